This design comes from an exercise in tuning for small area, a short achievable clock period and few clock cycles per item on the open sky130 flow, not from production work. At most, simulation tests tie the RTL to the original design; equivalence was not proved. Runs are listed by start time; runs that overlapped did not see each other's results, and the first one shown may already differ from the original design. Not every run is shown, and edits may drop behaviour that the tests do not exercise. No functional check of the RTL was part of run 2. Power is estimated from default activity; no workload was simulated.

[flow/design.v]
module twn_round_f #(
    parameter [23:0] KEY = 24'h9E3779
) (
    input  wire [23:0] x,
    output wire [23:0] f
);
    wire [23:0] rot1 = {x[22:0], x[23]};
    wire [23:0] rot2 = {x[21:0], x[23:22]};
    wire [23:0] rot8 = {x[15:0], x[23:16]};
    assign f = (rot1 & rot8) ^ rot2 ^ KEY;
endmodule
module twn_diffuser (
    input  wire [47:0] x,
    output wire [47:0] fwd,
    output wire [47:0] inv
);
    wire [23:0] fl [0:8];
    wire [23:0] fr [0:8];
    wire [23:0] il [0:8];
    wire [23:0] ir [0:8];
    assign fl[0] = x[47:24];
    assign fr[0] = x[23:0];
    assign il[0] = x[47:24];
    assign ir[0] = x[23:0];
    genvar r;
    generate
        for (r = 0; r < 8; r = r + 1) begin : g_round
            localparam [23:0] KEY_FWD = 24'h9E3779 * (r + 1);
            localparam [23:0] KEY_INV = 24'h9E3779 * (8 - r);
            wire [23:0] f_fwd;
            wire [23:0] f_inv;
            twn_round_f #(.KEY(KEY_FWD)) u_f_fwd (.x(fr[r]), .f(f_fwd));
            assign fl[r+1] = fr[r];
            assign fr[r+1] = fl[r] ^ f_fwd;
            twn_round_f #(.KEY(KEY_INV)) u_f_inv (.x(il[r]), .f(f_inv));
            assign il[r+1] = ir[r] ^ f_inv;
            assign ir[r+1] = il[r];
        end
    endgenerate
    assign fwd = {fl[8], fr[8]};
    assign inv = {il[8], ir[8]};
endmodule
module twn_bitpacker (
    input  wire        clk,
    input  wire        rst,
    input  wire        en,         
    input  wire [1:0]  op,         
    input  wire [7:0]  imm,
    input  wire [63:0] a,
    output reg  [3:0]  status,
    output reg  [63:0] result
);
    localparam [3:0] ST_OK        = 4'd0;
    localparam [3:0] ST_OVERFLOW  = 4'd1;
    localparam [3:0] ST_UNDERFLOW = 4'd2;
    localparam [3:0] ST_TOO_WIDE  = 4'd3;
    localparam [3:0] ST_RANGE     = 4'd4;
    localparam [1:0] OP_INIT   = 2'd0;
    localparam [1:0] OP_APPEND = 2'd1;
    localparam [1:0] OP_READ   = 2'd2;
    localparam [1:0] OP_STAT   = 2'd3;
    reg [143:0] buf_q;
    reg [7:0]   cap_q;
    reg [7:0]   wp_q;
    reg [7:0]   rp_q;
    wire        width_bad = (imm == 8'd0) || (imm > 8'd64);
    wire [6:0]  w         = imm[6:0];                   
    wire [8:0]  wp_end    = {1'b0, wp_q} + {1'b0, imm};
    wire [8:0]  rp_end    = {1'b0, rp_q} + {1'b0, imm};
    wire [63:0] high_mask = ~64'd0 << w;                
    wire        too_wide  = (w != 7'd64) && ((a & high_mask) != 64'd0);
    wire        overflow  = wp_end > {1'b0, cap_q};
    wire [6:0]  lshift    = 7'd64 - w;
    wire [63:0] val_left  = a << lshift;                
    wire [63:0] mask_left = ~(~64'd0 >> w);             
    wire [143:0] wr_data  = {val_left, 80'd0} >> wp_q;
    wire [143:0] wr_mask  = {mask_left, 80'd0} >> wp_q;
    wire         underflow = rp_end > {1'b0, wp_q};
    wire [143:0] rd_left   = buf_q << rp_q;
    wire [63:0]  rd_value  = rd_left[143:80] >> lshift;
    wire [7:0]   avail     = wp_q - rp_q;
    always @(*) begin
        status = ST_OK;
        result = 64'd0;
        case (op)
            OP_INIT: begin
                if (imm > 8'd144) status = ST_RANGE;
            end
            OP_APPEND: begin
                if (width_bad)     status = ST_RANGE;
                else if (too_wide) status = ST_TOO_WIDE;
                else if (overflow) status = ST_OVERFLOW;
            end
            OP_READ: begin
                if (width_bad)      status = ST_RANGE;
                else if (underflow) status = ST_UNDERFLOW;
                else                result = rd_value;
            end
            default: begin
                result = {32'd0, avail, cap_q, rp_q, wp_q};
            end
        endcase
    end
    wire ok = en && (status == ST_OK);
    always @(posedge clk) begin
        if (rst) begin
            cap_q <= 8'd0;
            wp_q  <= 8'd0;
            rp_q  <= 8'd0;
        end else if (ok) begin
            case (op)
                OP_INIT: begin
                    cap_q <= imm;
                    wp_q  <= 8'd0;
                    rp_q  <= 8'd0;
                end
                OP_APPEND: wp_q <= wp_end[7:0];
                OP_READ:   rp_q <= rp_end[7:0];
                default: ;
            endcase
        end
    end
    always @(posedge clk) begin
        if (!rst && ok && op == OP_APPEND)
            buf_q <= (buf_q & ~wr_mask) | wr_data;
    end
endmodule
module twn_core (
    input  wire        clk,
    input  wire        rst,           
    input  wire        cmd_valid,
    output wire        cmd_ready,
    input  wire [15:0] cmd_cw,
    input  wire [63:0] cmd_a,
    output reg         rsp_valid,
    output reg  [3:0]  rsp_status,
    output reg  [63:0] rsp_result
);
    localparam [3:0] ST_OK      = 4'd0;
    localparam [3:0] ST_RANGE   = 4'd4;
    localparam [3:0] ST_ILLEGAL = 4'd8;
    wire [3:0] opc  = cmd_cw[15:12];
    wire [3:0] len  = cmd_cw[11:8];
    wire [7:0] imm  = cmd_cw[7:0];
    wire fmt_z_ok = (len == 4'd0) && (imm == 8'd0);
    wire fmt_i_ok = (len == 4'd0);
    wire is_nop  = (opc == 4'h0) && fmt_z_ok;
    wire is_init = (opc == 4'h6) && fmt_i_ok;
    wire is_app  = (opc == 4'h7) && fmt_i_ok;
    wire is_read = (opc == 4'h8) && fmt_i_ok;
    wire is_stat = (opc == 4'h9) && fmt_z_ok;
    wire is_fwd  = (opc == 4'hA) && fmt_z_ok;
    wire is_inv  = (opc == 4'hB) && fmt_z_ok;
    wire is_bp   = is_init || is_app || is_read || is_stat;
    wire accept = cmd_valid && cmd_ready;
    assign cmd_ready = 1'b1;
    wire [1:0]  bp_op = is_init ? 2'd0 : is_app ? 2'd1 : is_read ? 2'd2 : 2'd3;
    wire [3:0]  bp_status;
    wire [63:0] bp_result;
    twn_bitpacker u_bp (
        .clk    (clk),
        .rst    (rst),
        .en     (accept && is_bp),
        .op     (bp_op),
        .imm    (imm),
        .a      (cmd_a),
        .status (bp_status),
        .result (bp_result)
    );
    wire [47:0] diff_fwd;
    wire [47:0] diff_inv;
    wire        diff_range = (cmd_a[63:48] != 16'd0);
    twn_diffuser u_diff (
        .x   (cmd_a[47:0]),
        .fwd (diff_fwd),
        .inv (diff_inv)
    );
    reg [3:0]  status;
    reg [63:0] result;
    always @(*) begin
        status = ST_OK;
        result = 64'd0;
        if (is_bp) begin
            status = bp_status;
            result = bp_result;
        end else if (is_fwd || is_inv) begin
            if (diff_range)
                status = ST_RANGE;
            else
                result = {16'd0, is_fwd ? diff_fwd : diff_inv};
        end else if (!is_nop) begin
            status = ST_ILLEGAL;
        end
    end
    always @(posedge clk) begin
        if (rst) begin
            rsp_valid <= 1'b0;
        end else begin
            rsp_valid <= accept;
        end
        if (accept) begin
            rsp_status <= status;
            rsp_result <= result;
        end
    end
endmodule
[flow/run.sh]
#!/bin/bash
# synth_recipe.tcl (not shown) runs the flow's synth.tcl, then flattens the netlist and writes it again
# the make line also repeats each setting of config.mk as NAME=value (left out here)
make -C /OpenROAD-flow-scripts/flow DESIGN_CONFIG=/design/flow/config.mk WORK_HOME=/design/flow/orfs CLKGATE_MAP_FILE= SYNTH_SCRIPT=/design/flow/synth_recipe.tcl finish
[flow/config.mk]
export PLATFORM = sky130hd
export DESIGN_NAME = twn_core
export DESIGN_NICKNAME = twn_core
export VERILOG_FILES = /design/flow/design.v
export SDC_FILE = /design/flow/constraint.sdc
export NUM_CORES = 4
export LEC_CHECK = 0
export CAP_MARGIN = 20
export CORE_MARGIN = 2
export CORE_UTILIZATION = 40
export SLEW_MARGIN = 20
[flow/constraint.sdc]
create_clock -name core_clock -period 8.0 [get_ports {clk}]
set_input_delay 1.6000 -clock core_clock [delete_from_list [all_inputs] [get_ports {clk}]]
set_output_delay 1.6000 -clock core_clock [all_outputs]
set_load 0.01 [all_outputs]
==> results of run 1 <==
[cells in the mapped netlist (51+ instances only)]
library cell	instances	area, µm²
mux2_2	228	2570
a22oi_1	70	526
o22ai_1	169	1060
a22o_1	72	631
xor2_1	138	1210
buf_1	125	469
clkbuf_1	390	1460
nor2_1	875	3280
edfxtp_1	212	6370
xnor2_1	390	3420
a211oi_1	68	510
nand3_1	148	741
xnor3_1	138	3110
mux4_2	225	5070
inv_1	73	274
nor3_1	135	676
mux2i_1	467	4670
o211ai_1	70	526
o21ai_0	596	2980
o221ai_1	106	928
and2_1	51	319
nand2_1	883	3310
xnor2_2	73	1190
a21oi_1	491	2460
[layout by cell type, fill, tap and decap left out, drive strengths merged, types with 71 or more instances in the layout]
cell and count:
nand2 887, xnor3 148, clkdlybuf4s50 146, nor2 882
edfxtp 212, o21ai 613, a22o 72, nor3 137
buf 599, a211oi 75, mux4 225, o221ai 108
mux2i 467, xnor2 479, o22ai 169, o211ai 71
a22oi 73, nand3 148, inv 78, mux2 228
a21oi 491, xor2 153
[logic make-up (layout without fill, tap and decap cells)]
logic type / count (synthesis) / in the layout / synth area share (%)
buffers and inverters: 674 / 886 / 4.76
other: 1 / 5 / 0.00653
multiplexers: 920 / 920 / 21.4
adder cells (fa/ha/maj): 47 / 47 / 1.06
AO/OA/AOI/OAI: 2161 / 2161 / 24.4
AND/OR/NAND/NOR: 2417 / 2417 / 18.3
XOR/XNOR: 802 / 802 / 18.0
flip-flops: 237 / 237 / 12.0
[through the flow]
stage / TNS (ps) / hold WS [ps] / cell area, µm² / worst slack (ps) / cells
after floorplan: -76210 / 460 / 57600 / -537 / 7259
after global placement: 0 / 477 / 63800 / 77.8 / 9312
after detailed placement: 0 / 485 / 63800 / 88.8 / 9312
after CTS: 0 / 493 / 64900 / 684 / 9372
after global routing: 0 / 517 / 64900 / 418 / 9375
final: 0 / 497 / 64900 / 572 / 9378
[layout make-up]
| cell class | instances | share of cell area (%) |
|---|---|---|
| timing repair buffer | 745 | 9.55 |
| clock inverter | 21 | 0.407 |
| clock buffer | 39 | 1.35 |
| multi-input combinational | 6348 | 73.9 |
| sequential | 237 | 10.6 |
| tap | 1903 | 3.67 |
| antenna | 4 | 0.0154 |
| inverter | 81 | 0.509 |
[registers in the layout, summed over array words and instances (netlist names)]
name and count:
rsp_valid 1, u_bp.cap_q 8, u_bp.rp_q 8, rsp_status 4, rsp_result 64, u_bp.wp_q 8, u_bp.buf_q 144
[layer usage]
metal  vias up  track usage [%]
met5         -                0
met4        10             24.3
met3       860             8.16
met2      4530             66.6
met1     31300             56.1
li1      27500                -
[critical path: cells and delay by family]
family / cells / cell delay [ps]
AO/OA/AOI/OAI: 6 / 1440
XOR/XNOR: 8 / 2890
AND/OR/NAND/NOR: 3 / 410
buffers and inverters: 4 / 1310
[worst max path at each step]
stage,start,endpoint,cells after the start
final,cmd_a[36],rsp_result[4],21
after global routing,cmd_a[36],rsp_result[6],19
after CTS,cmd_a[24],rsp_result[32],19
after detailed placement,cmd_a[24],rsp_result[32],19
after global placement,cmd_a[24],rsp_result[32],19
after floorplan,cmd_cw[0],u_bp.wp_q[0],21
==> key figures, run 1 <==
Floorplanning
  • Die Span X: 383 µm
  • Die outline height: 383 µm
  • Core region area: 143000 µm²
  • Ports: 153
  • Initial Util: 40.1%
  • Die area: 147000 µm²
  • Row count: 139

GRT
  • Largest net degree at the start of global routing: 117
  • Initial antenna violation count: 9
  • Vias in the first global route: 58900
  • Total grt overflow: 0
  • First-pass GRT wire length: 457 mm
  • Total GRT Usage: 43.0%

Hold path
  • Hold Path Depth: 2
  • Hold Path Sink: u_bp.rp_q[7]
  • Hold crit path type: flip-flop to flip-flop
  • Hold path start: u_bp.rp_q[7]

Critical path
  • Crit path max fanout: 7
  • WP data arrival: 7680 ps
  • Reg-to-reg endpoint: rsp_result[3]
  • Critical path data required time: 8260 ps
  • Most Frequent Cell on Critical Path: buf_4
  • Kind of critical path: primary input to flip-flop
  • CP Launch Type: primary input
  • FF-to-FF path depth: 17
  • Crit. End Element: flip-flop
  • Register-to-register setup slack: 1150 ps
  • Reg-to-Reg Start: u_bp.rp_q[1]
  • CP max stage cell: clkdlybuf4s50_1
  • CP max stage delay: 730 ps
  • CP cell instances: clkdlybuf4s50_1, xnor2_2, xnor3_1, buf_4, or2_1, o32ai_2, a2bb2oi_1, a2bb2oi_1, xnor3_1, nand2_1, xor2_1, a21oi_1, xnor2_1, buf_4, xor2_1, xor2_2, buf_4, nor2_1, xnor2_1, a21oi_1, o221ai_1

Place
  • Post-DP HPWL: 262 mm
  • IO buf count: 151
  • GPL Wtd Cong: 1.04

Route
  • Routed met1 length: 128 mm
  • Max layer used: met5
  • Met3 Wirelength: 33.5 mm
  • Met2 WL: 143 mm
  • DRT iter0 DRCs: 9852
  • Wire length per cell: 34.9 µm
  • Post-route ant nets: 0
  • Total Wirelength: 327 mm
  • DRC: 0
  • DR pass1 iterations: 7
  • Drt via density: 6.84
  • Via count: 64200

Synthesis
  • Synthesized cell area: 57500 µm²
  • YS warnings: 3
  • Cells after Synth: 7259
  • Cell variety after synth: 116
  • Mean Syn Cell Area: 7.91 µm²
  • Post-synthesis register bit count: 237
  • Ys flop type: edfxtp_1
  • Async SR Flop Fraction: 0%
  • Synthesized Nets: 7388
  • EDFF count, synth: 212
  • Seq/Total Area, Yosys: 12.0%

Final layout
  • Ratio of cells with drive above 1 in the final layout: 18.2%
  • Layout area overhead: 13.0%
  • Footprint of the multi-input gates: 48000 µm²
  • Final Util: 45.4%
  • Seq. cell area: 6910 µm²
  • Fillcell total: 14400
  • Final nets: 7576

STA
  • Post-route clock period utilization: 92.8%
  • Worst Max-Slew Pin Slew: 1240 ps
  • Minimum clock period: 7430 ps
  • # setup viols final: 0
  • Slew Limit Fails: 0
  • Max Clk Rate: 135 MHz
  • Relative slew slack: 16.1%
  • Unrepaired setup endpoints after global routing: no
  • Final Hold Viols: 0
  • Clk_skew: 41.2 ps

Clock tree
  • CTS tree: built
  • H-Tree Depth: 2
  • Hold_buf cts: 0
  • CTS buffer count: 34
  • Post-CTS Resized: 0
  • Postcts setup bufs: 0
  • Clk root buf: clkbuf_16
  • Worst-Skew Late Latency: 610 ps
  • CTS sink count: 237
  • Clock transition at the registers of the reported paths: 60 ps
  • Clock Tree Buf Depth: 3

Outcome
  • Status: complete, no violations

Flow run
  • Max-cap viol count: 0
Testbench counts, summed over its fixed seeds: cycles 43,275, commands 43,267.
Power of run 1 is left out: the tool's default activity adds up to more than one toggle a clock period on the data nets, which glitch-free logic cannot reach.
==> run 2: changes to the inputs <==
==> flow/design.v (replaced) <==
module twn_round_f (
    input  wire [23:0] x,
    input  wire [23:0] key,
    output wire [23:0] f
);
    wire [23:0] rot1 = {x[22:0], x[23]};
    wire [23:0] rot2 = {x[21:0], x[23:22]};
    wire [23:0] rot8 = {x[15:0], x[23:16]};
    assign f = (rot1 & rot8) ^ rot2 ^ key;
endmodule
module twn_diffuser #(
    parameter integer FIRST = 0,
    parameter integer COUNT = 8
) (
    input  wire        inv,
    input  wire [47:0] x,
    output wire [47:0] y
);
    wire [23:0] l [0:COUNT];
    wire [23:0] r [0:COUNT];
    assign l[0] = x[47:24];
    assign r[0] = x[23:0];
    genvar i;
    generate
        for (i = 0; i < COUNT; i = i + 1) begin : g_round
            localparam [23:0] KEY_FWD = 24'h9E3779 * (FIRST + i + 1);
            localparam [23:0] KEY_INV = 24'h9E3779 * (8 - FIRST - i);
            wire [23:0] f;
            twn_round_f u_f (.x(r[i]), .key(inv ? KEY_INV : KEY_FWD), .f(f));
            assign l[i+1] = r[i];
            assign r[i+1] = l[i] ^ f;
        end
    endgenerate
    assign y = {l[COUNT], r[COUNT]};
endmodule
module twn_bitpacker (
    input  wire        clk,
    input  wire        rst,
    input  wire        en,         
    input  wire [1:0]  op,         
    input  wire [7:0]  imm,
    input  wire [63:0] a,
    output reg  [3:0]  status,
    input  wire [63:0] app_data,   
    output wire [63:0] rd_result,  
    output wire [31:0] stat_word   
);
    localparam [3:0] ST_OK        = 4'd0;
    localparam [3:0] ST_OVERFLOW  = 4'd1;
    localparam [3:0] ST_UNDERFLOW = 4'd2;
    localparam [3:0] ST_TOO_WIDE  = 4'd3;
    localparam [3:0] ST_RANGE     = 4'd4;
    localparam [1:0] OP_INIT   = 2'd0;
    localparam [1:0] OP_APPEND = 2'd1;
    localparam [1:0] OP_READ   = 2'd2;
    reg [143:0] buf_q;
    reg [7:0]   wp_q;
    reg [7:0]   avail_q;
    reg [7:0]   free_q;
    wire        width_bad = (imm == 8'd0) || (imm > 8'd64);
    wire [5:0]  wm1       = imm[5:0] - 6'd1;             
    reg  [63:0] above;
    integer j;
    always @(*)
        for (j = 0; j < 64; j = j + 1)
            above[j] = (j > wm1);
    wire        too_wide  = (imm[6] == 1'b0) && ((a & above) != 64'd0);
    wire [8:0]  free_rem  = {1'b0, free_q}  - {1'b0, imm};
    wire [8:0]  avail_rem = {1'b0, avail_q} - {1'b0, imm};
    wire        overflow  = free_rem[8];
    wire        underflow = avail_rem[8];
    always @(*) begin
        status = ST_OK;
        case (op)
            OP_INIT: begin
                if (imm > 8'd144) status = ST_RANGE;
            end
            OP_APPEND: begin
                if (width_bad)     status = ST_RANGE;
                else if (too_wide) status = ST_TOO_WIDE;
                else if (overflow) status = ST_OVERFLOW;
            end
            OP_READ: begin
                if (width_bad)      status = ST_RANGE;
                else if (underflow) status = ST_UNDERFLOW;
            end
            default: ;
        endcase
    end
    wire ok = en && (status == ST_OK);
    always @(posedge clk) begin
        if (rst) begin
            wp_q    <= 8'd0;
            avail_q <= 8'd0;
            free_q  <= 8'd0;
        end else if (ok) begin
            case (op)
                OP_INIT: begin
                    wp_q    <= 8'd0;
                    avail_q <= 8'd0;
                    free_q  <= imm;
                end
                OP_APPEND: begin
                    wp_q    <= wp_q + imm;
                    avail_q <= avail_q + imm;
                    free_q  <= free_rem[7:0];
                end
                OP_READ: avail_q <= avail_rem[7:0];
                default: ;
            endcase
        end
    end
    reg        app_q;        
    reg        rd_q;         
    reg [5:0]  wm1_q;        
    reg [7:0]  off_q;        
    always @(posedge clk) begin
        app_q <= ok && (op == OP_APPEND) && !rst;
        rd_q  <= ok && (op == OP_READ);
        wm1_q <= wm1;
        off_q <= avail_rem[7:0];
    end
    wire [143:0] shifted = {buf_q[142:0], 1'b0} << wm1_q;
    always @(posedge clk) begin
        if (app_q)
            buf_q <= shifted | {80'd0, app_data};
    end
    reg  [63:0] rmask;
    always @(*)
        for (j = 0; j < 64; j = j + 1)
            rmask[j] = rd_q && (j <= wm1_q);
    wire [143:0] rd_shift = buf_q >> off_q;
    assign rd_result = rd_shift[63:0] & rmask;
    wire [7:0] rp_now  = wp_q - avail_q;
    wire [7:0] cap_now = wp_q + free_q;
    assign stat_word = {avail_q, cap_now, rp_now, wp_q};
endmodule
module twn_core (
    input  wire        clk,
    input  wire        rst,           
    input  wire        cmd_valid,
    output wire        cmd_ready,
    input  wire [15:0] cmd_cw,
    input  wire [63:0] cmd_a,
    output reg         rsp_valid,
    output reg  [3:0]  rsp_status,
    output wire [63:0] rsp_result
);
    localparam [3:0] ST_OK      = 4'd0;
    localparam [3:0] ST_RANGE   = 4'd4;
    localparam [3:0] ST_ILLEGAL = 4'd8;
    localparam integer SPLIT = 4;     
    wire [3:0] opc  = cmd_cw[15:12];
    wire [3:0] len  = cmd_cw[11:8];
    wire [7:0] imm  = cmd_cw[7:0];
    wire fmt_z_ok = (len == 4'd0) && (imm == 8'd0);
    wire fmt_i_ok = (len == 4'd0);
    wire is_nop  = (opc == 4'h0) && fmt_z_ok;
    wire is_init = (opc == 4'h6) && fmt_i_ok;
    wire is_app  = (opc == 4'h7) && fmt_i_ok;
    wire is_read = (opc == 4'h8) && fmt_i_ok;
    wire is_stat = (opc == 4'h9) && fmt_z_ok;
    wire is_fwd  = (opc == 4'hA) && fmt_z_ok;
    wire is_inv  = (opc == 4'hB) && fmt_z_ok;
    wire is_bp   = is_init || is_app || is_read || is_stat;
    wire is_diff = is_fwd || is_inv;
    assign cmd_ready = 1'b1;
    wire accept = cmd_valid;
    wire [1:0]  bp_op = is_init ? 2'd0 : is_app ? 2'd1 : is_read ? 2'd2 : 2'd3;
    wire [3:0]  bp_status;
    wire [63:0] rd_result;
    wire [31:0] stat_word;
    wire        inv_a  = opc[0];
    wire        diff_range = (cmd_a[63:48] != 16'd0);
    wire [47:0] diff_in = inv_a ? {cmd_a[23:0], cmd_a[47:24]} : cmd_a[47:0];
    wire [47:0] diff_mid;
    twn_diffuser #(.FIRST(0), .COUNT(SPLIT)) u_diff_a (
        .inv (inv_a),
        .x   (diff_in),
        .y   (diff_mid)
    );
    reg [3:0] status;
    always @(*) begin
        if (is_bp)
            status = bp_status;
        else if (is_diff)
            status = diff_range ? ST_RANGE : ST_OK;
        else if (is_nop)
            status = ST_OK;
        else
            status = ST_ILLEGAL;
    end
    reg [63:0] data_q;      
    reg        diff_q;      
    reg        inv_q;
    reg        stat_q;      
    always @(posedge clk) begin
        if (rst)
            rsp_valid <= 1'b0;
        else
            rsp_valid <= accept;
        rsp_status <= status;
        data_q     <= is_diff ? {16'd0, diff_mid} : cmd_a;
        diff_q     <= is_diff && !diff_range;
        inv_q      <= inv_a;
        stat_q     <= is_stat;
    end
    twn_bitpacker u_bp (
        .clk       (clk),
        .rst       (rst),
        .en        (accept && is_bp),
        .op        (bp_op),
        .imm       (imm),
        .a         (cmd_a),
        .status    (bp_status),
        .app_data  (data_q),
        .rd_result (rd_result),
        .stat_word (stat_word)
    );
    wire [47:0] diff_out;
    twn_diffuser #(.FIRST(SPLIT), .COUNT(8 - SPLIT)) u_diff_b (
        .inv (inv_q),
        .x   (data_q[47:0]),
        .y   (diff_out)
    );
    wire [47:0] diff_res = inv_q ? {diff_out[23:0], diff_out[47:24]} : diff_out;
    assign rsp_result = rd_result
                      | (stat_q ? {32'd0, stat_word} : 64'd0)
                      | (diff_q ? {16'd0, diff_res}  : 64'd0);
endmodule
==> run 2 against run 1 <==
Effect of this change:
- utilization is 1.6 points lower
- worst hold slack worse by 14 ps
- synthesized area is 35% lower
- non-clock buffer count is 522 lower
- maximum frequency is 2.8% higher
- count of clock-buffer cells in the layout is 5 lower
- routed wire length is 47% lower
- cell count is 37% lower
- global-route usage is 8.0 points lower
- die area is 34% lower
- worst setup slack better by 200 ps
- sequential share of layout area is 5.6 points higher
==> key figures, run 2 <==
Clock tree
  • Hold_buf cts: 0 (unchanged)
  • Clock transition at the registers of the reported paths: 70 ps (about the same)
  • Clock Tree Buf Depth: 3 (unchanged)
  • Postcts setup bufs: 0 (unchanged)
  • Post-CTS Resized: 0 (unchanged)
  • H-Tree Depth: 1 (-1)
  • Worst-Skew Late Latency: 640 ps (+30 ps)
  • Clk root buf: clkbuf_16
  • CTS tree: built
  • CTS sink count: 256 (+8.0%)
  • CTS buffer count: 30 (-12%)

Synthesis
  • Synthesized cell area: 37500 µm² (-35%)
  • Post-synth top cells: nand2_1, nor2_1, mux2i_1, xnor2_1, o21ai_0
  • Seq/Total Area, Yosys: 17.5% (+5.5 points)
  • Async SR Flop Fraction: 0% (unchanged)
  • Post-synth top area share: 15.9% (+4.8 points)
  • Ys flop type: edfxtp_1
  • EDFF count, synth: 144 (-32%)
  • Mean Syn Cell Area: 7.88 µm² (-0.46%)
  • Largest area contributor in the netlist: mux4_2
  • Main area contributors after synthesis: mux4_2, edfxtp_1, mux2i_1
  • Most common cell in the netlist: nand2_1
  • Post-synthesis register bit count: 256 (+8.0%)
  • Cells after Synth: 4763 (-34%)
  • YS warnings: 4 (+1)
  • Synthesized Nets: 4905 (-34%)
  • Cell variety after synth: 85 (-27%)

Critical path
  • CP Launch Type: flip-flop
  • Crit. End Element: primary output
  • Reg-to-Reg Start: u_bp.avail_q[0]
  • Crit path max fanout: 67 (+60)
  • Reg-to-reg endpoint: u_bp.wp_q[7]
  • Critical path data required time: 6400 ps (-1860 ps)
  • FF-to-FF path depth: 16 (-1)
  • Kind of critical path: flip-flop to primary output
  • WP data arrival: 5630 ps (-2050 ps)
  • Register-to-register setup slack: 3830 ps (+2680 ps)

Floorplanning
  • Die area: 96300 µm² (-34%)
  • Die Span X: 310 µm (-19%)
  • Initial Util: 40.3% (+0.13 points)
  • Die outline height: 310 µm (-19%)
  • Core region area: 93200 µm² (-35%)
  • Row count: 112 (-19%)
  • Ports: 153 (unchanged)

Final layout
  • Top reg by flops: u_bp.buf_q
  • Post-route cell area: 40800 µm² (-37%)
  • Fillcell total: 9499 (-34%)
  • Layout area overhead: 8.63%
  • Final nets: 4772 (-37%)
  • Commonest non-fill, non-tap cells in the layout: nand2_1, nor2_1, mux2i_1
  • Largest regs: u_bp.buf_q: 144 flops, data_q: 64 flops
  • Max FFs per register: 144 (unchanged)
  • Ratio of cells with drive above 1 in the final layout: 10.9% (-7.4 points)
  • Commonest non-fill, non-tap cell in the layout: nand2_1

STA
  • Max Clk Rate: 138 MHz (+2.8%)
  • Unrepaired setup endpoints after global routing: no
  • Final Hold Viols: 0 (unchanged)
  • Post-route clock period utilization: 90.3% (-2.5 points)
  • Worst Max-Slew Pin Slew: 1260 ps (+12.2 ps)
  • Slew Limit Fails: 0 (unchanged)
  • # setup viols final: 0 (unchanged)
  • Minimum clock period: 7230 ps (-201 ps)
  • Clk_skew: 39.1 ps (-2.14 ps)
  • Hold_ws: 482 ps (-14.2 ps)
  • Relative slew slack: 15.1% (-1.0 points)
  • TNS Setup: 0 ps (unchanged)

GRT
  • Met1 Track Usage GR: 45.0% (-11 points)
  • GRT met2 Usage: 57.0% (-9.6 points)
  • Total GRT Usage: 35.0% (-8.0 points)
  • Initial antenna violation count: 2 (-7)
  • Total grt overflow: 0 (unchanged)
  • Vias in the first global route: 34400 (-42%)
  • Largest net degree at the start of global routing: 106 (-9.4%)
  • GRT met3 Usage: 5.83% (-2.3 points)
  • First-pass GRT wire length: 247 mm (-46%)
  • Busiest grt layer: met2

Route
  • Total Wirelength: 173 mm (-47%)
  • DRT iter0 DRCs: 4992 (-49%)
  • Drt via density: 6.26 (-8.5%)
  • DR pass1 iterations: 6 (-1)
  • Wire length per cell: 29.2 µm (-16%)
  • DRC: 0 (unchanged)
  • Via count: 37000 (-42%)
  • Post-route ant nets: 0 (unchanged)

Place
  • IO buf count: 151 (unchanged)
  • Placed standard-cell area: 39700 µm² (-38%)
  • GPL Wtd Cong: 1.04 (-0.31%)
  • Post-DP HPWL: 136 mm (-48%)

Hold path
  • Hold path start: data_q[56]
  • Hold Path Depth: 1 (-1)
  • Hold Path Sink: u_bp.buf_q[56]
  • Hold crit path type: flip-flop to flip-flop

Pwr
  • Max VDD drop: 164 µV
  • PwrDens: 198 nW/µm²
  • Total power: 0.00808 W
  • Leak: 16.0 nW

Flow run
  • Max-cap viol count: 0 (unchanged)

Outcome
  • Status: complete, no violations
run 2: changes by cell type after synthesis, moves of 96 or more:
cell,delta
nor3_1,-97
o22ai_1,-140
nor2_1,-243
a21oi_1,-247
mux2i_1,-96
nand3_1,-111
clkbuf_1,-143
o21ai_0,-263
mux2_2,-170
xnor3_1,-123
run 2: worst max-delay path, stage by stage (launching register included):
cell and delay [ps]:
dfxtp_4 930, buf_12 370, mux4_2 580, mux2i_1 200, nand2_1 70, o21ai_0 200, nor2_1 80, nor2_1 160
nand2_1 60, and3_1 210, o311ai_0 1060, o221ai_1 440, clkdlybuf4s50_1 590
run 2: layer usage:
layer	share of wire [%]	vias up
met3	8.9	432
li1	-	16700
met2	46	2108
met4	5.7	2
met1	39	17800
met5	0.0075	-
run 2: per-stage QoR:
step | std cells | util [%] | worst slack, ps
3_5_place_dp | 5851 | 42.6 | 970
2_1_floorplan | 4763 | - | 2610
5_1_grt | 5908 | 43.7 | 862
4_1_cts | 5907 | 43.7 | 1150
3_3_place_gp | 5851 | 42.6 | 1080
6_report | 5910 | 43.7 | 773
run 2: cell type report:
type	count	area [µm²]	share of cell area, %
Clock buffer	34	840	2.06
Antenna cell	2	5.00	0.0123
Clock inverter	22	200	0.491
Multi-Input combinational cell	4014	29000	71.3
Timing Repair Buffer	223	2080	5.09
Sequential cell	256	6610	16.2
Tap cell	1254	1570	3.85
Inverter	105	409	1.00
run 2: worst max-delay path by stage:
stage	depth (start not counted)	slack, ps	startpoint	endpoint
4_1_cts	12	1150	u_bp.off_q[0]	rsp_result[45]
3_5_place_dp	14	970	cmd_cw[1]	u_bp.wp_q[7]
2_1_floorplan	18	2610	cmd_cw[12]	u_bp.wp_q[7]
3_3_place_gp	14	1080	cmd_cw[1]	u_bp.wp_q[7]
6_report	12	770	u_bp.off_q[1]	rsp_result[45]
5_1_grt	12	860	u_bp.off_q[0]	rsp_result[45]
run 2: report_power, final:
| group | internal (W) | total (W) | switching, W | leakage [nW] |
|---|---|---|---|---|
| Combinational | 0.00187 | 0.00509 | 0.00322 | 13.2 |
| Clock | 0.000781 | 0.00147 | 0.000687 | 0.521 |
| Sequential | 0.00144 | 0.00152 | 0.0000891 | 2.23 |
run 2: logic make-up after synthesis:
kind of cell	after synthesis	synth area share, %
fa+ha+maj	62	2.17
other cells	1	0.00999
buf+inv	493	5.13
flops	256	17.5
compound gates	960	15.7
mux	694	27.5
xor+xnor	485	12.1
simple gates	1812	19.9
==> run 3: changes to the inputs <==
--- a/flow/design.v
+++ b/flow/design.v
@@ -39,10 +39,9 @@
     input  wire        en,         
     input  wire [1:0]  op,         
+    input  wire        rd_sel,     
     input  wire [7:0]  imm,
     input  wire [63:0] a,
     output reg  [3:0]  status,
-    input  wire [63:0] app_data,   
-    output wire [63:0] rd_result,  
-    output wire [31:0] stat_word   
+    output wire [63:0] result      
 );
     localparam [3:0] ST_OK        = 4'd0;
@@ -54,16 +53,16 @@
     localparam [1:0] OP_APPEND = 2'd1;
     localparam [1:0] OP_READ   = 2'd2;
+    localparam [1:0] OP_STAT   = 2'd3;
     reg [143:0] buf_q;
     reg [7:0]   wp_q;
     reg [7:0]   avail_q;
     reg [7:0]   free_q;
+    integer j, k;
     wire        width_bad = (imm == 8'd0) || (imm > 8'd64);
-    wire [5:0]  wm1       = imm[5:0] - 6'd1;             
-    reg  [63:0] above;
-    integer j;
+    reg  [63:0] lmask;
     always @(*)
         for (j = 0; j < 64; j = j + 1)
-            above[j] = (j > wm1);
-    wire        too_wide  = (imm[6] == 1'b0) && ((a & above) != 64'd0);
+            lmask[j] = imm[6] || (j < imm[5:0]);
+    wire        too_wide  = ((a & ~lmask) != 64'd0);
     wire [8:0]  free_rem  = {1'b0, free_q}  - {1'b0, imm};
     wire [8:0]  avail_rem = {1'b0, avail_q} - {1'b0, imm};
@@ -111,28 +110,24 @@
         end
     end
-    reg        app_q;        
-    reg        rd_q;         
-    reg [5:0]  wm1_q;        
-    reg [7:0]  off_q;        
+    wire [7:0] amt = rd_sel ? avail_rem[7:0] : (8'd144 - imm);
+    function automatic [143:0] rotr144(input [143:0] v, input integer s);
+        rotr144 = (v >> s) | (v << (144 - s));
+    endfunction
+    reg [143:0] rot;
+    always @(*) begin
+        rot = buf_q;
+        for (k = 0; k < 8; k = k + 1)
+            if (amt[k])
+                rot = rotr144(rot, (1 << k) % 144);
+    end
     always @(posedge clk) begin
-        app_q <= ok && (op == OP_APPEND) && !rst;
-        rd_q  <= ok && (op == OP_READ);
-        wm1_q <= wm1;
-        off_q <= avail_rem[7:0];
-    end
-    wire [143:0] shifted = {buf_q[142:0], 1'b0} << wm1_q;
-    always @(posedge clk) begin
-        if (app_q)
-            buf_q <= shifted | {80'd0, app_data};
-    end
-    reg  [63:0] rmask;
-    always @(*)
-        for (j = 0; j < 64; j = j + 1)
-            rmask[j] = rd_q && (j <= wm1_q);
-    wire [143:0] rd_shift = buf_q >> off_q;
-    assign rd_result = rd_shift[63:0] & rmask;
+        if (ok && op == OP_APPEND && !rst)
+            buf_q <= {rot[143:64], (rot[63:0] & ~lmask) | a};
+    end
     wire [7:0] rp_now  = wp_q - avail_q;
     wire [7:0] cap_now = wp_q + free_q;
-    assign stat_word = {avail_q, cap_now, rp_now, wp_q};
+    assign result = (op == OP_READ)  ? (rot[63:0] & lmask) :
+                    (op == OP_STAT)  ? {32'd0, avail_q, cap_now, rp_now, wp_q} :
+                                       64'd0;
 endmodule
 module twn_core (
@@ -150,5 +145,5 @@
     localparam [3:0] ST_RANGE   = 4'd4;
     localparam [3:0] ST_ILLEGAL = 4'd8;
-    localparam integer SPLIT = 4;     
+    localparam integer SPLIT = 5;     
     wire [3:0] opc  = cmd_cw[15:12];
     wire [3:0] len  = cmd_cw[11:8];
@@ -169,9 +164,19 @@
     wire [1:0]  bp_op = is_init ? 2'd0 : is_app ? 2'd1 : is_read ? 2'd2 : 2'd3;
     wire [3:0]  bp_status;
-    wire [63:0] rd_result;
-    wire [31:0] stat_word;
-    wire        inv_a  = opc[0];
+    wire [63:0] bp_result;
+    twn_bitpacker u_bp (
+        .clk    (clk),
+        .rst    (rst),
+        .en     (accept && is_bp),
+        .op     (bp_op),
+        .rd_sel (opc[3]),
+        .imm    (imm),
+        .a      (cmd_a),
+        .status (bp_status),
+        .result (bp_result)
+    );
+    wire        inv_a      = opc[0];
     wire        diff_range = (cmd_a[63:48] != 16'd0);
-    wire [47:0] diff_in = inv_a ? {cmd_a[23:0], cmd_a[47:24]} : cmd_a[47:0];
+    wire [47:0] diff_in    = inv_a ? {cmd_a[23:0], cmd_a[47:24]} : cmd_a[47:0];
     wire [47:0] diff_mid;
     twn_diffuser #(.FIRST(0), .COUNT(SPLIT)) u_diff_a (
@@ -191,8 +196,8 @@
             status = ST_ILLEGAL;
     end
-    reg [63:0] data_q;      
+    reg [63:0] res_q;       
     reg        diff_q;      
+    reg        bp_q;        
     reg        inv_q;
-    reg        stat_q;      
     always @(posedge clk) begin
         if (rst)
@@ -201,30 +206,16 @@
             rsp_valid <= accept;
         rsp_status <= status;
-        data_q     <= is_diff ? {16'd0, diff_mid} : cmd_a;
+        res_q      <= is_diff ? {16'd0, diff_mid} : bp_result;
         diff_q     <= is_diff && !diff_range;
+        bp_q       <= is_bp && (bp_status == ST_OK);
         inv_q      <= inv_a;
-        stat_q     <= is_stat;
-    end
-    twn_bitpacker u_bp (
-        .clk       (clk),
-        .rst       (rst),
-        .en        (accept && is_bp),
-        .op        (bp_op),
-        .imm       (imm),
-        .a         (cmd_a),
-        .status    (bp_status),
-        .app_data  (data_q),
-        .rd_result (rd_result),
-        .stat_word (stat_word)
-    );
+    end
     wire [47:0] diff_out;
     twn_diffuser #(.FIRST(SPLIT), .COUNT(8 - SPLIT)) u_diff_b (
         .inv (inv_q),
-        .x   (data_q[47:0]),
+        .x   (res_q[47:0]),
         .y   (diff_out)
     );
     wire [47:0] diff_res = inv_q ? {diff_out[23:0], diff_out[47:24]} : diff_out;
-    assign rsp_result = rd_result
-                      | (stat_q ? {32'd0, stat_word} : 64'd0)
-                      | (diff_q ? {16'd0, diff_res}  : 64'd0);
-endmodule
+    assign rsp_result = diff_q ? {16'd0, diff_res} : bp_q ? res_q : 64'd0;
+endmodule
--- a/flow/config.mk
+++ b/flow/config.mk
@@ -6,6 +6,8 @@
 export NUM_CORES = 4
 export LEC_CHECK = 0
+export ABC_CLOCK_PERIOD_IN_PS = 4000
 export CAP_MARGIN = 20
 export CORE_MARGIN = 2
 export CORE_UTILIZATION = 40
+export SETUP_SLACK_MARGIN = 2.5
 export SLEW_MARGIN = 20
==> run 3 against run 2 <==
Effect of this change:
- count of clock-buffer cells in the layout up 2
- cell count is 23% lower
- clock power up 5%
- critical path type is now primary input to flip-flop
- worst hold slack got worse by 2.6 ps
- power up 14%
- still clean
- critical path depth rose by 4
- largest cell class unchanged
- synthesized cell count fell by 29%
- global-route usage down 1.6 points
- maximum frequency grew 32%
==> key figures, run 3 <==
Outcome
  • Status: complete, no violations

GRT
  • Initial antenna violation count: 8 (+6)
  • Total grt overflow: 0 (unchanged)
  • Total GRT Usage: 33.4% (-1.6 points)
  • Largest net degree at the start of global routing: 100 (-5.7%)
  • First-pass GRT wire length: 209 mm (-15%)
  • Vias in the first global route: 28200 (-18%)

Final layout
  • Layout area overhead: 19.0%
  • Ratio of cells with drive above 1 in the final layout: 23.6% (+13 points)
  • Max FFs per register: 144 (unchanged)
  • Largest regs: u_bp.buf_q: 144 flops, res_q: 64 flops
  • Commonest non-fill, non-tap cells in the layout: mux2i_1, xnor2_1, nand2_1
  • Final nets: 3594 (-25%)
  • Post-route cell area: 39900 µm² (-2.2%)
  • Commonest non-fill, non-tap cell in the layout: mux2i_1
  • Top reg by flops: u_bp.buf_q
  • Final Util: 47.9% (+4.1 points)

Floorplanning
  • Die area: 86100 µm² (-11%)
  • Row count: 106 (-5.4%)
  • Initial Util: 40.2% (about the same)
  • Die Span X: 293 µm (-5.4%)
  • Core region area: 83300 µm² (-11%)
  • Die outline height: 293 µm (-5.4%)
  • Ports: 153 (unchanged)

Clock tree
  • Hold_buf cts: 0 (unchanged)
  • CTS tree: built
  • CTS sink count: 240 (-6.3%)
  • Clk root buf: clkbuf_16
  • H-Tree Depth: 1 (unchanged)
  • Worst-Skew Late Latency: 620 ps (-20 ps)
  • CTS buffer count: 31 (+3.3%)
  • Clock Tree Buf Depth: 3 (unchanged)
  • Clock transition at the registers of the reported paths: 60 ps (about the same)

Place
  • Post-DP HPWL: 117 mm (-14%)
  • Placed standard-cell area: 36300 µm² (-8.5%)
  • GPL Wtd Cong: 1.04 (+0.13%)
  • Pre-CTS setup slack: 744 ps (-226 ps)
  • IO buf count: 151 (unchanged)

Route
  • DRT iter0 DRCs: 3915 (-22%)
  • DR pass1 iterations: 6 (unchanged)
  • Post-route ant nets: 0 (unchanged)
  • DRC: 0 (unchanged)
  • Wire length per cell: 32.9 µm (+13%)
  • Drt via density: 6.67 (+6.6%)
  • Via count: 30500 (-18%)
  • Total Wirelength: 150 mm (-13%)

Critical path
  • FF-to-FF path depth: 17 (+1)
  • Critical path data required time: 8310 ps (+1910 ps)
  • Crit path max fanout: 24 (-64%)
  • Kind of critical path: primary input to flip-flop
  • Most Frequent Cell on Critical Path: buf_4
  • CP bufs+invs: 5 (+3)
  • CP Launch Type: primary input
  • Levels on crit path: 16 (+4)
  • CP cell instances: clkdlybuf4s50_1, buf_8, nand2_1, o21ai_0, a21oi_1, a22oi_1, nand4_1, nor4_4, buf_4, o2111ai_1, a21oi_4, nor2_1, nor2_2, and3_4, buf_4, buf_16
  • CP max stage cell: clkdlybuf4s50_1
  • Crit. End Element: flip-flop
  • WP data arrival: 5800 ps (+170 ps)
  • Top delay family on crit path: simple AND/OR/NAND/NOR gates
  • CP max stage delay: 570 ps (-490 ps)

STA
  • Relative slew slack: 26.0% (+11 points)
  • Post-route clock period utilization: 68.6% (-22 points)
  • Unrepaired setup endpoints after global routing: yes
  • TNS Setup: 0 ps (unchanged)
  • Slew Limit Fails: 0 (unchanged)
  • Max Clk Rate: 182 MHz (+32%)
  • Fin worst setup slack: 2510 ps (+1740 ps)
  • # setup viols final: 0 (unchanged)
  • Clk_skew: 20.5 ps (-18.6 ps)
  • Worst Max-Slew Pin Slew: 1100 ps (-153 ps)
  • Final Hold Viols: 0 (unchanged)
  • Hold_ws: 480 ps (-2.57 ps)
  • Minimum clock period: 5490 ps (-1740 ps)

Synthesis
  • Synthesized cell area: 33500 µm² (-11%)
  • Largest area contributor in the netlist: mux2i_1
  • Ys flop type: edfxtp_1
  • Synthesized Nets: 3511 (-28%)
  • Mean Syn Cell Area: 9.94 µm² (+26%)
  • Post-synth top cells: mux2i_1, xnor2_1, nand2_1, mux4_2, a21oi_1
  • Cell variety after synth: 106 (+25%)
  • YS warnings: 4 (unchanged)
  • Seq/Total Area, Yosys: 18.6% (+1.1 points)
  • Most common cell in the netlist: mux2i_1
  • Post-synthesis register bit count: 240 (-6.3%)
  • Post-synth top area share: 24.6% (+8.6 points)
  • Main area contributors after synthesis: mux2i_1, edfxtp_1, mux4_2
  • Cells after Synth: 3370 (-29%)
  • EDFF count, synth: 144 (unchanged)
  • Async SR Flop Fraction: 0% (unchanged)

Pwr
  • Max VDD drop: 247 µV (+50%)
  • Leak: 16.6 nW (+3.8%)
  • PwrDens: 231 nW/µm² (+17%)

Hold path
  • Hold crit path type: flip-flop to flip-flop
  • Hold Path Depth: 2 (+1)

Flow run
  • Max-cap viol count: 0 (unchanged)
run 3: cell count changes in the layout (fill, tap and decap cells not counted), moves of 46 or more:
cell     delta
nand2_1   -703
nor2_1    -492
mux2i_1   +304
o21ai_0   -244
mux2i_2   +127
xnor2_1   -120
mux4_2     -73
a21oi_1    -68
buf_4      +65
a22o_1     +57
xnor2_2    +53
xor2_1     -49
inv_1      -46
run 3: power breakdown:
part           internal [W]  switching [W]  total, W
logic               0.00259        0.00373   0.00632
clock network      0.000893       0.000648   0.00154
registers           0.00136     0.00000554   0.00137
total               0.00484        0.00438   0.00923
run 3: tightest hold or removal path, stage by stage, from the launching register on:
cell and delay, ps:
dfxtp_1 330, nand2_1 60, a21oi_1 50
run 3: cell families after synthesis:
kind of cell	synth area share, %
other cells	0.0112
xor+xnor	13.2
fa+ha+maj	2.55
compound gates	12.8
flops	18.6
buf+inv	4.51
mux	38.6
simple gates	9.66
run 3: routing by layer:
metal	global-route usage (%)	part of all wire, %	vias to the layer above
li1	-	-	12900
met1	45.0	39	15000
met2	50.8	43	2081
met3	6.40	11	452
met4	17.7	6.8	2
met5	0	0.0080	-
run 3: per-stage QoR:
stage          total power, W  cells
3_3_place_gp          0.00706   4434
4_1_cts               0.00882   4529
5_1_grt               0.00948   4561
6_report              0.00923   4562
2_1_floorplan         0.00531   3370
3_5_place_dp          0.00703   4434
run 3: path summary, 6_finish.rpt:
| kind | start | end | slack (ps) |
|---|---|---|---|
| max reg2reg | u_bp.avail_q[0] | res_q[27] | 3260 |
| max | cmd_cw[2] | u_bp.buf_q[109] | 2510 |
| min reg2reg | u_bp.free_q[0] | u_bp.free_q[0] | 480 |
| min | u_bp.free_q[0] | u_bp.free_q[0] | 480 |
run 3: final cells by class:
class	instances	area (µm²)
fillers	7730	43400
multi-input cells	2798	27400
flip-flops and latches	240	6270
repair buffers	330	3510
well taps	1080	1350
clock buffers	36	815
clock inverters	21	263
inverters	52	201
diodes	5	12.5
run 3: what timing repair did:
action	in CTS	in global routing
gates resized for setup	172	192
cloned	7	2
pin swaps	11	12
setup endpoints to repair	421	317
setup buffers	31	26
Testbench counts for the RTL of run 3, summed over its fixed seeds: cycles 43,275, commands 43,267.
==> run 4: changes to the inputs <==
--- a/flow/design.v
+++ b/flow/design.v
@@ -60,8 +60,17 @@
     integer j, k;
     wire        width_bad = (imm == 8'd0) || (imm > 8'd64);
+    reg  [63:0] therm;
     reg  [63:0] lmask;
-    always @(*)
-        for (j = 0; j < 64; j = j + 1)
-            lmask[j] = imm[6] || (j < imm[5:0]);
+    integer b;
+    always @(*) begin
+        therm = 64'd0;
+        for (b = 0; b < 6; b = b + 1)
+            for (j = (1 << (b + 1)) - 1; j >= 0; j = j - 1)
+                if (j >= (1 << b))
+                    therm[j] = imm[b] & therm[j - (1 << b)];
+                else
+                    therm[j] = imm[b] | therm[j];
+        lmask = therm | {64{imm[6]}};
+    end
     wire        too_wide  = ((a & ~lmask) != 64'd0);
     wire [8:0]  free_rem  = {1'b0, free_q}  - {1'b0, imm};
@@ -110,5 +119,14 @@
         end
     end
-    wire [7:0] amt = rd_sel ? avail_rem[7:0] : (8'd144 - imm);
+    wire [7:0] base = rd_sel ? avail_q : 8'd144;
+    reg  [7:0] amt;
+    reg        borrow;
+    always @(*) begin
+        borrow = 1'b0;
+        for (k = 0; k < 8; k = k + 1) begin
+            amt[k] = base[k] ^ imm[k] ^ borrow;
+            borrow = (base[k] ~^ imm[k]) ? borrow : imm[k];
+        end
+    end
     function automatic [143:0] rotr144(input [143:0] v, input integer s);
         rotr144 = (v >> s) | (v << (144 - s));
==> run 4 against run 3 <==
Effect of this change:
- clock power is 8% higher
- critical path type unchanged
- clock skew grew 19 ps
- synthesized area rose by 6.2%
==> key figures, run 4 <==
Final layout
  • Largest regs: u_bp.buf_q: 144 flops, res_q: 64 flops
  • Layout area overhead: 17.6%
  • Top reg by flops: u_bp.buf_q
  • Commonest non-fill, non-tap cells in the layout: mux2i_1, nand2_1, nor2_1
  • Ratio of cells with drive above 1 in the final layout: 19.5% (-4.1 points)
  • Commonest non-fill, non-tap cell in the layout: mux2i_1
  • Final nets: 4275 (+19%)
  • Max FFs per register: 144 (unchanged)

Synthesis
  • Synthesized cell area: 35600 µm² (+6.2%)
  • YS warnings: 4 (unchanged)
  • Cells after Synth: 4078 (+21%)
  • Post-synth top cells: mux2i_1, nand2_1, xnor2_1, nor2_1, a21oi_1
  • Ys flop type: edfxtp_1
  • Largest area contributor in the netlist: mux2i_1
  • Synthesized Nets: 4217 (+20%)
  • Post-synthesis register bit count: 240 (unchanged)
  • Mean Syn Cell Area: 8.73 µm² (-12%)
  • EDFF count, synth: 144 (unchanged)
  • Main area contributors after synthesis: mux2i_1, edfxtp_1, xnor2_1
  • Most common cell in the netlist: mux2i_1
  • Async SR Flop Fraction: 0% (unchanged)
  • Cell variety after synth: 114 (+7.5%)
  • Seq/Total Area, Yosys: 17.6% (-1.1 points)
  • Post-synth top area share: 17.4% (-7.2 points)

STA
  • Clk_skew: 39.5 ps (+19.0 ps)
  • Unrepaired setup endpoints after global routing: yes
  • Slew Limit Fails: 0 (unchanged)
  • Relative slew slack: 19.3% (-6.7 points)
  • TNS Setup: 0 ps (unchanged)
  • Max Clk Rate: 179 MHz (-1.7%)
  • Post-route clock period utilization: 69.7% (+1.2 points)
  • Minimum clock period: 5580 ps (+92.0 ps)
  • Final Hold Viols: 0 (unchanged)
  • Hold_ws: 556 ps (+76.2 ps)
  • Worst Max-Slew Pin Slew: 1200 ps (+98.2 ps)
  • # setup viols final: 0 (unchanged)

Floorplanning
  • Ports: 153 (unchanged)
  • Initial Util: 40.3% (+0.092 points)
  • Core region area: 88200 µm² (+5.9%)
  • Row count: 109 (+2.8%)
  • Die Span X: 302 µm (+3.0%)
  • Die outline height: 302 µm (+3.0%)
  • Die area: 91400 µm² (+6.1%)

Route
  • Post-route ant nets: 0 (unchanged)
  • DRT iter0 DRCs: 5606 (+43%)
  • DR pass1 iterations: 10 (+4)
  • Total Wirelength: 177 mm (+18%)
  • Wire length per cell: 33.3 µm (+0.97%)
  • Drt via density: 6.77 (+1.4%)
  • DRC: 0 (unchanged)
  • Via count: 36100 (+18%)

Place
  • IO buf count: 151 (unchanged)
  • Post-DP HPWL: 133 mm (+13%)
  • GPL Wtd Cong: 1.05 (+0.73%)

Critical path
  • Kind of critical path: primary input to flip-flop
  • Critical path data required time: 8340 ps (+30 ps)
  • CP max stage cell: mux4_2
  • CP Launch Type: primary input
  • WP data arrival: 5920 ps (+120 ps)
  • CP cell instances: clkdlybuf4s15_1, ha_4, clkdlybuf4s18_2, a211oi_4, buf_4, a2111o_2, nand2_8, buf_12, buf_4, mux4_2, mux2_2, mux2_2, mux2i_1, mux2i_1, mux2i_1
  • Crit path max fanout: 6 (-75%)
  • Most Frequent Cell on Critical Path: mux2i_1
  • CP max stage delay: 610 ps (+40 ps)
  • Crit. End Element: flip-flop

GRT
  • Vias in the first global route: 32900 (+17%)
  • Total grt overflow: 0 (unchanged)
  • First-pass GRT wire length: 245 mm (+17%)
  • Initial antenna violation count: 10 (+2)
  • Total GRT Usage: 37.2% (+3.7 points)
  • Largest net degree at the start of global routing: 80 (-20%)

Clock tree
  • CTS buffer count: 31 (unchanged)
  • CTS tree: built
  • Worst-Skew Late Latency: 650 ps (+30 ps)
  • Clock transition at the registers of the reported paths: 60 ps (about the same)
  • H-Tree Depth: 1 (unchanged)
  • Clock Tree Buf Depth: 3 (unchanged)
  • Clk root buf: clkbuf_16
  • CTS sink count: 240 (unchanged)

Hold path
  • Hold crit path type: flip-flop to flip-flop

Flow run
  • Max-cap viol count: 0 (unchanged)

Pwr
  • Leak: 17.2 nW (+3.7%)
  • PwrDens: 227 nW/µm² (-2.0%)
  • Max VDD drop: 218 µV (-12%)

Outcome
  • Status: complete, no violations
==> run 4: cell types whose count changed after synthesis, sizes merged, moves of 83 or more <==
cell   change
nor2     +139
mux4      -89
and2      +83
mux2     +129
nand2    +202
mux2i    -208
==> run 4: logic make-up after synthesis <==
logic type      after synthesis  synth area share, %
buf+inv                     412                 5.58
xor+xnor                    468                 13.5
simple gates               1114                 14.8
flops                       240                 17.6
other cells                   1               0.0105
compound gates              904                 17.4
fa+ha+maj                    63                 2.30
mux                         876                 28.9
==> run 4: power breakdown <==
| group | internal [W] | switching, W |
|---|---|---|
| combinational | 0.00256 | 0.00390 |
| sequential | 0.00136 | 0.00000394 |
| clock | 0.00103 | 0.000644 |
| total | 0.00495 | 0.00455 |
==> run 4: metal layers <==
layer / GRT usage, % / part of all wire (%) / vias to the layer above / wire length (µm)
li1: - / - / 15100 / -
met1: 50.5 / 39 / 17500 / 68700
met2: 53.0 / 40 / 2828 / 71700
met3: 11.3 / 14 / 568 / 25000
met4: 19.0 / 6.6 / 14 / 11700
met5: 0 / 0.11 / - / 198
==> run 4: repair_timing <==
item                                    in CTS  in global routing
hold buffers                                 0                  0
pin swaps                                   16                  7
gates resized for setup                    178                159
gates cloned                                 8                  4
setup buffers                               43                 23
endpoints found under the setup margin     399                277
==> run 4: final cells by class <==
| cell class | count | area (µm²) |
|---|---|---|
| Fill cell | 8381 | 46400 |
| Multi-Input combinational cell | 3429 | 28900 |
| Sequential cell | 240 | 6250 |
| Timing Repair Buffer | 365 | 3800 |
| Tap cell | 1165 | 1460 |
| Clock buffer | 39 | 900 |
| Clock inverter | 18 | 295 |
| Inverter | 69 | 265 |
| Antenna cell | 5 | 12.5 |
==> run 4: per-stage QoR <==
step                setup WS [ps]  cell area (µm²)  power (W)  instances  utilization, %
floorplan                    2510            35700    0.00543       4078               -
global placement              621            38300    0.00720       5190            43.4
global route                 2420            41800    0.00970       5325            47.4
detailed placement            803            38300    0.00718       5190            43.4
CTS                          2500            40900    0.00907       5298            46.3
finish                       2420            41800    0.00949       5330            47.4
==> run 4: worst paths after layout <==
check                                     start               to  slack [ps]  cells after the start
worst max-delay path                  cmd_cw[0]  u_bp.buf_q[118]        2420                     15
worst min-delay path             u_bp.free_q[3]   u_bp.free_q[3]         560                      2
worst max register to register  u_bp.avail_q[0]  u_bp.buf_q[118]        2880                     16
worst min register to register   u_bp.free_q[3]   u_bp.free_q[3]         560                      2
==> run 4: worst max-delay path: cells and delay by family <==
family / cells / cell delay, ps
muxes: 6 / 2230
buffers and inverters: 5 / 1130
AOI/OAI and AO/OA: 2 / 490
adders and majority gates: 1 / 250
and+or+nand+nor: 1 / 190
Testbench counts for the RTL of run 4, summed over its fixed seeds: cycles 43,275, commands 43,267.
==> run 5: changes to the inputs <==
--- a/flow/design.v
+++ b/flow/design.v
@@ -145,5 +145,5 @@
     wire [7:0] rp_now  = wp_q - avail_q;
     wire [7:0] cap_now = wp_q + free_q;
-    assign result = (op == OP_READ)  ? (rot[63:0] & lmask) :
+    assign result = (op == OP_READ)  ? rot[63:0] :
                     (op == OP_STAT)  ? {32'd0, avail_q, cap_now, rp_now, wp_q} :
                                        64'd0;
@@ -217,4 +217,6 @@
     reg        diff_q;      
     reg        bp_q;        
+    reg        rd_q;        
+    reg [6:0]  w_q;         
     reg        inv_q;
     always @(posedge clk) begin
@@ -227,4 +229,6 @@
         diff_q     <= is_diff && !diff_range;
         bp_q       <= is_bp && (bp_status == ST_OK);
+        rd_q       <= opc[3] && !opc[0];
+        w_q        <= imm[6:0];
         inv_q      <= inv_a;
     end
@@ -236,4 +240,16 @@
     );
     wire [47:0] diff_res = inv_q ? {diff_out[23:0], diff_out[47:24]} : diff_out;
-    assign rsp_result = diff_q ? {16'd0, diff_res} : bp_q ? res_q : 64'd0;
-endmodule
+    reg  [63:0] therm;
+    integer b, j;
+    always @(*) begin
+        therm = 64'd0;
+        for (b = 0; b < 6; b = b + 1)
+            for (j = (1 << (b + 1)) - 1; j >= 0; j = j - 1)
+                if (j >= (1 << b))
+                    therm[j] = w_q[b] & therm[j - (1 << b)];
+                else
+                    therm[j] = w_q[b] | therm[j];
+    end
+    wire [63:0] keep = therm | {64{w_q[6] | !rd_q}};
+    assign rsp_result = diff_q ? {16'd0, diff_res} : bp_q ? (res_q & keep) : 64'd0;
+endmodule
==> run 5 against run 4 <==
Effect of this change:
- still clean on timing, DRC and antenna
- global-route usage is 1.5 points higher
- synthesized area fell by 0.95%
- utilization grew 0.052 points
- worst hold slack worse by 16 ps
- synthesized cell count is 7.3% higher
- worst setup slack better by 66 ps
- final area shrank 1.3%
- sequential share of layout area grew 0.62 points
- first-iteration DRC count rose by 15%
- sequential power grew 4%
- critical endpoint is now res_q[11]
- largest cell class unchanged
- largest power group unchanged
==> key figures, run 5 <==
Clock tree
  • H-Tree Depth: 2 (+1)
  • CTS buffer count: 35 (+13%)
  • CTS tree: built
  • Clock transition at the registers of the reported paths: 60 ps (about the same)
  • Worst-Skew Late Latency: 580 ps (-70 ps)
  • CTS sink count: 248 (+3.3%)
  • Clk root buf: clkbuf_16
  • Clock Tree Buf Depth: 3 (unchanged)

STA
  • Worst Max-Slew Pin Slew: 1250 ps (+46.3 ps)
  • Max Clk Rate: 181 MHz (+1.2%)
  • TNS Setup: 0 ps (unchanged)
  • Relative slew slack: 16.4% (-2.9 points)
  • # setup viols final: 0 (unchanged)
  • Minimum clock period: 5510 ps (-65.8 ps)
  • Slew Limit Fails: 0 (unchanged)
  • Hold_ws: 540 ps (-16.2 ps)
  • Post-route clock period utilization: 68.9% (-0.82 points)
  • Clk_skew: 47.9 ps (+8.46 ps)
  • Unrepaired setup endpoints after global routing: yes
  • Final Hold Viols: 0 (unchanged)

Critical path
  • WP data arrival: 5980 ps (+60 ps)
  • CP Launch Type: primary input
  • Crit. End Element: flip-flop
  • Critical path data required time: 8470 ps (+130 ps)
  • Kind of critical path: primary input to flip-flop
  • Crit path max fanout: 24 (+18)

Pwr
  • PwrDens: 224 nW/µm² (-1.1%)
  • Leak: 16.5 nW (-4.0%)
  • Max VDD drop: 248 µV (+14%)

GRT
  • Total GRT Usage: 38.6% (+1.5 points)
  • Vias in the first global route: 34000 (+3.5%)
  • First-pass GRT wire length: 254 mm (+3.9%)
  • Total grt overflow: 0 (unchanged)
  • Initial antenna violation count: 6 (-4)
  • Largest net degree at the start of global routing: 102 (+28%)

Floorplanning
  • Row count: 108 (-0.92%)
  • Die area: 90500 µm² (-0.93%)
  • Initial Util: 40.5% (+0.17 points)
  • Ports: 153 (unchanged)
  • Die Span X: 301 µm (-0.47%)
  • Core region area: 87000 µm² (-1.4%)
  • Die outline height: 301 µm (-0.47%)

Final layout
  • Layout area overhead: 17.2%
  • Commonest non-fill, non-tap cell in the layout: mux2i_1
  • Top reg by flops: u_bp.buf_q
  • Post-route cell area: 41300 µm² (-1.3%)
  • Ratio of cells with drive above 1 in the final layout: 17.8% (-1.7 points)
  • Commonest non-fill, non-tap cells in the layout: mux2i_1, nand2_1, nor2_1
  • Final Util: 47.5% (+0.052 points)
  • Final nets: 4510 (+5.5%)
  • Largest regs: u_bp.buf_q: 144 flops, res_q: 64 flops
  • Max FFs per register: 144 (unchanged)

Synthesis
  • Most common cell in the netlist: mux2i_1
  • Seq/Total Area, Yosys: 18.2% (+0.62 points)
  • Async SR Flop Fraction: 0% (unchanged)
  • Post-synth top cells: mux2i_1, nand2_1, nor2_1, xnor2_1, a21oi_1
  • Post-synthesis register bit count: 248 (+3.3%)
  • Largest area contributor in the netlist: mux2i_1
  • Post-synth top area share: 14.1% (-3.3 points)
  • Cells after Synth: 4374 (+7.3%)
  • Main area contributors after synthesis: mux2i_1, edfxtp_1, xnor2_1
  • YS warnings: 4 (unchanged)
  • Mean Syn Cell Area: 8.06 µm² (-7.7%)
  • EDFF count, synth: 144 (unchanged)
  • Synthesized cell area: 35200 µm² (-0.95%)
  • Ys flop type: edfxtp_1
  • Synthesized Nets: 4513 (+7.0%)
  • Cell variety after synth: 93 (-18%)

Flow run
  • Max-cap viol count: 0 (unchanged)

Place
  • Placed standard-cell area: 37900 µm² (-1.2%)
  • GPL Wtd Cong: 1.04 (-0.48%)
  • Post-DP HPWL: 137 mm (+2.6%)
  • IO buf count: 151 (unchanged)

Route
  • Drt via density: 6.75 (-0.22%)
  • Wire length per cell: 32.6 µm (-1.8%)
  • Via count: 37500 (+4.0%)
  • DRC: 0 (unchanged)
  • DRT iter0 DRCs: 6456 (+15%)
  • DR pass1 iterations: 6 (-4)
  • Post-route ant nets: 0 (unchanged)
  • Total Wirelength: 181 mm (+2.3%)

Outcome
  • Status: complete, no violations

Hold path
  • Hold crit path type: flip-flop to flip-flop
[run 5: metrics by stage]
step                      total power (W)  std cells  setup WS [ps]
after global routing              0.00951       5552           2370
after CTS                         0.00889       5546           2500
final                             0.00927       5553           2490
after floorplan                   0.00525       4374            218
after global placement            0.00709       5421            748
after detailed placement          0.00706       5421            758
[run 5: final cells by class]
cell class                      instances  area, µm²
Clock buffer                           43        947
Timing Repair Buffer                  325       3340
Sequential cell                       248       6430
Antenna cell                            1       2.50
Clock inverter                         20        161
Tap cell                             1155       1450
Inverter                               53        206
Fill cell                            8540      45700
Multi-Input combinational cell       3708      28800
[run 5: power by group]
group          internal (W)  total (W)  switching (W)
Clock              0.000886    0.00157       0.000679
Sequential          0.00140    0.00141      0.0000136
Combinational       0.00241    0.00629        0.00388
Total               0.00470    0.00927        0.00457
[run 5: per-layer routing]
metal,track usage (%),vias up,wire (µm)
met2,54.6,2921,73100
met3,9.47,501,23500
li1,-,16100,-
met1,54.2,18000,73300
met5,0,-,32
met4,19.6,4,11300
[run 5: path summary, 6_finish.rpt]
| kind | from | endpoint | slack, ps | cells after the start |
|---|---|---|---|---|
| max | cmd_cw[9] | res_q[11] | 2490 | 12 |
| max reg2reg | u_bp.avail_q[0] | u_bp.buf_q[104] | 3240 | 13 |
| min | u_bp.free_q[6] | u_bp.free_q[6] | 540 | 2 |
| min reg2reg | u_bp.free_q[6] | u_bp.free_q[6] | 540 | 2 |
[run 5: kinds of logic after synthesis]
family | count (synthesis) | synth area share [%]
muxes | 708 | 22.0
adders and majority gates | 63 | 2.31
DFF | 248 | 18.2
other | 1 | 0.0106
AOI/OAI and AO/OA | 1232 | 23.0
and+or+nand+nor | 1244 | 16.2
xor gates and xnor gates | 455 | 13.2
buffers and inverters | 423 | 5.18
[run 5: worst max-delay path: stages]
cell and delay, ps:
clkdlybuf4s50_1 410, nor4_1 540, nand3_1 590, ha_1 420, buf_4 270, inv_1 140, buf_4 230, nand2_1 140
nor2_1 950, nand2_1 310, o221a_2 250, o21ai_0 100
[run 5: repair_timing]
item / in CTS / in global routing
endpoints found under the setup margin: 407 / 256
hold buffers: 0 / 0
pin swaps: 27 / 12
gates cloned: 13 / 0
resized for setup: 245 / 167
setup buffers: 49 / 6
Testbench counts for the RTL of run 5, summed over its fixed seeds: cycles 43,275, commands 43,267.
==> run 6: changes to the inputs <==
==> flow/design.v: back to that of run 3 <==
==> flow/flow/run.sh (new file) <==
#!/bin/bash
# The standard layout, with the ports buffered by buf_2 cells instead of the
# buffer_ports default. Everything else is the standard flow's own flow (standard.sh).
set -euo pipefail
bash standard.sh "BUFFER_PORTS_ARGS=-buffer_cell sky130_fd_sc_hd__buf_2" finish > orfs_make.log 2>&1
==> flow/standard.sh (new file) <==
#!/bin/bash
# synth_recipe.tcl (not shown) runs the flow's synth.tcl, then flattens the netlist and writes it again
# the make line also repeats each setting of config.mk as NAME=value (left out here)
make -C /OpenROAD-flow-scripts/flow DESIGN_CONFIG=/design/flow/config.mk WORK_HOME=/design/flow/orfs CLKGATE_MAP_FILE= SYNTH_SCRIPT=/design/flow/synth_recipe.tcl "${@:-finish}"
removed: flow/run.sh
==> run 6 against run 5 <==
Effect of this change:
- still clean
- routed wire length decreased by 19%
- final area is 8.1% lower
- die area is 4.9% lower
- count of clock-buffer cells in the layout is 1 lower
- register-to-register slack better by 60 ps
- worst setup slack worse by 110 ps
- non-clock buffer count decreased by 53
==> key figures, run 6 <==
Route
  • Wire length per cell: 32.6 µm (about the same)
  • Post-route ant nets: 0 (unchanged)
  • Via count: 30300 (-19%)
  • Drt via density: 6.71 (-0.69%)
  • Total Wirelength: 147 mm (-19%)
  • DRC: 0 (unchanged)
  • DR pass1 iterations: 6 (unchanged)
  • DRT iter0 DRCs: 4370 (-32%)

Final layout
  • Footprint of the multi-input gates: 26900 µm² (-6.7%)
  • Max FFs per register: 144 (unchanged)
  • Fillcell total: 7854 (-8.0%)
  • Final nets: 3541 (-21%)
  • Top reg by flops: u_bp.buf_q
  • Ratio of cells with drive above 1 in the final layout: 23.7% (+5.9 points)
  • Cell Count, Final, Fillers Out: 4513 (-19%)
  • Seq. cell area: 6250 µm² (-2.8%)
  • Layout area overhead: 13.3%
  • Final Util: 45.6% (-1.9 points)
  • Commonest non-fill, non-tap cells in the layout: mux2i_1, xnor2_1, nand2_1
  • Largest regs: u_bp.buf_q: 144 flops, res_q: 64 flops
  • Commonest non-fill, non-tap cell in the layout: mux2i_1

Place
  • Post-DP HPWL: 113 mm (-17%)
  • GPL Wtd Cong: 1.07 (+2.8%)
  • IO buf count: 151 (unchanged)
  • Placed insts: 4404 (-19%)

Hold path
  • Hold path start: u_bp.free_q[0]
  • Hold crit path type: flip-flop to flip-flop
  • Hold Path Depth: 2 (unchanged)
  • Hold Path Sink: u_bp.free_q[0]

Clock tree
  • Clock transition at the registers of the reported paths: 60 ps (about the same)
  • CTS tree: built
  • CTS sink count: 240 (-3.2%)
  • CTS buffer count: 34 (-2.9%)
  • Hold_buf cts: 0 (unchanged)
  • Worst-Skew Late Latency: 570 ps (about the same)
  • Clk root buf: clkbuf_16
  • H-Tree Depth: 2 (unchanged)
  • Clock Tree Buf Depth: 3 (unchanged)

Critical path
  • Kind of critical path: primary input to flip-flop
  • CP Launch Type: primary input
  • Reg-to-Reg Start: u_bp.avail_q[0]
  • WP data arrival: 6110 ps (+130 ps)
  • Critical path origin: cmd_cw[2]
  • Crit path max fanout: 23 (-4.2%)
  • Register-to-register setup slack: 3300 ps (+60 ps)
  • Crit. End Element: flip-flop
  • FF-to-FF path depth: 16 (+3)
  • Critical path data required time: 8480 ps (about the same)
  • Reg-to-reg endpoint: res_q[55]

Synthesis
  • Async SR Flop Fraction: 0% (unchanged)
  • Cells after Synth: 3370 (-23%)
  • Seq/Total Area, Yosys: 18.6% (+0.46 points)
  • Post-synth top area share: 24.6% (+10 points)
  • Cell variety after synth: 106 (+14%)
  • Ys flop type: edfxtp_1
  • Mean Syn Cell Area: 9.94 µm² (+23%)
  • Synthesized cell area: 33500 µm² (-4.9%)
  • Synthesized Nets: 3511 (-22%)
  • Post-synthesis register bit count: 240 (-3.2%)
  • Post-synth top cells: mux2i_1, xnor2_1, nand2_1, mux4_2, a21oi_1
  • EDFF count, synth: 144 (unchanged)
  • Largest area contributor in the netlist: mux2i_1
  • Most common cell in the netlist: mux2i_1
  • YS warnings: 4 (unchanged)
  • Main area contributors after synthesis: mux2i_1, edfxtp_1, mux4_2

Floorplanning
  • Die area: 86100 µm² (-4.9%)
  • Die outline height: 293 µm (-2.5%)
  • Ports: 153 (unchanged)
  • Die Span X: 293 µm (-2.5%)
  • Core region area: 83300 µm² (-4.3%)
  • Initial Util: 40.2% (-0.27 points)
  • Row count: 106 (-1.9%)

STA
  • Minimum clock period: 5620 ps (+113 ps)
  • Max Clk Rate: 178 MHz (-2.0%)
  • Hold_ws: 490 ps (-50.1 ps)
  • TNS Setup: 0 ps (unchanged)
  • Worst Max-Slew Pin Slew: 1130 ps (-123 ps)
  • Final Hold Viols: 0 (unchanged)
  • Relative slew slack: 25.0% (+8.5 points)
  • # setup viols final: 0 (unchanged)
  • Clk_skew: 26.6 ps (-21.4 ps)
  • Post-route clock period utilization: 70.3% (+1.4 points)
  • Unrepaired setup endpoints after global routing: yes
  • Slew Limit Fails: 0 (unchanged)

GRT
  • Initial antenna violation count: 7 (+1)
  • Largest net degree at the start of global routing: 108 (+5.9%)
  • Total GRT Usage: 32.8% (-5.8 points)
  • Vias in the first global route: 27800 (-18%)
  • Total grt overflow: 0 (unchanged)
  • First-pass GRT wire length: 205 mm (-19%)

Pwr
  • Leak: 16.0 nW (-2.8%)
  • Combinational Power Share: 66.7% (-1.2 points)
  • Max VDD drop: 269 µV (+8.7%)
  • Internal power: 0.00476 W (+1.3%)
  • PwrDens: 236 nW/µm² (+5.2%)
  • Net Switching: 0.00421 W (-8.0%)
  • Net Sw Frac: 46.9% (-2.4 points)
  • Reg power frac: 15.2% (about the same)
  • Clock share of power: 18.1% (+1.2 points)

Outcome
  • Status: complete, no violations

Flow run
  • Max-cap viol count: 0 (unchanged)
-- run 6: what timing repair did --
item | 4_1_cts | 5_1_grt
setup buffers | 17 | 13
cloned | 7 | 3
endpoints found under the setup margin | 311 | 235
pin swaps | 4 | 5
gates resized for setup | 80 | 128
-- run 6: power by group through the flow --
stage	clock network [W]	logic, W	registers, W
after floorplan	0	0.00392	0.00139
after global placement	0	0.00546	0.00139
after detailed placement	0	0.00546	0.00139
after CTS	0.00162	0.00561	0.00137
after global routing	0.00167	0.00618	0.00137
final	0.00162	0.00598	0.00137
-- run 6: cells by family (layout without fill, tap and decap cells) --
kind of cell               count (synthesis)  after routing  synth area share, %
AOI/OAI and AO/OA                        633            633                 12.8
adders and majority gates                 66             66                 2.55
DFF                                      240            240                 18.6
and+or+nand+nor                          640            640                 9.66
buffers and inverters                    334            386                 4.51
muxes                                   1044           1048                 38.6
xor gates and xnor gates                 412            412                 13.2
other                                      1              8               0.0112
-- run 6: stage by stage --
stage / power [W] / instance area, µm² / setup slack (ps)
global route: 0.00921 / 38000 / 2390
finish: 0.00896 / 38000 / 2380
detailed placement: 0.00685 / 35300 / 944
floorplan: 0.00531 / 33500 / 2520
global placement: 0.00686 / 35300 / 865
CTS: 0.00859 / 37200 / 2500
-- run 6: final cells by class --
class	instances	area share, %
Antenna cell	7	0.0461
Clock buffer	42	2.49
Clock inverter	20	0.557
Inverter	52	0.527
Multi-Input combinational cell	2800	70.8
Sequential cell	240	16.5
Tap cell	1080	3.56
Timing Repair Buffer	272	5.60
-- run 6: metal layers --
layer | global-route usage [%] | wire length (µm)
met1 | 45.2 | 59400
met2 | 47.6 | 61700
met3 | 6.33 | 15500
met4 | 19.5 | 10800
met5 | 0 | 0
-- run 6: worst max path at each step --
| stage | endpoint | slack [ps] | depth (start not counted) |
|---|---|---|---|
| after detailed placement | u_bp.buf_q[138] | 940 | 15 |
| after floorplan | u_bp.buf_q[0] | 2520 | 17 |
| after global placement | u_bp.buf_q[74] | 860 | 14 |
| final | res_q[22] | 2380 | 15 |
| after global routing | res_q[21] | 2390 | 17 |
| after CTS | res_q[27] | 2500 | 12 |
-- run 6: critical path, stage by stage --
cell	delay, ps
buf_2	110
buf_4	230
nor2_1	630
a21oi_1	300
nor3b_1	630
a21oi_4	60
buf_12	190
buf_12	140
buf_12	160
mux2i_1	250
mux2i_1	210
mux4_2	580
mux2i_1	550
a31oi_1	270
a21oi_1	170
Testbench counts for the RTL of run 6, summed over its fixed seeds: cycles 43,275, commands 43,267.
==> run 7: changes to the inputs <==
--- a/flow/config.mk
+++ b/flow/config.mk
@@ -10,4 +10,4 @@
 export CORE_MARGIN = 2
 export CORE_UTILIZATION = 40
-export SETUP_SLACK_MARGIN = 2.5
+export SETUP_SLACK_MARGIN = 2.8
 export SLEW_MARGIN = 20
==> run 7 against run 6 <==
Effect of this change:
- sequential share of layout area down 0.91 points
- worst setup slack better by 320 ps
- worst hold slack worse by 12 ps
- clock skew up 11 ps
- via count up 2.5%
- die area unchanged
- synthesized area unchanged
- largest cell class unchanged
==> key figures, run 7 <==
Final layout
  • Max FFs per register: 144 (unchanged)
  • Cell Count, Final, Fillers Out: 4604 (+2.0%)
  • Footprint of the multi-input gates: 28100 µm² (+4.7%)
  • Top reg by flops: u_bp.buf_q
  • Commonest non-fill, non-tap cells in the layout: mux2i_1, xnor2_1, nand2_1
  • Final Util: 48.3% (+2.7 points)
  • Layout area overhead: 20.0%
  • Commonest non-fill, non-tap cell in the layout: mux2i_1
  • Seq. cell area: 6250 µm² (about the same)
  • Fillcell total: 7651 (-2.6%)
  • Largest regs: u_bp.buf_q: 144 flops, res_q: 64 flops
  • Final nets: 3631 (+2.5%)
  • Ratio of cells with drive above 1 in the final layout: 30.3% (+6.6 points)

Critical path
  • Reg-to-reg endpoint: u_bp.buf_q[4]
  • Register-to-register setup slack: 3370 ps (+70 ps)
  • Crit path max fanout: 16 (-30%)
  • Most Frequent Cell on Critical Path: mux2i_1
  • Reg-to-Reg Start: u_bp.avail_q[0]
  • Top delay family on crit path: multiplexers
  • CP Launch Type: primary input
  • Critical path origin: cmd_cw[0]
  • CP bufs+invs: 4 (-1)
  • Setup crit end: u_bp.buf_q[4]
  • Levels on crit path: 15 (unchanged)
  • WP data arrival: 5620 ps (-490 ps)
  • FF-to-FF path depth: 14 (-2)
  • Crit. End Element: flip-flop
  • Critical path data required time: 8310 ps (-170 ps)
  • Kind of critical path: primary input to flip-flop
  • CP max stage cell: mux2i_1
  • CP max stage delay: 560 ps (-70 ps)
  • CP cell instances: buf_6, clkinvlp_4, ha_4, nand2b_1, a21oi_2, a21oi_4, buf_6, buf_4, mux2i_1, mux2i_1, mux2i_1, mux2i_1, mux2i_1, mux2i_4, a31o_2

Clock tree
  • Worst-Skew Late Latency: 590 ps (+20 ps)
  • Clock transition at the registers of the reported paths: 70 ps (about the same)
  • CTS buffer count: 34 (unchanged)
  • CTS tree: built
  • Hold_buf cts: 0 (unchanged)
  • Clk root buf: clkbuf_16
  • CTS sink count: 240 (unchanged)
  • H-Tree Depth: 2 (unchanged)
  • Clock Tree Buf Depth: 3 (unchanged)

Synthesis
  • Post-synth top cells: mux2i_1, xnor2_1, nand2_1, mux4_2, a21oi_1
  • Cells after Synth: 3370 (unchanged)
  • Ys flop type: edfxtp_1
  • Async SR Flop Fraction: 0% (unchanged)
  • Seq/Total Area, Yosys: 18.6% (unchanged)
  • Largest area contributor in the netlist: mux2i_1
  • Synthesized Nets: 3511 (unchanged)
  • YS warnings: 4 (unchanged)
  • Mean Syn Cell Area: 9.94 µm² (unchanged)
  • EDFF count, synth: 144 (unchanged)
  • Main area contributors after synthesis: mux2i_1, edfxtp_1, mux4_2
  • Synthesized cell area: 33500 µm² (unchanged)
  • Cell variety after synth: 106 (unchanged)
  • Post-synthesis register bit count: 240 (unchanged)
  • Post-synth top area share: 24.6% (unchanged)
  • Most common cell in the netlist: mux2i_1

Pwr
  • Net Switching: 0.00444 W (+5.4%)
  • Max VDD drop: 204 µV (-24%)
  • Combinational Power Share: 67.1% (+0.4 points)
  • Leak: 16.6 nW (+3.2%)
  • Clock share of power: 18.6% (+0.5 points)
  • Internal power: 0.00516 W (+8.5%)
  • PwrDens: 239 nW/µm² (+1.1%)
  • Net Sw Frac: 46.2% (-0.71 points)
  • Reg power frac: 14.2% (-1.0 points)

Floorplanning
  • Die outline height: 293 µm (unchanged)
  • Ports: 153 (unchanged)
  • Core region area: 83300 µm² (unchanged)
  • Initial Util: 40.2% (unchanged)
  • Row count: 106 (unchanged)
  • Die Span X: 293 µm (unchanged)
  • Die area: 86100 µm² (unchanged)

STA
  • TNS Setup: 0 ps (unchanged)
  • # setup viols final: 0 (unchanged)
  • Post-route clock period utilization: 66.3% (-4.0 points)
  • Worst Max-Slew Pin Slew: 1060 ps (-65.2 ps)
  • Clk_skew: 37.4 ps (+10.9 ps)
  • Final Hold Viols: 0 (unchanged)
  • Fin worst setup slack: 2700 ps (+320 ps)
  • Max Clk Rate: 189 MHz (+6.0%)
  • Relative slew slack: 29.3% (+4.3 points)
  • Unrepaired setup endpoints after global routing: no
  • Minimum clock period: 5300 ps (-320 ps)
  • Slew Limit Fails: 0 (unchanged)

Outcome
  • Status: complete, no violations

Route
  • DRT iter0 DRCs: 4579 (+4.8%)
  • Via count: 31000 (+2.5%)
  • DRC: 0 (unchanged)
  • Total Wirelength: 151 mm (+2.8%)
  • Drt via density: 6.74 (+0.51%)
  • Wire length per cell: 32.9 µm (+0.76%)
  • DR pass1 iterations: 6 (unchanged)
  • Post-route ant nets: 0 (unchanged)

Hold path
  • Hold crit path type: flip-flop to flip-flop

Place
  • Pre-CTS setup slack: 1110 ps (+165 ps)
  • GPL Wtd Cong: 1.12 (+4.7%)
  • IO buf count: 151 (unchanged)
  • Placed insts: 4429 (+0.57%)
  • Post-DP HPWL: 115 mm (+2.0%)

GRT
  • Largest net degree at the start of global routing: 71 (-34%)
  • Total GRT Usage: 33.6% (+0.75 points)
  • Vias in the first global route: 28700 (+3.2%)
  • Total grt overflow: 0 (unchanged)
  • Initial antenna violation count: 12 (+5)
  • First-pass GRT wire length: 210 mm (+2.5%)

Flow run
  • Max-cap viol count: 0 (unchanged)
-- run 7: cell counts after synthesis --
Identical to the previous run, type by type.
-- run 7: repair_timing --
item | 4_1_cts | 5_1_grt
cloned | 6 | 6
resized for setup | 195 | 254
endpoints found under the setup margin | 397 | 311
pin swaps | 12 | 15
setup buffers | 49 | 44
-- run 7: cells by family after synthesis --
family	Yosys count	share of synthesized area [%]
AOI/OAI and AO/OA	633	12.8
muxes	1044	38.6
xor gates and xnor gates	412	13.2
buffers and inverters	334	4.51
DFF	240	18.6
and+or+nand+nor	640	9.66
other	1	0.0112
adders and majority gates	66	2.55
-- run 7: tightest hold or removal path: stages (launching register included) --
cell     delay (ps)
dfxtp_1         320
nand2_1          60
a21oi_1          50
-- run 7: power by group through the flow --
stage          logic (W)  registers, W  clock network (W)
3_3_place_gp     0.00552       0.00139                  0
2_1_floorplan    0.00392       0.00139                  0
4_1_cts          0.00585       0.00137            0.00179
5_1_grt          0.00666       0.00137            0.00183
3_5_place_dp     0.00551       0.00139                  0
6_report         0.00644       0.00137            0.00179
-- run 7: layout make-up --
class,instances,area share (%)
Antenna cell,8,0.0498
Clock buffer,38,2.26
Clock inverter,24,0.934
Inverter,52,0.501
Multi-Input combinational cell,2802,70.0
Sequential cell,240,15.6
Tap cell,1080,3.36
Timing Repair Buffer,360,7.35
-- run 7: through the flow --
step	power (W)	area, µm²	hold slack (ps)
global route	0.00986	40200	518
floorplan	0.00531	33600	449
finish	0.00959	40200	478
global placement	0.00691	35500	466
CTS	0.00901	38300	478
detailed placement	0.00691	35500	469
-- run 7: worst min-delay path by stage --
stage,end,cells past startpoint,from,slack [ps]
after global routing,u_bp.free_q[0],2,u_bp.free_q[0],520
final,u_bp.free_q[0],2,u_bp.free_q[0],480
after floorplan,u_bp.free_q[0],2,u_bp.free_q[0],450
after global placement,u_bp.free_q[0],2,u_bp.free_q[0],470
after CTS,u_bp.free_q[0],2,u_bp.free_q[0],480
after detailed placement,u_bp.free_q[0],2,u_bp.free_q[0],470
-- run 7: layer usage --
layer	routed length (µm)	GRT usage, %	share of wire (%)	vias to the layer above
li1	-	-	-	13000
met1	58400	44.7	39	15300
met2	63300	49.0	42	2220
met3	18600	8.98	12	554
met4	11200	19.4	7.4	6
met5	40	0	0.026	-
==> run 8: changes to the inputs <==
--- a/flow/design.v
+++ b/flow/design.v
@@ -43,5 +43,6 @@
     input  wire [63:0] a,
     output reg  [3:0]  status,
-    output wire [63:0] result      
+    output wire [63:0] rd_bits,    
+    output wire [31:0] stat_word   
 );
     localparam [3:0] ST_OK        = 4'd0;
@@ -60,8 +61,17 @@
     integer j, k;
     wire        width_bad = (imm == 8'd0) || (imm > 8'd64);
+    reg  [63:0] therm;
     reg  [63:0] lmask;
-    always @(*)
-        for (j = 0; j < 64; j = j + 1)
-            lmask[j] = imm[6] || (j < imm[5:0]);
+    integer b;
+    always @(*) begin
+        therm = 64'd0;
+        for (b = 0; b < 6; b = b + 1)
+            for (j = (1 << (b + 1)) - 1; j >= 0; j = j - 1)
+                if (j >= (1 << b))
+                    therm[j] = imm[b] & therm[j - (1 << b)];
+                else
+                    therm[j] = imm[b] | therm[j];
+        lmask = therm | {64{imm[6]}};
+    end
     wire        too_wide  = ((a & ~lmask) != 64'd0);
     wire [8:0]  free_rem  = {1'b0, free_q}  - {1'b0, imm};
@@ -110,5 +120,14 @@
         end
     end
-    wire [7:0] amt = rd_sel ? avail_rem[7:0] : (8'd144 - imm);
+    wire [7:0] base = rd_sel ? avail_q : 8'd144;
+    reg  [7:0] amt;
+    reg        borrow;
+    always @(*) begin
+        borrow = 1'b0;
+        for (k = 0; k < 8; k = k + 1) begin
+            amt[k] = base[k] ^ imm[k] ^ borrow;
+            borrow = (base[k] ~^ imm[k]) ? borrow : imm[k];
+        end
+    end
     function automatic [143:0] rotr144(input [143:0] v, input integer s);
         rotr144 = (v >> s) | (v << (144 - s));
@@ -127,7 +146,6 @@
     wire [7:0] rp_now  = wp_q - avail_q;
     wire [7:0] cap_now = wp_q + free_q;
-    assign result = (op == OP_READ)  ? (rot[63:0] & lmask) :
-                    (op == OP_STAT)  ? {32'd0, avail_q, cap_now, rp_now, wp_q} :
-                                       64'd0;
+    assign rd_bits   = rot[63:0];
+    assign stat_word = {avail_q, cap_now, rp_now, wp_q};
 endmodule
 module twn_core (
@@ -164,5 +182,6 @@
     wire [1:0]  bp_op = is_init ? 2'd0 : is_app ? 2'd1 : is_read ? 2'd2 : 2'd3;
     wire [3:0]  bp_status;
-    wire [63:0] bp_result;
+    wire [63:0] rd_bits;
+    wire [31:0] stat_word;
     twn_bitpacker u_bp (
         .clk    (clk),
@@ -174,5 +193,6 @@
         .a      (cmd_a),
         .status (bp_status),
-        .result (bp_result)
+        .rd_bits   (rd_bits),
+        .stat_word (stat_word)
     );
     wire        inv_a      = opc[0];
@@ -199,4 +219,6 @@
     reg        diff_q;      
     reg        bp_q;        
+    reg        rd_q;        
+    reg [6:0]  w_q;         
     reg        inv_q;
     always @(posedge clk) begin
@@ -206,7 +228,10 @@
             rsp_valid <= accept;
         rsp_status <= status;
-        res_q      <= is_diff ? {16'd0, diff_mid} : bp_result;
+        res_q      <= opc[1] ? {16'd0, diff_mid} :
+                      opc[0] ? {32'd0, stat_word} : rd_bits;
         diff_q     <= is_diff && !diff_range;
-        bp_q       <= is_bp && (bp_status == ST_OK);
+        bp_q       <= (is_read || is_stat) && (bp_status == ST_OK);
+        rd_q       <= opc[3] && !opc[0];
+        w_q        <= imm[6:0];
         inv_q      <= inv_a;
     end
@@ -218,4 +243,16 @@
     );
     wire [47:0] diff_res = inv_q ? {diff_out[23:0], diff_out[47:24]} : diff_out;
-    assign rsp_result = diff_q ? {16'd0, diff_res} : bp_q ? res_q : 64'd0;
-endmodule
+    reg  [63:0] therm;
+    integer b, j;
+    always @(*) begin
+        therm = 64'd0;
+        for (b = 0; b < 6; b = b + 1)
+            for (j = (1 << (b + 1)) - 1; j >= 0; j = j - 1)
+                if (j >= (1 << b))
+                    therm[j] = w_q[b] & therm[j - (1 << b)];
+                else
+                    therm[j] = w_q[b] | therm[j];
+    end
+    wire [63:0] keep = therm | {64{w_q[6] | !rd_q}};
+    assign rsp_result = diff_q ? {16'd0, diff_res} : bp_q ? (res_q & keep) : 64'd0;
+endmodule
==> run 8 against run 7 <==
Effect of this change:
- clock skew barely moved
- combinational power rose by 93%
- non-clock buffer count fell by 50
- count of clock-buffer cells in the layout rose by 6
- routed wire length rose by 17%
- worst hold slack improved by 79 ps
- critical path type unchanged
- largest power group unchanged
==> key figures, run 8 <==
STA
  • Minimum clock period: 5300 ps (-0.0100 ps)
  • Post-route clock period utilization: 66.3% (about the same)
  • Fin worst setup slack: 2700 ps (+0.0100 ps)
  • Clk_skew: 37.6 ps (+0.180 ps)
  • Final Hold Viols: 0 (unchanged)
  • Slew Limit Fails: 0 (unchanged)
  • Max Clk Rate: 189 MHz (about the same)
  • Unrepaired setup endpoints after global routing: yes
  • # setup viols final: 0 (unchanged)
  • Relative slew slack: 16.5% (-13 points)
  • TNS Setup: 0 ps (unchanged)
  • Worst Max-Slew Pin Slew: 1240 ps (+181 ps)

Floorplanning
  • Ports: 153 (unchanged)
  • Die Span X: 299 µm (+1.9%)
  • Core region area: 86500 µm² (+3.8%)
  • Die area: 89500 µm² (+3.9%)
  • Initial Util: 40.3% (+0.052 points)
  • Die outline height: 299 µm (+1.9%)
  • Row count: 108 (+1.9%)

Hold path
  • Hold crit path type: flip-flop to flip-flop
  • Hold path start: u_bp.free_q[0]

Critical path
  • Crit path max fanout: 29 (+13)
  • Crit. End Element: flip-flop
  • Critical path data required time: 8430 ps (+120 ps)
  • Kind of critical path: primary input to flip-flop
  • Reg-to-Reg Start: u_bp.avail_q[1]
  • WP data arrival: 5740 ps (+120 ps)
  • Critical path origin: cmd_cw[1]
  • CP Launch Type: primary input

Route
  • Total Wirelength: 177 mm (+17%)
  • Drt via density: 6.65 (-1.4%)
  • DRT iter0 DRCs: 5472 (+20%)
  • DRC: 0 (unchanged)
  • Via count: 35400 (+14%)
  • DR pass1 iterations: 6 (unchanged)
  • Wire length per cell: 33.3 µm (+1.2%)
  • Post-route ant nets: 0 (unchanged)

Flow run
  • Max-cap viol count: 0 (unchanged)

Synthesis
  • Post-synthesis register bit count: 248 (+3.3%)
  • Ys flop type: edfxtp_1
  • Synthesized cell area: 34800 µm² (+4.0%)
  • Largest area contributor in the netlist: mux2i_1
  • Async SR Flop Fraction: 0% (unchanged)
  • EDFF count, synth: 144 (unchanged)
  • Seq/Total Area, Yosys: 18.4% (-0.25 points)
  • Post-synth top area share: 18.8% (-5.7 points)
  • Mean Syn Cell Area: 8.48 µm² (-15%)
  • Cells after Synth: 4110 (+22%)
  • Main area contributors after synthesis: mux2i_1, edfxtp_1, mux2_2
  • Most common cell in the netlist: mux2i_1
  • Post-synth top cells: mux2i_1, nor2_1, mux2_2, xnor2_1, nand2_1
  • Synthesized Nets: 4248 (+21%)
  • Cell variety after synth: 107 (+0.94%)
  • YS warnings: 4 (unchanged)

Clock tree
  • Clock transition at the registers of the reported paths: 70 ps (about the same)
  • Clock Tree Buf Depth: 3 (unchanged)
  • Worst-Skew Late Latency: 590 ps (about the same)
  • CTS tree: built
  • CTS buffer count: 34 (unchanged)
  • H-Tree Depth: 2 (unchanged)
  • Clk root buf: clkbuf_16
  • CTS sink count: 248 (+3.3%)

Pwr
  • Leak: 16.7 nW (+1.1%)
  • Total power: 0.0160 W (+67%)
  • PwrDens: 399 nW/µm² (+67%)
  • Max VDD drop: 443 µV (+120%)

GRT
  • Total grt overflow: 0 (unchanged)
  • Total GRT Usage: 37.5% (+3.9 points)
  • First-pass GRT wire length: 243 mm (+16%)
  • Vias in the first global route: 32200 (+12%)
  • Largest net degree at the start of global routing: 92 (+30%)
  • Initial antenna violation count: 10 (-2)

Final layout
  • Max FFs per register: 144 (unchanged)
  • Commonest non-fill, non-tap cell in the layout: mux2i_1
  • Layout area overhead: 15.0%
  • Final Util: 46.3% (-1.9 points)
  • Final nets: 4271 (+18%)
  • Top reg by flops: u_bp.buf_q
  • Commonest non-fill, non-tap cells in the layout: mux2i_1, nor2_1, nand2_1
  • Largest regs: u_bp.buf_q: 144 flops, res_q: 64 flops
  • Ratio of cells with drive above 1 in the final layout: 22.0% (-8.3 points)

Place
  • GPL Wtd Cong: 1.06 (-6.1%)
  • Post-DP HPWL: 134 mm (+17%)
  • IO buf count: 151 (unchanged)
  • Pre-CTS setup slack: 887 ps (-222 ps)

Outcome
  • Status: complete, no violations
-- run 8: cell type report --
| type | instances | area [µm²] |
|---|---|---|
| Fill cell | 8504 | 46400 |
| Multi-Input combinational cell | 3470 | 28200 |
| Sequential cell | 248 | 6420 |
| Timing Repair Buffer | 310 | 2530 |
| Tap cell | 1155 | 1450 |
| Clock buffer | 44 | 972 |
| Inverter | 69 | 262 |
| Clock inverter | 18 | 226 |
| Antenna cell | 2 | 5.00 |
-- run 8: critical path, cell delays in order --
cell and delay (ps):
buf_2 190, buf_12 250, xor2_4 320, xor2_4 190, buf_12 190, buf_4 220
mux2i_1 570, mux2i_1 200, mux2i_1 450, mux2_2 300, o22ai_1 90, o21ai_1 490
nand3_1 270, a32oi_1 380
-- run 8: report_power, final --
group          total [W]  switching [W]  internal [W]
combinational     0.0124        0.00752       0.00485
sequential       0.00192       0.000365       0.00155
clock            0.00169       0.000692       0.00100
-- run 8: repair_timing --
action	CTS	global route
gates resized for setup	115	118
hold buffers	0	0
pin swaps	16	14
setup buffers	32	18
cloned	6	3
endpoints found under the setup margin	409	273
-- run 8: per-stage QoR --
stage / hold slack [ps] / std cells / instance area (µm²)
after floorplan: 478 / 4110 / 35700
after global placement: 521 / 5193 / 37100
after detailed placement: 536 / 5193 / 37100
after CTS: 551 / 5293 / 39300
after global routing: 591 / 5314 / 40100
final: 556 / 5316 / 40100
-- run 8: metal layers --
layer  wire (µm)  GRT usage [%]  vias up
met3       23100           8.97      560
met5          89              0        -
met2       72200           54.1     2655
met4       12300           21.2       12
li1            -              -    15100
met1       69300           51.1    17000
-- run 8: cells by family after synthesis --
family	after synthesis	share of synthesized area, %
buffers and inverters	396	5.15
XOR/XNOR	425	13.0
adder cells (fa/ha/maj)	61	2.28
flip-flops	248	18.4
multiplexers	970	29.3
other	1	0.0108
AO/OA/AOI/OAI	981	18.0
AND/OR/NAND/NOR	1028	13.8
-- run 8: final timing paths --
path                                       end  slack [ps]  cells past startpoint
worst min register to register  u_bp.free_q[0]         560                      2
worst max register to register       res_q[22]        3220                     12
worst min-delay path            u_bp.free_q[0]         560                      2
worst max-delay path                 res_q[22]        2700                     14
Testbench counts for the RTL of run 8, summed over its fixed seeds: cycles 43,275, commands 43,267.
==> run 9: changes to the inputs <==
--- a/flow/design.v
+++ b/flow/design.v
@@ -61,17 +61,8 @@
     integer j, k;
     wire        width_bad = (imm == 8'd0) || (imm > 8'd64);
-    reg  [63:0] therm;
     reg  [63:0] lmask;
-    integer b;
-    always @(*) begin
-        therm = 64'd0;
-        for (b = 0; b < 6; b = b + 1)
-            for (j = (1 << (b + 1)) - 1; j >= 0; j = j - 1)
-                if (j >= (1 << b))
-                    therm[j] = imm[b] & therm[j - (1 << b)];
-                else
-                    therm[j] = imm[b] | therm[j];
-        lmask = therm | {64{imm[6]}};
-    end
+    always @(*)
+        for (j = 0; j < 64; j = j + 1)
+            lmask[j] = imm[6] || (j < imm[5:0]);
     wire        too_wide  = ((a & ~lmask) != 64'd0);
     wire [8:0]  free_rem  = {1'b0, free_q}  - {1'b0, imm};
@@ -120,14 +111,5 @@
         end
     end
-    wire [7:0] base = rd_sel ? avail_q : 8'd144;
-    reg  [7:0] amt;
-    reg        borrow;
-    always @(*) begin
-        borrow = 1'b0;
-        for (k = 0; k < 8; k = k + 1) begin
-            amt[k] = base[k] ^ imm[k] ^ borrow;
-            borrow = (base[k] ~^ imm[k]) ? borrow : imm[k];
-        end
-    end
+    wire [7:0] amt = rd_sel ? avail_rem[7:0] : (8'd144 - imm);
     function automatic [143:0] rotr144(input [143:0] v, input integer s);
         rotr144 = (v >> s) | (v << (144 - s));
@@ -244,14 +226,8 @@
     wire [47:0] diff_res = inv_q ? {diff_out[23:0], diff_out[47:24]} : diff_out;
     reg  [63:0] therm;
-    integer b, j;
-    always @(*) begin
-        therm = 64'd0;
-        for (b = 0; b < 6; b = b + 1)
-            for (j = (1 << (b + 1)) - 1; j >= 0; j = j - 1)
-                if (j >= (1 << b))
-                    therm[j] = w_q[b] & therm[j - (1 << b)];
-                else
-                    therm[j] = w_q[b] | therm[j];
-    end
+    integer j;
+    always @(*)
+        for (j = 0; j < 64; j = j + 1)
+            therm[j] = (j < w_q[5:0]);
     wire [63:0] keep = therm | {64{w_q[6] | !rd_q}};
     assign rsp_result = diff_q ? {16'd0, diff_res} : bp_q ? (res_q & keep) : 64'd0;
==> run 9 against run 8 <==
Effect of this change:
- combinational power about the same
- synthesized cell count decreased by 14%
- flip-flop and latch count unchanged
- synthesized area decreased by 1.6%
- critical path depth decreased by 1
- critical path type unchanged
==> key figures, run 9 <==
Clock tree
  • CTS sink count: 248 (unchanged)
  • CTS tree: built
  • Clock Tree Buf Depth: 3 (unchanged)
  • CTS buffer count: 30 (-12%)
  • Worst-Skew Late Latency: 630 ps (+40 ps)
  • H-Tree Depth: 1 (-1)
  • Hold_buf cts: 0 (unchanged)
  • Clock transition at the registers of the reported paths: 70 ps (about the same)
  • Clk root buf: clkbuf_16

Synthesis
  • Cell variety after synth: 100 (-6.5%)
  • Seq/Total Area, Yosys: 18.7% (+0.29 points)
  • Ys flop type: edfxtp_1
  • Post-synth top cells: mux2i_1, xnor2_1, nand2_1, a21oi_1, mux4_2
  • Cells after Synth: 3524 (-14%)
  • Synthesized Nets: 3664 (-14%)
  • YS warnings: 4 (unchanged)
  • Synthesized cell area: 34300 µm² (-1.6%)
  • Post-synth top area share: 24.7% (+5.8 points)
  • Post-synthesis register bit count: 248 (unchanged)
  • Most common cell in the netlist: mux2i_1
  • Mean Syn Cell Area: 9.73 µm² (+15%)
  • Largest area contributor in the netlist: mux2i_1
  • Main area contributors after synthesis: mux2i_1, edfxtp_1, mux4_2
  • EDFF count, synth: 144 (unchanged)
  • Async SR Flop Fraction: 0% (unchanged)

Route
  • Via count: 31900 (-9.7%)
  • Drt via density: 6.67 (+0.37%)
  • DR pass1 iterations: 6 (unchanged)
  • Wire length per cell: 33.7 µm (+1.3%)
  • Total Wirelength: 161 mm (-8.8%)
  • DRC: 0 (unchanged)
  • Post-route ant nets: 0 (unchanged)
  • DRT iter0 DRCs: 4651 (-15%)

GRT
  • Total grt overflow: 0 (unchanged)
  • Busiest grt layer: met2
  • Total GRT Usage: 35.2% (-2.3 points)
  • Vias in the first global route: 29900 (-7.1%)
  • Initial antenna violation count: 4 (-6)
  • GRT met2 Usage: 52.6% (-1.5 points)
  • Met1 Track Usage GR: 45.6% (-5.6 points)
  • First-pass GRT wire length: 225 mm (-7.3%)
  • GRT met3 Usage: 7.94% (-1.0 points)
  • Largest net degree at the start of global routing: 68 (-26%)

STA
  • Hold_ws: 534 ps (-22.7 ps)
  • Relative slew slack: 26.9% (+10 points)
  • Unrepaired setup endpoints after global routing: yes
  • Slew Limit Fails: 0 (unchanged)
  • Post-route clock period utilization: 65.7% (-0.63 points)
  • Max Clk Rate: 190 MHz (+0.96%)
  • TNS Setup: 0 ps (unchanged)
  • Worst Max-Slew Pin Slew: 1080 ps (-156 ps)
  • Minimum clock period: 5250 ps (-50.4 ps)
  • Final Hold Viols: 0 (unchanged)
  • Clk_skew: 34.9 ps (-2.72 ps)
  • # setup viols final: 0 (unchanged)

Outcome
  • Status: complete, no violations

Place
  • Post-DP HPWL: 125 mm (-7.2%)
  • GPL Wtd Cong: 1.06 (+0.40%)
  • IO buf count: 151 (unchanged)

Final layout
  • Footprint of the multi-input gates: 28300 µm² (+0.39%)
  • Max FFs per register: 144 (unchanged)
  • Ratio of cells with drive above 1 in the final layout: 28.0% (+6.0 points)
  • Top reg by flops: u_bp.buf_q
  • Largest regs: u_bp.buf_q: 144 flops, res_q: 64 flops
  • Layout area overhead: 18.2%
  • Final nets: 3753 (-12%)
  • Seq. cell area: 6410 µm² (about the same)
  • Commonest non-fill, non-tap cells in the layout: mux2i_1, xnor2_1, nand2_1
  • Fillcell total: 7987 (-6.1%)
  • Commonest non-fill, non-tap cell in the layout: mux2i_1

Pwr
  • PwrDens: 392 nW/µm² (-1.5%)
  • Max VDD drop: 371 µV (-16%)
  • Leak: 16.6 nW (-1.0%)

Critical path
  • CP Launch Type: primary input
  • WP data arrival: 5700 ps (-40 ps)
  • Critical path origin: cmd_cw[12]
  • Reg-to-Reg Start: u_bp.avail_q[0]
  • Kind of critical path: primary input to flip-flop
  • Crit. End Element: flip-flop
  • Crit path max fanout: 58 (+100%)
  • Critical path data required time: 8450 ps (+20 ps)

Floorplanning
  • Row count: 107 (-0.93%)
  • Die area: 88100 µm² (-1.5%)
  • Die outline height: 297 µm (-0.78%)
  • Die Span X: 297 µm (-0.78%)
  • Ports: 153 (unchanged)
  • Core region area: 85000 µm² (-1.7%)
  • Initial Util: 40.3% (+0.054 points)

Hold path
  • Hold crit path type: flip-flop to flip-flop
  • Hold path start: u_bp.free_q[3]

Flow run
  • Max-cap viol count: 0 (unchanged)
[run 9: critical path, stage by stage]
cell and delay, ps:
buf_12 210, buf_12 250, and3b_1 200, mux2i_1 320, o211ai_1 220, xnor2_1 650, a21oi_1 170, xor3_1 490
xnor2_1 130, xnor2_1 640, xnor2_1 180, xnor2_1 430, a21oi_1 150
[run 9: per-stage QoR]
step / utilization [%] / power (W) / cells / worst slack (ps) / instance area, µm²
finish: 47.7 / 0.0159 / 4785 / 2750 / 40500
global route: 47.7 / 0.0166 / 4781 / 2660 / 40500
CTS: 45.8 / 0.0148 / 4731 / 2800 / 39000
detailed placement: 42.7 / 0.0127 / 4625 / 1100 / 36300
global placement: 42.7 / 0.0127 / 4625 / 1060 / 36300
floorplan: - / 0.00961 / 3524 / 2600 / 34400
[run 9: cell families (layout without fill, tap and decap cells)]
| kind of cell | after synthesis | in the layout | synth area share, % |
|---|---|---|---|
| muxes | 1067 | 1068 | 38.3 |
| and+or+nand+nor | 739 | 740 | 10.9 |
| AOI/OAI and AO/OA | 650 | 650 | 12.7 |
| xor gates and xnor gates | 409 | 409 | 12.6 |
| buffers and inverters | 346 | 457 | 4.39 |
| DFF | 248 | 248 | 18.7 |
| adders and majority gates | 64 | 64 | 2.42 |
| other | 1 | 5 | 0.0109 |
[run 9: layer usage]
metal,up-vias,share of wire (%)
met5,-,0.0081
met4,2,8.3
met3,519,11
met2,2354,43
met1,15600,38
li1,13500,-
[run 9: final timing paths]
| path | depth (start not counted) | end | slack [ps] |
|---|---|---|---|
| max | 13 | res_q[8] | 2750 |
| min | 2 | u_bp.free_q[3] | 530 |
| max reg2reg | 16 | res_q[10] | 3320 |
| min reg2reg | 2 | u_bp.free_q[3] | 530 |
[run 9: cell type report]
type	instances	area share (%)
antenna	4	0.0247
clock buffer	33	1.96
inverter	59	0.589
clock inverter	23	0.747
multi-input combinational	2932	69.9
tap	1144	3.53
sequential	248	15.8
timing repair buffer	342	7.46
[run 9: repair_timing]
action | in CTS | in global routing
pin swaps | 7 | 7
gates cloned | 8 | 5
hold endpoints to repair | 0 | 0
endpoints found under the setup margin | 418 | 331
setup buffers | 42 | 45
gates resized for setup | 185 | 219
[run 9: where the power goes]
group          internal (W)  total [W]  switching, W
sequential          0.00156    0.00185      0.000292
clock              0.000916    0.00157      0.000657
combinational       0.00515     0.0125       0.00733
Testbench counts for the RTL of run 9, summed over its fixed seeds: cycles 43,275, commands 43,267.
==> run 10: changes to the inputs <==
--- a/flow/design.v
+++ b/flow/design.v
@@ -57,5 +57,5 @@
     reg [143:0] buf_q;
     reg [7:0]   wp_q;
-    reg [7:0]   avail_q;
+    reg [7:0]   gap_q;
     reg [7:0]   free_q;
     integer j, k;
@@ -67,7 +67,7 @@
     wire        too_wide  = ((a & ~lmask) != 64'd0);
     wire [8:0]  free_rem  = {1'b0, free_q}  - {1'b0, imm};
-    wire [8:0]  avail_rem = {1'b0, avail_q} - {1'b0, imm};
+    wire [8:0]  gap_sum   = {1'b0, gap_q} + {1'b0, imm};    
     wire        overflow  = free_rem[8];
-    wire        underflow = avail_rem[8];
+    wire        underflow = (gap_sum > 9'd144);
     always @(*) begin
         status = ST_OK;
@@ -92,5 +92,5 @@
         if (rst) begin
             wp_q    <= 8'd0;
-            avail_q <= 8'd0;
+            gap_q   <= 8'd144;
             free_q  <= 8'd0;
         end else if (ok) begin
@@ -98,20 +98,20 @@
                 OP_INIT: begin
                     wp_q    <= 8'd0;
-                    avail_q <= 8'd0;
+                    gap_q   <= 8'd144;
                     free_q  <= imm;
                 end
                 OP_APPEND: begin
                     wp_q    <= wp_q + imm;
-                    avail_q <= avail_q + imm;
+                    gap_q   <= gap_q - imm;
                     free_q  <= free_rem[7:0];
                 end
-                OP_READ: avail_q <= avail_rem[7:0];
+                OP_READ: gap_q <= gap_sum[7:0];
                 default: ;
             endcase
         end
     end
-    wire [7:0] amt = rd_sel ? avail_rem[7:0] : (8'd144 - imm);
-    function automatic [143:0] rotr144(input [143:0] v, input integer s);
-        rotr144 = (v >> s) | (v << (144 - s));
+    wire [7:0] amt = imm + (rd_sel ? gap_q : 8'd0);
+    function automatic [143:0] rotl144(input [143:0] v, input integer s);
+        rotl144 = (v << s) | (v >> (144 - s));
     endfunction
     reg [143:0] rot;
@@ -120,5 +120,5 @@
         for (k = 0; k < 8; k = k + 1)
             if (amt[k])
-                rot = rotr144(rot, (1 << k) % 144);
+                rot = rotl144(rot, (1 << k) % 144);
     end
     always @(posedge clk) begin
@@ -126,4 +126,5 @@
             buf_q <= {rot[143:64], (rot[63:0] & ~lmask) | a};
     end
+    wire [7:0] avail_q = 8'd144 - gap_q;
     wire [7:0] rp_now  = wp_q - avail_q;
     wire [7:0] cap_now = wp_q + free_q;
@@ -226,8 +227,14 @@
     wire [47:0] diff_res = inv_q ? {diff_out[23:0], diff_out[47:24]} : diff_out;
     reg  [63:0] therm;
-    integer j;
-    always @(*)
-        for (j = 0; j < 64; j = j + 1)
-            therm[j] = (j < w_q[5:0]);
+    integer b, j;
+    always @(*) begin
+        therm = 64'd0;
+        for (b = 0; b < 6; b = b + 1)
+            for (j = (1 << (b + 1)) - 1; j >= 0; j = j - 1)
+                if (j >= (1 << b))
+                    therm[j] = w_q[b] & therm[j - (1 << b)];
+                else
+                    therm[j] = w_q[b] | therm[j];
+    end
     wire [63:0] keep = therm | {64{w_q[6] | !rd_q}};
     assign rsp_result = diff_q ? {16'd0, diff_res} : bp_q ? (res_q & keep) : 64'd0;
==> run 10 against run 9 <==
Effect of this change:
- sequential power rose by 2%
- utilization grew 1.5 points
- die area rose by 3.7%
- clock skew rose by 7.5 ps
- largest power group unchanged
- still clean on timing, DRC and antenna
- combinational power decreased by 8%
- global-route usage rose by 2.1 points
==> key figures, run 10 <==
Final layout
  • Commonest non-fill, non-tap cells in the layout: nand2_1, nor2_1, mux2i_1
  • Post-route cell area: 43400 µm² (+7.1%)
  • Largest regs: u_bp.buf_q: 144 flops, res_q: 64 flops
  • Max FFs per register: 144 (unchanged)
  • Commonest non-fill, non-tap cell in the layout: nand2_1
  • Final nets: 4494 (+20%)
  • Top reg by flops: u_bp.buf_q
  • Seq. cell area: 6410 µm² (unchanged)
  • Fillcell total: 8319 (+4.2%)
  • Layout area overhead: 22.0%
  • Footprint of the multi-input gates: 30400 µm² (+7.4%)
  • Ratio of cells with drive above 1 in the final layout: 28.2% (+0.18 points)

GRT
  • Busiest grt layer: met2
  • First-pass GRT wire length: 247 mm (+9.7%)
  • Largest net degree at the start of global routing: 95 (+40%)
  • Initial antenna violation count: 7 (+3)
  • GRT met3 Usage: 11.1% (+3.2 points)
  • Total grt overflow: 0 (unchanged)
  • Vias in the first global route: 33900 (+13%)
  • Met1 Track Usage GR: 48.2% (+2.6 points)
  • Total GRT Usage: 37.3% (+2.1 points)
  • GRT met2 Usage: 54.0% (+1.3 points)

Clock tree
  • CTS tree: built
  • H-Tree Depth: 2 (+1)
  • CTS sink count: 248 (unchanged)
  • Hold_buf cts: 0 (unchanged)
  • Worst-Skew Late Latency: 600 ps (-30 ps)
  • Clk root buf: clkbuf_16
  • Clock Tree Buf Depth: 3 (unchanged)
  • CTS buffer count: 35 (+17%)
  • Clock transition at the registers of the reported paths: 60 ps (about the same)

Route
  • Total Wirelength: 177 mm (+9.4%)
  • Wire length per cell: 31.9 µm (-5.5%)
  • DR pass1 iterations: 6 (unchanged)
  • Post-route ant nets: 0 (unchanged)
  • DRT iter0 DRCs: 5314 (+14%)
  • DRC: 0 (unchanged)
  • Via count: 36900 (+16%)
  • Drt via density: 6.66 (-0.28%)

STA
  • # setup viols final: 0 (unchanged)
  • Clk_skew: 42.4 ps (+7.48 ps)
  • Unrepaired setup endpoints after global routing: yes
  • Minimum clock period: 5360 ps (+107 ps)
  • Post-route clock period utilization: 67.0% (+1.3 points)
  • Final Hold Viols: 0 (unchanged)
  • Hold_ws: 497 ps (-37.0 ps)
  • TNS Setup: 0 ps (unchanged)
  • Fin worst setup slack: 2640 ps (-107 ps)
  • Max Clk Rate: 187 MHz (-2.0%)
  • Slew Limit Fails: 0 (unchanged)
  • Worst Max-Slew Pin Slew: 1090 ps (+6.56 ps)
  • Relative slew slack: 26.7% (-0.16 points)

Synthesis
  • YS warnings: 4 (unchanged)
  • Seq/Total Area, Yosys: 18.0% (-0.67 points)
  • Cells after Synth: 4251 (+21%)
  • Post-synthesis register bit count: 248 (unchanged)
  • Synthesized Nets: 4397 (+20%)
  • Mean Syn Cell Area: 8.37 µm² (-14%)
  • Largest area contributor in the netlist: mux2i_1
  • Cell variety after synth: 106 (+6.0%)
  • Post-synth top cells: nand2_1, mux2i_1, nor2_1, o21ai_0, a21oi_1
  • Ys flop type: edfxtp_1
  • Main area contributors after synthesis: mux2i_1, edfxtp_1, mux4_2
  • Synthesized cell area: 35600 µm² (+3.7%)
  • Post-synth top area share: 13.0% (-12 points)
  • Most common cell in the netlist: nand2_1
  • EDFF count, synth: 144 (unchanged)
  • Async SR Flop Fraction: 0% (unchanged)

Place
  • GPL Wtd Cong: 1.10 (+4.1%)
  • Pre-CTS setup slack: 1090 ps (-11.3 ps)
  • Post-DP HPWL: 132 mm (+5.9%)
  • IO buf count: 151 (unchanged)
  • Placed standard-cell area: 37800 µm² (+3.9%)

Critical path
  • Critical path data required time: 8420 ps (-30 ps)
  • Kind of critical path: primary input to flip-flop
  • Crit path max fanout: 7 (-88%)
  • CP max stage cell: fa_4
  • CP bufs+invs: 7 (+5)
  • Crit. End Element: flip-flop
  • CP cell instances: buf_12, and2_4, ha_4, fa_4, buf_12, buf_16, buf_12, mux2_4, mux2i_4, inv_1, mux4_2, buf_6, mux2i_4, mux2i_1, mux2i_1, buf_4, mux2i_4, a211oi_4, a21oi_2
  • WP data arrival: 5780 ps (+80 ps)
  • CP Launch Type: primary input
  • Top delay family on crit path: multiplexers
  • CP max stage delay: 800 ps (+150 ps)

Pwr
  • Max VDD drop: 331 µV (-11%)
  • PwrDens: 351 nW/µm² (-11%)
  • Leak: 17.5 nW (+5.6%)

Floorplanning
  • Core region area: 88200 µm² (+3.8%)
  • Die outline height: 302 µm (+1.8%)
  • Die area: 91300 µm² (+3.7%)
  • Die Span X: 302 µm (+1.8%)
  • Row count: 109 (+1.9%)
  • Initial Util: 40.3% (about the same)
  • Ports: 153 (unchanged)

Outcome
  • Status: complete, no violations

Hold path
  • Hold crit path type: flip-flop to flip-flop

Flow run
  • Max-cap viol count: 0 (unchanged)
## run 10: path summary, 6_finish.rpt
kind | startpoint | end | slack, ps | depth (start not counted)
min reg2reg | u_bp.free_q[0] | u_bp.free_q[0] | 500 | 2
max reg2reg | u_bp.gap_q[0] | u_bp.buf_q[29] | 3260 | 20
max | cmd_cw[15] | res_q[7] | 2640 | 19
min | u_bp.free_q[0] | u_bp.free_q[0] | 500 | 2
## run 10: final cells by class
type,instances,area share [%]
antenna,4,0.0231
sequential,248,14.8
inverter,72,0.652
multi-input combinational,3603,70.1
clock buffer,45,2.40
tap,1165,3.36
clock inverter,17,0.605
timing repair buffer,388,8.07
## run 10: power by group
part	switching (W)	internal (W)	leakage, nW
registers	0.000347	0.00154	2.15
clock network	0.000704	0.00112	0.649
logic	0.00687	0.00466	14.7
## run 10: metal layers
metal  routed length (µm)  vias to the layer above  share of wire, %
li1                     -                    15800                 -
met3                22800                      621                13
met5                   30                        -             0.017
met2                72500                     2756                41
met1                66800                    17700                38
met4                14500                        4               8.2
## run 10: kinds of logic (layout without fill, tap and decap cells)
family / Yosys count / in the layout / share of synthesized area [%]
multiplexers: 780 / 780 / 27.0
buffers and inverters: 402 / 522 / 4.55
AND/OR/NAND/NOR: 1304 / 1304 / 16.3
adder cells (fa/ha/maj): 67 / 67 / 2.48
XOR/XNOR: 429 / 431 / 13.4
flip-flops: 248 / 248 / 18.0
other: 1 / 5 / 0.0105
AO/OA/AOI/OAI: 1020 / 1020 / 18.3
## run 10: what timing repair did
item	CTS	global route
cloned	15	2
endpoints found under the setup margin	405	329
resized for setup	395	298
pin swaps	34	44
setup buffers	81	39
## run 10: stage by stage
stage | total power [W] | instances | utilization [%]
6_report | 0.0152 | 5542 | 49.2
2_1_floorplan | 0.00907 | 4251 | -
3_5_place_dp | 0.0120 | 5339 | 42.8
5_1_grt | 0.0158 | 5538 | 49.2
4_1_cts | 0.0143 | 5497 | 47.2
3_3_place_gp | 0.0121 | 5339 | 42.8
## run 10: tightest hold or removal path: stages, from the launching register on
cell and delay [ps]:
dfxtp_1 320, nand3_1 70, a21oi_1 50
Testbench counts for the RTL of run 10, summed over its fixed seeds: cycles 43,275, commands 43,267.
==> run 11: changes to the inputs <==
==> flow/design.v: back to that of run 9 <==
--- a/flow/config.mk
+++ b/flow/config.mk
@@ -9,5 +9,6 @@
 export CAP_MARGIN = 20
 export CORE_MARGIN = 2
-export CORE_UTILIZATION = 40
+export CORE_UTILIZATION = 55
+export PLACE_DENSITY = 0.7
 export SETUP_SLACK_MARGIN = 2.8
 export SLEW_MARGIN = 20
==> run 11 against run 10 <==
Effect of this change:
- via count shrank 12%
- routed wire length shrank 9.7%
- critical path type unchanged
- power grew 8.0%
- synthesized cell count shrank 17%
- non-clock buffer count shrank 77
- clock skew shrank 15 ps
- sequential share of layout area grew 1.4 points
- worst hold slack gained 28 ps
- count of clock-buffer cells in the layout shrank 10
- worst setup slack gained 120 ps
==> key figures, run 11 <==
Outcome
  • Status: complete, no violations

Synthesis
  • Cell variety after synth: 100 (-5.7%)
  • Post-synth top cells: mux2i_1, xnor2_1, nand2_1, a21oi_1, mux4_2
  • Post-synth top area share: 24.7% (+12 points)
  • Cells after Synth: 3524 (-17%)
  • Ys flop type: edfxtp_1
  • Main area contributors after synthesis: mux2i_1, edfxtp_1, mux4_2
  • YS warnings: 4 (unchanged)
  • Post-synthesis register bit count: 248 (unchanged)
  • Mean Syn Cell Area: 9.73 µm² (+16%)
  • Synthesized Nets: 3664 (-17%)
  • Seq/Total Area, Yosys: 18.7% (+0.67 points)
  • Async SR Flop Fraction: 0% (unchanged)
  • Synthesized cell area: 34300 µm² (-3.6%)
  • EDFF count, synth: 144 (unchanged)
  • Most common cell in the netlist: mux2i_1
  • Largest area contributor in the netlist: mux2i_1

Final layout
  • Commonest non-fill, non-tap cell in the layout: mux2i_1
  • Post-route cell area: 39800 µm² (-8.3%)
  • Final Util: 64.5% (+15 points)
  • Largest regs: u_bp.buf_q: 144 flops, res_q: 64 flops
  • Fillcell total: 5101 (-39%)
  • Layout area overhead: 16.0%
  • Final nets: 3724 (-17%)
  • Top reg by flops: u_bp.buf_q
  • Commonest non-fill, non-tap cells in the layout: mux2i_1, xnor2_1, nand2_1
  • Ratio of cells with drive above 1 in the final layout: 27.7% (-0.48 points)
  • Max FFs per register: 144 (unchanged)

Hold path
  • Hold crit path type: flip-flop to flip-flop

Clock tree
  • CTS tree: built
  • CTS sink count: 248 (unchanged)
  • Hold_buf cts: 0 (unchanged)
  • CTS buffer count: 30 (-14%)
  • Worst-Skew Late Latency: 620 ps (+20 ps)
  • H-Tree Depth: 1 (-1)
  • Clock transition at the registers of the reported paths: 70 ps (about the same)
  • Clock Tree Buf Depth: 3 (unchanged)
  • Clk root buf: clkbuf_16

GRT
  • Vias in the first global route: 29800 (-12%)
  • Largest net degree at the start of global routing: 95 (unchanged)
  • Total GRT Usage: 48.0% (+11 points)
  • First-pass GRT wire length: 220 mm (-11%)
  • Total grt overflow: 0 (unchanged)
  • Initial antenna violation count: 9 (+2)

STA
  • Max Clk Rate: 191 MHz (+2.3%)
  • Worst Max-Slew Pin Slew: 1270 ps (+180 ps)
  • TNS Setup: 0 ps (unchanged)
  • Final Hold Viols: 0 (unchanged)
  • # setup viols final: 0 (unchanged)
  • Hold_ws: 524 ps (+27.8 ps)
  • Unrepaired setup endpoints after global routing: yes
  • Clk_skew: 27.8 ps (-14.6 ps)
  • Relative slew slack: 14.3% (-12 points)
  • Post-route clock period utilization: 65.5% (-1.5 points)
  • Minimum clock period: 5240 ps (-121 ps)
  • Slew Limit Fails: 0 (unchanged)

Floorplanning
  • Row count: 91 (-17%)
  • Die outline height: 254 µm (-16%)
  • Die area: 64400 µm² (-30%)
  • Initial Util: 55.6% (+15 points)
  • Core region area: 61700 µm² (-30%)
  • Ports: 153 (unchanged)
  • Die Span X: 254 µm (-16%)

Critical path
  • CP max stage delay: 580 ps (-220 ps)
  • CP bufs+invs: 4 (-3)
  • Register-to-register setup slack: 3390 ps (+130 ps)
  • Crit path max fanout: 13 (+6)
  • Crit. End Element: flip-flop
  • Most Frequent Cell on Critical Path: mux2i_1
  • Top delay family on crit path: multiplexers
  • Kind of critical path: primary input to flip-flop
  • CP Launch Type: primary input
  • Critical path data required time: 8370 ps (-50 ps)
  • CP cell instances: buf_4, ha_2, inv_1, fa_2, mux2_8, buf_12, buf_16, mux4_2, mux2i_2, mux2i_1, mux2i_2, mux2i_1, mux2i_1, mux2i_1, a21o_1
  • CP max stage cell: fa_2
  • WP data arrival: 5610 ps (-170 ps)

Route
  • Via count: 32500 (-12%)
  • Total Wirelength: 159 mm (-9.7%)
  • DR pass1 iterations: 8 (+2)
  • Post-route ant nets: 0 (unchanged)
  • Drt via density: 7.30 (+9.6%)
  • DRT iter0 DRCs: 5243 (-1.3%)
  • DRC: 0 (unchanged)
  • Wire length per cell: 35.8 µm (+12%)

Pwr
  • Leak: 16.4 nW (-6.1%)
  • PwrDens: 414 nW/µm² (+18%)
  • Max VDD drop: 522 µV (+58%)

Place
  • IO buf count: 151 (unchanged)
  • GPL Wtd Cong: 1.06 (-4.1%)
  • Post-DP HPWL: 121 mm (-8.6%)
  • Placed standard-cell area: 35900 µm² (-5.0%)

Flow run
  • Max-cap viol count: 0 (unchanged)
run 11: per-layer routing:
metal,GRT usage (%),vias to the layer above,wire length [µm]
met2,68.9,2726,65800
met1,62.3,15700,58600
li1,-,13400,-
met5,0,-,65
met3,14.8,649,21500
met4,31.2,10,13500
run 11: where the power goes:
part | switching, W | total (W) | internal (W)
Sequential | 0.000337 | 0.00190 | 0.00157
Clock | 0.000645 | 0.00145 | 0.000801
Combinational | 0.00794 | 0.0131 | 0.00518
run 11: area by class of cell:
type	count	area (µm²)	area share (%)
Antenna cell	5	12.5	0.0314
Inverter	59	246	0.619
Clock buffer	35	811	2.04
Tap cell	837	1050	2.63
Sequential cell	248	6420	16.1
Timing Repair Buffer	311	2700	6.78
Multi-Input combinational cell	2932	28300	71.2
Timing Repair inverter	2	10.0	0.0252
Clock inverter	21	206	0.519
run 11: logic make-up (layout without fill, tap and decap cells):
group	count (synthesis)	count (layout)	synth area share (%)
and+or+nand+nor	739	740	10.9
buffers and inverters	346	428	4.39
other	1	6	0.0109
muxes	1067	1068	38.3
DFF	248	248	18.7
AOI/OAI and AO/OA	650	650	12.7
xor gates and xnor gates	409	409	12.6
adders and majority gates	64	64	2.42
run 11: worst paths after layout:
path                    from             end  cells after the start
max                cmd_cw[0]  u_bp.buf_q[57]                     15
min           u_bp.free_q[4]  u_bp.free_q[4]                      2
max reg2reg  u_bp.avail_q[0]        res_q[6]                     16
min reg2reg   u_bp.free_q[4]  u_bp.free_q[4]                      2
run 11: worst reg2reg max path: stages, from the launching register on:
cell and delay (ps):
dfxtp_1 440, inv_1 70, ha_2 190, inv_1 80, fa_2 480, mux2_8 400, buf_12 190, buf_16 160
mux4_2 460, mux2i_4 120, buf_12 160, mux2i_1 210, mux2i_1 160, mux4_2 560, mux2i_4 270, nand2_1 90
a221oi_1 440
run 11: stage by stage:
stage	std cells	power (W)	setup WS, ps
after global placement	4311	0.0131	1380
after floorplan	3524	0.00961	2600
after global routing	4446	0.0170	2720
after CTS	4411	0.0151	2790
final	4450	0.0165	2760
after detailed placement	4311	0.0131	1350
run 11: timing repair:
| action | in CTS | in global routing |
|---|---|---|
| endpoints found under the hold margin | 0 | 0 |
| pin swaps | 5 | 8 |
| resized for setup | 179 | 227 |
| setup endpoints to repair | 412 | 262 |
| cloned | 11 | 3 |
| setup buffers | 33 | 31 |
Testbench counts for the RTL of run 11, summed over its fixed seeds: cycles 43,275, commands 43,267.
==> run 12: changes to the inputs <==
--- a/flow/design.v
+++ b/flow/design.v
@@ -1,5 +1,4 @@
 module twn_round_f (
     input  wire [23:0] x,
-    input  wire [23:0] key,
     output wire [23:0] f
 );
@@ -7,5 +6,5 @@
     wire [23:0] rot2 = {x[21:0], x[23:22]};
     wire [23:0] rot8 = {x[15:0], x[23:16]};
-    assign f = (rot1 & rot8) ^ rot2 ^ key;
+    assign f = (rot1 & rot8) ^ rot2;
 endmodule
 module twn_diffuser #(
@@ -27,7 +26,7 @@
             localparam [23:0] KEY_INV = 24'h9E3779 * (8 - FIRST - i);
             wire [23:0] f;
-            twn_round_f u_f (.x(r[i]), .key(inv ? KEY_INV : KEY_FWD), .f(f));
+            twn_round_f u_f (.x(r[i]), .f(f));
             assign l[i+1] = r[i];
-            assign r[i+1] = l[i] ^ f;
+            assign r[i+1] = l[i] ^ f ^ (inv ? KEY_INV : KEY_FWD);
         end
     endgenerate
@@ -43,6 +42,5 @@
     input  wire [63:0] a,
     output reg  [3:0]  status,
-    output wire [63:0] rd_bits,    
-    output wire [31:0] stat_word   
+    output wire [63:0] result      
 );
     localparam [3:0] ST_OK        = 4'd0;
@@ -59,5 +57,5 @@
     reg [7:0]   avail_q;
     reg [7:0]   free_q;
-    integer j, k;
+    integer j;
     wire        width_bad = (imm == 8'd0) || (imm > 8'd64);
     reg  [63:0] lmask;
@@ -112,14 +110,20 @@
     end
     wire [7:0] amt = rd_sel ? avail_rem[7:0] : (8'd144 - imm);
-    function automatic [143:0] rotr144(input [143:0] v, input integer s);
-        rotr144 = (v >> s) | (v << (144 - s));
-    endfunction
-    reg [143:0] rot;
-    always @(*) begin
-        rot = buf_q;
-        for (k = 0; k < 8; k = k + 1)
-            if (amt[k])
-                rot = rotr144(rot, (1 << k) % 144);
-    end
+    wire [144*9-1:0] st;     
+    assign st[143:0] = buf_q;
+    genvar g, i;
+    generate
+        for (g = 0; g < 8; g = g + 1) begin : g_stage
+            localparam integer R = (1 << g) % 144;
+            wire sel   = amt[g];
+            wire sel_n = ~amt[g];
+            for (i = 0; i < 144; i = i + 1) begin : g_bit
+                twn_oai22 u_c (.a1(st[144*g + i]), .a2(sel),
+                               .b1(st[144*g + (i + R) % 144]), .b2(sel_n),
+                               .y(st[144*(g+1) + i]));
+            end
+        end
+    endgenerate
+    wire [143:0] rot = st[144*8 +: 144];
     always @(posedge clk) begin
         if (ok && op == OP_APPEND && !rst)
@@ -128,6 +132,16 @@
     wire [7:0] rp_now  = wp_q - avail_q;
     wire [7:0] cap_now = wp_q + free_q;
-    assign rd_bits   = rot[63:0];
-    assign stat_word = {avail_q, cap_now, rp_now, wp_q};
+    assign result = (op == OP_READ)  ? (rot[63:0] & lmask) :
+                    (op == OP_STAT)  ? {32'd0, avail_q, cap_now, rp_now, wp_q} :
+                                       64'd0;
+endmodule
+module twn_oai22 (
+    input  wire a1,
+    input  wire a2,
+    input  wire b1,
+    input  wire b2,
+    output wire y
+);
+    assign y = ~((a1 | a2) & (b1 | b2));
 endmodule
 module twn_core (
@@ -164,6 +178,5 @@
     wire [1:0]  bp_op = is_init ? 2'd0 : is_app ? 2'd1 : is_read ? 2'd2 : 2'd3;
     wire [3:0]  bp_status;
-    wire [63:0] rd_bits;
-    wire [31:0] stat_word;
+    wire [63:0] bp_result;
     twn_bitpacker u_bp (
         .clk    (clk),
@@ -175,6 +188,5 @@
         .a      (cmd_a),
         .status (bp_status),
-        .rd_bits   (rd_bits),
-        .stat_word (stat_word)
+        .result (bp_result)
     );
     wire        inv_a      = opc[0];
@@ -201,6 +213,4 @@
     reg        diff_q;      
     reg        bp_q;        
-    reg        rd_q;        
-    reg [6:0]  w_q;         
     reg        inv_q;
     always @(posedge clk) begin
@@ -210,10 +220,7 @@
             rsp_valid <= accept;
         rsp_status <= status;
-        res_q      <= opc[1] ? {16'd0, diff_mid} :
-                      opc[0] ? {32'd0, stat_word} : rd_bits;
+        res_q      <= is_diff ? {16'd0, diff_mid} : bp_result;
         diff_q     <= is_diff && !diff_range;
-        bp_q       <= (is_read || is_stat) && (bp_status == ST_OK);
-        rd_q       <= opc[3] && !opc[0];
-        w_q        <= imm[6:0];
+        bp_q       <= is_bp && (bp_status == ST_OK);
         inv_q      <= inv_a;
     end
@@ -225,10 +232,4 @@
     );
     wire [47:0] diff_res = inv_q ? {diff_out[23:0], diff_out[47:24]} : diff_out;
-    reg  [63:0] therm;
-    integer j;
-    always @(*)
-        for (j = 0; j < 64; j = j + 1)
-            therm[j] = (j < w_q[5:0]);
-    wire [63:0] keep = therm | {64{w_q[6] | !rd_q}};
-    assign rsp_result = diff_q ? {16'd0, diff_res} : bp_q ? (res_q & keep) : 64'd0;
-endmodule
+    assign rsp_result = diff_q ? {16'd0, diff_res} : bp_q ? res_q : 64'd0;
+endmodule
--- a/flow/config.mk
+++ b/flow/config.mk
@@ -9,6 +9,6 @@
 export CAP_MARGIN = 20
 export CORE_MARGIN = 2
-export CORE_UTILIZATION = 55
-export PLACE_DENSITY = 0.7
+export CORE_UTILIZATION = 40
 export SETUP_SLACK_MARGIN = 2.8
 export SLEW_MARGIN = 20
+export SYNTH_HIERARCHICAL = 1
==> run 12 against run 11 <==
Effect of this change:
- still clean
- clock skew up 16 ps
- routed wire length is 3.1% lower
- final area decreased by 7.4%
- sequential power fell by 29%
- synthesized area fell by 22%
- die area increased by 6.6%
- global-route usage is 8.0 points lower
- power rose by 2.9%
- critical path type unchanged
- highest routed layer unchanged
==> key figures, run 12 <==
STA
  • Worst Max-Slew Pin Slew: 1160 ps (-107 ps)
  • Post-route clock period utilization: 75.8% (+10 points)
  • # setup viols final: 0 (unchanged)
  • Minimum clock period: 6060 ps (+825 ps)
  • Relative slew slack: 22.2% (+7.8 points)
  • Slew Limit Fails: 0 (unchanged)
  • Max Clk Rate: 165 MHz (-14%)
  • TNS Setup: 0 ps (unchanged)
  • Final Hold Viols: 0 (unchanged)
  • Unrepaired setup endpoints after global routing: yes
  • Clk_skew: 43.7 ps (+15.9 ps)

Place
  • IO buf count: 151 (unchanged)
  • Placed insts: 4172 (-3.2%)
  • Post-DP HPWL: 104 mm (-13%)
  • GPL Wtd Cong: 1.10 (+3.9%)

Synthesis
  • Post-synthesis compound-gate area fraction: 36.8% (+24 points)
  • EDFF count, synth: 144 (unchanged)
  • Largest area contributor in the netlist: o22ai_1
  • Post-synth top area share: 27.4% (+2.7 points)
  • Async SR Flop Fraction: 0% (unchanged)
  • Main area contributors after synthesis: o22ai_1, edfxtp_1, xnor2_1
  • Mean Syn Cell Area: 8.41 µm² (-14%)
  • Cells after Synth: 3163 (-10%)
  • Synthesized cell area: 26600 µm² (-22%)
  • Post-synth top cells: o22ai_1, xnor2_1, nand2_1, edfxtp_1, mux2_2
  • YS warnings: 10 (+6)
  • Seq/Total Area, Yosys: 23.5% (+4.8 points)
  • Most common cell in the netlist: o22ai_1
  • Simple-Gate Fraction of Synth Area: 9.26% (-1.6 points)
  • Largest family of logic cells by synthesized area: compound AO/OA/AOI/OAI gates
  • Post-synthesis register bit count: 240 (-3.2%)
  • Ys flop type: edfxtp_1
  • Synthesized Nets: 3304 (-9.8%)
  • Mux contribution to synthesized area: 6.48% (-32 points)
  • Adder-Cell Fraction of Synth Area: 2.90% (+0.48 points)
  • Cell variety after synth: 86 (-14%)
  • XOR/XNOR Fraction of Synth Area: 18.3% (+5.6 points)

Floorplanning
  • Core region area: 65900 µm² (+6.7%)
  • Ports: 153 (unchanged)
  • Die area: 68600 µm² (+6.6%)
  • Die Span X: 262 µm (+3.2%)
  • Row count: 94 (+3.3%)
  • Die outline height: 262 µm (+3.2%)
  • Initial Util: 40.4% (-15 points)

GRT
  • Total GRT Usage: 39.9% (-8.0 points)
  • Largest net degree at the start of global routing: 145 (+53%)
  • Initial antenna violation count: 5 (-4)
  • First-pass GRT wire length: 201 mm (-9.0%)
  • Total grt overflow: 0 (unchanged)
  • Vias in the first global route: 28800 (-3.5%)

Final layout
  • Footprint of the multi-input gates: 23400 µm² (-17%)
  • Commonest non-fill, non-tap cells in the layout: o22ai_1, buf_4, xnor2_2
  • Seq. cell area: 6330 µm² (-1.5%)
  • Final nets: 3822 (+2.6%)
  • Cell Count, Final, Fillers Out: 4571 (+2.7%)
  • Layout area overhead: 38.5%
  • Commonest non-fill, non-tap cell in the layout: o22ai_1
  • Max FFs per register: 144 (unchanged)
  • Ratio of cells with drive above 1 in the final layout: 36.0% (+8.3 points)
  • Largest regs: u_bp.buf_q: 144 flops, res_q: 64 flops
  • Top reg by flops: u_bp.buf_q
  • Fillcell total: 5672 (+11%)

Route
  • DR pass1 iterations: 9 (+1)
  • Drt via density: 7.35 (+0.71%)
  • DRT iter0 DRCs: 5730 (+9.3%)
  • Wire length per cell: 33.8 µm (-5.6%)
  • Via count: 33600 (+3.4%)
  • Total Wirelength: 155 mm (-3.1%)
  • DRC: 0 (unchanged)
  • Post-route ant nets: 0 (unchanged)

Clock tree
  • H-Tree Depth: 1 (unchanged)
  • CTS tree: built
  • Clk root buf: clkbuf_16
  • Worst-Skew Late Latency: 630 ps (about the same)
  • Clock Tree Buf Depth: 3 (unchanged)
  • Clock transition at the registers of the reported paths: 80 ps (about the same)
  • CTS sink count: 240 (-3.2%)
  • CTS buffer count: 31 (+3.3%)
  • Hold_buf cts: 0 (unchanged)

Critical path
  • Critical path data required time: 8510 ps (+140 ps)
  • Register-to-register setup slack: 2830 ps (-560 ps)
  • Kind of critical path: primary input to flip-flop
  • WP data arrival: 6580 ps (+970 ps)
  • Crit. End Element: flip-flop
  • Crit path max fanout: 7 (-6)
  • CP Launch Type: primary input

Pwr
  • Internal power: 0.00898 W (+19%)
  • Net Switching: 0.00797 W (-11%)
  • Max VDD drop: 767 µV (+47%)
  • PwrDens: 460 nW/µm² (+11%)
  • Reg power frac: 7.9% (-3.6 points)
  • Net Sw Frac: 47.0% (-7.2 points)
  • Leak: 14.5 nW (-12%)
  • Clock share of power: 8.8% (about the same)
  • Combinational Power Share: 83.3% (+3.6 points)

Hold path
  • Hold crit path type: flip-flop to flip-flop

Flow run
  • Max-cap viol count: 0 (unchanged)

Outcome
  • Status: complete, no violations
-- run 12: final cells by class --
cell class,instances,share of cell area [%]
timing repair inverter,2,0.0475
inverter,58,0.917
multi-input combinational,2773,63.5
timing repair buffer,575,12.6
antenna,2,0.0136
sequential,240,17.2
clock buffer,40,2.48
clock inverter,17,0.356
tap,864,2.93
-- run 12: modules after synthesis (local to each module, per instance), a selection --
module | flip-flops and latches | times used | cells | cell area [µm²]
twn_core | 72 | 1 | 364 | 4070
twn_bitpacker | 168 | 1 | 973 | 9930
twn_round_f | 0 | 8 | 48 | 300
twn_oai22 | 0 | 1152 | 1 | 6.26
-- run 12: critical path: stages --
cell	delay [ps]
buf_16	130
buf_8	120
buf_4	150
mux2_2	390
xnor2_2	270
xnor2_2	140
buf_4	170
xnor2_1	310
xnor2_2	150
xnor2_2	400
nand2_1	180
xnor2_1	180
xnor3_2	400
nand2_1	170
xnor2_2	230
xor2_1	210
buf_4	230
xnor2_4	180
xor2_2	240
xnor3_2	360
mux2_1	320
-- run 12: repair_timing --
item / in CTS / in global routing
hold endpoints to repair: 0 / 0
resized for setup: 404 / 330
pin swaps: 198 / 228
endpoints found under the setup margin: 423 / 217
setup buffers: 215 / 112
gates cloned: 6 / 7
-- run 12: path summary, 6_finish.rpt --
path	startpoint	end	cells past startpoint
worst min-delay path	u_bp.free_q[0]	u_bp.free_q[0]	2
worst min register to register	u_bp.free_q[0]	u_bp.free_q[0]	2
worst max register to register	u_bp.avail_q[0]	res_q[3]	17
worst max-delay path	cmd_cw[12]	res_q[21]	21
-- run 12: power by group through the flow --
stage	clock network (W)	logic (W)	registers (W)
detailed placement	0	0.00864	0.00138
floorplan	0	0.00633	0.00137
finish	0.00148	0.0141	0.00134
global route	0.00153	0.0144	0.00134
global placement	0	0.00878	0.00138
CTS	0.00149	0.0114	0.00134
-- run 12: metrics by stage --
stage / worst slack, ps / hold slack, ps / total power [W] / instance area (µm²) / util [%]
global route: 2050 / 558 / 0.0173 / 36900 / 56.0
detailed placement: 124 / 517 / 0.0100 / 28900 / 43.9
floorplan: -726 / 449 / 0.00770 / 26700 / -
CTS: 2660 / 530 / 0.0142 / 34100 / 51.7
finish: 1940 / 528 / 0.0170 / 36900 / 56.0
global placement: -161 / 497 / 0.0102 / 28900 / 43.9
-- run 12: kinds of logic (layout without fill, tap and decap cells) --
kind of cell | count (synthesis) | count (layout)
multiplexers | 154 | 154
XOR/XNOR | 507 | 507
adder cells (fa/ha/maj) | 58 | 58
AO/OA/AOI/OAI | 1516 | 1516
buffers and inverters | 150 | 692
AND/OR/NAND/NOR | 536 | 536
flip-flops | 240 | 240
other | 2 | 4
-- run 12: per-layer routing --
layer,wire length [µm],share of wire (%),up-vias,track usage (%)
li1,-,-,13900,-
met1,56000,36,15700,53.0
met2,62300,40,3086,58.0
met3,22200,14,825,10.3
met4,14000,9.1,6,24.5
met5,139,0.090,-,0
Testbench counts for the RTL of run 12, summed over its fixed seeds: cycles 43,275, commands 43,267.
==> run 13: changes to the inputs <==
--- a/flow/config.mk
+++ b/flow/config.mk
@@ -9,5 +9,6 @@
 export CAP_MARGIN = 20
 export CORE_MARGIN = 2
-export CORE_UTILIZATION = 40
+export CORE_UTILIZATION = 55
+export PLACE_DENSITY = 0.7
 export SETUP_SLACK_MARGIN = 2.8
 export SLEW_MARGIN = 20
==> run 13 against run 12 <==
Effect of this change:
- the flow now stops in 5_1_grt
- synthesized cell count unchanged
- synthesized area unchanged
==> key figures, run 13 <==
Outcome
  • Status: aborted with a tool error
  • Last stage: 5_1_grt
  • Err: [ERROR GRT-0232] Routing congestion too high. Check the congestion heatmap in the GUI.

Synthesis
  • Largest family of logic cells by synthesized area: compound AO/OA/AOI/OAI gates
  • Cell variety after synth: 86 (unchanged)
  • Post-synth top cells: o22ai_1, xnor2_1, nand2_1, edfxtp_1, mux2_2
  • Post-synth top area share: 27.4% (unchanged)
  • Most common cell in the netlist: o22ai_1
  • XOR/XNOR Fraction of Synth Area: 18.3% (unchanged)
  • Mean Syn Cell Area: 8.41 µm² (unchanged)
  • Largest area contributor in the netlist: o22ai_1
  • Synthesized Nets: 3304 (unchanged)
  • Main area contributors after synthesis: o22ai_1, edfxtp_1, xnor2_1
  • Seq/Total Area, Yosys: 23.5% (unchanged)
  • Async SR Flop Fraction: 0% (unchanged)
  • Ys flop type: edfxtp_1
  • YS warnings: 10 (unchanged)
  • Synthesized cell area: 26600 µm² (unchanged)
  • Post-synthesis register bit count: 240 (unchanged)
  • Cells after Synth: 3163 (unchanged)
  • Post-synthesis compound-gate area fraction: 36.8% (unchanged)
  • EDFF count, synth: 144 (unchanged)
  • Adder-Cell Fraction of Synth Area: 2.90% (unchanged)
  • Simple-Gate Fraction of Synth Area: 9.26% (unchanged)
  • Mux contribution to synthesized area: 6.48% (unchanged)

Floorplanning
  • Ports: 153 (unchanged)
  • Die outline height: 224 µm (-14%)
  • Initial Util: 55.7% (+15 points)
  • Row count: 80 (-15%)
  • Die Span X: 224 µm (-14%)

STA
  • Worst_ep kind: sequential cell input
  • Worst_ep grt: res_q[7]$_DFF_P_/D

Clock tree
  • CTS buffer count: 28 (-9.7%)
  • Clock Tree Buf Depth: 3 (unchanged)
  • Clk root buf: clkbuf_16
  • CTS sink count: 240 (unchanged)
  • H-Tree Depth: 1 (unchanged)

Place
  • GPL Wtd Cong: 1.21 (+10%)
  • Post-DP HPWL: 102 mm (-2.1%)
  • Placed insts: 3929 (-5.8%)
  • Pre-CTS setup slack: 93.7 ps (-30.7 ps)
  • IO buf count: 151 (unchanged)

GRT
  • Total GRT Usage: 72.6%
  • Total grt overflow: 144
  • Largest net degree at the start of global routing: 145
run 13: metal layers:
layer  GRT overflow  global-route usage [%]
met1              2                    74.6
met3              2                    55.2
met2             77                    90.0
met4             63                    70.3
met5              0                    19.1
run 13: per-stage QoR:
| step | util, % | cell area, µm² |
|---|---|---|
| after CTS | 71.1 | 33900 |
| after detailed placement | 59.9 | 28600 |
| after global placement | 59.9 | 28600 |
| after floorplan | - | 26700 |
run 13: kinds of logic after synthesis:
logic type / Yosys count
compound gates: 1516
buf+inv: 150
fa+ha+maj: 58
mux: 154
other cells: 2
simple gates: 536
xor+xnor: 507
flops: 240
run 13: repair_timing:
action                     in CTS
setup buffers                 179
pin swaps                     168
hold buffers                    0
setup endpoints to repair     326
gates cloned                    7
gates resized for setup       474
run 13: worst max path at each step:
stage,from,end,slack (ps)
CTS,cmd_cw[12],res_q[19],2580
detailed placement,cmd_cw[12],res_q[4],90
global placement,cmd_cw[12],res_q[4],-240
floorplan,cmd_cw[0],res_q[31],-730
run 13: per-module statistics from Yosys (local to each module, per instance), excerpt:
module | area, µm² | cells | flip-flops and latches
twn_bitpacker | 9930 | 973 | 168
twn_oai22 | 6.26 | 1 | 0
twn_core | 4070 | 364 | 72
twn_round_f | 300 | 48 | 0
==> run 14: changes to the inputs <==
--- a/flow/design.v
+++ b/flow/design.v
@@ -1,3 +1,5 @@
-module twn_round_f (
+module twn_round_f #(
+    parameter [23:0] KEY = 24'h9E3779
+) (
     input  wire [23:0] x,
     output wire [23:0] f
@@ -6,5 +8,5 @@
     wire [23:0] rot2 = {x[21:0], x[23:22]};
     wire [23:0] rot8 = {x[15:0], x[23:16]};
-    assign f = (rot1 & rot8) ^ rot2;
+    assign f = (rot1 & rot8) ^ rot2 ^ KEY;
 endmodule
 module twn_diffuser #(
@@ -16,4 +18,7 @@
     output wire [47:0] y
 );
+    function automatic [23:0] f_nokey(input [23:0] v);
+        f_nokey = ({v[22:0], v[23]} & {v[15:0], v[23:16]}) ^ {v[21:0], v[23:22]};
+    endfunction
     wire [23:0] l [0:COUNT];
     wire [23:0] r [0:COUNT];
@@ -25,8 +30,6 @@
             localparam [23:0] KEY_FWD = 24'h9E3779 * (FIRST + i + 1);
             localparam [23:0] KEY_INV = 24'h9E3779 * (8 - FIRST - i);
-            wire [23:0] f;
-            twn_round_f u_f (.x(r[i]), .f(f));
             assign l[i+1] = r[i];
-            assign r[i+1] = l[i] ^ f ^ (inv ? KEY_INV : KEY_FWD);
+            assign r[i+1] = l[i] ^ f_nokey(r[i]) ^ (inv ? KEY_INV : KEY_FWD);
         end
     endgenerate
--- a/flow/config.mk
+++ b/flow/config.mk
@@ -9,6 +9,5 @@
 export CAP_MARGIN = 20
 export CORE_MARGIN = 2
-export CORE_UTILIZATION = 55
-export PLACE_DENSITY = 0.7
+export CORE_UTILIZATION = 35
 export SETUP_SLACK_MARGIN = 2.8
 export SLEW_MARGIN = 20
==> run 14 against run 13 <==
Effect of this change:
- the run now finishes clean
- synthesized area up 6.0%
- synthesized cell count up 1.7%
==> key figures, run 14 <==
GRT
  • GRT met2 Usage: 48.6%
  • Initial antenna violation count: 8
  • Largest net degree at the start of global routing: 145
  • Met1 Track Usage GR: 44.7%
  • Total GRT Usage: 33.1%
  • Busiest grt layer: met2
  • Vias in the first global route: 27800
  • GRT met3 Usage: 6.24%
  • First-pass GRT wire length: 201 mm
  • Total grt overflow: 0

Synthesis
  • Post-synth top cells: o22ai_1, xnor2_1, nand2_1, edfxtp_1, mux2_2
  • YS warnings: 10 (unchanged)
  • Async SR Flop Fraction: 0% (unchanged)
  • Ys flop type: edfxtp_1
  • Synthesized Nets: 3357 (+1.6%)
  • Mean Syn Cell Area: 8.77 µm² (+4.3%)
  • Post-synth top area share: 25.8% (-1.6 points)
  • Main area contributors after synthesis: o22ai_1, edfxtp_1, xnor2_1
  • Most common cell in the netlist: o22ai_1
  • Post-synthesis register bit count: 240 (unchanged)
  • Seq/Total Area, Yosys: 22.1% (-1.3 points)
  • Largest area contributor in the netlist: o22ai_1
  • Cell variety after synth: 107 (+24%)
  • EDFF count, synth: 144 (unchanged)
  • Synthesized cell area: 28200 µm² (+6.0%)
  • Cells after Synth: 3216 (+1.7%)

Final layout
  • Top reg by flops: u_bp.buf_q
  • Commonest non-fill, non-tap cell in the layout: o22ai_1
  • Fillcell total: 8100
  • Largest regs: u_bp.buf_q: 144 flops, res_q: 64 flops
  • Post-route cell area: 33200 µm²
  • Layout area overhead: 17.7%
  • Ratio of cells with drive above 1 in the final layout: 21.2%
  • Max FFs per register: 144
  • Commonest non-fill, non-tap cells in the layout: o22ai_1, xnor2_1, nand2_1
  • Final nets: 3553

Critical path
  • CP max stage delay: 560 ps
  • Most Frequent Cell on Critical Path: o22ai_1
  • CP Launch Type: primary input
  • Critical path data required time: 8440 ps
  • Kind of critical path: primary input to flip-flop
  • WP data arrival: 5820 ps
  • Crit. End Element: flip-flop
  • CP cell instances: buf_4, ha_4, inv_2, fa_2, mux2_4, buf_12, buf_12, o22ai_1, o22ai_1, o22ai_1, o22ai_1, o22ai_1, o22ai_1, o22ai_1, a221o_1, mux2_4
  • Reg-to-reg endpoint: res_q[52]
  • Crit path max fanout: 52
  • Top delay family on crit path: compound AO/OA/AOI/OAI gates
  • FF-to-FF path depth: 16
  • Reg-to-Reg Start: u_bp.avail_q[0]
  • Register-to-register setup slack: 3140 ps
  • CP max stage cell: fa_2
  • CP bufs+invs: 4

STA
  • # setup viols final: 0
  • Clk_skew: 52.4 ps
  • Post-route clock period utilization: 67.3%
  • Max Clk Rate: 186 MHz
  • Final Hold Viols: 0
  • Fin worst setup slack: 2620 ps
  • Relative slew slack: 23.4%
  • Slew Limit Fails: 0
  • Worst Max-Slew Pin Slew: 1150 ps
  • Minimum clock period: 5380 ps
  • Hold_ws: 527 ps
  • Unrepaired setup endpoints after global routing: yes

Floorplanning
  • Die area: 82900 µm²
  • Initial Util: 35.2% (-21 points)
  • Die Span X: 288 µm (+29%)
  • Row count: 104 (+30%)
  • Core region area: 80200 µm²
  • Die outline height: 288 µm (+29%)
  • Ports: 153 (unchanged)

Pwr
  • Max VDD drop: 412 µV
  • Leak: 12.2 nW
  • PwrDens: 320 nW/µm²

Route
  • Drt via density: 7.04
  • DRT iter0 DRCs: 4660
  • Post-route ant nets: 0
  • DR pass1 iterations: 7
  • Total Wirelength: 147 mm
  • DRC: 0
  • Via count: 31700
  • Wire length per cell: 32.6 µm

Clock tree
  • CTS buffer count: 34 (+21%)
  • Hold_buf cts: 0 (unchanged)
  • CTS tree: built
  • H-Tree Depth: 2 (+1)
  • Clk root buf: clkbuf_16
  • Clock transition at the registers of the reported paths: 60 ps
  • Clock Tree Buf Depth: 3 (unchanged)
  • Worst-Skew Late Latency: 580 ps
  • CTS sink count: 240 (unchanged)

Place
  • Post-DP HPWL: 111 mm (+8.8%)
  • Placed standard-cell area: 30700 µm² (+7.3%)
  • GPL Wtd Cong: 1.09 (-10%)
  • IO buf count: 151 (unchanged)
  • Pre-CTS setup slack: 1450 ps (+1350 ps)

Hold path
  • Hold crit path type: flip-flop to flip-flop
  • Hold Path Sink: u_bp.avail_q[4]
  • Hold path start: u_bp.avail_q[4]
  • Hold Path Depth: 2

Flow run
  • Max-cap viol count: 0

Outcome
  • Status: complete, no violations
-- run 14: area by class of cell --
type	count	area, µm²	area share, %
antenna	4	10.0	0.0301
inverter	72	362	1.09
tap	1060	1330	3.99
multi-input combinational	2812	22300	67.1
timing repair buffer	247	1820	5.49
clock buffer	44	910	2.74
timing repair inverter	5	51.3	0.155
clock inverter	16	186	0.562
sequential	240	6250	18.8
-- run 14: what timing repair did --
action / in CTS / in global routing
setup endpoints to repair: 321 / 185
gates cloned: 1 / 9
pin swaps: 2 / 5
setup buffers: 7 / 16
gates resized for setup: 51 / 146
-- run 14: metal layers --
layer	routed length, µm	part of all wire (%)
met2	60300	41
met3	16900	12
met1	57700	39
met5	33	0.022
met4	11700	8.0
-- run 14: through the flow --
stage	power [W]	std cells	TNS [ps]	utilization [%]
6_report	0.0106	4500	0	41.4
3_5_place_dp	0.00842	4403	0	38.3
4_1_cts	0.0101	4471	0	40.0
5_1_grt	0.0110	4496	0	41.4
2_1_floorplan	0.00643	3216	-191840	-
3_3_place_gp	0.00843	4402	0	38.3
-- run 14: modules after synthesis, one instance, submodules excluded, a selection --
module         area, µm²  times used  flops+latches  cells
twn_oai22           6.26        1152              0      1
twn_core            4070           1             72    364
twn_bitpacker      10100           1            168    970
-- run 14: worst max-delay path by stage --
| stage | to | cells after the start | slack (ps) | from |
|---|---|---|---|---|
| after floorplan | res_q[15] | 14 | -880 | cmd_cw[0] |
| after global placement | res_q[8] | 16 | 1450 | cmd_cw[0] |
| after detailed placement | res_q[8] | 16 | 1450 | cmd_cw[0] |
| after CTS | res_q[19] | 18 | 2760 | cmd_cw[0] |
| after global routing | res_q[15] | 16 | 2630 | cmd_cw[0] |
| final | res_q[15] | 16 | 2620 | cmd_cw[0] |
-- run 14: logic make-up (layout without fill, tap and decap cells) --
logic type | Yosys count | after routing | share of synthesized area (%)
muxes | 180 | 182 | 7.10
xor gates and xnor gates | 451 | 451 | 19.2
AOI/OAI and AO/OA | 1547 | 1547 | 35.7
adders and majority gates | 65 | 65 | 2.98
DFF | 240 | 240 | 22.1
buffers and inverters | 166 | 384 | 2.77
other | 2 | 6 | 0.0266
and+or+nand+nor | 565 | 565 | 10.1
-- run 14: worst min-delay path, stage by stage, from the launching register on --
cell and delay, ps:
dfxtp_1 350, nand2_1 70, mux2i_1 60
-- run 14: power breakdown --
part	internal, W	switching (W)
sequential	0.00135	0.00000475
combinational	0.00317	0.00454
clock	0.000906	0.000653
Testbench counts for the RTL of run 14, summed over its fixed seeds: cycles 43,275, commands 43,267.
==> run 15: changes to the inputs <==
--- a/flow/config.mk
+++ b/flow/config.mk
@@ -10,5 +10,5 @@
 export CORE_MARGIN = 2
 export CORE_UTILIZATION = 35
-export SETUP_SLACK_MARGIN = 2.8
+export SETUP_SLACK_MARGIN = 3.1
 export SLEW_MARGIN = 20
 export SYNTH_HIERARCHICAL = 1
==> run 15 against run 14 <==
Effect of this change:
- synthesized area stayed put
- largest cell class unchanged
- first-iteration DRC count up 12%
- global-route usage grew 0.98 points
- sequential share of layout area is 0.86 points lower
- highest routed layer unchanged
- combinational power up 5.7%
==> key figures, run 15 <==
Clock tree
  • Clock Tree Buf Depth: 3 (unchanged)
  • CTS sink count: 240 (unchanged)
  • Clk root buf: clkbuf_16
  • CTS tree: built
  • Worst-Skew Late Latency: 580 ps (about the same)
  • Clock transition at the registers of the reported paths: 60 ps (about the same)
  • CTS buffer count: 34 (unchanged)
  • H-Tree Depth: 2 (unchanged)

Synthesis
  • Async SR Flop Fraction: 0% (unchanged)
  • Synthesized cell area: 28200 µm² (unchanged)
  • Synthesized Nets: 3357 (unchanged)
  • Largest family of logic cells by synthesized area: compound AO/OA/AOI/OAI gates
  • Seq/Total Area, Yosys: 22.1% (unchanged)
  • Largest area contributor in the netlist: o22ai_1
  • Mux contribution to synthesized area: 7.10% (unchanged)
  • Post-synth top area share: 25.8% (unchanged)
  • EDFF count, synth: 144 (unchanged)
  • Post-synthesis compound-gate area fraction: 35.7% (unchanged)
  • Ys flop type: edfxtp_1
  • Cells after Synth: 3216 (unchanged)
  • XOR/XNOR Fraction of Synth Area: 19.2% (unchanged)
  • Mean Syn Cell Area: 8.77 µm² (unchanged)
  • YS warnings: 10 (unchanged)
  • Simple-Gate Fraction of Synth Area: 10.1% (unchanged)
  • Adder-Cell Fraction of Synth Area: 2.98% (unchanged)
  • Cell variety after synth: 107 (unchanged)
  • Post-synthesis register bit count: 240 (unchanged)
  • Main area contributors after synthesis: o22ai_1, edfxtp_1, xnor2_1
  • Most common cell in the netlist: o22ai_1
  • Post-synth top cells: o22ai_1, xnor2_1, nand2_1, edfxtp_1, mux2_2

Route
  • Drt via density: 7.16 (+1.6%)
  • Wire length per cell: 33.5 µm (+2.8%)
  • Total Wirelength: 152 mm (+3.7%)
  • Post-route ant nets: 0 (unchanged)
  • Via count: 32500 (+2.5%)
  • DRC: 0 (unchanged)
  • DRT iter0 DRCs: 5215 (+12%)
  • DR pass1 iterations: 10 (+3)

Floorplanning
  • Die outline height: 288 µm (unchanged)
  • Row count: 104 (unchanged)
  • Ports: 153 (unchanged)
  • Core region area: 80200 µm² (unchanged)
  • Die area: 82900 µm² (unchanged)
  • Initial Util: 35.2% (unchanged)
  • Die Span X: 288 µm (unchanged)

Critical path
  • Reg-to-reg endpoint: res_q[0]
  • FF-to-FF path depth: 16 (unchanged)
  • Crit path max fanout: 26 (-50%)
  • Kind of critical path: primary input to flip-flop
  • Critical path data required time: 8490 ps (+50 ps)
  • Crit. End Element: flip-flop
  • CP Launch Type: primary input
  • Reg-to-Reg Start: u_bp.avail_q[0]
  • WP data arrival: 5620 ps (-200 ps)
  • Register-to-register setup slack: 3360 ps (+220 ps)

GRT
  • Vias in the first global route: 28600 (+2.9%)
  • Initial antenna violation count: 5 (-3)
  • Total GRT Usage: 34.1% (+0.98 points)
  • Largest net degree at the start of global routing: 145 (unchanged)
  • Total grt overflow: 0 (unchanged)
  • First-pass GRT wire length: 207 mm (+2.9%)

Place
  • Post-DP HPWL: 111 mm (unchanged)
  • Pre-CTS setup slack: 1450 ps (unchanged)
  • IO buf count: 151 (unchanged)
  • GPL Wtd Cong: 1.09 (unchanged)

STA
  • Unrepaired setup endpoints after global routing: yes
  • Fin worst setup slack: 2880 ps (+256 ps)
  • Slew Limit Fails: 0 (unchanged)
  • # setup viols final: 0 (unchanged)
  • Hold_ws: 519 ps (-7.89 ps)
  • Post-route clock period utilization: 64.1% (-3.2 points)
  • Relative slew slack: 24.2% (+0.85 points)
  • Worst Max-Slew Pin Slew: 1130 ps (-12.7 ps)
  • Clk_skew: 51.0 ps (-1.42 ps)
  • Minimum clock period: 5130 ps (-256 ps)
  • Max Clk Rate: 195 MHz (+5.0%)
  • Final Hold Viols: 0 (unchanged)
  • TNS Setup: 0 ps (unchanged)

Final layout
  • Final Util: 43.5% (+2.1 points)
  • Layout area overhead: 23.7%
  • Top reg by flops: u_bp.buf_q
  • Max FFs per register: 144 (unchanged)
  • Final nets: 3595 (+1.2%)
  • Commonest non-fill, non-tap cell in the layout: o22ai_1
  • Largest regs: u_bp.buf_q: 144 flops, res_q: 64 flops
  • Commonest non-fill, non-tap cells in the layout: o22ai_1, nand2_1, xnor2_1
  • Ratio of cells with drive above 1 in the final layout: 26.8% (+5.6 points)

Pwr
  • Leak: 13.0 nW (+6.2%)
  • Max VDD drop: 426 µV (+3.3%)
  • PwrDens: 317 nW/µm² (-0.95%)

Outcome
  • Status: complete, no violations

Hold path
  • Hold Path Sink: u_bp.avail_q[4]
  • Hold crit path type: flip-flop to flip-flop
  • Hold Path Depth: 2 (unchanged)
  • Hold path start: u_bp.avail_q[4]

Flow run
  • Max-cap viol count: 0 (unchanged)
==> run 15: how the worst max path moves through the flow <==
stage | from | endpoint | slack, ps | depth (start not counted)
6_report | cmd_cw[0] | res_q[0] | 2880 | 17
3_5_place_dp | cmd_cw[0] | res_q[8] | 1450 | 16
2_1_floorplan | cmd_cw[0] | res_q[15] | -880 | 14
5_1_grt | cmd_cw[0] | res_q[55] | 2820 | 17
3_3_place_gp | cmd_cw[0] | res_q[8] | 1450 | 16
4_1_cts | cmd_cw[0] | res_q[8] | 3020 | 17
==> run 15: per-layer routing <==
| layer | GRT usage (%) | share of wire, % |
|---|---|---|
| met5 | 0 | 0.018 |
| met4 | 21.3 | 8.5 |
| met3 | 6.77 | 12 |
| met2 | 50.0 | 41 |
| met1 | 45.8 | 38 |
==> run 15: cell type report <==
cell class,count,area [µm²]
clock buffers,44,910
flip-flops and latches,240,6270
clock inverters,16,186
well taps,1060,1330
multi-input cells,2812,23400
inverters,72,388
fillers,7939,45300
repair buffers,286,2370
diodes,1,2.50
repair inverters,8,77.6
==> run 15: through the flow <==
stage,power [W],instance area (µm²),instances
2_1_floorplan,0.00643,28400,3216
3_3_place_gp,0.00843,30700,4402
3_5_place_dp,0.00842,30700,4403
4_1_cts,0.0105,33600,4495
5_1_grt,0.0114,34900,4538
6_report,0.0111,34900,4539
==> run 15: kinds of logic (layout without fill, tap and decap cells) <==
family	after synthesis	count (layout)
buf+inv	166	426
fa+ha+maj	65	65
other cells	2	3
xor+xnor	451	451
compound gates	1547	1547
flops	240	240
simple gates	565	565
mux	180	182
==> run 15: power by group <==
part,internal [W],total (W),switching (W)
logic,0.00342,0.00815,0.00473
registers,0.00135,0.00135,0.00000401
clock network,0.000906,0.00156,0.000650
==> run 15: critical path, cell delays in order <==
cell and delay (ps):
buf_6 160, ha_4 160, inv_2 40, fa_2 560, mux2_4 230, buf_12 190, inv_6 130, o22ai_1 320
o22ai_2 210, o22ai_1 440, o22ai_1 210, o22ai_1 250, o22ai_2 140, o22ai_2 310, nand3_1 110, o21ai_1 270
mux2_2 260
==> run 15: repair_timing <==
action | in CTS | in global routing
gates cloned | 7 | 12
gates resized for setup | 264 | 155
hold buffers | 0 | 0
setup buffers | 25 | 31
pin swaps | 28 | 18
setup endpoints to repair | 413 | 253
==> run 15: per-module statistics from Yosys, one instance, submodules excluded, excerpt <==
module,copies in the design,flops+latches
twn_bitpacker,1,168
twn_oai22,1152,0
twn_core,1,72
==> run 16: changes to the inputs <==
--- a/flow/design.v
+++ b/flow/design.v
@@ -45,5 +45,6 @@
     input  wire [63:0] a,
     output reg  [3:0]  status,
-    output wire [63:0] result      
+    output wire [63:0] rd_bits,    
+    output wire [31:0] stat_word   
 );
     localparam [3:0] ST_OK        = 4'd0;
@@ -135,7 +136,6 @@
     wire [7:0] rp_now  = wp_q - avail_q;
     wire [7:0] cap_now = wp_q + free_q;
-    assign result = (op == OP_READ)  ? (rot[63:0] & lmask) :
-                    (op == OP_STAT)  ? {32'd0, avail_q, cap_now, rp_now, wp_q} :
-                                       64'd0;
+    assign rd_bits   = rot[63:0];
+    assign stat_word = {avail_q, cap_now, rp_now, wp_q};
 endmodule
 module twn_oai22 (
@@ -181,5 +181,6 @@
     wire [1:0]  bp_op = is_init ? 2'd0 : is_app ? 2'd1 : is_read ? 2'd2 : 2'd3;
     wire [3:0]  bp_status;
-    wire [63:0] bp_result;
+    wire [63:0] rd_bits;
+    wire [31:0] stat_word;
     twn_bitpacker u_bp (
         .clk    (clk),
@@ -191,5 +192,6 @@
         .a      (cmd_a),
         .status (bp_status),
-        .result (bp_result)
+        .rd_bits   (rd_bits),
+        .stat_word (stat_word)
     );
     wire        inv_a      = opc[0];
@@ -216,4 +218,6 @@
     reg        diff_q;      
     reg        bp_q;        
+    reg        rd_q;        
+    reg [6:0]  w_q;         
     reg        inv_q;
     always @(posedge clk) begin
@@ -223,7 +227,10 @@
             rsp_valid <= accept;
         rsp_status <= status;
-        res_q      <= is_diff ? {16'd0, diff_mid} : bp_result;
+        res_q      <= opc[1] ? {16'd0, diff_mid} :
+                      opc[0] ? {32'd0, stat_word} : rd_bits;
         diff_q     <= is_diff && !diff_range;
-        bp_q       <= is_bp && (bp_status == ST_OK);
+        bp_q       <= (is_read || is_stat) && (bp_status == ST_OK);
+        rd_q       <= opc[3] && !opc[0];
+        w_q        <= imm[6:0];
         inv_q      <= inv_a;
     end
@@ -235,4 +242,10 @@
     );
     wire [47:0] diff_res = inv_q ? {diff_out[23:0], diff_out[47:24]} : diff_out;
-    assign rsp_result = diff_q ? {16'd0, diff_res} : bp_q ? res_q : 64'd0;
-endmodule
+    reg  [63:0] therm;
+    integer j;
+    always @(*)
+        for (j = 0; j < 64; j = j + 1)
+            therm[j] = (j < w_q[5:0]);
+    wire [63:0] keep = therm | {64{w_q[6] | !rd_q}};
+    assign rsp_result = diff_q ? {16'd0, diff_res} : bp_q ? (res_q & keep) : 64'd0;
+endmodule
--- a/flow/config.mk
+++ b/flow/config.mk
@@ -10,5 +10,5 @@
 export CORE_MARGIN = 2
 export CORE_UTILIZATION = 35
-export SETUP_SLACK_MARGIN = 3.1
+export SETUP_SLACK_MARGIN = 2.8
 export SLEW_MARGIN = 20
 export SYNTH_HIERARCHICAL = 1
==> run 16 against run 15 <==
Effect of this change:
- sequential share of layout area grew 1.3 points
- clock skew grew 14 ps
- global-route usage shrank 1.9 points
- register-to-register slack lost 110 ps
- synthesized cell count grew 2.8%
- flip-flop and latch count grew 8
- power grew 57%
- die area grew 2.2%
- routed wire length shrank 3.2%
==> key figures, run 16 <==
Synthesis
  • Cell variety after synth: 108 (+0.93%)
  • Cells after Synth: 3307 (+2.8%)
  • Async SR Flop Fraction: 0% (unchanged)
  • Most common cell in the netlist: o22ai_1
  • Synthesized Nets: 3448 (+2.7%)
  • Post-synth top area share: 25.0% (-0.74 points)
  • Mean Syn Cell Area: 8.72 µm² (-0.57%)
  • Main area contributors after synthesis: o22ai_1, edfxtp_1, xnor2_1
  • Post-synthesis register bit count: 248 (+3.3%)
  • YS warnings: 10 (unchanged)
  • Largest area contributor in the netlist: o22ai_1
  • Post-synth top cells: o22ai_1, xnor2_1, nand2_1, edfxtp_1, dfxtp_1
  • Seq/Total Area, Yosys: 22.2% (+0.070 points)
  • EDFF count, synth: 144 (unchanged)
  • Ys flop type: edfxtp_1
  • Synthesized cell area: 28800 µm² (+2.2%)

Floorplanning
  • Row count: 105 (+0.96%)
  • Die area: 84700 µm² (+2.2%)
  • Ports: 153 (unchanged)
  • Initial Util: 35.2% (+0.045 points)
  • Core region area: 81800 µm² (+2.1%)
  • Die outline height: 291 µm (+1.1%)
  • Die Span X: 291 µm (+1.1%)

Final layout
  • Commonest non-fill, non-tap cell in the layout: o22ai_1
  • Top reg by flops: u_bp.buf_q
  • Final Util: 40.6% (-2.9 points)
  • Layout area overhead: 15.3%
  • Largest regs: u_bp.buf_q: 144 flops, res_q: 64 flops
  • Max FFs per register: 144 (unchanged)
  • Commonest non-fill, non-tap cells in the layout: o22ai_1, xnor2_1, nand2_1
  • Cell Count, Final, Fillers Out: 4535 (-0.088%)
  • Final nets: 3577 (-0.50%)
  • Ratio of cells with drive above 1 in the final layout: 19.9% (-6.9 points)

Critical path
  • Kind of critical path: primary input to flip-flop
  • Register-to-register setup slack: 3250 ps (-110 ps)
  • CP max stage cell: o22ai_2
  • Critical path data required time: 8450 ps (-40 ps)
  • CP cell instances: buf_4, inv_1, ha_2, o21ai_0, a21boi_1, o21ai_1, nor2b_1, xnor2_2, nand2_2, o21a_2, o22ai_1, o22ai_1, o22ai_2, mux2i_1, o21ai_1
  • CP max stage delay: 490 ps (-70 ps)
  • FF-to-FF path depth: 15 (-1)
  • CP Launch Type: primary input
  • Top delay family on crit path: compound AO/OA/AOI/OAI gates
  • Crit path max fanout: 21 (-19%)
  • CP bufs+invs: 2 (-2)
  • Reg-to-Reg Start: u_bp.avail_q[0]
  • WP data arrival: 5770 ps (+150 ps)
  • Reg-to-reg endpoint: u_bp.buf_q[44]
  • Crit. End Element: flip-flop

Clock tree
  • Worst-Skew Late Latency: 640 ps (+60 ps)
  • CTS buffer count: 29 (-15%)
  • Clk root buf: clkbuf_16
  • Clock Tree Buf Depth: 3 (unchanged)
  • H-Tree Depth: 1 (-1)
  • Clock transition at the registers of the reported paths: 60 ps (about the same)
  • CTS tree: built
  • CTS sink count: 248 (+3.3%)

GRT
  • Initial antenna violation count: 10 (+5)
  • Total grt overflow: 0 (unchanged)
  • Total GRT Usage: 32.1% (-1.9 points)
  • Vias in the first global route: 28600 (-0.0070%)
  • Largest net degree at the start of global routing: 145 (unchanged)
  • First-pass GRT wire length: 202 mm (-2.2%)

Route
  • DRT iter0 DRCs: 5661 (+8.6%)
  • DR pass1 iterations: 13 (+3)
  • Post-route ant nets: 0 (unchanged)
  • Wire length per cell: 32.5 µm (-3.1%)
  • Total Wirelength: 147 mm (-3.2%)
  • Drt via density: 7.16 (about the same)
  • DRC: 0 (unchanged)
  • Via count: 32500 (-0.083%)

Pwr
  • Internal power: 0.00850 W (+50%)
  • Clock share of power: 8.2% (-5.9 points)
  • Total power: 0.0174 W (+57%)
  • PwrDens: 522 nW/µm² (+65%)
  • Net Switching: 0.00886 W (+65%)
  • Leak: 11.9 nW (-8.2%)
  • Net Sw Frac: 51.0% (+2.4 points)
  • Max VDD drop: 449 µV (+5.4%)
  • Reg power frac: 10.9% (-1.3 points)
  • Combinational Power Share: 80.9% (+7.2 points)

Place
  • IO buf count: 151 (unchanged)
  • Placed insts: 4436 (+0.75%)
  • Post-DP HPWL: 109 mm (-1.9%)
  • GPL Wtd Cong: 1.06 (-2.7%)

STA
  • Unrepaired setup endpoints after global routing: yes
  • Final Hold Viols: 0 (unchanged)
  • Max Clk Rate: 188 MHz (-3.8%)
  • Minimum clock period: 5330 ps (+200 ps)
  • Slew Limit Fails: 0 (unchanged)
  • # setup viols final: 0 (unchanged)
  • Worst Max-Slew Pin Slew: 967 ps (-167 ps)
  • Clk_skew: 64.9 ps (+13.9 ps)
  • Post-route clock period utilization: 66.6% (+2.5 points)
  • Relative slew slack: 35.5% (+11 points)

Flow run
  • Max-cap viol count: 0 (unchanged)

Hold path
  • Hold Path Sink: u_bp.free_q[7]
  • Hold path start: u_bp.free_q[7]
  • Hold crit path type: flip-flop to flip-flop
  • Hold Path Depth: 2 (unchanged)

Outcome
  • Status: complete, no violations
[run 16: cell count changes after synthesis, sizes merged, moves of 9 or more]
cell | previous run | this run
a22o | 51 | 37
a32o | 18 | 38
and3 | 27 | 9
buf | 44 | 119
mux2 | 149 | 99
mux2i | 31 | 53
nand2b | 20 | 29
nor2 | 97 | 85
nor2b | 48 | 31
o21ai | 64 | 105
[run 16: worst reg2reg max path, cell delays in order, from the launching register on]
cell	delay [ps]
dfxtp_1	530
inv_1	140
ha_4	330
mux2i_4	130
inv_6	510
buf_4	390
o22ai_1	120
o22ai_1	430
o22ai_1	220
o22ai_1	270
o22ai_1	170
o22ai_1	220
o22ai_1	160
o22ai_1	490
o21ai_0	180
o21bai_1	280
[run 16: per-module statistics from Yosys (local to each module, per instance), excerpt]
module / times used / flip-flops and latches / area [µm²]
twn_bitpacker: 1 / 168 / 9690
twn_oai22: 1152 / 0 / 6.26
twn_core: 1 / 80 / 5080
[run 16: cell type report]
class                      instances  area, µm²
tap                             1070       1340
timing repair buffer             250       1870
inverter                          72        350
antenna                            6       15.0
fill                            8178      48600
multi-input combinational       2835      22300
clock buffer                      35        758
clock inverter                    19        224
sequential                       248       6410
[run 16: power by group through the flow]
stage                     Clock, W  Sequential, W  Combinational, W
after floorplan                  0        0.00171           0.00992
after global placement           0        0.00190            0.0130
after detailed placement         0        0.00190            0.0130
after CTS                  0.00142        0.00187            0.0133
after global routing       0.00147        0.00188            0.0146
final                      0.00142        0.00190            0.0140
[run 16: repair_timing]
item | 4_1_cts | 5_1_grt
setup endpoints to repair | 378 | 306
gates resized for setup | 90 | 86
hold endpoints to repair | 0 | 0
hold buffers | 0 | 0
setup buffers | 7 | 14
cloned | 10 | 8
pin swaps | 5 | 9
[run 16: logic make-up (layout without fill, tap and decap cells)]
kind of cell | Yosys count | after routing | synth area share, %
buffers and inverters | 236 | 376 | 4.37
AND/OR/NAND/NOR | 554 | 554 | 9.88
flip-flops | 248 | 248 | 22.2
other | 2 | 8 | 0.0260
AO/OA/AOI/OAI | 1595 | 1605 | 36.0
adder cells (fa/ha/maj) | 65 | 65 | 2.92
multiplexers | 152 | 154 | 5.75
XOR/XNOR | 455 | 455 | 18.9
[run 16: how the worst max path moves through the flow]
stage | start | to | cells past startpoint
2_1_floorplan | cmd_cw[15] | u_bp.buf_q[33] | 12
3_3_place_gp | cmd_cw[3] | u_bp.buf_q[26] | 14
3_5_place_dp | cmd_cw[3] | u_bp.buf_q[26] | 14
4_1_cts | cmd_cw[2] | res_q[22] | 17
5_1_grt | cmd_cw[0] | u_bp.buf_q[44] | 16
6_report | cmd_cw[2] | res_q[30] | 15
[run 16: stage by stage]
| stage | setup WS, ps | setup TNS, ps | cell area [µm²] | hold slack, ps |
|---|---|---|---|---|
| after floorplan | -1030 | -171970 | 29000 | 467 |
| after global placement | 1310 | 0 | 30800 | 539 |
| after detailed placement | 1380 | 0 | 30800 | 536 |
| after CTS | 2770 | 0 | 32500 | 550 |
| after global routing | 2710 | 0 | 33200 | 556 |
| final | 2670 | 0 | 33300 | 565 |
[run 16: layer usage]
layer | GRT usage [%] | part of all wire, % | vias up
met5 | 0 | 0.11 | -
met4 | 20.4 | 8.3 | 10
met3 | 7.73 | 13 | 645
met2 | 46.5 | 40 | 2733
met1 | 42.8 | 38 | 15300
li1 | - | - | 13800
Testbench counts for the RTL of run 16, summed over its fixed seeds: cycles 43,275, commands 43,267.
==> run 17: changes to the inputs <==
--- a/flow/config.mk
+++ b/flow/config.mk
@@ -10,5 +10,6 @@
 export CORE_MARGIN = 2
 export CORE_UTILIZATION = 35
-export SETUP_SLACK_MARGIN = 2.8
+export CTS_BUF_LIST = sky130_fd_sc_hd__clkbuf_8
+export SETUP_SLACK_MARGIN = 2.9
 export SLEW_MARGIN = 20
 export SYNTH_HIERARCHICAL = 1
==> run 17 against run 16 <==
Effect of this change:
- still clean on timing, DRC and antenna
- routed wire length up 1.5%
- maximum frequency grew 1.6%
- count of clock-buffer cells in the layout grew 13
- flip-flop and latch count is the same
- cell count up 1.0%
- sequential share of layout area is 0.18 points lower
- combinational power about the same
- die area stayed put
- sequential power about the same
- utilization is 0.51 points higher
- final area rose by 1.3%
- register-to-register slack improved by 50 ps
- critical path type unchanged
- largest cell class unchanged
==> key figures, run 17 <==
Synthesis
  • Cell variety after synth: 108 (unchanged)
  • Post-synth top area share: 25.0% (unchanged)
  • Simple-Gate Fraction of Synth Area: 9.88% (unchanged)
  • Ys flop type: edfxtp_1
  • Synthesized cell area: 28800 µm² (unchanged)
  • Post-synthesis compound-gate area fraction: 36.0% (unchanged)
  • Mux contribution to synthesized area: 5.75% (unchanged)
  • Post-synth top cells: o22ai_1, xnor2_1, nand2_1, edfxtp_1, dfxtp_1
  • Most common cell in the netlist: o22ai_1
  • Cells after Synth: 3307 (unchanged)
  • Async SR Flop Fraction: 0% (unchanged)
  • Seq/Total Area, Yosys: 22.2% (unchanged)
  • Post-synthesis register bit count: 248 (unchanged)
  • XOR/XNOR Fraction of Synth Area: 18.9% (unchanged)
  • EDFF count, synth: 144 (unchanged)
  • YS warnings: 10 (unchanged)
  • Largest family of logic cells by synthesized area: compound AO/OA/AOI/OAI gates
  • Adder-Cell Fraction of Synth Area: 2.92% (unchanged)
  • Main area contributors after synthesis: o22ai_1, edfxtp_1, xnor2_1
  • Synthesized Nets: 3448 (unchanged)
  • Mean Syn Cell Area: 8.72 µm² (unchanged)
  • Largest area contributor in the netlist: o22ai_1

Clock tree
  • CTS tree: built
  • Clock transition at the registers of the reported paths: 60 ps (about the same)
  • H-Tree Depth: 2 (+1)
  • Hold_buf cts: 0 (unchanged)
  • CTS sink count: 248 (unchanged)
  • Clock Tree Buf Depth: 3 (unchanged)
  • Clk root buf: clkbuf_8
  • CTS buffer count: 44 (+52%)
  • Worst-Skew Late Latency: 690 ps (+50 ps)

GRT
  • GRT met2 Usage: 46.4% (-0.093 points)
  • Initial antenna violation count: 11 (+1)
  • GRT met3 Usage: 9.01% (+1.3 points)
  • First-pass GRT wire length: 202 mm (+0.23%)
  • Vias in the first global route: 28800 (+0.80%)
  • Total grt overflow: 0 (unchanged)
  • Total GRT Usage: 32.3% (+0.14 points)
  • Busiest grt layer: met2
  • Met1 Track Usage GR: 42.2% (-0.58 points)
  • Largest net degree at the start of global routing: 145 (unchanged)

STA
  • TNS Setup: 0 ps (unchanged)
  • Relative slew slack: 16.7% (-19 points)
  • Worst Max-Slew Pin Slew: 1240 ps (+274 ps)
  • Minimum clock period: 5240 ps (-86.3 ps)
  • Unrepaired setup endpoints after global routing: yes
  • Post-route clock period utilization: 65.5% (-1.1 points)
  • Final Hold Viols: 0 (unchanged)
  • Slew Limit Fails: 0 (unchanged)
  • Max Clk Rate: 191 MHz (+1.6%)
  • Clk_skew: 66.6 ps (+1.74 ps)
  • # setup viols final: 0 (unchanged)

Hold path
  • Hold path start: u_bp.free_q[0]
  • Hold crit path type: flip-flop to flip-flop
  • Hold Path Sink: u_bp.free_q[0]
  • Hold Path Depth: 2 (unchanged)

Critical path
  • Crit path max fanout: 54 (+160%)
  • Kind of critical path: primary input to flip-flop
  • CP max stage cell: fa_2
  • CP Launch Type: primary input
  • WP data arrival: 5740 ps (-30 ps)
  • Reg-to-reg endpoint: res_q[22]
  • Reg-to-Reg Start: u_bp.avail_q[0]
  • Critical path data required time: 8510 ps (+60 ps)
  • Register-to-register setup slack: 3300 ps (+50 ps)
  • Most Frequent Cell on Critical Path: o22ai_1
  • CP cell instances: buf_4, ha_4, inv_1, fa_2, mux2_8, buf_4, clkbuf_16, o22ai_1, o22ai_1, o22ai_1, o22ai_1, o22ai_1, o22ai_1, o22ai_1, buf_4, mux2i_1, o21ai_1
  • Critical path origin: cmd_cw[0]
  • Crit. End Element: flip-flop
  • FF-to-FF path depth: 17 (+2)
  • CP max stage delay: 500 ps (about the same)

Final layout
  • Max FFs per register: 144 (unchanged)
  • Commonest non-fill, non-tap cells in the layout: o22ai_1, nand2_1, xnor2_1
  • Cell Count, Final, Fillers Out: 4582 (+1.0%)
  • Commonest non-fill, non-tap cell in the layout: o22ai_1
  • Top reg by flops: u_bp.buf_q
  • Final Util: 41.1% (+0.51 points)
  • Layout area overhead: 16.7%
  • Final nets: 3616 (+1.1%)
  • Ratio of cells with drive above 1 in the final layout: 22.0% (+2.1 points)
  • Largest regs: u_bp.buf_q: 144 flops, res_q: 64 flops

Place
  • IO buf count: 151 (unchanged)
  • Placed insts: 4436 (unchanged)
  • Post-DP HPWL: 109 mm (unchanged)
  • GPL Wtd Cong: 1.06 (unchanged)

Route
  • Via count: 33000 (+1.7%)
  • Post-route ant nets: 0 (unchanged)
  • Drt via density: 7.20 (+0.64%)
  • Total Wirelength: 149 mm (+1.5%)
  • DRC: 0 (unchanged)
  • Wire length per cell: 32.6 µm (+0.44%)
  • DR pass1 iterations: 12 (-1)
  • DRT iter0 DRCs: 5978 (+5.6%)

Floorplanning
  • Row count: 105 (unchanged)
  • Ports: 153 (unchanged)
  • Initial Util: 35.2% (unchanged)
  • Die area: 84700 µm² (unchanged)
  • Die outline height: 291 µm (unchanged)
  • Die Span X: 291 µm (unchanged)
  • Core region area: 81800 µm² (unchanged)

Pwr
  • Max VDD drop: 451 µV (+0.33%)
  • Total power: 0.0175 W (+0.86%)
  • PwrDens: 520 nW/µm² (-0.39%)
  • Leak: 12.2 nW (+2.1%)

Outcome
  • Status: complete, no violations

Flow run
  • Max-cap viol count: 0 (unchanged)
[run 17: through the flow]
step	hold WS [ps]	area, µm²	worst slack, ps
final	562	33700	2760
after global routing	556	33700	2660
after CTS	550	32500	2900
after detailed placement	536	30800	1380
after global placement	539	30800	1310
after floorplan	467	29000	-1030
[run 17: how the worst max path moves through the flow]
stage	to	slack [ps]	depth (start not counted)
4_1_cts	u_bp.buf_q[3]	2900	15
5_1_grt	u_bp.buf_q[61]	2660	14
2_1_floorplan	u_bp.buf_q[33]	-1030	12
3_3_place_gp	u_bp.buf_q[26]	1310	14
3_5_place_dp	u_bp.buf_q[26]	1380	14
6_report	res_q[22]	2760	17
[run 17: kinds of logic (layout without fill, tap and decap cells)]
kind of cell	after synthesis	count (layout)
and+or+nand+nor	554	554
buffers and inverters	236	424
xor gates and xnor gates	455	455
AOI/OAI and AO/OA	1595	1605
other	2	6
DFF	248	248
muxes	152	155
adders and majority gates	65	65
[run 17: layout make-up]
class | instances | area, µm²
multi-input cells | 2836 | 22500
repair inverters | 2 | 22.5
flip-flops and latches | 248 | 6430
clock buffers | 48 | 661
inverters | 72 | 364
diodes | 4 | 10.0
fillers | 8152 | 48200
well taps | 1070 | 1340
clock inverters | 31 | 253
repair buffers | 271 | 2080
[run 17: worst max-delay path, delay by kind of cell]
kind | cells | cell delay, ps
AO/OA/AOI/OAI | 8 | 1950
buffers and inverters | 5 | 940
multiplexers | 2 | 510
adder cells (fa/ha/maj) | 2 | 670
[run 17: timing repair]
| action | in CTS | in global routing |
|---|---|---|
| pin swaps | 8 | 16 |
| gates cloned | 10 | 13 |
| setup buffers | 7 | 33 |
| gates resized for setup | 106 | 124 |
| setup endpoints to repair | 398 | 321 |
[run 17: modules after synthesis, one instance, submodules excluded, a selection]
module / copies in the design / cell area, µm² / flops+latches
twn_bitpacker: 1 / 9690 / 168
twn_core: 1 / 5080 / 80
twn_oai22: 1152 / 6.26 / 0
[run 17: per-layer routing]
metal | vias up | part of all wire (%) | wire length, µm
li1 | 13800 | - | -
met1 | 15600 | 37 | 55700
met2 | 2815 | 40 | 59800
met3 | 693 | 14 | 20600
met4 | 16 | 8.8 | 13100
met5 | - | 0.14 | 209
[run 17: power by group]
part	internal [W]	switching, W	total (W)
logic	0.00631	0.00799	0.0143
registers	0.00157	0.000333	0.00191
clock network	0.000663	0.000646	0.00131
total	0.00855	0.00897	0.0175
==> run 18: changes to the inputs <==
--- a/flow/config.mk
+++ b/flow/config.mk
@@ -10,6 +10,5 @@
 export CORE_MARGIN = 2
 export CORE_UTILIZATION = 35
-export CTS_BUF_LIST = sky130_fd_sc_hd__clkbuf_8
-export SETUP_SLACK_MARGIN = 2.9
+export SETUP_SLACK_MARGIN = 3.1
 export SLEW_MARGIN = 20
 export SYNTH_HIERARCHICAL = 1
==> run 18 against run 17 <==
Effect of this change:
- still clean on timing, DRC and antenna
- clock power rose by 8%
- sequential share of layout area down 0.73 points
- combinational power is 4% higher
- worst hold slack got worse by 0.88 ps
- clock skew up 7.1 ps
- global-route usage rose by 1.1 points
- first-iteration DRC count increased by 2.2%
- synthesized cell count unchanged
- flip-flop and latch count is the same
- utilization increased by 1.8 points
- critical endpoint is now u_bp.buf_q[62]
- highest routed layer unchanged
==> key figures, run 18 <==
Outcome
  • Status: complete, no violations

Synthesis
  • Cells after Synth: 3307 (unchanged)
  • Post-synthesis register bit count: 248 (unchanged)
  • Cell variety after synth: 108 (unchanged)
  • Ys flop type: edfxtp_1
  • EDFF count, synth: 144 (unchanged)
  • Seq/Total Area, Yosys: 22.2% (unchanged)
  • Post-synth top cells: o22ai_1, xnor2_1, nand2_1, edfxtp_1, dfxtp_1
  • YS warnings: 10 (unchanged)
  • Mean Syn Cell Area: 8.72 µm² (unchanged)
  • Async SR Flop Fraction: 0% (unchanged)
  • Synthesized Nets: 3448 (unchanged)
  • Most common cell in the netlist: o22ai_1
  • Largest area contributor in the netlist: o22ai_1
  • Main area contributors after synthesis: o22ai_1, edfxtp_1, xnor2_1
  • Post-synth top area share: 25.0% (unchanged)
  • Synthesized cell area: 28800 µm² (unchanged)

Pwr
  • PwrDens: 519 nW/µm² (-0.29%)
  • Total power: 0.0182 W (+4.0%)
  • Max VDD drop: 453 µV (+0.62%)
  • Leak: 12.7 nW (+4.4%)

Hold path
  • Hold crit path type: flip-flop to flip-flop
  • Hold Path Sink: u_bp.free_q[7]
  • Hold Path Depth: 2 (unchanged)
  • Hold path start: u_bp.free_q[7]

Clock tree
  • Clock Tree Buf Depth: 3 (unchanged)
  • CTS buffer count: 29 (-34%)
  • Clock transition at the registers of the reported paths: 60 ps (about the same)
  • H-Tree Depth: 1 (-1)
  • CTS tree: built
  • Hold_buf cts: 0 (unchanged)
  • CTS sink count: 248 (unchanged)
  • Worst-Skew Late Latency: 650 ps (-40 ps)
  • Clk root buf: clkbuf_16

Critical path
  • Critical path origin: cmd_cw[0]
  • WP data arrival: 5680 ps (-60 ps)
  • Critical path data required time: 8380 ps (-130 ps)
  • FF-to-FF path depth: 14 (-3)
  • Kind of critical path: primary input to flip-flop
  • Register-to-register setup slack: 3270 ps (-30 ps)
  • Reg-to-Reg Start: u_bp.avail_q[0]
  • CP Launch Type: primary input
  • Reg-to-reg endpoint: u_bp.buf_q[62]
  • Crit. End Element: flip-flop
  • Crit path max fanout: 54 (unchanged)

GRT
  • First-pass GRT wire length: 209 mm (+3.3%)
  • Total grt overflow: 0 (unchanged)
  • Total GRT Usage: 33.4% (+1.1 points)
  • Vias in the first global route: 29400 (+2.1%)
  • Largest net degree at the start of global routing: 123 (-15%)
  • Initial antenna violation count: 11 (unchanged)

Floorplanning
  • Row count: 105 (unchanged)
  • Die area: 84700 µm² (unchanged)
  • Ports: 153 (unchanged)
  • Initial Util: 35.2% (unchanged)
  • Die Span X: 291 µm (unchanged)
  • Die outline height: 291 µm (unchanged)
  • Core region area: 81800 µm² (unchanged)

Final layout
  • Largest regs: u_bp.buf_q: 144 flops, res_q: 64 flops
  • Final Util: 42.9% (+1.8 points)
  • Commonest non-fill, non-tap cell in the layout: o22ai_1
  • Cell Count, Final, Fillers Out: 4584 (+0.044%)
  • Ratio of cells with drive above 1 in the final layout: 26.1% (+4.1 points)
  • Commonest non-fill, non-tap cells in the layout: o22ai_1, nand2_1, xnor2_1
  • Top reg by flops: u_bp.buf_q
  • Layout area overhead: 21.7%
  • Max FFs per register: 144 (unchanged)
  • Final nets: 3624 (+0.22%)

STA
  • Final Hold Viols: 0 (unchanged)
  • Clk_skew: 73.8 ps (+7.13 ps)
  • # setup viols final: 0 (unchanged)
  • Slew Limit Fails: 0 (unchanged)
  • Worst Max-Slew Pin Slew: 937 ps (-304 ps)
  • TNS Setup: 0 ps (unchanged)
  • Relative slew slack: 37.5% (+21 points)
  • Post-route clock period utilization: 66.2% (+0.73 points)
  • Max Clk Rate: 189 MHz (-1.1%)
  • Minimum clock period: 5300 ps (+58.0 ps)
  • Unrepaired setup endpoints after global routing: yes

Route
  • Total Wirelength: 152 mm (+1.9%)
  • DRC: 0 (unchanged)
  • DRT iter0 DRCs: 6112 (+2.2%)
  • Drt via density: 7.30 (+1.3%)
  • Wire length per cell: 33.2 µm (+1.9%)
  • DR pass1 iterations: 12 (unchanged)
  • Post-route ant nets: 0 (unchanged)
  • Via count: 33500 (+1.4%)

Place
  • IO buf count: 151 (unchanged)
  • Placed insts: 4436 (unchanged)
  • Post-DP HPWL: 109 mm (unchanged)
  • GPL Wtd Cong: 1.06 (unchanged)

Flow run
  • Max-cap viol count: 0 (unchanged)
[run 18: cells by family after synthesis]
kind of cell,after synthesis,synth area share (%)
buf+inv,236,4.37
xor+xnor,455,18.9
compound gates,1595,36.0
flops,248,22.2
simple gates,554,9.88
other cells,2,0.0260
mux,152,5.75
fa+ha+maj,65,2.92
[run 18: worst max-delay path by stage]
stage               cells after the start  slack, ps             end
finish                                 14       2700  u_bp.buf_q[62]
global route                           14       2840  u_bp.buf_q[62]
CTS                                    17       3080       res_q[30]
detailed placement                     14       1380  u_bp.buf_q[26]
global placement                       14       1310  u_bp.buf_q[26]
floorplan                              12      -1030  u_bp.buf_q[33]
[run 18: power breakdown]
group / total, W / leakage [nW] / internal [W] / switching, W
clock: 0.00142 / 0.478 / 0.000809 / 0.000615
combinational: 0.0149 / 10.1 / 0.00664 / 0.00822
sequential: 0.00192 / 2.17 / 0.00158 / 0.000340
total: 0.0182 / 12.7 / 0.00903 / 0.00918
[run 18: modules after synthesis, one instance, submodules excluded, a selection]
module	area, µm²	times used
twn_bitpacker	9690	1
twn_core	5080	1
twn_oai22	6.26	1152
[run 18: layout make-up]
| cell class | instances | area, µm² |
|---|---|---|
| sequential | 248 | 6450 |
| clock buffer | 35 | 758 |
| antenna | 8 | 20.0 |
| inverter | 72 | 365 |
| clock inverter | 19 | 224 |
| tap | 1070 | 1340 |
| multi-input combinational | 2836 | 23500 |
| timing repair buffer | 294 | 2430 |
| timing repair inverter | 2 | 27.5 |
| fill | 8003 | 46700 |
[run 18: metal layers]
metal	wire length, µm	GRT usage (%)	part of all wire (%)
met2	60700	48.0	40
met1	56100	43.5	37
met3	21300	9.43	14
met4	14000	22.3	9.2
met5	205	0.340	0.13
[run 18: critical path: stages]
cell and delay [ps]:
buf_6 170, ha_4 160, inv_1 50, fa_2 610, mux2_8 330, buf_16 290
o22ai_1 180, o22ai_1 330, o22ai_1 170, o22ai_1 280, o22ai_1 240, o22ai_2 590
o22ai_1 300, a31o_2 320
[run 18: timing repair]
| action | CTS | global route |
|---|---|---|
| gates resized for setup | 204 | 212 |
| endpoints found under the setup margin | 420 | 362 |
| pin swaps | 17 | 31 |
| setup buffers | 25 | 35 |
| gates cloned | 22 | 4 |
[run 18: metrics by stage]
step	setup WS, ps	instance area (µm²)	hold WS (ps)
after floorplan	-1030	29000	467
after global placement	1310	30800	539
after detailed placement	1380	30800	536
after CTS	3080	33500	550
after global routing	2840	35100	556
final	2700	35100	561
==> run 19: changes to the inputs <==
--- a/flow/config.mk
+++ b/flow/config.mk
@@ -9,6 +9,6 @@
 export CAP_MARGIN = 20
 export CORE_MARGIN = 2
-export CORE_UTILIZATION = 35
-export SETUP_SLACK_MARGIN = 3.1
+export CORE_UTILIZATION = 30
+export SETUP_SLACK_MARGIN = 2.8
 export SLEW_MARGIN = 20
 export SYNTH_HIERARCHICAL = 1
==> run 19 against run 18 <==
Effect of this change:
- critical path depth grew 2
- count of clock-buffer cells in the layout is the same
- power shrank 5.1%
- worst hold slack gained 36 ps
- still clean on timing, DRC and antenna
- global-route usage shrank 5.9 points
- worst setup slack gained 5.7 ps
- non-clock buffer count shrank 54
- routed wire length shrank 5.5%
- synthesized cell count is the same
- utilization shrank 8.0 points
- critical endpoint is now res_q[4]
- first-iteration DRC count shrank 25%
- maximum frequency grew 0.11%
==> key figures, run 19 <==
Hold path
  • Hold crit path type: flip-flop to flip-flop
  • Hold path start: u_bp.free_q[7]

STA
  • Fin worst setup slack: 2710 ps (+5.72 ps)
  • TNS Setup: 0 ps (unchanged)
  • # setup viols final: 0 (unchanged)
  • Clk_skew: 19.7 ps (-54.1 ps)
  • Final Hold Viols: 0 (unchanged)
  • Slew Limit Fails: 0 (unchanged)
  • Relative slew slack: 29.4% (-8.2 points)
  • Minimum clock period: 5290 ps (-5.72 ps)
  • Max Clk Rate: 189 MHz (+0.11%)
  • Post-route clock period utilization: 66.1% (-0.072 points)
  • Unrepaired setup endpoints after global routing: yes
  • Worst Max-Slew Pin Slew: 1050 ps (+115 ps)

Final layout
  • Layout area overhead: 15.0%
  • Largest regs: u_bp.buf_q: 144 flops, res_q: 64 flops
  • Seq. cell area: 6410 µm² (-0.60%)
  • Commonest non-fill, non-tap cell in the layout: o22ai_1
  • Fillcell total: 9831 (+23%)
  • Footprint of the multi-input gates: 22000 µm² (-6.5%)
  • Cell Count, Final, Fillers Out: 4708 (+2.7%)
  • Top reg by flops: u_bp.buf_q
  • Ratio of cells with drive above 1 in the final layout: 18.9% (-7.2 points)
  • Final nets: 3559 (-1.8%)
  • Final Util: 34.9% (-8.0 points)
  • Max FFs per register: 144 (unchanged)
  • Commonest non-fill, non-tap cells in the layout: o22ai_1, xnor2_1, nand2_1

Clock tree
  • H-Tree Depth: 1 (unchanged)
  • CTS tree: built
  • Clock Tree Buf Depth: 3 (unchanged)
  • CTS sink count: 248 (unchanged)
  • Clk root buf: clkbuf_16
  • Hold_buf cts: 0 (unchanged)
  • Clock transition at the registers of the reported paths: 60 ps (about the same)
  • CTS buffer count: 31 (+6.9%)
  • Worst-Skew Late Latency: 600 ps (-50 ps)

Pwr
  • Clock share of power: 8.7% (+0.9 points)
  • Max VDD drop: 400 µV (-12%)
  • Leak: 11.8 nW (-7.4%)
  • Internal power: 0.00847 W (-6.2%)
  • Total power: 0.0173 W (-5.1%)
  • Reg power frac: 10.9% (+0.4 points)
  • Net Sw Frac: 51.0% (+0.57 points)
  • PwrDens: 521 nW/µm² (+0.40%)
  • Net Switching: 0.00881 W (-4.0%)
  • Combinational Power Share: 80.5% (-1.1 points)

Route
  • Wire length per cell: 30.6 µm (-7.9%)
  • Total Wirelength: 144 mm (-5.5%)
  • DRC: 0 (unchanged)
  • DRT iter0 DRCs: 4572 (-25%)
  • DR pass1 iterations: 7 (-5)
  • Post-route ant nets: 0 (unchanged)
  • Via count: 31300 (-6.4%)
  • Drt via density: 6.65 (-8.9%)

Synthesis
  • YS warnings: 10 (unchanged)
  • Synthesized cell area: 28800 µm² (unchanged)
  • Post-synthesis register bit count: 248 (unchanged)
  • Mean Syn Cell Area: 8.72 µm² (unchanged)
  • Synthesized Nets: 3448 (unchanged)
  • Main area contributors after synthesis: o22ai_1, edfxtp_1, xnor2_1
  • Cell variety after synth: 108 (unchanged)
  • Largest area contributor in the netlist: o22ai_1
  • Async SR Flop Fraction: 0% (unchanged)
  • Ys flop type: edfxtp_1
  • Post-synth top cells: o22ai_1, xnor2_1, nand2_1, edfxtp_1, dfxtp_1
  • Seq/Total Area, Yosys: 22.2% (unchanged)
  • Post-synth top area share: 25.0% (unchanged)
  • Most common cell in the netlist: o22ai_1
  • Cells after Synth: 3307 (unchanged)
  • EDFF count, synth: 144 (unchanged)

Floorplanning
  • Die Span X: 314 µm (+7.9%)
  • Die outline height: 314 µm (+7.9%)
  • Die area: 98600 µm² (+16%)
  • Initial Util: 30.3% (-4.9 points)
  • Core region area: 95200 µm² (+16%)
  • Row count: 113 (+7.6%)
  • Ports: 153 (unchanged)

Place
  • GPL Wtd Cong: 1.06 (-0.15%)
  • Pre-CTS setup slack: 1780 ps (+402 ps)
  • Post-DP HPWL: 112 mm (+3.1%)
  • IO buf count: 151 (unchanged)
  • Placed insts: 4636 (+4.5%)

GRT
  • Initial antenna violation count: 5 (-6)
  • Vias in the first global route: 27800 (-5.5%)
  • First-pass GRT wire length: 200 mm (-4.3%)
  • Total grt overflow: 0 (unchanged)
  • Largest net degree at the start of global routing: 145 (+18%)
  • Total GRT Usage: 27.5% (-5.9 points)

Flow run
  • Max-cap viol count: 0 (unchanged)

Critical path
  • WP data arrival: 5770 ps (+90 ps)
  • Critical path data required time: 8480 ps (+100 ps)
  • Crit. End Element: flip-flop
  • Critical path origin: cmd_cw[0]
  • CP Launch Type: primary input
  • Kind of critical path: primary input to flip-flop
  • Crit path max fanout: 53 (-1.9%)
  • Reg-to-Reg Start: u_bp.avail_q[0]

Outcome
  • Status: complete, no violations
==> run 19: changes by cell type in the layout (fill, tap and decap cells not counted), moves of 16 or more <==
cell	before	now
o22ai_1	997	1100
o22ai_2	138	51
buf_4	108	60
xnor2_1	188	227
xnor2_2	83	52
dfxtp_1	77	102
dfxtp_2	24	2
o22ai_4	19	3
==> run 19: repair_timing <==
action / CTS / global route
endpoints found under the setup margin: 287 / 294
pin swaps: 1 / 2
gates cloned: 3 / 2
resized for setup: 71 / 77
setup buffers: 5 / 4
==> run 19: per-module statistics from Yosys (local to each module, per instance), a selection <==
module         flops+latches  area (µm²)
twn_oai22                  0        6.26
twn_bitpacker            168        9690
twn_core                  80        5080
==> run 19: final timing paths <==
kind / to / slack, ps / cells past startpoint
max: res_q[4] / 2710 / 16
min: u_bp.free_q[7] / 600 / 2
max reg2reg: u_bp.buf_q[91] / 3370 / 13
min reg2reg: u_bp.free_q[7] / 600 / 2
==> run 19: power by group through the flow <==
stage	Clock [W]	Combinational [W]	Sequential (W)
2_1_floorplan	0	0.00992	0.00171
3_3_place_gp	0	0.0131	0.00189
3_5_place_dp	0	0.0131	0.00189
4_1_cts	0.00150	0.0133	0.00186
5_1_grt	0.00156	0.0146	0.00187
6_report	0.00150	0.0139	0.00188
==> run 19: routing by layer <==
layer / wire [µm] / up-vias / GRT usage, %
met5: 48 / - / 0
met3: 16200 / 427 / 6.05
met1: 58600 / 15000 / 37.5
li1: - / 13700 / -
met2: 59400 / 2141 / 40.4
met4: 9710 / 8 / 14.9
==> run 19: cells by family after synthesis <==
| family | synth area share, % |
|---|---|
| buffers and inverters | 4.37 |
| other | 0.0260 |
| multiplexers | 5.75 |
| flip-flops | 22.2 |
| AND/OR/NAND/NOR | 9.88 |
| adder cells (fa/ha/maj) | 2.92 |
| XOR/XNOR | 18.9 |
| AO/OA/AOI/OAI | 36.0 |
==> run 19: area by class of cell <==
| type | instances | share of cell area, % |
|---|---|---|
| sequential | 248 | 19.3 |
| multi-input combinational | 2825 | 66.2 |
| clock inverter | 21 | 0.724 |
| antenna | 2 | 0.0151 |
| clock buffer | 35 | 2.45 |
| inverter | 72 | 1.05 |
| tap | 1265 | 4.77 |
| timing repair buffer | 240 | 5.49 |
==> run 19: metrics by stage <==
stage / hold slack [ps] / area, µm²
2_1_floorplan: 467 / 29000
3_3_place_gp: 575 / 31100
3_5_place_dp: 585 / 31100
4_1_cts: 595 / 32600
5_1_grt: 614 / 33200
6_report: 597 / 33200
==> run 19: worst max-delay path, cell delays in order <==
cell and delay (ps):
clkbuf_4 250, ha_4 170, inv_1 40, fa_1 580, mux2_4 330, inv_12 130, buf_16 220, o22ai_1 400
o22ai_1 190, o22ai_1 290, o22ai_1 170, o22ai_1 280, o22ai_1 160, o22ai_1 510, mux2i_1 140, o21ai_1 280

port drivers added, routing unchanged:
Ports are ideal in the flow. The routed layouts listed here were re-timed in OpenROAD.
Step 1 (the two cells are an assumption about what drives the block):
set clk [get_ports {clk}]
set_driving_cell -lib_cell sky130_fd_sc_hd__clkbuf_16 $clk
set_driving_cell -lib_cell sky130_fd_sc_hd__buf_2 [delete_from_list [all_inputs] $clk]
Step 2 adds t to the input delays and takes it off the output delays; t is the mean of the earliest and latest rising clock arrival at the registers after step 1. Input paths then give back, and output paths get back, about the clock's delay inside the block.
Slacks: ideal ports / drivers / drivers and shift; pairs: ideal ports / drivers.
| run | shift t [ns] | slack for setup (ns) | worst setup path at the end |
|---|---|---|---|
| run 1 | 0.682 | 0.572 / 0.621 / -0.061 | input to register |
| run 2 | 0.689 | 0.773 / 0.704 / 0.807 | input to register |
| run 3 | 0.671 | 2.515 / 2.500 / 1.879 | input to register |
| run 4 | 0.699 | 2.423 / 2.468 / 1.769 | input to register |
| run 5 | 0.633 | 2.488 / 2.431 / 1.903 | input to register |
| run 6 | 0.623 | 2.376 / 2.422 / 1.799 | input to register |
| run 7 | 0.637 | 2.696 / 2.699 / 2.061 | input to register |
| run 8 | 0.647 | 2.696 / 2.740 / 2.093 | input to register |
| run 9 | 0.681 | 2.746 / 2.743 / 2.061 | input to register |
| run 10 | 0.639 | 2.639 / 2.647 / 2.009 | input to register |
| run 11 | 0.665 | 2.760 / 2.751 / 2.127 | input to register |
| run 12 | 0.672 | 1.935 / 1.590 / 0.918 | input to register |
| run 14 | 0.628 | 2.619 / 2.664 / 2.036 | input to register |
| run 15 | 0.625 | 2.875 / 2.902 / 2.277 | input to register |
| run 16 | 0.667 | 2.675 / 2.691 / 2.023 | input to register |
| run 17 | 0.718 | 2.761 / 2.786 / 2.068 | input to register |
| run 18 | 0.675 | 2.703 / 2.726 / 2.051 | input to register |
| run 19 | 0.659 | 2.709 / 2.710 / 2.051 | input to register |
Met with ideal ports but missed after step 2: setup timing in run 1. The setup slack of run 12, which loses most, moves by -0.345 ns with the drivers and by -1.017 ns with both steps.
